This design comes from an exercise in tuning for small area on the open sky130 flow, not from production work.
RTL that was checked went through simulation tests only; none was proved equivalent to the original.
Runs are listed by start time; runs that overlapped did not see each other's results, and the first one shown may already differ from the original design.
Some runs may be left out. An edit can pass the tests and still lose a function that they never use.
Function not checked in run 4: the RTL went through the layout flow alone.
No activity file was given, so power comes from the tool's default toggle rates.

==> design.v <==
module minible_transport (
    input  wire        clk,
    input  wire        rst,
    input  wire        req_valid,
    input  wire [31:0] req_word,
    output wire        req_ready,
    output reg         resp_valid,
    output reg  [2:0]  resp_kind,
    output reg  [15:0] resp_type,
    output reg  [15:0] resp_len,
    input  wire        host_rd_en,
    input  wire        host_rd_buf,       
    input  wire [4:0]  host_rd_addr,
    output reg  [7:0]  host_rd_data,
    input  wire        host_wr_en,
    input  wire [4:0]  host_wr_addr,
    input  wire [7:0]  host_wr_data,
    input  wire        rx_valid,
    input  wire [7:0]  rx_byte,
    input  wire        rx_complete,
    input  wire        ghost_fire,
    input  wire        ghost_drop,
    input  wire [15:0] idle_rem,
    output wire        tx_valid,
    output wire [7:0]  tx_byte,
    input  wire        tx_ready,
    output wire [15:0] trstatus,
    output wire [7:0]  trfault,
    output wire [15:0] rx_landed_view,
    output wire [15:0] disp_type,
    output wire [15:0] disp_len,
    output wire [1:0]  disp_rmode
);
    localparam integer F = 32;
    localparam [15:0] F16 = 16'd32;
    localparam [15:0] N16 = F16 - 16'd8;
    localparam integer TYPE_OFF  = 0;
    localparam integer LEN1_OFF  = 2;
    localparam integer LEN2_OFF  = F - 4;
    localparam integer VALID_OFF = F - 2;
    localparam [1:0] RX_IDLE = 2'd0, RX_ACTIVE = 2'd1, RX_DPEND = 2'd2, RX_DONE = 2'd3;
    localparam [1:0] OP_NONE = 2'd0, OP_ACP = 2'd1, OP_WAIT = 2'd2;
    localparam [1:0] HS_IDLE = 2'd0, HS_ARMED = 2'd1, HS_REQ_SENT = 2'd2, HS_WAIT = 2'd3;
    localparam [2:0] K_DONE = 3'd0, K_NO_MSG = 3'd1, K_DISPATCHED = 3'd2, K_DROP_INVALID = 3'd3,
                     K_DROP_COMPLETED = 3'd4, K_DROP_OVERLEN = 3'd5, K_HS_MATCH = 3'd6;
    localparam [3:0] FLT_NONE = 4'd0, FLT_ILLEGAL = 4'd1, FLT_SEQUENCE = 4'd2, FLT_NOT_ARMED = 4'd3,
                     FLT_REM_RANGE = 4'd4, FLT_RX_OVERRUN = 4'd5, FLT_UNINIT = 4'd6,
                     FLT_TX_BUSY = 4'd7, FLT_BAD_TX = 4'd8;
    reg [F*8-1:0] rxbuf_q, txbuf_q, stage_q;
    reg [F-1:0]   rxw_q;               
    reg [1:0]     rx_state_q;
    reg [5:0]     rx_landed_q;
    reg           done_flag_q, rx_ghost_q;
    reg           tx_busy_q;
    reg [5:0]     tx_sent_q;
    reg           answered_q, armed_q;
    reg [1:0]     busy_op_q;
    reg [15:0]    wait_exp_q;
    reg           phase_q;             
    reg [15:0]    d_type_q, d_len_q;
    reg [1:0]     d_rmode_q;
    reg           d_rearm_q;
    reg [1:0]     hs_state_q;
    reg [3:0]     fault_q;
    reg [F*8-1:0] rxbuf, txbuf, stage;
    reg [F-1:0]   rxw;
    reg [1:0]     rx_state;
    reg [5:0]     rx_landed;
    reg           done_flag, rx_ghost;
    reg           tx_busy;
    reg [5:0]     tx_sent;
    reg           answered, armed;
    reg [1:0]     busy_op;
    reg [15:0]    wait_exp;
    reg           phase;
    reg [15:0]    d_type, d_len;
    reg [1:0]     d_rmode;
    reg           d_rearm;
    reg [1:0]     hs_state;
    reg [3:0]     fault;
    reg           rsp_v;
    reg [2:0]     rsp_k;
    reg [15:0]    rsp_t, rsp_l;
    reg [7:0]     rd_data;
    wire [3:0]  opsel = req_word[3:0];
    wire [1:0]  mod   = req_word[9:8];
    wire [15:0] arg16 = req_word[31:16];
    wire        req_fire = req_valid && req_ready;
    reg         illegal;
    always @* begin
        illegal = 1'b0;
        if (opsel == 4'h0 || opsel >= 4'h8) illegal = 1'b1;
        if (req_word[7:4] != 4'd0 || req_word[15:10] != 6'd0) illegal = 1'b1;
        if ((opsel == 4'h1 || opsel == 4'h3 || opsel == 4'h4 || opsel == 4'h5 || opsel == 4'h6) && mod != 2'd0)
            illegal = 1'b1;
        if (opsel == 4'h2 && mod == 2'd3) illegal = 1'b1;
        if (opsel == 4'h7 && mod[1]) illegal = 1'b1;
        if (opsel == 4'h7 && !mod[0] && arg16 != 16'd0) illegal = 1'b1;
        if ((opsel == 4'h1 || opsel == 4'h2 || opsel == 4'h3 || opsel == 4'h4 || opsel == 4'h6) && arg16 != 16'd0)
            illegal = 1'b1;
    end
    wire [15:0] rx_type  = {rxbuf_q[(TYPE_OFF+1)*8 +: 8],  rxbuf_q[TYPE_OFF*8 +: 8]};
    wire [15:0] rx_len1  = {rxbuf_q[(LEN1_OFF+1)*8 +: 8],  rxbuf_q[LEN1_OFF*8 +: 8]};
    wire [15:0] rx_len2  = {rxbuf_q[(LEN2_OFF+1)*8 +: 8],  rxbuf_q[LEN2_OFF*8 +: 8]};
    wire [15:0] rx_valid_fld = {rxbuf_q[(VALID_OFF+1)*8 +: 8], rxbuf_q[VALID_OFF*8 +: 8]};
    wire ok_type  = rxw_q[TYPE_OFF]  && rxw_q[TYPE_OFF+1];
    wire ok_len1  = rxw_q[LEN1_OFF]  && rxw_q[LEN1_OFF+1];
    wire ok_len2  = rxw_q[LEN2_OFF]  && rxw_q[LEN2_OFF+1];
    wire ok_valid = rxw_q[VALID_OFF] && rxw_q[VALID_OFF+1];
    reg [15:0] st_len1, st_len2, st_valid;
    reg [15:0] rem, arrived, L;
    reg        deal, rearm, dropped, quiet;
    always @* begin
        rxbuf = rxbuf_q;  txbuf = txbuf_q;  stage = stage_q;  rxw = rxw_q;
        rx_state = rx_state_q;  rx_landed = rx_landed_q;
        done_flag = done_flag_q;  rx_ghost = rx_ghost_q;
        tx_busy = tx_busy_q;  tx_sent = tx_sent_q;
        answered = answered_q;  armed = armed_q;
        busy_op = busy_op_q;  wait_exp = wait_exp_q;
        phase = phase_q;  d_type = d_type_q;  d_len = d_len_q;
        d_rmode = d_rmode_q;  d_rearm = d_rearm_q;
        hs_state = hs_state_q;  fault = fault_q;
        rsp_v = 1'b0;  rsp_k = K_DONE;  rsp_t = 16'd0;  rsp_l = 16'd0;
        rd_data = host_rd_data;
        st_len1 = 16'd0;  st_len2 = 16'd0;  st_valid = 16'd0;
        rem = 16'd0;  arrived = 16'd0;  L = 16'd0;
        deal = 1'b0;  rearm = 1'b0;  dropped = 1'b0;
        quiet = 1'b0;
        if (fault == FLT_NONE) begin
            if (tx_busy && tx_ready) begin
                tx_sent = tx_sent + 6'd1;
                if (tx_sent == 6'd32) tx_busy = 1'b0;
            end
            if (host_rd_en) begin
                if (host_rd_buf) begin
                    rd_data = stage[host_rd_addr*8 +: 8];
                end else if (!rxw[host_rd_addr]) begin
                    fault = FLT_UNINIT;
                end else begin
                    rd_data = rxbuf[host_rd_addr*8 +: 8];
                end
            end
            if (fault == FLT_NONE && host_wr_en)
                stage[host_wr_addr*8 +: 8] = host_wr_data;
        end
        if (fault == FLT_NONE) begin
            if (req_fire) begin
                if (illegal) begin
                    fault = FLT_ILLEGAL;
                end else begin
                    case (opsel)
                    4'h1: begin  
                        if (rx_state == RX_DPEND) rx_ghost = 1'b1;
                        rx_state = RX_ACTIVE;  rx_landed = 6'd0;  armed = 1'b1;
                        answered = 1'b0;
                        rsp_v = 1'b1;  rsp_k = K_DONE;
                    end
                    4'h2: begin  
                        if (phase) begin
                            fault = FLT_SEQUENCE;
                        end else if (!armed) begin
                            fault = FLT_NOT_ARMED;
                        end else begin
                            if (rx_state == RX_ACTIVE || rx_state == RX_DPEND)
                                rem = F16 - {10'd0, rx_landed};
                            else
                                rem = idle_rem;
                            if (rem > F16) begin
                                fault = FLT_REM_RANGE;
                            end else begin
                                arrived = F16 - rem;
                                if (arrived >= 16'd4 && !answered) begin
                                    if (done_flag) begin
                                        done_flag = 1'b0;
                                        rearm = 1'b1;
                                        if (!ok_len1) begin
                                            fault = FLT_UNINIT;
                                        end else if (rx_len1 != 16'd0) begin
                                            L = rx_len1;  deal = 1'b1;
                                        end else if (!ok_valid) begin
                                            fault = FLT_UNINIT;
                                        end else if (rx_valid_fld != 16'd0) begin
                                            if (!ok_len2) fault = FLT_UNINIT;
                                            else begin L = rx_len2;  deal = 1'b1; end
                                        end else begin
                                            dropped = 1'b1;
                                            rsp_k = K_DROP_INVALID;
                                            if (rx_state == RX_DPEND) rx_ghost = 1'b1;
                                            rx_state = RX_ACTIVE;  rx_landed = 6'd0;  armed = 1'b1;
                                            answered = 1'b0;
                                        end
                                    end else begin
                                        if (!ok_len1) begin
                                            fault = FLT_UNINIT;
                                        end else if (rx_len1 != 16'd0 && {1'b0, arrived} >= {1'b0, rx_len1} + 17'd4) begin
                                            answered = 1'b1;
                                            L = rx_len1;  deal = 1'b1;
                                        end
                                    end
                                end else begin
                                    if (done_flag) begin
                                        done_flag = 1'b0;
                                        rearm = 1'b1;
                                        if (!answered) begin
                                            if (!ok_valid) fault = FLT_UNINIT;
                                            else if (rx_valid_fld != 16'd0) begin
                                                if (!ok_len2) fault = FLT_UNINIT;
                                                else begin L = rx_len2;  deal = 1'b1; end
                                            end
                                        end
                                        if (fault == FLT_NONE) begin
                                            if (!deal) begin
                                                dropped = 1'b1;
                                                rsp_k = K_DROP_COMPLETED;
                                                if (rx_state == RX_DPEND) rx_ghost = 1'b1;
                                                rx_state = RX_ACTIVE;  rx_landed = 6'd0;  armed = 1'b1;
                                            end
                                            answered = 1'b0;
                                        end
                                    end
                                end
                                if (fault == FLT_NONE) begin
                                    if (deal) begin
                                        if (L > N16) begin
                                            rsp_k = K_DROP_OVERLEN;  rsp_l = L;
                                        end else if (!ok_type) begin
                                            fault = FLT_UNINIT;
                                        end else begin
                                            phase = 1'b1;
                                            d_type = rx_type;  d_len = L;
                                            d_rmode = mod;  d_rearm = rearm;
                                            rsp_k = K_DISPATCHED;  rsp_t = rx_type;  rsp_l = L;
                                        end
                                    end else if (!dropped) begin
                                        rsp_k = K_NO_MSG;
                                    end
                                    if (fault == FLT_NONE) rsp_v = 1'b1;
                                end
                            end
                        end
                    end
                    4'h3: begin  
                        st_len1  = {stage[(LEN1_OFF+1)*8 +: 8],  stage[LEN1_OFF*8 +: 8]};
                        st_len2  = {stage[(LEN2_OFF+1)*8 +: 8],  stage[LEN2_OFF*8 +: 8]};
                        st_valid = {stage[(VALID_OFF+1)*8 +: 8], stage[VALID_OFF*8 +: 8]};
                        if (tx_busy) begin
                            fault = FLT_TX_BUSY;
                        end else if (!(st_len1 == st_len2 && st_valid != 16'd0 && st_len1 <= N16)) begin
                            fault = FLT_BAD_TX;
                        end else begin
                            txbuf = stage;
                            tx_busy = 1'b1;  tx_sent = 6'd0;
                            if (hs_state == HS_ARMED) hs_state = HS_REQ_SENT;
                            rsp_v = 1'b1;  rsp_k = K_DONE;
                        end
                    end
                    4'h4: begin  
                        busy_op = OP_ACP;
                    end
                    4'h5: begin  
                        if (!armed) begin
                            fault = FLT_NOT_ARMED;
                        end else begin
                            hs_state = HS_WAIT;
                            busy_op = OP_WAIT;
                            wait_exp = arg16;
                        end
                    end
                    4'h6: begin  
                        if (rx_state == RX_DPEND) rx_ghost = 1'b1;
                        rx_state = RX_IDLE;
                        rsp_v = 1'b1;  rsp_k = K_DONE;
                    end
                    4'h7: begin  
                        if (!phase) begin
                            fault = FLT_SEQUENCE;
                        end else if (mod[0] && tx_busy) begin
                            fault = FLT_TX_BUSY;
                        end else if (mod[0] && arg16 > N16) begin
                            fault = FLT_BAD_TX;
                        end else begin
                            if (d_rearm) begin
                                if (rx_state == RX_DPEND) rx_ghost = 1'b1;
                                rx_state = RX_ACTIVE;  rx_landed = 6'd0;  armed = 1'b1;
                                answered = 1'b0;
                            end
                            if (mod[0]) begin
                                stage[TYPE_OFF*8 +: 16]  = d_type;
                                stage[LEN1_OFF*8 +: 16]  = arg16;
                                stage[LEN2_OFF*8 +: 16]  = arg16;
                                stage[VALID_OFF*8 +: 16] = 16'h0001;
                                txbuf = stage;
                                tx_busy = 1'b1;  tx_sent = 6'd0;
                            end
                            phase = 1'b0;
                            rsp_v = 1'b1;  rsp_k = K_DONE;
                        end
                    end
                    default: ;
                    endcase
                end
            end
            if (fault == FLT_NONE && busy_op == OP_ACP) begin
                quiet = !(rx_state == RX_ACTIVE && rx_landed != 6'd0) && rx_state != RX_DPEND
                        && !rx_ghost && !tx_busy;
                if (quiet) begin
                    rx_state = RX_ACTIVE;  rx_landed = 6'd0;  armed = 1'b1;
                    done_flag = 1'b0;  answered = 1'b0;
                    busy_op = OP_NONE;
                    hs_state = HS_ARMED;
                    rsp_v = 1'b1;  rsp_k = K_DONE;
                end
            end
            if (fault == FLT_NONE && busy_op == OP_WAIT && done_flag) begin
                done_flag = 1'b0;
                deal = 1'b0;
                if (!ok_len1) begin
                    fault = FLT_UNINIT;
                end else if (rx_len1 != 16'd0) begin
                    L = rx_len1;  deal = 1'b1;
                end else if (!ok_valid) begin
                    fault = FLT_UNINIT;
                end else if (rx_valid_fld != 16'd0) begin
                    if (!ok_len2) fault = FLT_UNINIT;
                    else begin L = rx_len2;  deal = 1'b1; end
                end
                if (fault == FLT_NONE) begin
                    if (!ok_type) begin
                        fault = FLT_UNINIT;
                    end else if (deal && L <= N16 && rx_type == wait_exp) begin
                        answered = 1'b0;
                        if (phase) d_rearm = 1'b1;
                        hs_state = HS_IDLE;
                        busy_op = OP_NONE;
                        rsp_v = 1'b1;  rsp_k = K_HS_MATCH;  rsp_t = rx_type;  rsp_l = L;
                    end else begin
                        if (rx_state == RX_DPEND) rx_ghost = 1'b1;
                        rx_state = RX_ACTIVE;  rx_landed = 6'd0;  armed = 1'b1;
                        answered = 1'b0;
                    end
                end
            end
        end
        if (fault == FLT_NONE && rx_valid) begin
            if (rx_state == RX_ACTIVE) begin
                rxbuf[rx_landed[4:0]*8 +: 8] = rx_byte;
                rxw[rx_landed[4:0]] = 1'b1;
                rx_landed = rx_landed + 6'd1;
                if (rx_landed == 6'd32) rx_state = RX_DPEND;
            end else begin
                fault = FLT_RX_OVERRUN;
            end
        end
        if (fault == FLT_NONE && rx_complete && rx_state == RX_DPEND) begin
            done_flag = 1'b1;
            rx_state = RX_DONE;
        end
        if (fault == FLT_NONE && rx_ghost) begin
            if (ghost_fire) begin
                done_flag = 1'b1;  rx_ghost = 1'b0;
            end else if (ghost_drop) begin
                rx_ghost = 1'b0;
            end
        end
        if (fault != FLT_NONE) rsp_v = 1'b0;
    end
    always @(posedge clk) begin
        rxbuf_q <= rxbuf;
        txbuf_q <= txbuf;
        stage_q <= stage;
        wait_exp_q <= wait_exp;
        d_type_q <= d_type;
        d_len_q <= d_len;
        d_rmode_q <= d_rmode;
        host_rd_data <= rd_data;
        resp_kind <= rsp_k;
        resp_type <= rsp_t;
        resp_len <= rsp_l;
        if (rst) begin
            rxw_q <= {F{1'b0}};
            rx_state_q <= RX_IDLE;
            rx_landed_q <= 6'd0;
            done_flag_q <= 1'b0;
            rx_ghost_q <= 1'b0;
            tx_busy_q <= 1'b0;
            tx_sent_q <= 6'd0;
            answered_q <= 1'b0;
            armed_q <= 1'b0;
            busy_op_q <= OP_NONE;
            phase_q <= 1'b0;
            d_rearm_q <= 1'b0;
            hs_state_q <= HS_IDLE;
            fault_q <= FLT_NONE;
            resp_valid <= 1'b0;
        end else begin
            rxw_q <= rxw;
            rx_state_q <= rx_state;
            rx_landed_q <= rx_landed;
            done_flag_q <= done_flag;
            rx_ghost_q <= rx_ghost;
            tx_busy_q <= tx_busy;
            tx_sent_q <= tx_sent;
            answered_q <= answered;
            armed_q <= armed;
            busy_op_q <= busy_op;
            phase_q <= phase;
            d_rearm_q <= d_rearm;
            hs_state_q <= hs_state;
            fault_q <= fault;
            resp_valid <= rsp_v;
        end
    end
    assign req_ready = (busy_op_q == OP_NONE) && (fault_q == FLT_NONE);
    assign tx_valid  = tx_busy_q && (fault_q == FLT_NONE);
    assign tx_byte   = txbuf_q[tx_sent_q[4:0]*8 +: 8];
    assign trstatus = {2'b00,
                       fault_q != FLT_NONE,
                       armed_q,
                       busy_op_q,
                       hs_state_q,
                       tx_busy_q,
                       phase_q && d_rearm_q,
                       phase_q,
                       answered_q,
                       rx_ghost_q,
                       done_flag_q,
                       rx_state_q};
    assign trfault        = {4'd0, fault_q};
    assign rx_landed_view = {10'd0, rx_landed_q};
    assign disp_type      = d_type_q;
    assign disp_len       = d_len_q;
    assign disp_rmode     = d_rmode_q;
endmodule
==> run.sh <==
#!/bin/bash
# synth_recipe.tcl (not shown) runs the flow's synth.tcl, then flattens the netlist and writes it again
# the make line also repeats each setting of config.mk as NAME=value (left out here)
make -C /OpenROAD-flow-scripts/flow DESIGN_CONFIG=/design/flow/config.mk WORK_HOME=/design/flow/orfs CLKGATE_MAP_FILE= SYNTH_SCRIPT=/design/flow/synth_recipe.tcl finish
==> config.mk <==
export PLATFORM = sky130hd
export DESIGN_NAME = minible_transport
export DESIGN_NICKNAME = minible_transport
export VERILOG_FILES = /design/flow/design.v
export SDC_FILE = /design/flow/constraint.sdc
export NUM_CORES = 4
export LEC_CHECK = 0
export CAP_MARGIN = 20
export CORE_MARGIN = 2
export CORE_UTILIZATION = 40
export SLEW_MARGIN = 20
==> constraint.sdc <==
create_clock -name core_clock -period 10.0 [get_ports {clk}]
set_input_delay 2.0000 -clock core_clock [delete_from_list [all_inputs] [get_ports {clk}]]
set_output_delay 2.0000 -clock core_clock [all_outputs]
set_load 0.01 [all_outputs]
==> impl_metrics.ini, run 1 <==
[yosys]
synthArstFlopShare = 0
ys_seq_area_frac = 0.529
ys_ff_latch = 923
ys.flop_type = edfxtp_1
syn-cell-area_um2 = 45700
synthCells = 3652
synth_warnings = 1
yosysUniqueCellTypes = 99
synth-edff-count = 570
avgSynthCellArea_um2 = 12.5

[power_and_ir_drop]
seq_power_share = 0.456
p_int_mw = 7.78
power_density_nw_per_um2 = 212
power_leakage_nw = 18.2
p_sw_frac = 0.303
p_comb_frac = 0.211
p_clk_frac = 0.333
peakVddDrop_v = 0.000133
p_sw_mw = 3.39

[timing]
hold_viol = 0
setup_violations = 0
max_freq_mhz = 106
rsz0062_at_grt = no
fin_ws_ps = 522
min_period_ps = 9480
relSlewSlack = 0.216
post-route-period-util = 0.948
tightest_slew_ps = 1180
slew_viol_final = 0
clock_skew_ps = 59.9

[detailed_routing]
drc = 0
ant_nets = 0
via_per_inst = 6.18
vias = 33390
drt_first_iter_violations = 3976
firstDrtPassIters = 8
finalWirelength_mm = 159
post_drt_wl_per_cell_um = 29.5

[worst_setup_path]
start_kind = primary input
crit_type = primary input to flip-flop
cp-end-kind = flip-flop
slowest_delay_ps = 680
required_ps = 10450
critPathArrivalTime_ps = 9930
worstPathMaxFanout = 9
worstPathBufferInverterCount = 4
critPathTopFamily = simple AND/OR/NAND/NOR gates
cp_slowest_cell = or4_1

[cells_and_area]
fill_cells = 10179
finish.utilization = 0.467
drive_above_1_share = 0.221
fin_nets = 3921
area_growth_pct = 15.4

[grt]
grt_pass1_wl_mm = 228
globalRouteMet1Util = 0.370
grt_pass1_vias = 31731
top_usage_layer = met2
grt_max_degree = 110
use_met2 = 0.415
antenna_found_initial = 21
grt_use_total = 0.268
overflow = 0
grt_util_met3 = 0.0574

[die]
die_h_um = 342
core_area_um2 = 113000
io_pins = 213
rows = 123
die_area_um2 = 117000
die_w_um = 342
start_util = 0.404

[clock_network]
path_clk_slew_ps = 60
clk_latency_ps = 730
cts_resized = 0
ctsLongestPathBuffers = 3
cts_tree = built
cts_buffers = 101
root_buffer = clkbuf_16
htreeDepth = 3
cts_hold_buf = 0
cts.sink_count = 923
cts_setup_buffers = 0

[place]
place_congestion = 0.966
hpwl_mm = 110
preCtsSetupSlack_ps = -56.0
portBuffers = 196

[min_path]
worstHoldPathType = flip-flop to flip-flop

[outcome]
status = timing/DRC/antenna clean

[job]
cap_violations = 0
## worst reg2reg max path, delay by kind of cell, from the launching register on
kind | cells | cell delay (ps)
adder cells (fa/ha/maj) | 4 | 1500
XOR/XNOR | 1 | 180
multiplexers | 2 | 710
AND/OR/NAND/NOR | 15 | 3790
flip-flops | 1 | 440
buffers and inverters | 5 | 870
AO/OA/AOI/OAI | 7 | 1680
## state kept, by name, indices dropped and copies added (netlist names), 8 cells and up
name	flops
rxbuf_q	256
stage_q	256
txbuf_q	256
rxw_q	32
d_len_q	16
d_type_q	16
resp_len	16
resp_type	16
wait_exp_q	16
host_rd_data	8
## metrics by stage
step | power (mW) | cells | area, um^2 | hold slack (ps) | setup TNS [ps]
final | 11.2 | 5402 | 52700 | 468 | 0
after global routing | 11.6 | 5397 | 52700 | 488 | 0
after CTS | 11.1 | 5395 | 52700 | 467 | 0
after detailed placement | 7.46 | 5203 | 49400 | 454 | -670
after global placement | 7.42 | 5203 | 49400 | 442 | 0
after floorplan | 6.55 | 3667 | 45900 | 432 | -986700
## cells in the mapped netlist, types with 22 or more instances
library cell  count  share of area
edfxtp_1        570           0.37
dfxtp_1         353           0.15
nor2_1          314          0.026
mux2_2          271          0.067
nand2_1         235          0.019
mux4_2          204           0.10
a21oi_1         183          0.020
clkbuf_1        182          0.015
o21ai_0         143          0.016
mux2i_1         120          0.026
mux2_1          100          0.025
nor3_1           75         0.0082
nor2b_1          59         0.0081
inv_1            54         0.0044
nand3_1          45         0.0049
nand2b_1         41         0.0056
nor4_1           41         0.0056
nand4_1          39         0.0053
a31oi_1          36         0.0049
buf_1            36         0.0030
o221ai_1         30         0.0058
buf_4            28         0.0046
ha_1             28         0.0077
xor2_1           26         0.0050
mux2_4           25         0.0082
and3_1           23         0.0031
and2_1           22         0.0030
o22ai_1          22         0.0030
xnor2_1          22         0.0042
## logic make-up (layout without fill, tap and decap cells)
family | count (synthesis) | count (layout) | synth area share
buffers and inverters | 327 | 557 | 0.0301
DFF | 923 | 923 | 0.529
muxes | 720 | 720 | 0.227
AOI/OAI and AO/OA | 596 | 596 | 0.0846
other | 1 | 21 | 0.0000821
adders and majority gates | 28 | 28 | 0.00767
and+or+nand+nor | 1009 | 1009 | 0.112
xor gates and xnor gates | 48 | 48 | 0.00920
## final timing paths
check | startpoint | to | slack, ps | depth (start not counted)
max | idle_rem[1] | rxbuf_q[44]$_DFFE_PP_ | 520 | 32
min | rxw_q[8]$_SDFFE_PP0P_ | rxw_q[8]$_SDFFE_PP0P_ | 470 | 1
max reg2reg | rx_state_q[0]$_SDFF_PP0_ | rxbuf_q[44]$_DFFE_PP_ | 590 | 34
min reg2reg | rxw_q[8]$_SDFFE_PP0P_ | rxw_q[8]$_SDFFE_PP0P_ | 470 | 1
## power groups by stage
stage          combinational, mW  clock [mW]  sequential, mW
5_1_grt                     2.52        3.91            5.13
4_1_cts                     2.32        3.76            5.07
2_1_floorplan               1.56           0            4.99
3_5_place_dp                2.31           0            5.15
3_3_place_gp                2.29           0            5.14
6_report                    2.35        3.72            5.09
## metal layers
metal	routed length [um]	up-vias	share of wire
met5	79	-	0.00050
met4	6280	14	0.039
met3	14800	337	0.093
met2	71900	1742	0.45
met1	66300	16953	0.42
li1	-	14344	-
## placed cells by master, fill, tap and decap left out, types with 20 or more instances in the layout
master,Yosys,routed
nor2b_1,59,59
clkinv_2,0,23
clkbuf_1,182,20
xnor2_1,22,22
xor2_1,26,26
nand4_1,39,39
o21ai_0,143,143
mux2_1,100,100
nor3_1,75,69
mux2_2,271,271
nor4_1,41,39
nand3_1,45,43
nand2b_1,41,40
a21oi_1,183,183
clkbuf_16,0,101
mux4_2,204,204
edfxtp_1,570,570
and3_1,23,23
nand2_1,235,233
ha_1,28,27
clkinv_1,4,20
and2_1,22,22
buf_4,28,103
clkdlybuf4s50_1,0,181
inv_1,54,52
o221ai_1,30,30
mux2i_1,120,118
mux2_4,25,25
a31oi_1,36,36
nor2_1,314,310
o22ai_1,22,22
dfxtp_1,353,350
## final cells by class
class                   instances  area, um^2  share of cell area
diodes                          5        12.5            0.000237
clock buffers                 129        2710              0.0515
clock inverters                63         581              0.0110
inverters                      61         234             0.00444
multi-input cells            2417       20300               0.386
flip-flops and latches        923       24200               0.459
well taps                    1500        1880              0.0356
repair buffers                304        2770              0.0526
==> inputs of run 2 (changes only) <==
==> design.v (replaced) <==
module minible_transport (
    input  wire        clk,
    input  wire        rst,
    input  wire        req_valid,
    input  wire [31:0] req_word,
    output wire        req_ready,
    output reg         resp_valid,
    output reg  [2:0]  resp_kind,
    output wire [15:0] resp_type,
    output reg  [15:0] resp_len,
    input  wire        host_rd_en,
    input  wire        host_rd_buf,       
    input  wire [4:0]  host_rd_addr,
    output reg  [7:0]  host_rd_data,
    input  wire        host_wr_en,
    input  wire [4:0]  host_wr_addr,
    input  wire [7:0]  host_wr_data,
    input  wire        rx_valid,
    input  wire [7:0]  rx_byte,
    input  wire        rx_complete,
    input  wire        ghost_fire,
    input  wire        ghost_drop,
    input  wire [15:0] idle_rem,
    output wire        tx_valid,
    output wire [7:0]  tx_byte,
    input  wire        tx_ready,
    output wire [15:0] trstatus,
    output wire [7:0]  trfault,
    output wire [15:0] rx_landed_view,
    output wire [15:0] disp_type,
    output wire [15:0] disp_len,
    output wire [1:0]  disp_rmode
);
    localparam [1:0] RX_IDLE = 2'd0, RX_ACTIVE = 2'd1, RX_DPEND = 2'd2, RX_DONE = 2'd3;
    localparam [1:0] OP_NONE = 2'd0, OP_ACP = 2'd1, OP_WAIT = 2'd2;
    localparam [1:0] HS_IDLE = 2'd0, HS_ARMED = 2'd1, HS_REQ_SENT = 2'd2, HS_WAIT = 2'd3;
    localparam [2:0] K_DONE = 3'd0, K_NO_MSG = 3'd1, K_DISPATCHED = 3'd2, K_DROP_INVALID = 3'd3,
                     K_DROP_COMPLETED = 3'd4, K_DROP_OVERLEN = 3'd5, K_HS_MATCH = 3'd6;
    localparam [3:0] FLT_NONE = 4'd0, FLT_ILLEGAL = 4'd1, FLT_SEQUENCE = 4'd2, FLT_NOT_ARMED = 4'd3,
                     FLT_REM_RANGE = 4'd4, FLT_RX_OVERRUN = 4'd5, FLT_UNINIT = 4'd6,
                     FLT_TX_BUSY = 4'd7, FLT_BAD_TX = 4'd8;
    reg [255:0]   rxbuf_q, stage_q, txbuf_q;
    reg [5:0]     rx_hwm_q;            
    reg [1:0]     rx_state_q;
    reg [5:0]     rx_landed_q;
    reg           done_flag_q, rx_ghost_q;
    reg           tx_busy_q;
    reg [4:0]     tx_sent_q;
    reg           tx_load_q;           
    reg           answered_q, armed_q;
    reg [1:0]     busy_op_q;
    reg [15:0]    wait_exp_q;
    reg           phase_q;             
    reg [15:0]    d_type_q;
    reg [4:0]     d_len_q;
    reg [1:0]     d_rmode_q;
    reg           d_rearm_q;
    reg [1:0]     hs_state_q;
    reg [3:0]     fault_q;
    reg [1:0]     rx_state;
    reg [5:0]     rx_landed;
    reg           done_flag, rx_ghost;
    reg           tx_busy;
    reg [4:0]     tx_sent;
    reg           tx_arm;
    reg           answered, armed;
    reg [1:0]     busy_op;
    reg           wait_ld;
    reg           phase;
    reg           disp_ld;
    reg           d_rearm;
    reg [1:0]     hs_state;
    reg [3:0]     fault;
    reg           rsp_v;
    reg [2:0]     rsp_k;
    reg [15:0]    L;
    reg           reply;               
    reg           land;                
    reg [4:0]     land_at;
    wire [3:0]  opsel = req_word[3:0];
    wire [1:0]  mod   = req_word[9:8];
    wire [15:0] arg16 = req_word[31:16];
    wire        req_fire = req_valid && req_ready;
    reg         illegal;
    always @* begin
        illegal = 1'b0;
        if (opsel == 4'h0 || opsel >= 4'h8) illegal = 1'b1;
        if (req_word[7:4] != 4'd0 || req_word[15:10] != 6'd0) illegal = 1'b1;
        if ((opsel == 4'h1 || opsel == 4'h3 || opsel == 4'h4 || opsel == 4'h5 || opsel == 4'h6) && mod != 2'd0)
            illegal = 1'b1;
        if (opsel == 4'h2 && mod == 2'd3) illegal = 1'b1;
        if (opsel == 4'h7 && mod[1]) illegal = 1'b1;
        if (opsel == 4'h7 && !mod[0] && arg16 != 16'd0) illegal = 1'b1;
        if ((opsel == 4'h1 || opsel == 4'h2 || opsel == 4'h3 || opsel == 4'h4 || opsel == 4'h6) && arg16 != 16'd0)
            illegal = 1'b1;
    end
    wire [15:0] rx_type  = rxbuf_q[0*8 +: 16];
    wire [15:0] rx_len1  = rxbuf_q[2*8 +: 16];
    wire [15:0] rx_len2  = rxbuf_q[28*8 +: 16];
    wire [15:0] rx_vfld  = rxbuf_q[30*8 +: 16];
    wire ok_type  = rx_hwm_q >= 6'd2;
    wire ok_len1  = rx_hwm_q >= 6'd4;
    wire ok_len2  = rx_hwm_q >= 6'd30;
    wire ok_valid = rx_hwm_q[5];
    wire        rd_fault = host_rd_en && !host_rd_buf && {1'b0, host_rd_addr} >= rx_hwm_q;
    wire        st_wr    = fault_q == FLT_NONE && !rd_fault && host_wr_en;
    reg  [255:0] stage_w;
    always @* begin
        stage_w = stage_q;
        if (st_wr) stage_w[host_wr_addr*8 +: 8] = host_wr_data;
    end
    wire [15:0] st_len1  = stage_w[2*8 +: 16];
    wire [15:0] st_len2  = stage_w[28*8 +: 16];
    wire [15:0] st_valid = stage_w[30*8 +: 16];
    wire        rx_act   = rx_state_q == RX_ACTIVE || rx_state_q == RX_DPEND;
    wire        rem_bad  = !rx_act && idle_rem > 16'd32;
    wire [5:0]  arrived  = rx_act ? rx_landed_q : 6'd32 - idle_rem[5:0];
    wire        fast_ok  = rx_len1 != 16'd0 && rx_len1[15:6] == 10'd0 && {1'b0, rx_len1[5:0]} + 7'd4 <= {1'b0, arrived};
    reg deal, rearm, dropped, quiet;
    always @* begin
        rx_state = rx_state_q;  rx_landed = rx_landed_q;
        done_flag = done_flag_q;  rx_ghost = rx_ghost_q;
        tx_busy = tx_busy_q;  tx_sent = tx_sent_q;  tx_arm = 1'b0;
        answered = answered_q;  armed = armed_q;
        busy_op = busy_op_q;  wait_ld = 1'b0;
        phase = phase_q;  disp_ld = 1'b0;  d_rearm = d_rearm_q;
        hs_state = hs_state_q;  fault = fault_q;
        rsp_v = 1'b0;  rsp_k = K_DONE;  L = rx_len1;
        reply = 1'b0;  land = 1'b0;  land_at = rx_landed_q[4:0];
        deal = 1'b0;  rearm = 1'b0;  dropped = 1'b0;  quiet = 1'b0;
        if (fault == FLT_NONE) begin
            if (tx_busy && tx_ready) begin
                tx_sent = tx_sent + 5'd1;
                if (tx_sent_q == 5'd31) tx_busy = 1'b0;
            end
            if (rd_fault) fault = FLT_UNINIT;
        end
        if (fault == FLT_NONE) begin
            if (req_fire) begin
                if (illegal) begin
                    fault = FLT_ILLEGAL;
                end else begin
                    case (opsel)
                    4'h1: begin  
                        if (rx_state == RX_DPEND) rx_ghost = 1'b1;
                        rx_state = RX_ACTIVE;  rx_landed = 6'd0;  armed = 1'b1;
                        answered = 1'b0;
                        rsp_v = 1'b1;  rsp_k = K_DONE;
                    end
                    4'h2: begin  
                        if (phase) begin
                            fault = FLT_SEQUENCE;
                        end else if (!armed) begin
                            fault = FLT_NOT_ARMED;
                        end else if (rem_bad) begin
                            fault = FLT_REM_RANGE;
                        end else begin
                            if (arrived >= 6'd4 && !answered) begin
                                if (done_flag) begin
                                    done_flag = 1'b0;
                                    rearm = 1'b1;
                                    if (!ok_len1) begin
                                        fault = FLT_UNINIT;
                                    end else if (rx_len1 != 16'd0) begin
                                        L = rx_len1;  deal = 1'b1;
                                    end else if (!ok_valid) begin
                                        fault = FLT_UNINIT;
                                    end else if (rx_vfld != 16'd0) begin
                                        L = rx_len2;  deal = 1'b1;
                                    end else begin
                                        dropped = 1'b1;
                                        rsp_k = K_DROP_INVALID;
                                        if (rx_state == RX_DPEND) rx_ghost = 1'b1;
                                        rx_state = RX_ACTIVE;  rx_landed = 6'd0;  armed = 1'b1;
                                        answered = 1'b0;
                                    end
                                end else begin
                                    if (!ok_len1) begin
                                        fault = FLT_UNINIT;
                                    end else if (fast_ok) begin
                                        answered = 1'b1;
                                        L = rx_len1;  deal = 1'b1;
                                    end
                                end
                            end else begin
                                if (done_flag) begin
                                    done_flag = 1'b0;
                                    rearm = 1'b1;
                                    if (!answered) begin
                                        if (!ok_valid) fault = FLT_UNINIT;
                                        else if (rx_vfld != 16'd0) begin
                                            L = rx_len2;  deal = 1'b1;
                                        end
                                    end
                                    if (fault == FLT_NONE) begin
                                        if (!deal) begin
                                            dropped = 1'b1;
                                            rsp_k = K_DROP_COMPLETED;
                                            if (rx_state == RX_DPEND) rx_ghost = 1'b1;
                                            rx_state = RX_ACTIVE;  rx_landed = 6'd0;  armed = 1'b1;
                                        end
                                        answered = 1'b0;
                                    end
                                end
                            end
                            if (fault == FLT_NONE) begin
                                if (deal) begin
                                    if (L > 16'd24) begin
                                        rsp_k = K_DROP_OVERLEN;
                                    end else if (!ok_type) begin
                                        fault = FLT_UNINIT;
                                    end else begin
                                        phase = 1'b1;
                                        disp_ld = 1'b1;  d_rearm = rearm;
                                        rsp_k = K_DISPATCHED;
                                    end
                                end else if (!dropped) begin
                                    rsp_k = K_NO_MSG;
                                end
                                if (fault == FLT_NONE) rsp_v = 1'b1;
                            end
                        end
                    end
                    4'h3: begin  
                        if (tx_busy) begin
                            fault = FLT_TX_BUSY;
                        end else if (!(st_len1 == st_len2 && st_valid != 16'd0 && st_len1 <= 16'd24)) begin
                            fault = FLT_BAD_TX;
                        end else begin
                            tx_arm = 1'b1;
                            tx_busy = 1'b1;  tx_sent = 5'd0;
                            if (hs_state == HS_ARMED) hs_state = HS_REQ_SENT;
                            rsp_v = 1'b1;  rsp_k = K_DONE;
                        end
                    end
                    4'h4: begin  
                        busy_op = OP_ACP;
                    end
                    4'h5: begin  
                        if (!armed) begin
                            fault = FLT_NOT_ARMED;
                        end else begin
                            hs_state = HS_WAIT;
                            busy_op = OP_WAIT;
                            wait_ld = 1'b1;
                        end
                    end
                    4'h6: begin  
                        if (rx_state == RX_DPEND) rx_ghost = 1'b1;
                        rx_state = RX_IDLE;
                        rsp_v = 1'b1;  rsp_k = K_DONE;
                    end
                    4'h7: begin  
                        if (!phase) begin
                            fault = FLT_SEQUENCE;
                        end else if (mod[0] && tx_busy) begin
                            fault = FLT_TX_BUSY;
                        end else if (mod[0] && arg16 > 16'd24) begin
                            fault = FLT_BAD_TX;
                        end else begin
                            if (d_rearm) begin
                                if (rx_state == RX_DPEND) rx_ghost = 1'b1;
                                rx_state = RX_ACTIVE;  rx_landed = 6'd0;  armed = 1'b1;
                                answered = 1'b0;
                            end
                            if (mod[0]) begin
                                reply = 1'b1;
                                tx_arm = 1'b1;
                                tx_busy = 1'b1;  tx_sent = 5'd0;
                            end
                            phase = 1'b0;
                            rsp_v = 1'b1;  rsp_k = K_DONE;
                        end
                    end
                    default: ;
                    endcase
                end
            end
            if (fault == FLT_NONE && busy_op == OP_ACP) begin
                quiet = !(rx_state == RX_ACTIVE && rx_landed != 6'd0) && rx_state != RX_DPEND
                        && !rx_ghost && !tx_busy;
                if (quiet) begin
                    rx_state = RX_ACTIVE;  rx_landed = 6'd0;  armed = 1'b1;
                    done_flag = 1'b0;  answered = 1'b0;
                    busy_op = OP_NONE;
                    hs_state = HS_ARMED;
                    rsp_v = 1'b1;  rsp_k = K_DONE;
                end
            end
            if (fault == FLT_NONE && busy_op == OP_WAIT && done_flag) begin
                done_flag = 1'b0;
                deal = 1'b0;
                if (!ok_len1) begin
                    fault = FLT_UNINIT;
                end else if (rx_len1 != 16'd0) begin
                    L = rx_len1;  deal = 1'b1;
                end else if (!ok_valid) begin
                    fault = FLT_UNINIT;
                end else if (rx_vfld != 16'd0) begin
                    L = rx_len2;  deal = 1'b1;
                end
                if (fault == FLT_NONE) begin
                    if (!ok_type) begin
                        fault = FLT_UNINIT;
                    end else if (deal && L <= 16'd24 && rx_type == wait_exp_q) begin
                        answered = 1'b0;
                        if (phase) d_rearm = 1'b1;
                        hs_state = HS_IDLE;
                        busy_op = OP_NONE;
                        rsp_v = 1'b1;  rsp_k = K_HS_MATCH;
                    end else begin
                        if (rx_state == RX_DPEND) rx_ghost = 1'b1;
                        rx_state = RX_ACTIVE;  rx_landed = 6'd0;  armed = 1'b1;
                        answered = 1'b0;
                    end
                end
            end
        end
        if (fault == FLT_NONE && rx_valid) begin
            if (rx_state == RX_ACTIVE) begin
                land = 1'b1;  land_at = rx_landed[4:0];
                rx_landed = rx_landed + 6'd1;
                if (rx_landed == 6'd32) rx_state = RX_DPEND;
            end else begin
                fault = FLT_RX_OVERRUN;
            end
        end
        if (fault == FLT_NONE && rx_complete && rx_state == RX_DPEND) begin
            done_flag = 1'b1;
            rx_state = RX_DONE;
        end
        if (fault == FLT_NONE && rx_ghost) begin
            if (ghost_fire) begin
                done_flag = 1'b1;  rx_ghost = 1'b0;
            end else if (ghost_drop) begin
                rx_ghost = 1'b0;
            end
        end
        if (fault != FLT_NONE) rsp_v = 1'b0;
    end
    genvar gi;
    generate
        for (gi = 0; gi < 32; gi = gi + 1) begin : g_buf
            wire host_hit = st_wr && host_wr_addr == gi;
            always @(posedge clk) begin
                if (reply && (gi < 4 || gi >= 28)) begin
                    case (gi)
                    0:  stage_q[gi*8 +: 8] <= d_type_q[7:0];
                    1:  stage_q[gi*8 +: 8] <= d_type_q[15:8];
                    2:  stage_q[gi*8 +: 8] <= {3'd0, arg16[4:0]};
                    28: stage_q[gi*8 +: 8] <= {3'd0, arg16[4:0]};
                    30: stage_q[gi*8 +: 8] <= 8'h01;
                    default: stage_q[gi*8 +: 8] <= 8'h00;
                    endcase
                end else if (host_hit) begin
                    stage_q[gi*8 +: 8] <= host_wr_data;
                end
                if (tx_load_q)
                    txbuf_q[gi*8 +: 8] <= stage_q[gi*8 +: 8];
                if (land && land_at == gi)
                    rxbuf_q[gi*8 +: 8] <= rx_byte;
            end
        end
    endgenerate
    reg [7:0] rd_mux, tx_mux;
    integer ri;
    always @* begin
        rd_mux = 8'd0;
        tx_mux = 8'd0;
        for (ri = 0; ri < 32; ri = ri + 1) begin
            rd_mux = rd_mux | ({8{host_rd_addr == ri &&  host_rd_buf}} & stage_q[ri*8 +: 8])
                            | ({8{host_rd_addr == ri && !host_rd_buf}} & rxbuf_q[ri*8 +: 8]);
            tx_mux = tx_mux | ({8{tx_sent_q == ri}} & txbuf_q[ri*8 +: 8]);
        end
    end
    always @(posedge clk) begin
        if (wait_ld) wait_exp_q <= arg16;
        if (disp_ld) begin
            d_type_q  <= rx_type;
            d_len_q   <= L[4:0];
            d_rmode_q <= mod;
        end
        host_rd_data <= rd_mux;
        resp_kind <= rsp_k;
        resp_len  <= L;
        if (rst) begin
            rx_hwm_q <= 6'd0;
            rx_state_q <= RX_IDLE;
            rx_landed_q <= 6'd0;
            done_flag_q <= 1'b0;
            rx_ghost_q <= 1'b0;
            tx_busy_q <= 1'b0;
            tx_sent_q <= 5'd0;
            tx_load_q <= 1'b0;
            answered_q <= 1'b0;
            armed_q <= 1'b0;
            busy_op_q <= OP_NONE;
            phase_q <= 1'b0;
            d_rearm_q <= 1'b0;
            hs_state_q <= HS_IDLE;
            fault_q <= FLT_NONE;
            resp_valid <= 1'b0;
        end else begin
            if (land && {1'b0, land_at} == rx_hwm_q) rx_hwm_q <= rx_hwm_q + 6'd1;
            rx_state_q <= rx_state;
            rx_landed_q <= rx_landed;
            done_flag_q <= done_flag;
            rx_ghost_q <= rx_ghost;
            tx_busy_q <= tx_busy;
            tx_sent_q <= tx_sent;
            tx_load_q <= tx_arm;
            answered_q <= answered;
            armed_q <= armed;
            busy_op_q <= busy_op;
            phase_q <= phase;
            d_rearm_q <= d_rearm;
            hs_state_q <= hs_state;
            fault_q <= fault;
            resp_valid <= rsp_v;
        end
    end
    assign req_ready = (busy_op_q == OP_NONE) && (fault_q == FLT_NONE);
    assign tx_valid  = tx_busy_q && (fault_q == FLT_NONE);
    assign tx_byte   = tx_load_q ? stage_q[7:0] : tx_mux;
    assign resp_type = resp_kind[2] ? wait_exp_q : d_type_q;
    assign trstatus = {2'b00,
                       fault_q != FLT_NONE,
                       armed_q,
                       busy_op_q,
                       hs_state_q,
                       tx_busy_q,
                       phase_q && d_rearm_q,
                       phase_q,
                       answered_q,
                       rx_ghost_q,
                       done_flag_q,
                       rx_state_q};
    assign trfault        = {4'd0, fault_q};
    assign rx_landed_view = {10'd0, rx_landed_q};
    assign disp_type      = d_type_q;
    assign disp_len       = {11'd0, d_len_q};
    assign disp_rmode     = d_rmode_q;
endmodule
--- a/config.mk
+++ b/config.mk
@@ -7,5 +7,5 @@
 export LEC_CHECK = 0
 export CAP_MARGIN = 20
 export CORE_MARGIN = 2
-export CORE_UTILIZATION = 40
+export CORE_UTILIZATION = 60
 export SLEW_MARGIN = 20
==> run 2 against run 1 <==
Still clean on timing, DRC and antenna. Clock power shrank 9.7%. Final area shrank 18%. Count of clock-buffer cells in the layout is 21 lower. First-iteration DRC count grew 85%. Maximum frequency up 11%. Register-to-register slack improved by 2600 ps. Clock skew fell by 13 ps. Critical path type unchanged.
==> impl_metrics.ini, run 2 <==
[clock_network]
cts_buffers = 85
clk_latency_ps = 690
cts_resized = 0
cts_hold_buf = 0
path_clk_slew_ps = 70
cts.sink_count = 870
htreeDepth = 3
root_buffer = clkbuf_16
cts_setup_buffers = 0
cts_tree = built
ctsLongestPathBuffers = 3

[detailed_routing]
drt_first_iter_violations = 7372
via_per_inst = 8.03
firstDrtPassIters = 12
vias = 31594
ant_nets = 0
drc = 0
post_drt_wl_per_cell_um = 43.5
finalWirelength_mm = 171

[yosys]
avgSynthCellArea_um2 = 13.5
yosys-top-cells-count = edfxtp_1 (769), nor2_1 (237), nand2_1 (212)
yosys.area.top_type = edfxtp_1
yosysUniqueCellTypes = 111
synth_warnings = 1
synthCells = 2742
post-synth-top-count-cell = edfxtp_1
ys_ff_latch = 870
synth_top_cells_by_area = edfxtp_1 (62%), dfxtp_1 (5.5%), a221oi_1 (3.5%)
synth_top_area_frac = 0.624
synthArstFlopShare = 0
ys_seq_area_frac = 0.678
ys.flop_type = edfxtp_1
synth-edff-count = 769
syn-cell-area_um2 = 37000

[worst_setup_path]
cp.depth = 20
worstPathBufferInverterCount = 3
path_cells = clkdlybuf4s50_1 -> inv_1 -> ha_1 -> nor2b_1 -> nor2b_1 -> ha_1 -> nand2b_1 -> a211o_1 -> nor2_2 -> a2111oi_0 -> o2111ai_1 -> nor4b_2 -> nand4_1 -> nor4_4 -> mux2_4 -> o22ai_1 -> buf_4 -> and3_1 -> nand3b_1 -> nor2_1
startpoint = host_wr_addr[0]
critPathTopFamily = simple AND/OR/NAND/NOR gates
ff2ff_setup_slack_ps = 3190
cp-end-kind = flip-flop
required_ps = 10320
regToRegEndpoint = rxbuf_q[163]$_DFFE_PP_
start_kind = primary input
rr_worst_depth = 16
worstPathMaxFanout = 9
endpoint = rxbuf_q[163]$_DFFE_PP_
cp_slowest_cell = nor2_1
crit_type = primary input to flip-flop
slowest_delay_ps = 840
worstReg2RegStart = rx_hwm_q[2]$_SDFFE_PP0P_
critPathArrivalTime_ps = 8830

[cells_and_area]
fin_nets = 3152
fin_cells = 3933
reg.largest.list = rxbuf_q (256), stage_q (256), txbuf_q (256)
fill_cells = 3996
drive_above_1_share = 0.111
final_cell_mix = edfxtp_1 (769), nor2_1 (232), nand2_1 (212)
final_common_cell = edfxtp_1
multi_input_area_um2 = 11200
finish.utilization = 0.706
seq_area_um2 = 25100
area_growth_pct = 17.0

[min_path]
worstHoldPathType = flip-flop to flip-flop

[grt]
grt_max_degree = 139
antenna_found_initial = 34
grt_util_met3 = 0.305
globalRouteMet1Util = 0.626
grt_pass1_vias = 27907
top_usage_layer = met2
grt_pass1_wl_mm = 229
overflow = 0
grt_use_total = 0.534
use_met2 = 0.723

[timing]
tightest_slew_ps = 1410
slew_viol_final = 0
post-route-period-util = 0.850
relSlewSlack = 0.0570
max_freq_mhz = 118
setup_violations = 0
clock_skew_ps = 46.5
tns_ps = 0
hold_viol = 0
whs_ps = 448
rsz0062_at_grt = no
min_period_ps = 8500

[outcome]
status = timing/DRC/antenna clean

[power_and_ir_drop]
power_leakage_nw = 14.4
peakVddDrop_v = 0.000172
power_density_nw_per_um2 = 195

[place]
post-place-cells = 3737
place_congestion = 1.16
portBuffers = 185
hpwl_mm = 123

[die]
die_w_um = 252
io_pins = 213
core_area_um2 = 61400
rows = 91
start_util = 0.603
die_area_um2 = 63700
die_h_um = 252

[job]
cap_violations = 0
run 2: cell count changes after synthesis, moves of 100 or more:
cell      previous run  this run
clkbuf_1           182        74
a221oi_1            10       146
mux2_2             271        19
mux2_1             100         0
dfxtp_1            353       101
a22o_1              18       139
edfxtp_1           570       769
mux4_2             204         0
run 2: through the flow:
step	power [mW]	worst slack, ps	instance area [um^2]
6_report	8.46	1500	43300
5_1_grt	8.57	1300	43200
4_1_cts	8.34	1830	43200
3_5_place_dp	5.10	1150	40300
3_3_place_gp	5.09	1350	40300
2_1_floorplan	4.66	1130	37100
run 2: worst min-delay path by stage:
stage	depth (start not counted)	start	slack (ps)	end
floorplan	0	stage_q[104]$_DFFE_PP_	430	txbuf_q[104]$_DFFE_PP_
global placement	0	stage_q[77]$_DFFE_PP_	430	txbuf_q[77]$_DFFE_PP_
detailed placement	0	stage_q[122]$_DFFE_PP_	430	txbuf_q[122]$_DFFE_PP_
CTS	0	stage_q[122]$_DFFE_PP_	450	txbuf_q[122]$_DFFE_PP_
global route	0	stage_q[161]$_DFFE_PP_	470	txbuf_q[161]$_DFFE_PP_
finish	0	stage_q[161]$_DFFE_PP_	450	txbuf_q[161]$_DFFE_PP_
run 2: cell families after synthesis:
group | after synthesis | synth area share
and+or+nand+nor | 856 | 0.116
AOI/OAI and AO/OA | 728 | 0.153
xor gates and xnor gates | 40 | 0.00946
DFF | 870 | 0.678
adders and majority gates | 30 | 0.0101
other | 1 | 0.000101
muxes | 41 | 0.0119
buffers and inverters | 176 | 0.0219
run 2: report_power, final:
part	leakage, nW	switching (mW)	internal [mW]
Sequential	7.75	0.221	4.03
Combinational	5.20	0.557	0.294
Clock	1.40	1.49	1.87
Total	14.4	2.26	6.20
run 2: cell type report:
| class | count | area share |
|---|---|---|
| multi-input cells | 1722 | 0.260 |
| clock inverters | 49 | 0.0124 |
| clock buffers | 108 | 0.0544 |
| inverters | 51 | 0.00442 |
| diodes | 36 | 0.00208 |
| repair buffers | 307 | 0.0642 |
| well taps | 790 | 0.0228 |
| flip-flops and latches | 870 | 0.580 |
run 2: layer usage:
layer  share of wire  vias to the layer above
li1                -                    11627
met1            0.31                    14894
met2            0.40                     3929
met3            0.19                     1109
met4            0.10                       35
met5          0.0033                        -
==> inputs of run 3 (changes only) <==
--- a/config.mk
+++ b/config.mk
@@ -8,4 +8,5 @@
 export CAP_MARGIN = 20
 export CORE_MARGIN = 2
 export CORE_UTILIZATION = 60
+export CTS_BUF_LIST = sky130_fd_sc_hd__clkbuf_4 sky130_fd_sc_hd__clkbuf_8
 export SLEW_MARGIN = 20
==> run 3 against run 2 <==
Still clean on timing, DRC and antenna. First-iteration DRC count fell by 4.8%. Synthesized cell count did not move. Die area did not move. Maximum frequency rose by 0.73%. Critical path type unchanged. Largest cell class unchanged. Highest routed layer unchanged.
==> impl_metrics.ini, run 3 <==
[worst_setup_path]
critPathArrivalTime_ps = 8860
cp-end-kind = flip-flop
crit_type = primary input to flip-flop
slowest_delay_ps = 800
critPathTopFamily = simple AND/OR/NAND/NOR gates
cp_slowest_cell = nor2_1
ff2ff_setup_slack_ps = 3120
worstPathBufferInverterCount = 3
required_ps = 10420
rr_worst_depth = 16
path_cells = clkdlybuf4s50_1 -> inv_1 -> ha_1 -> nor2b_1 -> nor2b_1 -> ha_1 -> nand2b_1 -> a211o_1 -> nor2_2 -> a2111oi_0 -> o2111ai_1 -> nor4b_2 -> nand4_1 -> nor4_4 -> mux2_4 -> o22ai_1 -> buf_4 -> and3_1 -> nand3b_1 -> nor2_1
worstPathMaxFanout = 9
start_kind = primary input
worstReg2RegStart = rx_hwm_q[1]$_SDFFE_PP0P_
regToRegEndpoint = rxbuf_q[177]$_DFFE_PP_

[place]
portBuffers = 185
hpwl_mm = 123
post-place-cells = 3737
place_congestion = 1.16

[die]
die_h_um = 252
die_w_um = 252
die_area_um2 = 63700
rows = 91
core_area_um2 = 61400
start_util = 0.603
io_pins = 213

[grt]
grt_max_degree = 139
grt_use_total = 0.536
grt_pass1_wl_mm = 229
overflow = 0
antenna_found_initial = 27
grt_pass1_vias = 28393

[yosys]
synthArstFlopShare = 0
syn-cell-area_um2 = 37000
synth_warnings = 1
synth_top_area_frac = 0.624
yosys.area.top_type = edfxtp_1
synth_top_cells_by_area = edfxtp_1 (62%), dfxtp_1 (5.5%), a221oi_1 (3.5%)
synthCells = 2742
ys_ff_latch = 870
ys.flop_type = edfxtp_1
yosysUniqueCellTypes = 111
synth-edff-count = 769
ys_seq_area_frac = 0.678
yosys-top-cells-count = edfxtp_1 (769), nor2_1 (237), nand2_1 (212)
avgSynthCellArea_um2 = 13.5
post-synth-top-count-cell = edfxtp_1

[cells_and_area]
final_cell_mix = edfxtp_1 (769), nor2_1 (231), nand2_1 (212)
fin_nets = 3206
fin_cells = 4005
drive_above_1_share = 0.129
area_growth_pct = 16.7
reg.largest.list = rxbuf_q (256), stage_q (256), txbuf_q (256)
final_common_cell = edfxtp_1

[timing]
rsz0062_at_grt = no
slew_viol_final = 0
tightest_slew_ps = 1410
post-route-period-util = 0.844
relSlewSlack = 0.0576
max_freq_mhz = 118
setup_violations = 0
min_period_ps = 8440
clock_skew_ps = 53.7
hold_viol = 0
tns_ps = 0
whs_ps = 451

[detailed_routing]
ant_nets = 0
drc = 0
vias = 31542
firstDrtPassIters = 13
via_per_inst = 7.88
post_drt_wl_per_cell_um = 42.8
finalWirelength_mm = 171
drt_first_iter_violations = 7016

[clock_network]
root_buffer = clkbuf_8
cts_tree = built
ctsLongestPathBuffers = 3
clk_latency_ps = 840
path_clk_slew_ps = 60
cts_hold_buf = 0
cts_buffers = 137
cts.sink_count = 870
htreeDepth = 4
cts_setup_buffers = 0
cts_resized = 0

[min_path]
whs_path_depth = 0
worstHoldStart = stage_q[161]$_DFFE_PP_
hold_end = txbuf_q[161]$_DFFE_PP_
worstHoldPathType = flip-flop to flip-flop

[job]
cap_violations = 0

[outcome]
status = timing/DRC/antenna clean

[power_and_ir_drop]
power_density_nw_per_um2 = 192
power_leakage_nw = 14.4
peakVddDrop_v = 0.000171
## run 3: cell types whose count changed in the layout (fill, tap and decap cells not counted), sizes merged
cell,delta
clkbuf,+64
diode,-11
clkinvlp,-7
clkinv,+19
inv,+5
buf,+1
bufinv,+1
## run 3: worst reg2reg max path: cells and delay by family, from the launching register on
family | cells | cell delay (ps)
buffers and inverters | 2 | 340
adders and majority gates | 1 | 310
AOI/OAI and AO/OA | 5 | 2160
and+or+nand+nor | 7 | 2810
DFF | 1 | 470
muxes | 1 | 410
## run 3: kinds of logic (layout without fill, tap and decap cells)
family | after synthesis | in the layout | synth area share
buffers and inverters | 176 | 598 | 0.0219
multiplexers | 41 | 41 | 0.0119
adder cells (fa/ha/maj) | 30 | 30 | 0.0101
flip-flops | 870 | 870 | 0.678
XOR/XNOR | 40 | 40 | 0.00946
AND/OR/NAND/NOR | 856 | 856 | 0.116
other | 1 | 52 | 0.000101
AO/OA/AOI/OAI | 728 | 728 | 0.153
## run 3: worst max path at each step
stage                                    start                endpoint  slack (ps)  cells after the start
after floorplan           tx_load_q$_SDFF_PP0_              tx_byte[4]        1130                      5
after global placement         host_wr_addr[0]  rxbuf_q[181]$_DFFE_PP_        1350                     20
after detailed placement       host_wr_addr[0]  rxbuf_q[181]$_DFFE_PP_        1150                     20
after CTS                      host_wr_addr[0]  rxbuf_q[181]$_DFFE_PP_        1980                     20
after global routing           host_wr_addr[0]  rxbuf_q[164]$_DFFE_PP_        1440                     20
final                          host_wr_addr[0]  rxbuf_q[177]$_DFFE_PP_        1560                     20
## run 3: per-stage QoR
step / total power, mW / utilization / instance area [um^2] / worst slack [ps]
2_1_floorplan: 4.66 / - / 37100 / 1130
3_3_place_gp: 5.09 / 0.656 / 40300 / 1350
3_5_place_dp: 5.10 / 0.656 / 40300 / 1150
4_1_cts: 8.16 / 0.702 / 43100 / 1980
5_1_grt: 8.40 / 0.703 / 43100 / 1440
6_report: 8.27 / 0.704 / 43200 / 1560
## run 3: power breakdown
part / total [mW] / leakage, nW / switching, mW / internal, mW
clock: 3.16 / 1.46 / 1.50 / 1.67
sequential: 4.25 / 7.75 / 0.221 / 4.03
combinational: 0.852 / 5.20 / 0.558 / 0.294
total: 8.27 / 14.4 / 2.28 / 5.99
## run 3: cell type report
class	count	area, um^2
Timing Repair Buffer	309	2790
Fill cell	4084	18200
Multi-Input combinational cell	1722	11200
Tap cell	790	988
Clock buffer	171	2180
Clock inverter	67	624
Antenna cell	25	62.6
Sequential cell	870	25100
Inverter	51	191
## run 3: routing by layer
layer | track usage | wire, um
met5 | 0.0355 | 554
met4 | 0.398 | 17100
met3 | 0.302 | 32400
met2 | 0.727 | 68400
met1 | 0.630 | 52900
==> inputs of run 4 (changes only) <==
--- a/design.v
+++ b/design.v
@@ -65,9 +65,7 @@
     reg           tx_arm;
     reg           answered, armed;
     reg [1:0]     busy_op;
-    reg           wait_ld;
     reg           phase;
-    reg           disp_ld;
     reg           d_rearm;
     reg [1:0]     hs_state;
     reg [3:0]     fault;
@@ -75,8 +73,7 @@
     reg [2:0]     rsp_k;
     reg [15:0]    L;
     reg           reply;               
-    reg           land;                
-    reg [4:0]     land_at;
+    reg [4:0]     land_at;             
     wire [3:0]  opsel = req_word[3:0];
     wire [1:0]  mod   = req_word[9:8];
     wire [15:0] arg16 = req_word[31:16];
@@ -122,11 +119,11 @@
         done_flag = done_flag_q;  rx_ghost = rx_ghost_q;
         tx_busy = tx_busy_q;  tx_sent = tx_sent_q;  tx_arm = 1'b0;
         answered = answered_q;  armed = armed_q;
-        busy_op = busy_op_q;  wait_ld = 1'b0;
-        phase = phase_q;  disp_ld = 1'b0;  d_rearm = d_rearm_q;
+        busy_op = busy_op_q;
+        phase = phase_q;  d_rearm = d_rearm_q;
         hs_state = hs_state_q;  fault = fault_q;
         rsp_v = 1'b0;  rsp_k = K_DONE;  L = rx_len1;
-        reply = 1'b0;  land = 1'b0;  land_at = rx_landed_q[4:0];
+        reply = 1'b0;  land_at = rx_landed_q[4:0];
         deal = 1'b0;  rearm = 1'b0;  dropped = 1'b0;  quiet = 1'b0;
         if (fault == FLT_NONE) begin
             if (tx_busy && tx_ready) begin
@@ -211,7 +208,7 @@
                                         fault = FLT_UNINIT;
                                     end else begin
                                         phase = 1'b1;
-                                        disp_ld = 1'b1;  d_rearm = rearm;
+                                        d_rearm = rearm;
                                         rsp_k = K_DISPATCHED;
                                     end
                                 end else if (!dropped) begin
@@ -242,7 +239,6 @@
                         end else begin
                             hs_state = HS_WAIT;
                             busy_op = OP_WAIT;
-                            wait_ld = 1'b1;
                         end
                     end
                     4'h6: begin  
@@ -316,9 +312,9 @@
                 end
             end
         end
+        land_at = rx_landed[4:0];
         if (fault == FLT_NONE && rx_valid) begin
             if (rx_state == RX_ACTIVE) begin
-                land = 1'b1;  land_at = rx_landed[4:0];
                 rx_landed = rx_landed + 6'd1;
                 if (rx_landed == 6'd32) rx_state = RX_DPEND;
             end else begin
@@ -357,25 +353,42 @@
                 end
                 if (tx_load_q)
                     txbuf_q[gi*8 +: 8] <= stage_q[gi*8 +: 8];
-                if (land && land_at == gi)
+                if (rx_valid && land_at == gi)
                     rxbuf_q[gi*8 +: 8] <= rx_byte;
             end
         end
     endgenerate
-    reg [7:0] rd_mux, tx_mux;
-    integer ri;
-    always @* begin
-        rd_mux = 8'd0;
-        tx_mux = 8'd0;
-        for (ri = 0; ri < 32; ri = ri + 1) begin
-            rd_mux = rd_mux | ({8{host_rd_addr == ri &&  host_rd_buf}} & stage_q[ri*8 +: 8])
-                            | ({8{host_rd_addr == ri && !host_rd_buf}} & rxbuf_q[ri*8 +: 8]);
-            tx_mux = tx_mux | ({8{tx_sent_q == ri}} & txbuf_q[ri*8 +: 8]);
+    wire [63:0] rsel;                   
+    wire [31:0] tsel;                   
+    genvar si;
+    generate
+        for (si = 0; si < 64; si = si + 1) begin : g_rsel
+            assign rsel[si] = {host_rd_buf, host_rd_addr} == si;
         end
-    end
+        for (si = 0; si < 32; si = si + 1) begin : g_tsel
+            assign tsel[si] = tx_sent_q == si;
+        end
+    endgenerate
+    wire [511:0] rdat = {stage_q, rxbuf_q};
+    wire [7:0]   rd_mux, tx_mux;
+    genvar bi;
+    generate
+        for (bi = 0; bi < 8; bi = bi + 1) begin : g_rdbit
+            wire [63:0] d;
+            wire [31:0] t;
+            for (si = 0; si < 64; si = si + 1) begin : g_d
+                assign d[si] = rdat[si*8 + bi];
+            end
+            for (si = 0; si < 32; si = si + 1) begin : g_t
+                assign t[si] = txbuf_q[si*8 + bi];
+            end
+            mt_sel64 u_rd (.s(rsel), .d(d), .y(rd_mux[bi]));
+            mt_sel32 u_tx (.s(tsel), .d(t), .y(tx_mux[bi]));
+        end
+    endgenerate
     always @(posedge clk) begin
-        if (wait_ld) wait_exp_q <= arg16;
-        if (disp_ld) begin
+        if (busy_op_q != OP_WAIT) wait_exp_q <= arg16;
+        if (!phase_q) begin
             d_type_q  <= rx_type;
             d_len_q   <= L[4:0];
             d_rmode_q <= mod;
@@ -401,7 +414,7 @@
             fault_q <= FLT_NONE;
             resp_valid <= 1'b0;
         end else begin
-            if (land && {1'b0, land_at} == rx_hwm_q) rx_hwm_q <= rx_hwm_q + 6'd1;
+            if (rx_valid && {1'b0, land_at} == rx_hwm_q) rx_hwm_q <= rx_hwm_q + 6'd1;
             rx_state_q <= rx_state;
             rx_landed_q <= rx_landed;
             done_flag_q <= done_flag;
@@ -441,3 +454,70 @@
     assign disp_len       = {11'd0, d_len_q};
     assign disp_rmode     = d_rmode_q;
 endmodule
+module mt_sel64 (
+    input  wire [63:0] s,
+    input  wire [63:0] d,
+    output wire        y
+);
+    wire [21:0] n;                      
+    genvar k;
+    generate
+        for (k = 0; k < 21; k = k + 1) begin : g_a
+            mt_aoi222 u (.a0(s[3*k]), .b0(d[3*k]), .a1(s[3*k+1]), .b1(d[3*k+1]),
+                         .a2(s[3*k+2]), .b2(d[3*k+2]), .y(n[k]));
+        end
+    endgenerate
+    mt_nand2 u_last (.a(s[63]), .b(d[63]), .y(n[21]));
+    wire [5:0] p;                       
+    mt_nand4 u_p0 (.a(n[0]),  .b(n[1]),  .c(n[2]),  .d(n[3]),  .y(p[0]));
+    mt_nand4 u_p1 (.a(n[4]),  .b(n[5]),  .c(n[6]),  .d(n[7]),  .y(p[1]));
+    mt_nand4 u_p2 (.a(n[8]),  .b(n[9]),  .c(n[10]), .d(n[11]), .y(p[2]));
+    mt_nand4 u_p3 (.a(n[12]), .b(n[13]), .c(n[14]), .d(n[15]), .y(p[3]));
+    mt_nand4 u_p4 (.a(n[16]), .b(n[17]), .c(n[18]), .d(n[19]), .y(p[4]));
+    mt_nand2 u_p5 (.a(n[20]), .b(n[21]), .y(p[5]));
+    wire [1:0] q;
+    mt_nor3 u_q0 (.a(p[0]), .b(p[1]), .c(p[2]), .y(q[0]));
+    mt_nor3 u_q1 (.a(p[3]), .b(p[4]), .c(p[5]), .y(q[1]));
+    mt_nand2 u_y (.a(q[0]), .b(q[1]), .y(y));
+endmodule
+module mt_sel32 (
+    input  wire [31:0] s,
+    input  wire [31:0] d,
+    output wire        y
+);
+    wire [10:0] n;
+    genvar k;
+    generate
+        for (k = 0; k < 10; k = k + 1) begin : g_a
+            mt_aoi222 u (.a0(s[3*k]), .b0(d[3*k]), .a1(s[3*k+1]), .b1(d[3*k+1]),
+                         .a2(s[3*k+2]), .b2(d[3*k+2]), .y(n[k]));
+        end
+    endgenerate
+    mt_aoi22 u_last (.a0(s[30]), .b0(d[30]), .a1(s[31]), .b1(d[31]), .y(n[10]));
+    wire [2:0] p;
+    mt_nand4 u_p0 (.a(n[0]), .b(n[1]), .c(n[2]),  .d(n[3]), .y(p[0]));
+    mt_nand4 u_p1 (.a(n[4]), .b(n[5]), .c(n[6]),  .d(n[7]), .y(p[1]));
+    mt_nand3 u_p2 (.a(n[8]), .b(n[9]), .c(n[10]), .y(p[2]));
+    mt_or3   u_y  (.a(p[0]), .b(p[1]), .c(p[2]), .y(y));
+endmodule
+module mt_aoi222 (input wire a0, b0, a1, b1, a2, b2, output wire y);
+    assign y = ~((a0 & b0) | (a1 & b1) | (a2 & b2));
+endmodule
+module mt_aoi22 (input wire a0, b0, a1, b1, output wire y);
+    assign y = ~((a0 & b0) | (a1 & b1));
+endmodule
+module mt_nand2 (input wire a, b, output wire y);
+    assign y = ~(a & b);
+endmodule
+module mt_nand3 (input wire a, b, c, output wire y);
+    assign y = ~(a & b & c);
+endmodule
+module mt_nand4 (input wire a, b, c, d, output wire y);
+    assign y = ~(a & b & c & d);
+endmodule
+module mt_nor3 (input wire a, b, c, output wire y);
+    assign y = ~(a | b | c);
+endmodule
+module mt_or3 (input wire a, b, c, output wire y);
+    assign y = a | b | c;
+endmodule
==> flow/run.sh (new file) <==
#!/bin/bash
# The standard layout (standard.sh, unchanged synthesis) with these changes:
# - ports buffered with buf_1 instead of the default delay buffer,
# - clock tree from clkbuf_16 with larger sink clusters and no dummy loads,
# - power recovery (downsizing of non-critical cells) after global routing.
# ORFS writes each step's full log under orfs/logs/; make's output goes to standard.log.
set -euo pipefail
export BUFFER_PORTS_ARGS="-buffer_cell sky130_fd_sc_hd__buf_1"
export RECOVER_POWER=100
export CTS_ARGS="-sink_clustering_enable -repair_clock_nets -dont_use_dummy_load -buf_list {sky130_fd_sc_hd__clkbuf_16} -sink_clustering_size 25 -sink_clustering_max_diameter 80"
bash standard.sh > standard.log 2>&1
==> standard.sh (new file) <==
#!/bin/bash
# synth_recipe.tcl (not shown) runs the flow's synth.tcl, then flattens the netlist and writes it again
# the make line also repeats each setting of config.mk as NAME=value (left out here)
make -C /OpenROAD-flow-scripts/flow DESIGN_CONFIG=/design/flow/config.mk WORK_HOME=/design/flow/orfs CLKGATE_MAP_FILE= SYNTH_SCRIPT=/design/flow/synth_recipe.tcl "${@:-finish}"
--- a/config.mk
+++ b/config.mk
@@ -7,6 +7,6 @@
 export LEC_CHECK = 0
 export CAP_MARGIN = 20
 export CORE_MARGIN = 2
-export CORE_UTILIZATION = 60
-export CTS_BUF_LIST = sky130_fd_sc_hd__clkbuf_4 sky130_fd_sc_hd__clkbuf_8
+export CORE_UTILIZATION = 50
 export SLEW_MARGIN = 20
+export SYNTH_HIERARCHICAL = 1
removed: run.sh
==> run 4 against run 3 <==
First-iteration DRC count decreased by 37%. Non-clock buffer count down 91. Global-route usage decreased by 21 points. Utilization decreased by 16 points. Now fails the layout checks on capacitance limit, slew limit. Critical endpoint is now rxbuf_q[227]$_DFFE_PP_.
==> impl_metrics.ini, run 4 <==
[clock_network]
cts_buffers = 46
cts_tree = built
cts_setup_buffers = 0
cts_hold_buf = 0
ctsLongestPathBuffers = 3
root_buffer = clkbuf_16
htreeDepth = 2
clk_latency_ps = 630
cts.sink_count = 870
path_clk_slew_ps = 90
cts_resized = 0

[cells_and_area]
area_growth_pct = 7.31
seq_area_um2 = 25100
fill_cells = 6141
drive_above_1_share = 0.0404
final_cell_mix = edfxtp_1 (769), a222oi_1 (249), nor2_1 (232)
multi_input_area_um2 = 10700
final_common_cell = edfxtp_1
reg.largest.list = rxbuf_q (256), stage_q (256), txbuf_q (256)
finish.utilization = 0.540
fin_cells = 3762
fin_nets = 2923

[power_and_ir_drop]
power_density_nw_per_um2 = 184
peakVddDrop_v = 0.000132
power_leakage_nw = 12.4

[yosys]
synth_simple_gate_area_frac = 0.119
synth_top_area_frac = 0.633
synth-edff-count = 769
synthAdderAreaFrac = 0.0127
yosys.area_share.xor_xnor = 0.00792
syn-cell-area_um2 = 36500
yosys-top-cells-count = edfxtp_1 (769), a222oi_1 (249), nor2_1 (232)
ys.flop_type = edfxtp_1
synth_top_cells_by_area = edfxtp_1 (63%), a222oi_1 (6.8%), dfxtp_1 (5.5%)
ys_ff_latch = 870
synth_compound_area_frac = 0.136
muxShareOfSynthArea = 0.0148
yosys.area.top_type = edfxtp_1
yosysUniqueCellTypes = 96
avgSynthCellArea_um2 = 13.9
synthArstFlopShare = 0
ys_seq_area_frac = 0.688
post-synth-top-count-cell = edfxtp_1
synthCells = 2627
synth_comb_area_leader = compound AO/OA/AOI/OAI gates
synth_warnings = 7

[timing]
post-route-period-util = 0.882
hold_viol = 0
setup_violations = 0
clock_skew_ps = 71.5
rsz0062_at_grt = no
min_period_ps = 8820
slew_viol_final = 896
tightest_slew_ps = 7720
max_freq_mhz = 113
relSlewSlack = -4.15
tns_ps = 0

[die]
die_h_um = 274
rows = 99
die_area_um2 = 75200
start_util = 0.503
io_pins = 213
die_w_um = 274
core_area_um2 = 72600

[worst_setup_path]
critPathArrivalTime_ps = 9040
cp_slowest_cell = nor4_1
cp-end-kind = flip-flop
path_cells = nor4_1 -> inv_1 -> o21ai_0 -> o2bb2ai_1 -> nand4_1 -> a221o_1 -> nor3_1 -> a21bo_1 -> nor4_1 -> a21oi_2 -> and2_0 -> inv_1 -> ha_1 -> inv_1 -> nor3_1
critical_path.most_common_cell = inv_1
required_ps = 10210
worstPathMaxFanout = 19
crit_type = flip-flop to flip-flop
start_kind = flip-flop
slowest_delay_ps = 1890

[outcome]
status = failed layout checks
check.faults = capacitance limit, slew limit

[grt]
overflow = 0
antenna_found_initial = 4
grt_pass1_wl_mm = 174
grt_pass1_vias = 24475
grt_use_total = 0.326
grt_max_degree = 148

[detailed_routing]
drt_first_iter_violations = 4403
firstDrtPassIters = 9
finalWirelength_mm = 124
vias = 25933
post_drt_wl_per_cell_um = 33.0
drc = 0
via_per_inst = 6.89
ant_nets = 0

[place]
post-place-cells = 3712
portBuffers = 185
place_congestion = 0.982
hpwl_mm = 91.6

[job]
cap_violations = 23

[min_path]
worstHoldPathType = flip-flop to flip-flop
==> run 4: cell types whose count changed in the layout (fill, tap and decap cells not counted), sizes merged, moves of 73 or more <==
cell / previous run / this run
a222oi: 5 / 249
clkdlybuf4s50: 183 / 0
a22oi: 90 / 17
a221oi: 146 / 5
a22o: 139 / 5
clkbuf: 173 / 88
==> run 4: path summary, 6_finish.rpt <==
kind,startpoint,to,slack [ps],cells past startpoint
max reg2reg,fault_q[0]$_SDFF_PP0_,rxbuf_q[227]$_DFFE_PP_,1180,15
max,fault_q[0]$_SDFF_PP0_,rxbuf_q[227]$_DFFE_PP_,1180,15
min reg2reg,stage_q[219]$_DFFE_PP_,txbuf_q[219]$_DFFE_PP_,440,0
min,stage_q[219]$_DFFE_PP_,txbuf_q[219]$_DFFE_PP_,440,0
==> run 4: kinds of logic after synthesis <==
kind of cell	count (synthesis)
flip-flops	870
XOR/XNOR	33
AO/OA/AOI/OAI	604
buffers and inverters	171
multiplexers	50
other	1
AND/OR/NAND/NOR	861
adder cells (fa/ha/maj)	37
==> run 4: final cells by class <==
type,count,area share
flip-flops and latches,870,0.641
multi-input cells,1612,0.272
well taps,959,0.0306
clock buffers,46,0.0294
repair buffers,218,0.0214
inverters,53,0.00508
diodes,4,0.000255
==> run 4: modules after synthesis (local to each module, per instance), excerpt <==
module	times used	cells	flip-flops and latches
minible_transport	1	2259	870
mt_aoi22	8	1	0
mt_aoi222	248	1	0
mt_nand2	24	1	0
mt_nand3	8	1	0
mt_nand4	56	1	0
mt_nor3	16	1	0
mt_or3	8	1	0
==> run 4: per-layer routing <==
metal / vias up / part of all wire / global-route usage
met5: - / 0.00020 / 0
met4: 4 / 0.053 / 0.140
met3: 307 / 0.087 / 0.0485
met2: 1566 / 0.49 / 0.553
met1: 13007 / 0.37 / 0.418
li1: 11049 / - / -
==> run 4: where the power goes <==
part | internal [mW] | switching (mW)
logic | 0.312 | 0.712
clock network | 0.820 | 1.10
registers | 4.09 | 0.197
==> run 4: critical path, delay by kind of cell, from the launching register on <==
family                     cells  cell delay [ps]
adders and majority gates      1              280
and+or+nand+nor                6             4600
buffers and inverters          3             1010
DFF                            1              430
AOI/OAI and AO/OA              5             2100
==> run 4: per-stage QoR <==
stage	setup slack (ps)	total power [mW]	hold WS, ps	area [um^2]
2_1_floorplan	1240	4.88	425	36600
6_report	1180	7.23	435	39200
3_5_place_dp	1670	5.37	433	38200
3_3_place_gp	1840	5.36	426	38200
4_1_cts	2330	7.23	435	39400
5_1_grt	756	7.44	456	39200
==> inputs of run 5 (changes only) <==
--- a/design.v
+++ b/design.v
@@ -71,7 +71,6 @@
     reg [3:0]     fault;
     reg           rsp_v;
     reg [2:0]     rsp_k;
-    reg [15:0]    L;
     reg           reply;               
     reg [4:0]     land_at;             
     wire [3:0]  opsel = req_word[3:0];
@@ -101,18 +100,27 @@
     wire ok_valid = rx_hwm_q[5];
     wire        rd_fault = host_rd_en && !host_rd_buf && {1'b0, host_rd_addr} >= rx_hwm_q;
     wire        st_wr    = fault_q == FLT_NONE && !rd_fault && host_wr_en;
-    reg  [255:0] stage_w;
-    always @* begin
-        stage_w = stage_q;
-        if (st_wr) stage_w[host_wr_addr*8 +: 8] = host_wr_data;
-    end
-    wire [15:0] st_len1  = stage_w[2*8 +: 16];
-    wire [15:0] st_len2  = stage_w[28*8 +: 16];
-    wire [15:0] st_valid = stage_w[30*8 +: 16];
+    wire [7:0]  b2 = stage_q[2*8 +: 8],  b3 = stage_q[3*8 +: 8];
+    wire [7:0]  b28 = stage_q[28*8 +: 8], b29 = stage_q[29*8 +: 8];
+    wire [7:0]  b30 = stage_q[30*8 +: 8], b31 = stage_q[31*8 +: 8];
+    wire        w2  = st_wr && host_wr_addr == 5'd2,  w3  = st_wr && host_wr_addr == 5'd3;
+    wire        w28 = st_wr && host_wr_addr == 5'd28, w29 = st_wr && host_wr_addr == 5'd29;
+    wire        w30 = st_wr && host_wr_addr == 5'd30, w31 = st_wr && host_wr_addr == 5'd31;
+    wire        wd_z  = host_wr_data == 8'd0;
+    wire        wd_zh = host_wr_data[7:5] == 3'd0;
+    wire [4:0]  l1 = w2  ? host_wr_data[4:0] : b2[4:0];
+    wire [4:0]  l2 = w28 ? host_wr_data[4:0] : b28[4:0];
+    wire        st_ok = (w3  ? wd_z  : b3 == 8'd0) && (w29 ? wd_z : b29 == 8'd0) &&
+                        (w2  ? wd_zh : b2[7:5] == 3'd0) && (w28 ? wd_zh : b28[7:5] == 3'd0) &&
+                        l1 == l2 && !(l1[4] && l1[3] && l1[2:0] != 3'd0) &&
+                        !((w30 ? wd_z : b30 == 8'd0) && (w31 ? wd_z : b31 == 8'd0));
     wire        rx_act   = rx_state_q == RX_ACTIVE || rx_state_q == RX_DPEND;
     wire        rem_bad  = !rx_act && idle_rem > 16'd32;
     wire [5:0]  arrived  = rx_act ? rx_landed_q : 6'd32 - idle_rem[5:0];
     wire        fast_ok  = rx_len1 != 16'd0 && rx_len1[15:6] == 10'd0 && {1'b0, rx_len1[5:0]} + 7'd4 <= {1'b0, arrived};
+    wire        case1    = arrived >= 6'd4 && !answered_q;
+    wire        use_len2 = rx_len1 == 16'd0 || (req_fire && opsel == 4'h2 && !case1);
+    wire [15:0] L        = use_len2 ? rx_len2 : rx_len1;
     reg deal, rearm, dropped, quiet;
     always @* begin
         rx_state = rx_state_q;  rx_landed = rx_landed_q;
@@ -122,7 +130,7 @@
         busy_op = busy_op_q;
         phase = phase_q;  d_rearm = d_rearm_q;
         hs_state = hs_state_q;  fault = fault_q;
-        rsp_v = 1'b0;  rsp_k = K_DONE;  L = rx_len1;
+        rsp_v = 1'b0;  rsp_k = K_DONE;
         reply = 1'b0;  land_at = rx_landed_q[4:0];
         deal = 1'b0;  rearm = 1'b0;  dropped = 1'b0;  quiet = 1'b0;
         if (fault == FLT_NONE) begin
@@ -152,18 +160,18 @@
                         end else if (rem_bad) begin
                             fault = FLT_REM_RANGE;
                         end else begin
-                            if (arrived >= 6'd4 && !answered) begin
+                            if (case1) begin
                                 if (done_flag) begin
                                     done_flag = 1'b0;
                                     rearm = 1'b1;
                                     if (!ok_len1) begin
                                         fault = FLT_UNINIT;
                                     end else if (rx_len1 != 16'd0) begin
-                                        L = rx_len1;  deal = 1'b1;
+                                        deal = 1'b1;
                                     end else if (!ok_valid) begin
                                         fault = FLT_UNINIT;
                                     end else if (rx_vfld != 16'd0) begin
-                                        L = rx_len2;  deal = 1'b1;
+                                        deal = 1'b1;
                                     end else begin
                                         dropped = 1'b1;
                                         rsp_k = K_DROP_INVALID;
@@ -176,7 +184,7 @@
                                         fault = FLT_UNINIT;
                                     end else if (fast_ok) begin
                                         answered = 1'b1;
-                                        L = rx_len1;  deal = 1'b1;
+                                        deal = 1'b1;
                                     end
                                 end
                             end else begin
@@ -186,7 +194,7 @@
                                     if (!answered) begin
                                         if (!ok_valid) fault = FLT_UNINIT;
                                         else if (rx_vfld != 16'd0) begin
-                                            L = rx_len2;  deal = 1'b1;
+                                            deal = 1'b1;
                                         end
                                     end
                                     if (fault == FLT_NONE) begin
@@ -221,7 +229,7 @@
                     4'h3: begin  
                         if (tx_busy) begin
                             fault = FLT_TX_BUSY;
-                        end else if (!(st_len1 == st_len2 && st_valid != 16'd0 && st_len1 <= 16'd24)) begin
+                        end else if (!st_ok) begin
                             fault = FLT_BAD_TX;
                         end else begin
                             tx_arm = 1'b1;
@@ -289,11 +297,11 @@
                 if (!ok_len1) begin
                     fault = FLT_UNINIT;
                 end else if (rx_len1 != 16'd0) begin
-                    L = rx_len1;  deal = 1'b1;
+                    deal = 1'b1;
                 end else if (!ok_valid) begin
                     fault = FLT_UNINIT;
                 end else if (rx_vfld != 16'd0) begin
-                    L = rx_len2;  deal = 1'b1;
+                    deal = 1'b1;
                 end
                 if (fault == FLT_NONE) begin
                     if (!ok_type) begin
@@ -334,39 +342,60 @@
         end
         if (fault != FLT_NONE) rsp_v = 1'b0;
     end
+    wire [7:0] fd_type0 = reply ? d_type_q[7:0]  : host_wr_data;
+    wire [7:0] fd_type1 = reply ? d_type_q[15:8] : host_wr_data;
+    wire [7:0] fd_zero  = reply ? 8'h00 : host_wr_data;
+    wire [7:0] fd_len   = reply ? {3'd0, arg16[4:0]} : host_wr_data;
+    wire [7:0] fd_one   = reply ? 8'h01 : host_wr_data;
+    wire [7:0] wlo, llo;                
+    wire [3:0] whi, lhi;
     genvar gi;
     generate
+        for (gi = 0; gi < 8; gi = gi + 1) begin : g_wpre
+            assign wlo[gi] = host_wr_addr[2:0] != gi;
+            assign llo[gi] = land_at[2:0] != gi;
+        end
+        for (gi = 0; gi < 4; gi = gi + 1) begin : g_wpre4
+            assign whi[gi] = !st_wr || host_wr_addr[4:3] != gi;
+            assign lhi[gi] = !rx_valid || land_at[4:3] != gi;
+        end
         for (gi = 0; gi < 32; gi = gi + 1) begin : g_buf
-            wire host_hit = st_wr && host_wr_addr == gi;
+            wire host_hit, land_hit;
+            mt_nor2 u_wh (.a(whi[gi/8]), .b(wlo[gi%8]), .y(host_hit));
+            mt_nor2 u_lh (.a(lhi[gi/8]), .b(llo[gi%8]), .y(land_hit));
+            wire       fld = gi < 4 || gi >= 28;
+            wire [7:0] st_d = gi == 0 ? fd_type0 : gi == 1 ? fd_type1 :
+                              gi == 2 || gi == 28 ? fd_len :
+                              gi == 30 ? fd_one : fld ? fd_zero : host_wr_data;
             always @(posedge clk) begin
-                if (reply && (gi < 4 || gi >= 28)) begin
-                    case (gi)
-                    0:  stage_q[gi*8 +: 8] <= d_type_q[7:0];
-                    1:  stage_q[gi*8 +: 8] <= d_type_q[15:8];
-                    2:  stage_q[gi*8 +: 8] <= {3'd0, arg16[4:0]};
-                    28: stage_q[gi*8 +: 8] <= {3'd0, arg16[4:0]};
-                    30: stage_q[gi*8 +: 8] <= 8'h01;
-                    default: stage_q[gi*8 +: 8] <= 8'h00;
-                    endcase
-                end else if (host_hit) begin
-                    stage_q[gi*8 +: 8] <= host_wr_data;
-                end
+                if (host_hit || (fld && reply))
+                    stage_q[gi*8 +: 8] <= st_d;
                 if (tx_load_q)
                     txbuf_q[gi*8 +: 8] <= stage_q[gi*8 +: 8];
-                if (rx_valid && land_at == gi)
+                if (land_hit)
                     rxbuf_q[gi*8 +: 8] <= rx_byte;
             end
         end
     endgenerate
     wire [63:0] rsel;                   
     wire [31:0] tsel;                   
+    wire [7:0] rhi, rlo, tlo;           
+    wire [3:0] thi;
     genvar si;
     generate
+        for (si = 0; si < 8; si = si + 1) begin : g_pre
+            assign rhi[si] = {host_rd_buf, host_rd_addr[4:3]} != si;
+            assign rlo[si] = host_rd_addr[2:0] != si;
+            assign tlo[si] = tx_sent_q[2:0] != si;
+        end
+        for (si = 0; si < 4; si = si + 1) begin : g_pre4
+            assign thi[si] = tx_load_q || tx_sent_q[4:3] != si;
+        end
         for (si = 0; si < 64; si = si + 1) begin : g_rsel
-            assign rsel[si] = {host_rd_buf, host_rd_addr} == si;
+            mt_nor2 u_r (.a(rhi[si/8]), .b(rlo[si%8]), .y(rsel[si]));
         end
         for (si = 0; si < 32; si = si + 1) begin : g_tsel
-            assign tsel[si] = tx_sent_q == si;
+            mt_nor2 u_t (.a(thi[si/8]), .b(tlo[si%8]), .y(tsel[si]));
         end
     endgenerate
     wire [511:0] rdat = {stage_q, rxbuf_q};
@@ -383,7 +412,7 @@
                 assign t[si] = txbuf_q[si*8 + bi];
             end
             mt_sel64 u_rd (.s(rsel), .d(d), .y(rd_mux[bi]));
-            mt_sel32 u_tx (.s(tsel), .d(t), .y(tx_mux[bi]));
+            mt_sel33 u_tx (.s(tsel), .d(t), .s32(tx_load_q), .d32(stage_q[bi]), .y(tx_mux[bi]));
         end
     endgenerate
     always @(posedge clk) begin
@@ -434,7 +463,7 @@
     end
     assign req_ready = (busy_op_q == OP_NONE) && (fault_q == FLT_NONE);
     assign tx_valid  = tx_busy_q && (fault_q == FLT_NONE);
-    assign tx_byte   = tx_load_q ? stage_q[7:0] : tx_mux;
+    assign tx_byte   = tx_mux;
     assign resp_type = resp_kind[2] ? wait_exp_q : d_type_q;
     assign trstatus = {2'b00,
                        fault_q != FLT_NONE,
@@ -480,9 +509,11 @@
     mt_nor3 u_q1 (.a(p[3]), .b(p[4]), .c(p[5]), .y(q[1]));
     mt_nand2 u_y (.a(q[0]), .b(q[1]), .y(y));
 endmodule
-module mt_sel32 (
+module mt_sel33 (
     input  wire [31:0] s,
     input  wire [31:0] d,
+    input  wire        s32,
+    input  wire        d32,
     output wire        y
 );
     wire [10:0] n;
@@ -493,7 +524,7 @@
                          .a2(s[3*k+2]), .b2(d[3*k+2]), .y(n[k]));
         end
     endgenerate
-    mt_aoi22 u_last (.a0(s[30]), .b0(d[30]), .a1(s[31]), .b1(d[31]), .y(n[10]));
+    mt_aoi222 u_last (.a0(s[30]), .b0(d[30]), .a1(s[31]), .b1(d[31]), .a2(s32), .b2(d32), .y(n[10]));
     wire [2:0] p;
     mt_nand4 u_p0 (.a(n[0]), .b(n[1]), .c(n[2]),  .d(n[3]), .y(p[0]));
     mt_nand4 u_p1 (.a(n[4]), .b(n[5]), .c(n[6]),  .d(n[7]), .y(p[1]));
@@ -503,9 +534,6 @@
 module mt_aoi222 (input wire a0, b0, a1, b1, a2, b2, output wire y);
     assign y = ~((a0 & b0) | (a1 & b1) | (a2 & b2));
 endmodule
-module mt_aoi22 (input wire a0, b0, a1, b1, output wire y);
-    assign y = ~((a0 & b0) | (a1 & b1));
-endmodule
 module mt_nand2 (input wire a, b, output wire y);
     assign y = ~(a & b);
 endmodule
@@ -521,3 +549,6 @@
 module mt_or3 (input wire a, b, c, output wire y);
     assign y = a | b | c;
 endmodule
+module mt_nor2 (input wire a, b, output wire y);
+    assign y = ~(a | b);
+endmodule
==> flow/run.sh (replaced) <==
#!/bin/bash
# The standard layout (standard.sh, unchanged synthesis) with two changes:
# - ports buffered with buf_1 instead of the default delay buffer,
# - clock tree from clkbuf_16 with larger sink clusters and no dummy loads.
# ORFS writes each step's full log under orfs/logs/; make's output goes to standard.log.
set -euo pipefail
export BUFFER_PORTS_ARGS="-buffer_cell sky130_fd_sc_hd__buf_1"
export CTS_ARGS="-sink_clustering_enable -repair_clock_nets -dont_use_dummy_load -buf_list {sky130_fd_sc_hd__clkbuf_16} -sink_clustering_size 25 -sink_clustering_max_diameter 80"
bash standard.sh > standard.log 2>&1
==> run 5 against run 4 <==
Now clean on timing, DRC and antenna. Maximum frequency increased by 24%. First-iteration DRC count decreased by 9.5%. Critical path depth increased by 4. Utilization increased by 0.93 points. Sequential power decreased by 4%. Die area decreased by 4.4%. Synthesized area decreased by 4.4%. Critical endpoint is now done_flag_q$_SDFF_PP0_. Global-route usage decreased by 2.1 points. Largest power group unchanged.
==> impl_metrics.ini, run 5 <==
[outcome]
status = timing/DRC/antenna clean

[cells_and_area]
fin_cells = 3396
fin_nets = 2579
final_cell_mix = edfxtp_1 (807), a222oi_1 (256), nor2_1 (225)
reg.largest.list = rxbuf_q (256), stage_q (256), txbuf_q (256)
drive_above_1_share = 0.0678
area_growth_pct = 8.32
final_common_cell = edfxtp_1
fill_cells = 5625

[timing]
tightest_slew_ps = 1160
slew_viol_final = 0
tns_ps = 0
setup_violations = 0
fin_ws_ps = 2910
hold_viol = 0
min_period_ps = 7090
max_freq_mhz = 141
clock_skew_ps = 88.7
post-route-period-util = 0.709
relSlewSlack = 0.223
rsz0062_at_grt = no
whs_ps = 443

[place]
preCtsSetupSlack_ps = 2590
hpwl_mm = 80.0
place_congestion = 0.979
post-place-cells = 3350
portBuffers = 185

[grt]
grt_pass1_vias = 21861
antenna_found_initial = 7
grt_use_total = 0.305
overflow = 0
grt_pass1_wl_mm = 156
grt_max_degree = 203

[yosys]
avgSynthCellArea_um2 = 15.5
ys.flop_type = edfxtp_1
yosysUniqueCellTypes = 95
ys_seq_area_frac = 0.731
yosys-top-cells-count = edfxtp_1 (807), a222oi_1 (256), nor2_1 (225)
synth_warnings = 7
syn-cell-area_um2 = 34900
ys_ff_latch = 870
synth_top_cells_by_area = edfxtp_1 (69%), a222oi_1 (7.3%), dfxtp_1 (3.6%)
synth_top_area_frac = 0.695
synthCells = 2246
post-synth-top-count-cell = edfxtp_1
yosys.area.top_type = edfxtp_1
synthArstFlopShare = 0
synth-edff-count = 807

[worst_setup_path]
crit_type = primary input to flip-flop
start_kind = primary input
critical_path.most_common_cell = a31oi_1
slowest_delay_ps = 730
path_cells = buf_1 -> nor2_1 -> or3_1 -> a211oi_2 -> a41oi_1 -> a2111oi_0 -> o211ai_1 -> o21ai_2 -> o21ai_4 -> and2_4 -> ha_1 -> nand2_1 -> nand3_1 -> o21ai_0 -> a31oi_1 -> or4b_1 -> o31ai_1 -> nand4_1 -> a31oi_1
cp-end-kind = flip-flop
critPathTopFamily = compound AO/OA/AOI/OAI gates
cp_slowest_cell = a2111oi_0
worstPathMaxFanout = 12
ff2ff_setup_slack_ps = 3910
critPathArrivalTime_ps = 7550
worstPathBufferInverterCount = 1
required_ps = 10470

[clock_network]
root_buffer = clkbuf_16
path_clk_slew_ps = 90
cts_setup_buffers = 0
cts_hold_buf = 0
clk_latency_ps = 620
cts_tree = built
cts_buffers = 43
cts.sink_count = 870
htreeDepth = 2
cts_resized = 0
ctsLongestPathBuffers = 3

[detailed_routing]
ant_nets = 0
drt_first_iter_violations = 3986
firstDrtPassIters = 10
via_per_inst = 6.81
finalWirelength_mm = 110
post_drt_wl_per_cell_um = 32.5
drc = 0
vias = 23113

[die]
rows = 96
die_w_um = 268
io_pins = 213
core_area_um2 = 68800
die_h_um = 268
start_util = 0.507
die_area_um2 = 71900

[power_and_ir_drop]
power_density_nw_per_um2 = 176
peakVddDrop_v = 0.000136
power_leakage_nw = 11.6
p_total_mw = 6.66

[min_path]
worstHoldPathType = flip-flop to flip-flop

[job]
cap_violations = 0
## run 5: cells by family (layout without fill, tap and decap cells)
| kind of cell | after synthesis | count (layout) | share of synthesized area |
|---|---|---|---|
| flops | 870 | 870 | 0.731 |
| simple gates | 675 | 675 | 0.100 |
| compound gates | 471 | 471 | 0.118 |
| buf+inv | 115 | 305 | 0.0163 |
| xor+xnor | 42 | 42 | 0.0110 |
| mux | 41 | 41 | 0.0129 |
| fa+ha+maj | 31 | 31 | 0.0110 |
| other cells | 1 | 30 | 0.000107 |
## run 5: worst paths after layout
path,start,cells past startpoint,endpoint
worst max-delay path,req_word[0],19,done_flag_q$_SDFF_PP0_
worst min-delay path,stage_q[216]$_DFFE_PP_,0,txbuf_q[216]$_DFFE_PP_
worst max register to register,rx_state_q[0]$_SDFF_PP0_,21,done_flag_q$_SDFF_PP0_
worst min register to register,stage_q[216]$_DFFE_PP_,0,txbuf_q[216]$_DFFE_PP_
## run 5: per-module statistics from Yosys, one instance, submodules excluded, a selection
module             cells  times used  flip-flops and latches
mt_nand4               1          56                       0
mt_or3                 1           8                       0
mt_nor2                1         160                       0
minible_transport   1718           1                     870
mt_nand2               1          24                       0
mt_aoi222              1         256                       0
mt_nor3                1          16                       0
mt_nand3               1           8                       0
## run 5: worst reg2reg max path: cells and delay by family, from the launching register on
kind	cells	cell delay (ps)
AO/OA/AOI/OAI	9	2520
buffers and inverters	2	240
multiplexers	1	220
adder cells (fa/ha/maj)	2	940
flip-flops	1	400
AND/OR/NAND/NOR	7	1710
## run 5: final cells by class
class                           instances  area, um^2  area share
Inverter                               46         173     0.00457
Sequential cell                       870       25500       0.675
Clock buffer                           43        1080      0.0285
Timing Repair Buffer                  216         940      0.0249
Tap cell                              931        1160      0.0308
Multi-Input combinational cell       1287        8930       0.236
Antenna cell                            3        7.51    0.000199
## run 5: report_power, final
part           internal, mW  leakage [nW]  total, mW  switching [mW]
combinational         0.208          3.25      0.723           0.515
clock                 0.770         0.530       1.83            1.06
sequential             4.02          7.84       4.11          0.0859
total                  5.00          11.6       6.66            1.66
## run 5: metal layers
layer	up-vias	GRT usage	wire [um]
li1	9759	-	-
met1	11641	0.412	42300
met2	1454	0.491	52000
met3	253	0.0463	10100
met4	6	0.138	5790
met5	-	0	31
## run 5: through the flow
step	cell area, um^2	util
6_report	37800	0.549
5_1_grt	37800	0.549
4_1_cts	37800	0.549
3_5_place_dp	36700	0.533
3_3_place_gp	36700	0.533
2_1_floorplan	35000	-
==> inputs of run 6 (changes only) <==
==> flow/run.sh (replaced) <==
#!/bin/bash
# The standard layout (standard.sh, unchanged synthesis) with two changes:
# - ports buffered with buf_1 instead of the default delay buffer,
# - clock tree from clkbuf_4 leaf clusters of up to 10 sinks and no dummy loads.
# ORFS writes each step's full log under orfs/logs/; make's output goes to standard.log.
set -euo pipefail
export BUFFER_PORTS_ARGS="-buffer_cell sky130_fd_sc_hd__buf_1"
export CTS_ARGS="-sink_clustering_enable -repair_clock_nets -dont_use_dummy_load -buf_list {sky130_fd_sc_hd__clkbuf_4} -sink_clustering_size 10 -sink_clustering_max_diameter 40"
bash standard.sh > standard.log 2>&1
--- a/config.mk
+++ b/config.mk
@@ -7,6 +7,6 @@
 export LEC_CHECK = 0
 export CAP_MARGIN = 20
 export CORE_MARGIN = 2
-export CORE_UTILIZATION = 50
+export CORE_UTILIZATION = 55
 export SLEW_MARGIN = 20
 export SYNTH_HIERARCHICAL = 1
==> run 6 against run 5 <==
Sequential share of layout area is 0.50 points higher. Synthesized cell count stayed put. Die area shrank 9.0%.
==> impl_metrics.ini, run 6 <==
[power_and_ir_drop]
p_int_mw = 4.75
p_clk_frac = 0.248
power_leakage_nw = 11.6
seq_power_share = 0.639
p_comb_frac = 0.112
p_sw_frac = 0.261
power_density_nw_per_um2 = 172
peakVddDrop_v = 0.000104
p_sw_mw = 1.68

[yosys]
yosys-top-cells-count = edfxtp_1 (807), a222oi_1 (256), nor2_1 (225)
synth_top_cells_by_area = edfxtp_1 (69%), a222oi_1 (7.3%), dfxtp_1 (3.6%)
synth-edff-count = 807
yosysUniqueCellTypes = 95
post-synth-top-count-cell = edfxtp_1
ys_seq_area_frac = 0.731
syn-cell-area_um2 = 34900
synthArstFlopShare = 0
ys.flop_type = edfxtp_1
yosys.area.top_type = edfxtp_1
ys_ff_latch = 870
synth_warnings = 7
avgSynthCellArea_um2 = 15.5
synthCells = 2246
synth_top_area_frac = 0.695

[timing]
rsz0062_at_grt = no
max_freq_mhz = 146
tightest_slew_ps = 1010
hold_viol = 0
post-route-period-util = 0.686
tns_ps = 0
relSlewSlack = 0.326
min_period_ps = 6860
setup_violations = 0
slew_viol_final = 0
clock_skew_ps = 148

[clock_network]
cts_resized = 0
cts_buffers = 115
cts_setup_buffers = 0
clk_latency_ps = 940
path_clk_slew_ps = 100
cts.sink_count = 870
cts_hold_buf = 0
cts_tree = built
ctsLongestPathBuffers = 3
htreeDepth = 3
root_buffer = clkbuf_4

[worst_setup_path]
cp_slowest_cell = dfxtp_4
critical_path.most_common_cell = nor2_1
required_ps = 8000
path_cells = buf_4 -> nor2_1 -> nand2_1 -> nor2_1 -> a222oi_1 -> nand4_1 -> or3_1 -> buf_1
cp-end-kind = output pin
critPathArrivalTime_ps = 4860
critPathTopFamily = simple AND/OR/NAND/NOR gates
crit_type = flip-flop to output pin
start_kind = flip-flop
worstPathMaxFanout = 79
slowest_delay_ps = 990
worstPathBufferInverterCount = 2

[cells_and_area]
final_cell_mix = edfxtp_1 (807), a222oi_1 (256), nor2_1 (225)
drive_above_1_share = 0.0965
fill_cells = 4996
multi_input_area_um2 = 8930
reg.largest.list = rxbuf_q (256), stage_q (256), txbuf_q (256)
final_common_cell = edfxtp_1
final_area_um2 = 37500
seq_area_um2 = 25500
fin_nets = 2657
area_growth_pct = 7.52

[die]
io_pins = 213
rows = 92
die_area_um2 = 65500
die_h_um = 256
die_w_um = 256
core_area_um2 = 62900
start_util = 0.555

[job]
cap_violations = 0

[detailed_routing]
drt_first_iter_violations = 4159
post_drt_wl_per_cell_um = 32.5
drc = 0
finalWirelength_mm = 110
vias = 23656
ant_nets = 0
firstDrtPassIters = 13
via_per_inst = 6.97

[outcome]
status = timing/DRC/antenna clean

[min_path]
worstHoldPathType = flip-flop to flip-flop

[grt]
grt_use_total = 0.333
antenna_found_initial = 8
grt_pass1_vias = 22640
grt_max_degree = 80
grt_pass1_wl_mm = 157
overflow = 0

[place]
hpwl_mm = 79.3
place_congestion = 1.00
portBuffers = 185
placed_area_um2 = 36600
## run 6: routing by layer
layer | up-vias | GRT usage | part of all wire
met5 | - | 0 | 0.00019
met4 | 4 | 0.174 | 0.055
met3 | 267 | 0.0670 | 0.099
met2 | 1569 | 0.529 | 0.47
met1 | 11842 | 0.437 | 0.37
li1 | 9974 | - | -
## run 6: final cells by class
cell class,instances,share of cell area
well taps,846,0.0282
flip-flops and latches,870,0.680
diodes,6,0.000400
multi-input cells,1287,0.238
inverters,46,0.00460
clock buffers,115,0.0230
repair buffers,222,0.0259
## run 6: per-stage QoR
stage / power, mW / util / std cells / setup WS [ps] / hold slack, ps
3_3_place_gp: 4.89 / 0.583 / 3271 / 2700 / 430
4_1_cts: 6.45 / 0.597 / 3386 / 3060 / 385
2_1_floorplan: 4.57 / - / 2272 / 87.3 / 425
3_5_place_dp: 4.89 / 0.583 / 3271 / 2610 / 433
5_1_grt: 6.65 / 0.597 / 3389 / 2860 / 403
6_report: 6.43 / 0.597 / 3392 / 3140 / 413
## run 6: modules after synthesis (local to each module, per instance), a selection
module	cell area, um^2	cells
mt_nor3	10.0	1
mt_nor2	3.75	1
mt_nand2	3.75	1
minible_transport	31000	1718
mt_or3	6.26	1
mt_nand4	6.26	1
## run 6: cell families (layout without fill, tap and decap cells)
family                     count (synthesis)  count (layout)  synth area share
muxes                                     41              41            0.0129
and+or+nand+nor                          675             675             0.100
adders and majority gates                 31              31            0.0110
xor gates and xnor gates                  42              42            0.0110
other                                      1              33          0.000107
AOI/OAI and AO/OA                        471             471             0.118
buffers and inverters                    115             383            0.0163
DFF                                      870             870             0.731
## run 6: path summary, 6_finish.rpt
check                                               to                startpoint  slack, ps  cells past startpoint
worst min register to register  txbuf_q[108]$_DFFE_PP_    stage_q[108]$_DFFE_PP_        410                      0
worst max-delay path                        tx_byte[6]      tx_load_q$_SDFF_PP0_       3140                      8
worst max register to register  done_flag_q$_SDFF_PP0_  rx_state_q[0]$_SDFF_PP0_       3910                     21
worst min-delay path            txbuf_q[108]$_DFFE_PP_    stage_q[108]$_DFFE_PP_        410                      0
## run 6: power by group through the flow
stage,clock network [mW],logic [mW],registers (mW)
final,1.60,0.723,4.11
after global routing,1.77,0.769,4.12
after CTS,1.63,0.705,4.11
after detailed placement,0,0.702,4.19
after global placement,0,0.701,4.19
after floorplan,0,0.413,4.16
==> inputs of run 7 (changes only) <==
--- a/design.v
+++ b/design.v
@@ -39,7 +39,8 @@
     localparam [3:0] FLT_NONE = 4'd0, FLT_ILLEGAL = 4'd1, FLT_SEQUENCE = 4'd2, FLT_NOT_ARMED = 4'd3,
                      FLT_REM_RANGE = 4'd4, FLT_RX_OVERRUN = 4'd5, FLT_UNINIT = 4'd6,
                      FLT_TX_BUSY = 4'd7, FLT_BAD_TX = 4'd8;
-    reg [255:0]   rxbuf_q, stage_q, txbuf_q;
+    reg [255:0]   rxbuf_q, stage_q;
+    reg [255:0]   txbuf_q;             
     reg [5:0]     rx_hwm_q;            
     reg [1:0]     rx_state_q;
     reg [5:0]     rx_landed_q;
@@ -370,8 +371,8 @@
             always @(posedge clk) begin
                 if (host_hit || (fld && reply))
                     stage_q[gi*8 +: 8] <= st_d;
-                if (tx_load_q)
-                    txbuf_q[gi*8 +: 8] <= stage_q[gi*8 +: 8];
+                if (tx_load_q && gi != 3 && gi != 28 && gi != 29)
+                    txbuf_q[gi*8 +: 8] <= gi == 2 ? {3'd0, stage_q[gi*8 +: 5]} : stage_q[gi*8 +: 8];
                 if (land_hit)
                     rxbuf_q[gi*8 +: 8] <= rx_byte;
             end
@@ -400,19 +401,25 @@
     endgenerate
     wire [511:0] rdat = {stage_q, rxbuf_q};
     wire [7:0]   rd_mux, tx_mux;
+    wire [27:0] tsel_full = {tsel[31:30], tsel[27:4], tsel[1:0]};
+    wire        tsel_len  = tsel[2] || tsel[28];
     genvar bi;
     generate
         for (bi = 0; bi < 8; bi = bi + 1) begin : g_rdbit
             wire [63:0] d;
-            wire [31:0] t;
+            wire [27:0] t;
             for (si = 0; si < 64; si = si + 1) begin : g_d
                 assign d[si] = rdat[si*8 + bi];
             end
-            for (si = 0; si < 32; si = si + 1) begin : g_t
-                assign t[si] = txbuf_q[si*8 + bi];
+            for (si = 0; si < 28; si = si + 1) begin : g_t
+                assign t[si] = txbuf_q[(si < 2 ? si : si < 26 ? si + 2 : si + 4)*8 + bi];
             end
             mt_sel64 u_rd (.s(rsel), .d(d), .y(rd_mux[bi]));
-            mt_sel33 u_tx (.s(tsel), .d(t), .s32(tx_load_q), .d32(stage_q[bi]), .y(tx_mux[bi]));
+            if (bi < 5) begin : g_len
+                mt_sel30 u_tx (.s({tx_load_q, tsel_len, tsel_full}), .d({stage_q[bi], txbuf_q[2*8 + bi], t}), .y(tx_mux[bi]));
+            end else begin : g_nolen
+                mt_sel29 u_tx (.s({tx_load_q, tsel_full}), .d({stage_q[bi], t}), .y(tx_mux[bi]));
+            end
         end
     endgenerate
     always @(posedge clk) begin
@@ -509,14 +516,12 @@
     mt_nor3 u_q1 (.a(p[3]), .b(p[4]), .c(p[5]), .y(q[1]));
     mt_nand2 u_y (.a(q[0]), .b(q[1]), .y(y));
 endmodule
-module mt_sel33 (
-    input  wire [31:0] s,
-    input  wire [31:0] d,
-    input  wire        s32,
-    input  wire        d32,
+module mt_sel30 (
+    input  wire [29:0] s,
+    input  wire [29:0] d,
     output wire        y
 );
-    wire [10:0] n;
+    wire [9:0] n;
     genvar k;
     generate
         for (k = 0; k < 10; k = k + 1) begin : g_a
@@ -524,16 +529,38 @@
                          .a2(s[3*k+2]), .b2(d[3*k+2]), .y(n[k]));
         end
     endgenerate
-    mt_aoi222 u_last (.a0(s[30]), .b0(d[30]), .a1(s[31]), .b1(d[31]), .a2(s32), .b2(d32), .y(n[10]));
     wire [2:0] p;
-    mt_nand4 u_p0 (.a(n[0]), .b(n[1]), .c(n[2]),  .d(n[3]), .y(p[0]));
-    mt_nand4 u_p1 (.a(n[4]), .b(n[5]), .c(n[6]),  .d(n[7]), .y(p[1]));
-    mt_nand3 u_p2 (.a(n[8]), .b(n[9]), .c(n[10]), .y(p[2]));
+    mt_nand4 u_p0 (.a(n[0]), .b(n[1]), .c(n[2]), .d(n[3]), .y(p[0]));
+    mt_nand4 u_p1 (.a(n[4]), .b(n[5]), .c(n[6]), .d(n[7]), .y(p[1]));
+    mt_nand2 u_p2 (.a(n[8]), .b(n[9]), .y(p[2]));
+    mt_or3   u_y  (.a(p[0]), .b(p[1]), .c(p[2]), .y(y));
+endmodule
+module mt_sel29 (
+    input  wire [28:0] s,
+    input  wire [28:0] d,
+    output wire        y
+);
+    wire [9:0] n;
+    genvar k;
+    generate
+        for (k = 0; k < 9; k = k + 1) begin : g_a
+            mt_aoi222 u (.a0(s[3*k]), .b0(d[3*k]), .a1(s[3*k+1]), .b1(d[3*k+1]),
+                         .a2(s[3*k+2]), .b2(d[3*k+2]), .y(n[k]));
+        end
+    endgenerate
+    mt_aoi22 u_last (.a0(s[27]), .b0(d[27]), .a1(s[28]), .b1(d[28]), .y(n[9]));
+    wire [2:0] p;
+    mt_nand4 u_p0 (.a(n[0]), .b(n[1]), .c(n[2]), .d(n[3]), .y(p[0]));
+    mt_nand4 u_p1 (.a(n[4]), .b(n[5]), .c(n[6]), .d(n[7]), .y(p[1]));
+    mt_nand2 u_p2 (.a(n[8]), .b(n[9]), .y(p[2]));
     mt_or3   u_y  (.a(p[0]), .b(p[1]), .c(p[2]), .y(y));
 endmodule
 module mt_aoi222 (input wire a0, b0, a1, b1, a2, b2, output wire y);
     assign y = ~((a0 & b0) | (a1 & b1) | (a2 & b2));
 endmodule
+module mt_aoi22 (input wire a0, b0, a1, b1, output wire y);
+    assign y = ~((a0 & b0) | (a1 & b1));
+endmodule
 module mt_nand2 (input wire a, b, output wire y);
     assign y = ~(a & b);
 endmodule
==> run 7 against run 6 <==
Count of clock-buffer cells in the layout shrank 1. Non-clock buffer count shrank 3. Via count shrank 2.3%. Register-to-register slack got worse by 870 ps. Utilization barely moved. First-iteration DRC count down 3.9%. Still clean on timing, DRC and antenna. Sequential power fell by 3%. Clock skew shrank 46 ps. Synthesized area decreased by 2.0%. Sequential cell count down 27. Combinational power decreased by 3.3%.
==> impl_metrics.ini, run 7 <==
[outcome]
status = timing/DRC/antenna clean

[clock_network]
cts_setup_buffers = 0
cts_buffers = 114
htreeDepth = 3
clk_latency_ps = 910
cts_resized = 0
ctsLongestPathBuffers = 3
root_buffer = clkbuf_4
cts_hold_buf = 0
path_clk_slew_ps = 90
cts.sink_count = 843
cts_tree = built

[timing]
relSlewSlack = 0.250
fin_ws_ps = 2730
whs_ps = 359
hold_viol = 0
setup_violations = 0
tns_ps = 0
tightest_slew_ps = 1120
slew_viol_final = 0
min_period_ps = 7270
rsz0062_at_grt = no
max_freq_mhz = 138
post-route-period-util = 0.727
clock_skew_ps = 102

[worst_setup_path]
critPathArrivalTime_ps = 8010
crit_type = primary input to flip-flop
cp_slowest_cell = a2111oi_0
slowest_delay_ps = 740
required_ps = 10740
start_kind = primary input
worstPathBufferInverterCount = 1
cp-end-kind = flip-flop
worstPathMaxFanout = 20
path_cells = buf_1 -> nor2_1 -> a2111oi_0 -> nand3b_1 -> nor3b_2 -> and2_1 -> nand2_1 -> o31a_1 -> a311oi_4 -> o21a_4 -> o21ai_1 -> and2_1 -> ha_1 -> nor2_1 -> mux2i_1 -> o32a_1 -> nor3b_1 -> and4bb_1 -> nand3_1 -> a311oi_1
critPathTopFamily = compound AO/OA/AOI/OAI gates

[yosys]
synth_top_area_frac = 0.685
yosys.area.top_type = edfxtp_1
synth-edff-count = 780
avgSynthCellArea_um2 = 15.4
post-synth-top-count-cell = edfxtp_1
syn-cell-area_um2 = 34200
synth_top_cells_by_area = edfxtp_1 (69%), a222oi_1 (7.2%), dfxtp_1 (3.7%)
ys.flop_type = edfxtp_1
yosys-top-cells-count = edfxtp_1 (780), a222oi_1 (246), nor2_1 (237)
synthArstFlopShare = 0
ys_ff_latch = 843
yosysUniqueCellTypes = 106
synthCells = 2221
ys_seq_area_frac = 0.722
synth_warnings = 7

[grt]
grt_util_met3 = 0.0664
globalRouteMet1Util = 0.435
top_usage_layer = met2
use_met2 = 0.555
grt_pass1_wl_mm = 154
grt_pass1_vias = 22263
overflow = 0
grt_max_degree = 201
grt_use_total = 0.337
antenna_found_initial = 3

[cells_and_area]
final_area_um2 = 36800
reg.largest.list = rxbuf_q (256), stage_q (256), txbuf_q (229)
fin_nets = 2622
final_cell_mix = edfxtp_1 (780), a222oi_1 (246), nor2_1 (236)
final_common_cell = edfxtp_1
drive_above_1_share = 0.103
area_growth_pct = 7.51
finish.utilization = 0.597
fin_cells = 3344

[detailed_routing]
finalWirelength_mm = 109
firstDrtPassIters = 8
drt_first_iter_violations = 3995
drc = 0
vias = 23117
via_per_inst = 6.91
post_drt_wl_per_cell_um = 32.5
ant_nets = 0

[die]
die_h_um = 253
die_area_um2 = 64200
core_area_um2 = 61600
start_util = 0.555
io_pins = 213
die_w_um = 253
rows = 91

[place]
post-place-cells = 3228
hpwl_mm = 77.9
portBuffers = 185
place_congestion = 0.963
preCtsSetupSlack_ps = 2140
placed_area_um2 = 35900

[power_and_ir_drop]
p_total_mw = 6.26
power_density_nw_per_um2 = 170
peakVddDrop_v = 0.000108
power_leakage_nw = 11.5

[job]
cap_violations = 0

[min_path]
worstHoldPathType = flip-flop to flip-flop
==> run 7: where the power goes <==
part	switching [mW]	internal, mW	leakage, nW	total [mW]
combinational	0.489	0.210	3.39	0.699
clock	1.05	0.518	0.524	1.56
sequential	0.0906	3.91	7.59	4.00
total	1.62	4.64	11.5	6.26
==> run 7: area by class of cell <==
type / instances / area (um^2)
Inverter: 44 / 165
Multi-Input combinational cell: 1285 / 9030
Antenna cell: 2 / 5.00
Fill cell: 4827 / 24800
Clock buffer: 114 / 856
Sequential cell: 843 / 24700
Tap cell: 837 / 1050
Timing Repair Buffer: 219 / 963
==> run 7: modules after synthesis, one instance, submodules excluded, excerpt <==
module,cell area [um^2],flip-flops and latches,cells,times used
mt_aoi22,12.5,0,1,3
mt_or3,6.26,0,1,8
mt_nor3,10.0,0,1,16
mt_aoi222,10.0,0,1,245
minible_transport,30400,843,1703,1
mt_nand4,6.26,0,1,56
mt_nor2,3.75,0,1,158
mt_nand2,3.75,0,1,32
==> run 7: kinds of logic (layout without fill, tap and decap cells) <==
group,after synthesis,in the layout,synth area share
other cells,1,29,0.000110
flops,843,843,0.722
simple gates,672,672,0.103
buf+inv,119,377,0.0171
compound gates,478,478,0.124
mux,47,47,0.0151
xor+xnor,30,30,0.00768
fa+ha+maj,31,31,0.0113
==> run 7: worst paths after layout <==
kind	start	to	slack, ps	cells past startpoint
max reg2reg	rx_state_q[0]$_SDFF_PP0_	done_flag_q$_SDFF_PP0_	3040	19
min	stage_q[70]$_DFFE_PP_	txbuf_q[70]$_DFFE_PP_	360	0
max	req_word[2]	done_flag_q$_SDFF_PP0_	2730	20
min reg2reg	stage_q[70]$_DFFE_PP_	txbuf_q[70]$_DFFE_PP_	360	0
==> run 7: layer usage <==
layer	up-vias	wire (um)
li1	9810	-
met1	11507	40600
met2	1497	52300
met3	301	9940
met4	2	5680
met5	-	15
==> run 7: worst reg2reg max path: cells and delay by family (launching register included) <==
family,cells,cell delay [ps]
AOI/OAI and AO/OA,5,2170
adders and majority gates,3,1230
buffers and inverters,1,190
DFF,1,480
muxes,2,550
and+or+nand+nor,8,2230
==> inputs of run 8 (changes only) <==
--- a/design.v
+++ b/design.v
@@ -81,7 +81,7 @@
     reg         illegal;
     always @* begin
         illegal = 1'b0;
-        if (opsel == 4'h0 || opsel >= 4'h8) illegal = 1'b1;
+        if (opsel == 4'h0 || opsel[3]) illegal = 1'b1;
         if (req_word[7:4] != 4'd0 || req_word[15:10] != 6'd0) illegal = 1'b1;
         if ((opsel == 4'h1 || opsel == 4'h3 || opsel == 4'h4 || opsel == 4'h5 || opsel == 4'h6) && mod != 2'd0)
             illegal = 1'b1;
@@ -95,9 +95,8 @@
     wire [15:0] rx_len1  = rxbuf_q[2*8 +: 16];
     wire [15:0] rx_len2  = rxbuf_q[28*8 +: 16];
     wire [15:0] rx_vfld  = rxbuf_q[30*8 +: 16];
-    wire ok_type  = rx_hwm_q >= 6'd2;
-    wire ok_len1  = rx_hwm_q >= 6'd4;
-    wire ok_len2  = rx_hwm_q >= 6'd30;
+    wire ok_type  = rx_hwm_q[5:1] != 5'd0;    
+    wire ok_len1  = rx_hwm_q[5:2] != 4'd0;    
     wire ok_valid = rx_hwm_q[5];
     wire        rd_fault = host_rd_en && !host_rd_buf && {1'b0, host_rd_addr} >= rx_hwm_q;
     wire        st_wr    = fault_q == FLT_NONE && !rd_fault && host_wr_en;
@@ -116,12 +115,14 @@
                         l1 == l2 && !(l1[4] && l1[3] && l1[2:0] != 3'd0) &&
                         !((w30 ? wd_z : b30 == 8'd0) && (w31 ? wd_z : b31 == 8'd0));
     wire        rx_act   = rx_state_q == RX_ACTIVE || rx_state_q == RX_DPEND;
-    wire        rem_bad  = !rx_act && idle_rem > 16'd32;
+    wire        rem_bad  = !rx_act && (idle_rem[15:6] != 10'd0 || (idle_rem[5] && idle_rem[4:0] != 5'd0));
     wire [5:0]  arrived  = rx_act ? rx_landed_q : 6'd32 - idle_rem[5:0];
     wire        fast_ok  = rx_len1 != 16'd0 && rx_len1[15:6] == 10'd0 && {1'b0, rx_len1[5:0]} + 7'd4 <= {1'b0, arrived};
-    wire        case1    = arrived >= 6'd4 && !answered_q;
+    wire        case1    = arrived[5:2] != 4'd0 && !answered_q;
     wire        use_len2 = rx_len1 == 16'd0 || (req_fire && opsel == 4'h2 && !case1);
     wire [15:0] L        = use_len2 ? rx_len2 : rx_len1;
+    wire        L_big    = L[15:5] != 11'd0 || (L[4] && L[3] && L[2:0] != 3'd0);         
+    wire        arg_big  = arg16[15:5] != 11'd0 || (arg16[4] && arg16[3] && arg16[2:0] != 3'd0);
     reg deal, rearm, dropped, quiet;
     always @* begin
         rx_state = rx_state_q;  rx_landed = rx_landed_q;
@@ -211,7 +212,7 @@
                             end
                             if (fault == FLT_NONE) begin
                                 if (deal) begin
-                                    if (L > 16'd24) begin
+                                    if (L_big) begin
                                         rsp_k = K_DROP_OVERLEN;
                                     end else if (!ok_type) begin
                                         fault = FLT_UNINIT;
@@ -260,7 +261,7 @@
                             fault = FLT_SEQUENCE;
                         end else if (mod[0] && tx_busy) begin
                             fault = FLT_TX_BUSY;
-                        end else if (mod[0] && arg16 > 16'd24) begin
+                        end else if (mod[0] && arg_big) begin
                             fault = FLT_BAD_TX;
                         end else begin
                             if (d_rearm) begin
@@ -307,7 +308,7 @@
                 if (fault == FLT_NONE) begin
                     if (!ok_type) begin
                         fault = FLT_UNINIT;
-                    end else if (deal && L <= 16'd24 && rx_type == wait_exp_q) begin
+                    end else if (deal && !L_big && rx_type == wait_exp_q) begin
                         answered = 1'b0;
                         if (phase) d_rearm = 1'b1;
                         hs_state = HS_IDLE;
==> run 8 against run 7 <==
Final area fell by 0.62%. Utilization is 0.15 points lower. Synthesized area shrank 0.51%. Via count up 0.58%. Non-clock buffer count up 5. Clock skew grew 22 ps. Sequential cell count unchanged. Sequential share of layout area up 0.42 points. Die area is 0.50% lower. Maximum frequency up 6.0%. Final cell count decreased by 0.57%.
==> impl_metrics.ini, run 8 <==
[yosys]
yosys.area.top_type = edfxtp_1
synth_warnings = 7
yosysUniqueCellTypes = 96
synth_top_area_frac = 0.689
synth-edff-count = 780
synthArstFlopShare = 0
syn-cell-area_um2 = 34000
avgSynthCellArea_um2 = 15.1
post-synth-top-count-cell = edfxtp_1
synth_top_cells_by_area = edfxtp_1 (69%), a222oi_1 (7.2%), dfxtp_1 (3.7%)
ys.flop_type = edfxtp_1
ys_ff_latch = 843
synthCells = 2247
ys_seq_area_frac = 0.726
yosys-top-cells-count = edfxtp_1 (780), a222oi_1 (246), nor2_1 (220)

[power_and_ir_drop]
power_leakage_nw = 11.5
p_int_mw = 4.54
peakVddDrop_v = 0.000106
p_sw_mw = 1.53
p_comb_frac = 0.100
p_clk_frac = 0.252
p_total_mw = 6.08
seq_power_share = 0.648
power_density_nw_per_um2 = 166
p_sw_frac = 0.252

[detailed_routing]
finalWirelength_mm = 109
post_drt_wl_per_cell_um = 32.7
ant_nets = 0
drt_first_iter_violations = 4253
drc = 0
firstDrtPassIters = 10
vias = 23252
via_per_inst = 6.99

[timing]
setup_violations = 0
slew_viol_final = 0
post-route-period-util = 0.686
hold_viol = 0
max_freq_mhz = 146
tightest_slew_ps = 1090
tns_ps = 0
rsz0062_at_grt = no
clock_skew_ps = 125
min_period_ps = 6860
relSlewSlack = 0.272

[grt]
antenna_found_initial = 1
top_usage_layer = met2
overflow = 0
grt_max_degree = 86
grt_use_total = 0.337
globalRouteMet1Util = 0.438
grt_util_met3 = 0.0594
grt_pass1_wl_mm = 153
grt_pass1_vias = 22037
use_met2 = 0.563

[clock_network]
cts.sink_count = 843
clk_latency_ps = 910
htreeDepth = 3
cts_buffers = 109
cts_tree = built
path_clk_slew_ps = 90
cts_setup_buffers = 0
root_buffer = clkbuf_4
ctsLongestPathBuffers = 3
cts_hold_buf = 0
cts_resized = 0

[cells_and_area]
multi_input_area_um2 = 8820
fin_cells = 3325
seq_area_um2 = 24700
final_common_cell = edfxtp_1
reg.largest.list = rxbuf_q (256), stage_q (256), txbuf_q (229)
drive_above_1_share = 0.0912
area_growth_pct = 7.39
fin_nets = 2650
fill_cells = 4874
final_cell_mix = edfxtp_1 (780), a222oi_1 (246), nor2_1 (220)

[die]
start_util = 0.554
core_area_um2 = 61400
die_area_um2 = 63900
io_pins = 213
rows = 91
die_h_um = 253
die_w_um = 253

[worst_setup_path]
worstPathMaxFanout = 10
crit_type = primary input to flip-flop
required_ps = 10700
cp-end-kind = flip-flop
start_kind = primary input
critPathArrivalTime_ps = 7560

[place]
hpwl_mm = 78.2
portBuffers = 185
place_congestion = 1.01
post-place-cells = 3212

[job]
cap_violations = 0

[min_path]
worstHoldPathType = flip-flop to flip-flop

[outcome]
status = timing/DRC/antenna clean
[run 8: cell types whose count changed after synthesis, moves of 9 or more]
cell	before	now
nor3_1	20	32
xnor2_1	4	14
inv_1	42	54
nor2_1	237	220
xor2_1	26	17
nor2b_1	18	9
nand3_1	33	50
nand2_1	113	151
nand2b_1	8	19
a21o_1	23	6
[run 8: area by class of cell]
class | instances | share of cell area
antenna | 3 | 0.000206
tap | 790 | 0.0271
timing repair buffer | 224 | 0.0276
clock buffer | 109 | 0.0224
inverter | 55 | 0.00565
multi-input combinational | 1301 | 0.241
sequential | 843 | 0.676
[run 8: modules after synthesis, one instance, submodules excluded, excerpt]
module / times used / cell area [um^2] / cells / flops+latches
mt_nor2: 158 / 3.75 / 1 / 0
mt_or3: 8 / 6.26 / 1 / 0
mt_nand2: 32 / 3.75 / 1 / 0
mt_aoi22: 3 / 12.5 / 1 / 0
mt_nand4: 56 / 6.26 / 1 / 0
minible_transport: 1 / 30300 / 1729 / 843
mt_aoi222: 245 / 10.0 / 1 / 0
mt_nor3: 16 / 10.0 / 1 / 0
[run 8: power by group through the flow]
stage,logic [mW],registers [mW],clock network [mW]
floorplan,0.328,4.00,0
global placement,0.585,4.02,0
detailed placement,0.591,4.02,0
CTS,0.594,3.94,1.56
global route,0.639,3.94,1.69
finish,0.606,3.94,1.53
[run 8: through the flow]
stage / area, um^2 / setup slack [ps] / utilization / hold slack [ps]
after global routing: 36500 / 2680 / 0.595 / 431
final: 36500 / 3140 / 0.595 / 420
after global placement: 35700 / 2640 / 0.581 / 431
after floorplan: 34100 / 698 / - / 425
after detailed placement: 35700 / 2480 / 0.581 / 433
after CTS: 36500 / 3320 / 0.595 / 422
[run 8: cells by family after synthesis]
logic type	count (synthesis)	share of synthesized area
flops	843	0.726
simple gates	717	0.108
compound gates	451	0.114
buf+inv	129	0.0185
mux	44	0.0142
fa+ha+maj	31	0.0114
xor+xnor	31	0.00798
other cells	1	0.000110
[run 8: worst max-delay path, stage by stage]
cell       delay [ps]
buf_1             380
ha_1              340
a211oi_1          230
o21ai_1           360
a2111oi_0         880
o21ai_1           240
a2111o_1          510
or2_2             300
o41ai_1           110
a31oi_4           150
nand2_1           200
inv_1             100
ha_1              270
or3_1             380
o21ai_0            90
nand2_1            80
o21ai_0           180
nand4b_1          160
or3_1             340
a311oi_1          250
[run 8: final timing paths]
path	from	endpoint	slack (ps)	cells past startpoint
worst min register to register	stage_q[41]$_DFFE_PP_	txbuf_q[41]$_DFFE_PP_	420	0
worst max register to register	rx_state_q[0]$_SDFF_PP0_	done_flag_q$_SDFF_PP0_	4050	20
worst max-delay path	host_rd_addr[3]	done_flag_q$_SDFF_PP0_	3140	20
worst min-delay path	stage_q[41]$_DFFE_PP_	txbuf_q[41]$_DFFE_PP_	420	0
[run 8: metal layers]
layer  wire length (um)  vias up  part of all wire
met5                  0        -                 0
met4               4830        0             0.044
met3              10900      293              0.10
met2              52800     1642              0.48
met1              40300    11444              0.37
li1                   -     9873                 -
==> inputs of run 9 (changes only) <==
--- a/design.v
+++ b/design.v
@@ -70,6 +70,7 @@
     reg           d_rearm;
     reg [1:0]     hs_state;
     reg [3:0]     fault;
+    reg           flt;                 
     reg           rsp_v;
     reg [2:0]     rsp_k;
     reg           reply;               
@@ -131,21 +132,21 @@
         answered = answered_q;  armed = armed_q;
         busy_op = busy_op_q;
         phase = phase_q;  d_rearm = d_rearm_q;
-        hs_state = hs_state_q;  fault = fault_q;
+        hs_state = hs_state_q;  fault = fault_q;  flt = fault_q != FLT_NONE;
         rsp_v = 1'b0;  rsp_k = K_DONE;
         reply = 1'b0;  land_at = rx_landed_q[4:0];
         deal = 1'b0;  rearm = 1'b0;  dropped = 1'b0;  quiet = 1'b0;
-        if (fault == FLT_NONE) begin
+        if (!flt) begin
             if (tx_busy && tx_ready) begin
                 tx_sent = tx_sent + 5'd1;
                 if (tx_sent_q == 5'd31) tx_busy = 1'b0;
             end
-            if (rd_fault) fault = FLT_UNINIT;
+            if (rd_fault) begin flt = 1'b1;  fault = FLT_UNINIT; end
         end
-        if (fault == FLT_NONE) begin
+        if (!flt) begin
             if (req_fire) begin
                 if (illegal) begin
-                    fault = FLT_ILLEGAL;
+                    flt = 1'b1;  fault = FLT_ILLEGAL;
                 end else begin
                     case (opsel)
                     4'h1: begin  
@@ -156,22 +157,22 @@
                     end
                     4'h2: begin  
                         if (phase) begin
-                            fault = FLT_SEQUENCE;
+                            flt = 1'b1;  fault = FLT_SEQUENCE;
                         end else if (!armed) begin
-                            fault = FLT_NOT_ARMED;
+                            flt = 1'b1;  fault = FLT_NOT_ARMED;
                         end else if (rem_bad) begin
-                            fault = FLT_REM_RANGE;
+                            flt = 1'b1;  fault = FLT_REM_RANGE;
                         end else begin
                             if (case1) begin
                                 if (done_flag) begin
                                     done_flag = 1'b0;
                                     rearm = 1'b1;
                                     if (!ok_len1) begin
-                                        fault = FLT_UNINIT;
+                                        flt = 1'b1;  fault = FLT_UNINIT;
                                     end else if (rx_len1 != 16'd0) begin
                                         deal = 1'b1;
                                     end else if (!ok_valid) begin
-                                        fault = FLT_UNINIT;
+                                        flt = 1'b1;  fault = FLT_UNINIT;
                                     end else if (rx_vfld != 16'd0) begin
                                         deal = 1'b1;
                                     end else begin
@@ -183,7 +184,7 @@
                                     end
                                 end else begin
                                     if (!ok_len1) begin
-                                        fault = FLT_UNINIT;
+                                        flt = 1'b1;  fault = FLT_UNINIT;
                                     end else if (fast_ok) begin
                                         answered = 1'b1;
                                         deal = 1'b1;
@@ -194,12 +195,12 @@
                                     done_flag = 1'b0;
                                     rearm = 1'b1;
                                     if (!answered) begin
-                                        if (!ok_valid) fault = FLT_UNINIT;
+                                        if (!ok_valid) begin flt = 1'b1;  fault = FLT_UNINIT; end
                                         else if (rx_vfld != 16'd0) begin
                                             deal = 1'b1;
                                         end
                                     end
-                                    if (fault == FLT_NONE) begin
+                                    if (!flt) begin
                                         if (!deal) begin
                                             dropped = 1'b1;
                                             rsp_k = K_DROP_COMPLETED;
@@ -210,12 +211,12 @@
                                     end
                                 end
                             end
-                            if (fault == FLT_NONE) begin
+                            if (!flt) begin
                                 if (deal) begin
                                     if (L_big) begin
                                         rsp_k = K_DROP_OVERLEN;
                                     end else if (!ok_type) begin
-                                        fault = FLT_UNINIT;
+                                        flt = 1'b1;  fault = FLT_UNINIT;
                                     end else begin
                                         phase = 1'b1;
                                         d_rearm = rearm;
@@ -224,15 +225,15 @@
                                 end else if (!dropped) begin
                                     rsp_k = K_NO_MSG;
                                 end
-                                if (fault == FLT_NONE) rsp_v = 1'b1;
+                                if (!flt) rsp_v = 1'b1;
                             end
                         end
                     end
                     4'h3: begin  
                         if (tx_busy) begin
-                            fault = FLT_TX_BUSY;
+                            flt = 1'b1;  fault = FLT_TX_BUSY;
                         end else if (!st_ok) begin
-                            fault = FLT_BAD_TX;
+                            flt = 1'b1;  fault = FLT_BAD_TX;
                         end else begin
                             tx_arm = 1'b1;
                             tx_busy = 1'b1;  tx_sent = 5'd0;
@@ -245,7 +246,7 @@
                     end
                     4'h5: begin  
                         if (!armed) begin
-                            fault = FLT_NOT_ARMED;
+                            flt = 1'b1;  fault = FLT_NOT_ARMED;
                         end else begin
                             hs_state = HS_WAIT;
                             busy_op = OP_WAIT;
@@ -258,11 +259,11 @@
                     end
                     4'h7: begin  
                         if (!phase) begin
-                            fault = FLT_SEQUENCE;
+                            flt = 1'b1;  fault = FLT_SEQUENCE;
                         end else if (mod[0] && tx_busy) begin
-                            fault = FLT_TX_BUSY;
+                            flt = 1'b1;  fault = FLT_TX_BUSY;
                         end else if (mod[0] && arg_big) begin
-                            fault = FLT_BAD_TX;
+                            flt = 1'b1;  fault = FLT_BAD_TX;
                         end else begin
                             if (d_rearm) begin
                                 if (rx_state == RX_DPEND) rx_ghost = 1'b1;
@@ -282,7 +283,7 @@
                     endcase
                 end
             end
-            if (fault == FLT_NONE && busy_op == OP_ACP) begin
+            if (!flt && busy_op == OP_ACP) begin
                 quiet = !(rx_state == RX_ACTIVE && rx_landed != 6'd0) && rx_state != RX_DPEND
                         && !rx_ghost && !tx_busy;
                 if (quiet) begin
@@ -293,21 +294,21 @@
                     rsp_v = 1'b1;  rsp_k = K_DONE;
                 end
             end
-            if (fault == FLT_NONE && busy_op == OP_WAIT && done_flag) begin
+            if (!flt && busy_op == OP_WAIT && done_flag) begin
                 done_flag = 1'b0;
                 deal = 1'b0;
                 if (!ok_len1) begin
-                    fault = FLT_UNINIT;
+                    flt = 1'b1;  fault = FLT_UNINIT;
                 end else if (rx_len1 != 16'd0) begin
                     deal = 1'b1;
                 end else if (!ok_valid) begin
-                    fault = FLT_UNINIT;
+                    flt = 1'b1;  fault = FLT_UNINIT;
                 end else if (rx_vfld != 16'd0) begin
                     deal = 1'b1;
                 end
-                if (fault == FLT_NONE) begin
+                if (!flt) begin
                     if (!ok_type) begin
-                        fault = FLT_UNINIT;
+                        flt = 1'b1;  fault = FLT_UNINIT;
                     end else if (deal && !L_big && rx_type == wait_exp_q) begin
                         answered = 1'b0;
                         if (phase) d_rearm = 1'b1;
@@ -323,26 +324,26 @@
             end
         end
         land_at = rx_landed[4:0];
-        if (fault == FLT_NONE && rx_valid) begin
+        if (!flt && rx_valid) begin
             if (rx_state == RX_ACTIVE) begin
                 rx_landed = rx_landed + 6'd1;
                 if (rx_landed == 6'd32) rx_state = RX_DPEND;
             end else begin
-                fault = FLT_RX_OVERRUN;
+                flt = 1'b1;  fault = FLT_RX_OVERRUN;
             end
         end
-        if (fault == FLT_NONE && rx_complete && rx_state == RX_DPEND) begin
+        if (!flt && rx_complete && rx_state == RX_DPEND) begin
             done_flag = 1'b1;
             rx_state = RX_DONE;
         end
-        if (fault == FLT_NONE && rx_ghost) begin
+        if (!flt && rx_ghost) begin
             if (ghost_fire) begin
                 done_flag = 1'b1;  rx_ghost = 1'b0;
             end else if (ghost_drop) begin
                 rx_ghost = 1'b0;
             end
         end
-        if (fault != FLT_NONE) rsp_v = 1'b0;
+        if (flt) rsp_v = 1'b0;
     end
     wire [7:0] fd_type0 = reply ? d_type_q[7:0]  : host_wr_data;
     wire [7:0] fd_type1 = reply ? d_type_q[15:8] : host_wr_data;
==> run 9 against run 8 <==
Utilization rose by 0.44 points. Critical path depth fell by 3. Register-to-register slack improved by 670 ps. Synthesized cell count decreased by 3.5%. Synthesized area shrank 0.82%. Critical endpoint unchanged. Largest cell class unchanged. Largest power group unchanged.
==> impl_metrics.ini, run 9 <==
[outcome]
status = timing/DRC/antenna clean

[die]
core_area_um2 = 60500
start_util = 0.558
die_w_um = 252
die_h_um = 252
rows = 90
io_pins = 213
die_area_um2 = 63300

[grt]
overflow = 0
grt_pass1_vias = 21861
grt_max_degree = 91
grt_pass1_wl_mm = 151
grt_use_total = 0.334
antenna_found_initial = 3

[timing]
clock_skew_ps = 138
slew_viol_final = 0
rsz0062_at_grt = no
hold_viol = 0
max_freq_mhz = 150
tightest_slew_ps = 1090
relSlewSlack = 0.271
min_period_ps = 6650
setup_violations = 0
post-route-period-util = 0.665
tns_ps = 0

[cells_and_area]
fill_cells = 4697
final_common_cell = edfxtp_1
area_growth_pct = 7.48
multi_input_area_um2 = 8610
seq_area_um2 = 24700
fin_nets = 2577
final_cell_mix = edfxtp_1 (780), a222oi_1 (245), nor2_1 (228)
reg.largest.list = rxbuf_q (256), stage_q (256), txbuf_q (229)
drive_above_1_share = 0.0976
final_area_um2 = 36300
finish.utilization = 0.600

[power_and_ir_drop]
power_leakage_nw = 11.5
peakVddDrop_v = 0.000112
power_density_nw_per_um2 = 167

[worst_setup_path]
startpoint = req_word[25]
critPathArrivalTime_ps = 7380
worstPathBufferInverterCount = 2
critPathTopFamily = simple AND/OR/NAND/NOR gates
required_ps = 10730
crit_type = primary input to flip-flop
worstPathMaxFanout = 12
endpoint = done_flag_q$_SDFF_PP0_
path_cells = buf_1 -> nor4_1 -> nand3_1 -> o41ai_1 -> and4_1 -> a21o_1 -> and3_1 -> o21ai_1 -> o211a_1 -> o21ai_1 -> inv_1 -> ha_1 -> ha_1 -> nand3b_1 -> nor4_2 -> nand4_1 -> a31oi_1
rr_worst_depth = 19
slowest_delay_ps = 750
cp.depth = 17
cp-end-kind = flip-flop
ff2ff_setup_slack_ps = 4720
cp_slowest_cell = nor4_1
start_kind = primary input
regToRegEndpoint = done_flag_q$_SDFF_PP0_
worstReg2RegStart = tx_sent_q[0]$_SDFF_PP0_

[detailed_routing]
drc = 0
drt_first_iter_violations = 3991
post_drt_wl_per_cell_um = 32.9
via_per_inst = 6.96
vias = 22583
ant_nets = 0
firstDrtPassIters = 9
finalWirelength_mm = 107

[yosys]
synth_top_cells_by_area = edfxtp_1 (69%), a222oi_1 (7.3%), dfxtp_1 (3.7%)
synth_top_area_frac = 0.694
synthArstFlopShare = 0
avgSynthCellArea_um2 = 15.6
yosys-top-cells-count = edfxtp_1 (780), a222oi_1 (245), nor2_1 (228)
synth-edff-count = 780
yosysUniqueCellTypes = 94
ys.flop_type = edfxtp_1
yosys.area.top_type = edfxtp_1
syn-cell-area_um2 = 33700
synth_warnings = 7
synthCells = 2169
post-synth-top-count-cell = edfxtp_1
ys_seq_area_frac = 0.732
ys_ff_latch = 843

[clock_network]
ctsLongestPathBuffers = 3
cts_hold_buf = 0
cts_buffers = 114
cts_tree = built
htreeDepth = 3
cts_setup_buffers = 0
clk_latency_ps = 910
cts.sink_count = 843
cts_resized = 0
root_buffer = clkbuf_4
path_clk_slew_ps = 100

[place]
placed_area_um2 = 35400
portBuffers = 185
place_congestion = 0.958
hpwl_mm = 76.6

[min_path]
worstHoldPathType = flip-flop to flip-flop

[job]
cap_violations = 0
==> run 9: worst min-delay path by stage <==
stage                                 from                endpoint  slack, ps  depth (start not counted)
floorplan           stage_q[104]$_DFFE_PP_  txbuf_q[104]$_DFFE_PP_        430                          0
global placement    stage_q[194]$_DFFE_PP_  txbuf_q[194]$_DFFE_PP_        430                          0
detailed placement  stage_q[216]$_DFFE_PP_  txbuf_q[216]$_DFFE_PP_        430                          0
CTS                 stage_q[147]$_DFFE_PP_  txbuf_q[147]$_DFFE_PP_        400                          0
global route        stage_q[100]$_DFFE_PP_  txbuf_q[100]$_DFFE_PP_        430                          0
finish              stage_q[148]$_DFFE_PP_  txbuf_q[148]$_DFFE_PP_        420                          0
==> run 9: logic make-up after synthesis <==
kind of cell	after synthesis	synth area share
adder cells (fa/ha/maj)	31	0.0115
AO/OA/AOI/OAI	439	0.116
buffers and inverters	114	0.0165
XOR/XNOR	40	0.0104
AND/OR/NAND/NOR	653	0.0985
other	1	0.000111
flip-flops	843	0.732
multiplexers	48	0.0157
==> run 9: metrics by stage <==
step | setup WS (ps) | std cells | hold WS, ps | total power, mW
6_report | 3350 | 3244 | 421 | 6.05
5_1_grt | 3110 | 3243 | 432 | 6.25
4_1_cts | 3510 | 3241 | 404 | 6.06
3_5_place_dp | 2660 | 3127 | 433 | 4.55
3_3_place_gp | 2840 | 3127 | 427 | 4.55
2_1_floorplan | 698 | 2195 | 425 | 4.30
==> run 9: modules after synthesis, one instance, submodules excluded, excerpt <==
module,copies in the design,cells inside
mt_nand4,56,1
mt_aoi22,3,1
mt_nor2,158,1
mt_nand2,32,1
minible_transport,1,1651
mt_nor3,16,1
mt_aoi222,245,1
mt_or3,8,1
==> run 9: layout make-up <==
cell class | count | share of cell area
flip-flops and latches | 843 | 0.681
multi-input cells | 1238 | 0.238
well taps | 782 | 0.0270
repair buffers | 218 | 0.0261
clock buffers | 114 | 0.0236
inverters | 46 | 0.00476
diodes | 3 | 0.000207
==> run 9: layer usage <==
layer	wire (um)	GRT usage	up-vias
li1	-	-	9590
met1	40500	0.443	11341
met2	52800	0.563	1425
met3	9320	0.0446	227
met4	4230	0.133	0
met5	0	0	-
==> run 9: report_power, final <==
part / switching [mW] / internal (mW) / total (mW)
registers: 0.0490 / 3.87 / 3.92
logic: 0.405 / 0.159 / 0.564
clock network: 1.04 / 0.518 / 1.56
total: 1.50 / 4.55 / 6.05
==> inputs of run 10 (changes only) <==
--- a/config.mk
+++ b/config.mk
@@ -7,6 +7,6 @@
 export LEC_CHECK = 0
 export CAP_MARGIN = 20
 export CORE_MARGIN = 2
-export CORE_UTILIZATION = 55
+export CORE_UTILIZATION = 65
 export SLEW_MARGIN = 20
 export SYNTH_HIERARCHICAL = 1
==> run 10 against run 9 <==
Still clean on timing, DRC and antenna. Power fell by 0.49%. Sequential power barely moved. Via count rose by 1.9%. Worst setup slack got worse by 89 ps. Hold slack improved by 20 ps. First-iteration DRC count rose by 12%. Clock power barely moved. Utilization rose by 10 points. Clock skew rose by 4.2 ps. Synthesized area did not move. Final cell count fell by 3.3%. Sequential cell count did not move.
==> impl_metrics.ini, run 10 <==
[die]
die_area_um2 = 53700
io_pins = 213
die_w_um = 232
die_h_um = 232
start_util = 0.658
core_area_um2 = 51300
rows = 83

[timing]
hold_viol = 0
max_freq_mhz = 148
slew_viol_final = 0
clock_skew_ps = 142
rsz0062_at_grt = no
setup_violations = 0
min_period_ps = 6740
tns_ps = 0
post-route-period-util = 0.674
relSlewSlack = 0.223
fin_ws_ps = 3260
tightest_slew_ps = 1160

[yosys]
ys.flop_type = edfxtp_1
synth_top_cells_by_area = edfxtp_1 (69%), a222oi_1 (7.3%), dfxtp_1 (3.7%)
synth-edff-count = 780
avgSynthCellArea_um2 = 15.6
ys_seq_area_frac = 0.732
yosysUniqueCellTypes = 94
synth_top_area_frac = 0.694
syn-cell-area_um2 = 33700
synth_warnings = 7
yosys-top-cells-count = edfxtp_1 (780), a222oi_1 (245), nor2_1 (228)
yosys.area.top_type = edfxtp_1
synthArstFlopShare = 0
synthCells = 2169
ys_ff_latch = 843
post-synth-top-count-cell = edfxtp_1

[worst_setup_path]
cp.depth = 17
critPathTopFamily = simple AND/OR/NAND/NOR gates
startpoint = req_word[21]
crit_type = primary input to flip-flop
cp-end-kind = flip-flop
path_cells = buf_1 -> nor4_1 -> nand3_1 -> o41ai_1 -> and4_1 -> a21o_1 -> and3_1 -> o21ai_1 -> o211a_1 -> o21ai_1 -> inv_1 -> ha_1 -> ha_1 -> nand3b_1 -> nor4_2 -> nand4_1 -> a31oi_1
worstPathBufferInverterCount = 2
start_kind = primary input
worstPathMaxFanout = 12
worstReg2RegStart = fault_q[0]$_SDFF_PP0_
rr_worst_depth = 13
critPathArrivalTime_ps = 7490
slowest_delay_ps = 920
required_ps = 10750
cp_slowest_cell = nor4_1

[detailed_routing]
post_drt_wl_per_cell_um = 32.4
ant_nets = 0
drc = 0
vias = 23014
drt_first_iter_violations = 4458
firstDrtPassIters = 11
via_per_inst = 7.34
finalWirelength_mm = 102

[power_and_ir_drop]
p_total_mw = 6.02
peakVddDrop_v = 0.000157
power_leakage_nw = 11.4
power_density_nw_per_um2 = 167

[cells_and_area]
drive_above_1_share = 0.0954
area_growth_pct = 7.00
final_common_cell = edfxtp_1
final_cell_mix = edfxtp_1 (780), a222oi_1 (245), nor2_1 (228)
fin_cells = 3137
multi_input_area_um2 = 8610
seq_area_um2 = 24700
fill_cells = 3421
reg.largest.list = rxbuf_q (256), stage_q (256), txbuf_q (229)
fin_nets = 2571
finish.utilization = 0.704

[clock_network]
cts.sink_count = 843
ctsLongestPathBuffers = 3
htreeDepth = 3
cts_resized = 0
cts_tree = built
root_buffer = clkbuf_4
path_clk_slew_ps = 100
clk_latency_ps = 920
cts_hold_buf = 0
cts_buffers = 111
cts_setup_buffers = 0

[place]
place_congestion = 1.03
post-place-cells = 3022
preCtsSetupSlack_ps = 2630
portBuffers = 185
hpwl_mm = 72.3

[min_path]
worstHoldPathType = flip-flop to flip-flop
worstHoldStart = stage_q[209]$_DFFE_PP_
whs_path_depth = 0

[grt]
grt_pass1_wl_mm = 144
use_met2 = 0.611
overflow = 0
grt_use_total = 0.378
globalRouteMet1Util = 0.494
grt_pass1_vias = 21706
top_usage_layer = met2
grt_util_met3 = 0.0716
antenna_found_initial = 4
grt_max_degree = 191

[outcome]
status = timing/DRC/antenna clean

[job]
cap_violations = 0
run 10: cell type report:
cell class | count | area share
repair buffers | 215 | 0.0258
multi-input cells | 1238 | 0.239
well taps | 680 | 0.0236
inverters | 46 | 0.00478
flip-flops and latches | 843 | 0.684
diodes | 4 | 0.000277
clock buffers | 111 | 0.0231
run 10: cells by family (layout without fill, tap and decap cells):
logic type / count (synthesis) / in the layout / share of synthesized area
XOR/XNOR: 40 / 40 / 0.0104
other: 1 / 31 / 0.000111
buffers and inverters: 114 / 372 / 0.0165
flip-flops: 843 / 843 / 0.732
AND/OR/NAND/NOR: 653 / 653 / 0.0985
multiplexers: 48 / 48 / 0.0157
AO/OA/AOI/OAI: 439 / 439 / 0.116
adder cells (fa/ha/maj): 31 / 31 / 0.0115
run 10: path summary, 6_finish.rpt:
check | end | slack [ps]
max | done_flag_q$_SDFF_PP0_ | 3260
min | txbuf_q[209]$_DFFE_PP_ | 440
max reg2reg | rxbuf_q[123]$_DFFE_PP_ | 4600
min reg2reg | txbuf_q[209]$_DFFE_PP_ | 440
run 10: Yosys stat by module, one instance, submodules excluded, excerpt:
module | flops+latches | times used | area, um^2 | cells
mt_or3 | 0 | 8 | 6.26 | 1
mt_nor3 | 0 | 16 | 10.0 | 1
mt_aoi222 | 0 | 245 | 10.0 | 1
mt_aoi22 | 0 | 3 | 12.5 | 1
minible_transport | 843 | 1 | 30000 | 1651
mt_nand4 | 0 | 56 | 6.26 | 1
mt_nor2 | 0 | 158 | 3.75 | 1
mt_nand2 | 0 | 32 | 3.75 | 1
run 10: per-stage QoR:
step / instance area (um^2) / hold slack (ps)
3_3_place_gp: 35200 / 430
3_5_place_dp: 35200 / 433
5_1_grt: 36100 / 448
6_report: 36100 / 440
4_1_cts: 36100 / 437
2_1_floorplan: 33800 / 425
run 10: worst reg2reg max path: stages (launching register included):
cell	delay, ps
dfxtp_1	410
nor4_4	580
nand3_1	530
nor4_1	620
a41oi_1	310
o2111ai_1	270
nor2_1	120
nand2_1	320
o211ai_2	290
a21oi_1	430
ha_1	280
ha_1	160
inv_1	150
nor2_1	620
run 10: layer usage:
layer	wire length, um	part of all wire
met5	0	0
met4	6030	0.059
met3	12300	0.12
met2	48200	0.48
met1	34900	0.34
run 10: power by group:
group          internal [mW]  leakage [nW]  switching (mW)
combinational          0.159          3.33           0.398
clock                  0.505         0.511            1.04
sequential              3.87          7.60          0.0490
==> inputs of run 11 (changes only) <==
==> flow/run.sh (replaced) <==
#!/bin/bash
# The standard layout (standard.sh, unchanged synthesis) with these changes:
# - ports buffered with buf_1 instead of the default delay buffer,
# - clock tree from clkbuf_4 leaf clusters of up to 10 sinks and no dummy loads,
# - the constant outputs share synthesis's single tie cell (no per-load tie copies).
# ORFS writes each step's full log under orfs/logs/; make's output goes to standard.log.
set -euo pipefail
export BUFFER_PORTS_ARGS="-buffer_cell sky130_fd_sc_hd__buf_1"
export CTS_ARGS="-sink_clustering_enable -repair_clock_nets -dont_use_dummy_load -buf_list {sky130_fd_sc_hd__clkbuf_4} -sink_clustering_size 10 -sink_clustering_max_diameter 40"
export SKIP_REPAIR_TIE_FANOUT=1
bash standard.sh > standard.log 2>&1
==> run 11 against run 10 <==
Synthesized cell count did not move. Global-route usage is 0.55 points lower. Final area is 0.38% lower. Critical path depth did not move. Synthesized area is the same. Sequential power about the same. First-iteration DRC count increased by 15%. Count of clock-buffer cells in the layout shrank 3. Via count is 1.3% lower.
==> impl_metrics.ini, run 11 <==
[detailed_routing]
ant_nets = 0
drt_first_iter_violations = 5122
vias = 22722
via_per_inst = 7.31
post_drt_wl_per_cell_um = 32.1
drc = 0
firstDrtPassIters = 8
finalWirelength_mm = 99.8

[grt]
overflow = 0
antenna_found_initial = 5
grt_use_total = 0.373
grt_max_degree = 87
grt_pass1_vias = 21530
grt_pass1_wl_mm = 142

[timing]
min_period_ps = 6490
slew_viol_final = 0
clock_skew_ps = 97.7
hold_viol = 0
setup_violations = 0
max_freq_mhz = 154
tns_ps = 0
relSlewSlack = 0.267
whs_ps = 405
rsz0062_at_grt = no
tightest_slew_ps = 1100
post-route-period-util = 0.649

[worst_setup_path]
crit_type = primary input to flip-flop
path_cells = buf_1 -> nor4_1 -> nand3_1 -> o41ai_1 -> and4_1 -> a21o_1 -> and3_1 -> o21ai_1 -> o211a_1 -> o21ai_1 -> inv_1 -> ha_1 -> ha_1 -> nand3b_1 -> nor4_2 -> nand4_1 -> a31oi_1
start_kind = primary input
cp-end-kind = flip-flop
critPathArrivalTime_ps = 7320
cp_slowest_cell = nor4_1
worstPathMaxFanout = 12
slowest_delay_ps = 820
required_ps = 10830
ff2ff_setup_slack_ps = 4830

[yosys]
ys.flop_type = edfxtp_1
synth_top_area_frac = 0.694
yosysUniqueCellTypes = 94
syn-cell-area_um2 = 33700
yosys.area.top_type = edfxtp_1
post-synth-top-count-cell = edfxtp_1
synth-edff-count = 780
avgSynthCellArea_um2 = 15.6
ys_seq_area_frac = 0.732
synth_top_cells_by_area = edfxtp_1 (69%), a222oi_1 (7.3%), dfxtp_1 (3.7%)
ys_ff_latch = 843
yosys-top-cells-count = edfxtp_1 (780), a222oi_1 (245), nor2_1 (228)
synth_warnings = 7
synthArstFlopShare = 0
synthCells = 2169

[cells_and_area]
finish.utilization = 0.701
final_cell_mix = edfxtp_1 (780), a222oi_1 (245), nor2_1 (228)
fin_nets = 2542
area_growth_pct = 6.59
seq_area_um2 = 24700
multi_input_area_um2 = 8510
drive_above_1_share = 0.0957
reg.largest.list = rxbuf_q (256), stage_q (256), txbuf_q (229)
fill_cells = 3506
final_area_um2 = 36000
final_common_cell = edfxtp_1

[clock_network]
root_buffer = clkbuf_4
cts_buffers = 108
cts_setup_buffers = 0
cts.sink_count = 843
cts_resized = 0
path_clk_slew_ps = 100
cts_tree = built
cts_hold_buf = 0
clk_latency_ps = 910
htreeDepth = 3
ctsLongestPathBuffers = 3

[place]
portBuffers = 185
place_congestion = 0.975
placed_area_um2 = 35100
hpwl_mm = 71.3

[power_and_ir_drop]
power_leakage_nw = 11.3
p_total_mw = 5.98
power_density_nw_per_um2 = 166
peakVddDrop_v = 0.000120

[die]
io_pins = 213
core_area_um2 = 51300
start_util = 0.658
rows = 83
die_h_um = 232
die_w_um = 232
die_area_um2 = 53700

[outcome]
status = timing/DRC/antenna clean

[min_path]
worstHoldPathType = flip-flop to flip-flop

[job]
cap_violations = 0
==> run 11: cell counts after synthesis <==
Identical to the previous run, type by type.
==> run 11: report_power, final <==
part           total, mW  internal, mW  leakage [nW]  switching, mW
Combinational      0.554         0.159          3.25          0.395
Clock               1.51         0.492         0.497           1.02
Sequential          3.92          3.87          7.60         0.0448
==> run 11: cells by family (layout without fill, tap and decap cells) <==
| family | Yosys count | count (layout) | synth area share |
|---|---|---|---|
| DFF | 843 | 843 | 0.732 |
| xor gates and xnor gates | 40 | 40 | 0.0104 |
| and+or+nand+nor | 653 | 653 | 0.0985 |
| muxes | 48 | 48 | 0.0157 |
| AOI/OAI and AO/OA | 439 | 439 | 0.116 |
| other | 1 | 6 | 0.000111 |
| buffers and inverters | 114 | 369 | 0.0165 |
| adders and majority gates | 31 | 31 | 0.0115 |
==> run 11: final cells by class <==
type,instances,share of cell area
tap,680,0.0237
timing repair buffer,215,0.0256
sequential,843,0.686
antenna,5,0.000348
multi-input combinational,1212,0.237
clock buffer,108,0.0225
inverter,46,0.00480
==> run 11: routing by layer <==
metal,track usage,share of wire
met4,0.172,0.055
met1,0.489,0.34
met5,0,0
met3,0.0743,0.12
met2,0.607,0.48
==> run 11: modules after synthesis (local to each module, per instance), a selection <==
module             cell area (um^2)  flops+latches
mt_nand4                       6.26              0
mt_or3                         6.26              0
mt_nor2                        3.75              0
mt_aoi222                      10.0              0
minible_transport             30000            843
mt_nor3                        10.0              0
mt_nand2                       3.75              0
mt_aoi22                       12.5              0
==> run 11: through the flow <==
step                cells  setup slack (ps)
floorplan            2169               698
global placement     2996              2970
detailed placement   2996              2790
CTS                  3104              3740
global route         3106              3170
finish               3109              3510
==> run 11: worst max-delay path: cells and delay by family <==
| kind | cells | cell delay (ps) |
|---|---|---|
| AO/OA/AOI/OAI | 6 | 1860 |
| adder cells (fa/ha/maj) | 2 | 560 |
| buffers and inverters | 2 | 250 |
| AND/OR/NAND/NOR | 7 | 2650 |
==> run 11: worst paths after layout <==
path | start | endpoint | cells past startpoint
max | req_word[21] | done_flag_q$_SDFF_PP0_ | 17
min | stage_q[195]$_DFFE_PP_ | txbuf_q[195]$_DFFE_PP_ | 0
max reg2reg | fault_q[0]$_SDFF_PP0_ | rxbuf_q[187]$_DFFE_PP_ | 13
min reg2reg | stage_q[195]$_DFFE_PP_ | txbuf_q[195]$_DFFE_PP_ | 0

separate check: timing with driven ports:
The results above use ideal ports. As a check the final layouts listed here were re-extracted and re-timed, cells and wires unchanged. Step 1 assumes that a clkbuf_16 drives the clock port and a buf_2 every other input. Step 2, shift: input delay + t, output delay - t, t = (earliest + latest rising clock arrival at the registers) / 2. This alone moves slack from input paths to output paths. a / b / c = ideal / step 1 / step 2; a / b = the first two.
run | t (ns) | setup slack, ns | slew at the worst register clock pin (ns)
run 1 | 0.774 | 0.522 / 0.572 / -0.202 | 0.07 / 0.07
run 2 | 0.736 | 1.497 / 1.523 / 0.787 | 0.07 / 0.07
run 3 | 0.881 | 1.559 / 1.587 / 0.707 | 0.07 / 0.07
run 4 | 0.665 | 1.176 / 1.176 / 0.668 | 0.10 / 0.10
run 5 | 0.644 | 2.910 / 2.946 / 2.302 | 0.10 / 0.10
run 6 | 0.928 | 3.137 / 3.074 / 2.268 | 0.11 / 0.11
run 7 | 0.929 | 2.730 / 2.765 / 1.836 | 0.11 / 0.11
run 8 | 0.909 | 3.138 / 3.159 / 2.250 | 0.11 / 0.11
run 9 | 0.900 | 3.350 / 3.387 / 2.487 | 0.11 / 0.11
run 10 | 0.912 | 3.261 / 3.301 / 2.389 | 0.11 / 0.11
run 11 | 0.920 | 3.507 / 3.545 / 2.624 | 0.12 / 0.12
With both steps, setup timing fails in run 1, where it was met with ideal ports. For run 7, which loses most, drivers alone change the setup slack by +0.035 ns; drivers and shift together by -0.894 ns.
